Context: an optimization exercise on an open-source flow, tuned for small area, a short achievable clock period and few clock cycles. The choices shown serve that exercise and are no tape-out recipe. Where RTL was checked, it was by simulation tests only, not by an equivalence proof against the original. Order is by start time. A run may have started before the one above it ended, and the first run may already hold edits. The series may have gaps, and a smaller design here may also do less where the tests do not look. For runs 1, 4, 5, 7, 17, 22 and 23, only the layout was checked, not whether the RTL still works.

## flow/run.sh

```bash
#!/bin/bash
# synth_recipe.tcl (not shown) runs the flow's synth.tcl, then flattens the netlist and writes it again
# the make line also repeats each setting of config.mk as NAME=value (left out here)
make -C /OpenROAD-flow-scripts/flow DESIGN_CONFIG=/design/flow/config.mk WORK_HOME=/design/flow/orfs CLKGATE_MAP_FILE= SYNTH_SCRIPT=/design/flow/synth_recipe.tcl finish
```

## flow/config.mk

```make
export PLATFORM = sky130hd
export DESIGN_NAME = spsl_core
export DESIGN_NICKNAME = spsl_core
export VERILOG_FILES = /design/flow/design.v
export SDC_FILE = /design/flow/constraint.sdc
export NUM_CORES = 4
export LEC_CHECK = 0
export CAP_MARGIN = 20
export CORE_MARGIN = 2
export CORE_UTILIZATION = 40
export SLEW_MARGIN = 20
```

## flow/constraint.sdc

```tcl
create_clock -name core_clock -period 10.0 [get_ports {clk}]
set_input_delay 2.0000 -clock core_clock [delete_from_list [all_inputs] [get_ports {clk}]]
set_output_delay 2.0000 -clock core_clock [all_outputs]
set_load 0.01 [all_outputs]
```

## flow/design.v

```verilog
module spsl_core (
    input  wire        clk,
    input  wire        rst,           
    input  wire        req_we,        
    input  wire [31:0] req_wdata,
    output reg  [31:0] rsp,
    output reg         busy,
    output reg         done,
    output reg         ovr,
    output reg         mem_en,
    output reg         mem_we,
    output reg  [15:0] mem_addr,
    output reg  [7:0]  mem_wdata,
    input  wire        mem_ready,
    input  wire [7:0]  mem_rdata,
    output reg         tmr_arm,
    input  wire        tmr_exp,
    output reg         adc_on,
    output reg         conv_start,
    input  wire        conv_done,
    input  wire [15:0] conv_data,
    output reg  [2:0]  adc_sel,
    output reg  [3:0]  amp_en,
    output reg         fe_pwr
);
    localparam [15:0] SAMPLE_COUNT = 16'd8;
    localparam [7:0]  MAXMSGLEN    = 8'd254;
    localparam [7:0]  DIAG_D0      = 8'hA5;
    localparam [7:0]  DIAG_D1      = 8'h5A;
    localparam [15:0] TYPE_SENSOR  = 16'h0001;
    localparam [15:0] TYPE_ERROR   = 16'hFFFF;
    localparam [7:0] OPC_CRC_SEND = 8'h01, OPC_CRC_RECV = 8'h02,
                     OPC_DISPATCH = 8'h10, OPC_FETCH    = 8'h20,
                     OPC_RRESET   = 8'h21, OPC_RWRITE   = 8'h22,
                     OPC_LABEL    = 8'h30, OPC_TCOUNT   = 8'h31,
                     OPC_TTYPE    = 8'h32, OPC_TDUR     = 8'h33,
                     OPC_SHUTOK   = 8'h34, OPC_READCH   = 8'h40;
    localparam [7:0] RC_OK = 8'h00, RC_ILLEGAL = 8'h01,
                     RC_BAD_OPERAND = 8'h02, RC_BAD_RANGE = 8'h03;
    localparam [3:0] S_IDLE    = 4'd0,
                     S_EXEC    = 4'd1,
                     S_CRC_RD  = 4'd2,
                     S_CRC_N1  = 4'd3,
                     S_CRC_N2  = 4'd4,
                     S_CRC_WH  = 4'd5,
                     S_CRC_WL  = 4'd6,
                     S_FETCH   = 4'd7,
                     S_LABEL   = 4'd8,
                     S_WARMUP  = 4'd9,
                     S_LOOP    = 4'd10,
                     S_SLEEP   = 4'd11,
                     S_DIV     = 4'd12,
                     S_FINISH  = 4'd13;
    reg  [3:0]  state;
    reg  [31:0] req;
    wire [7:0]  opc = req[31:24];
    wire [7:0]  fa  = req[23:16];
    wire [15:0] fb  = req[15:0];
    reg  [15:0] crc;
    reg  [7:0]  crc_byte;
    reg  [7:0]  byte_cnt;
    reg  [7:0]  slot_d0  [0:5];
    reg  [7:0]  slot_d1  [0:5];
    reg  [1:0]  slot_len [0:5];
    reg  [5:0]  slot_flag;
    reg  [2:0]  f_slot;
    reg  [1:0]  f_byte;
    reg  [3:0]  l_idx;
    reg  [31:0] acc [1:4];
    reg  [15:0] cnt;
    reg  [15:0] n_tgt;
    reg  [2:0]  ach;
    reg  [3:0]  ie;
    reg         conv_busy;
    reg         conv_ifg;
    reg  [15:0] conv_res;
    reg  [31:0] div_q;
    reg  [16:0] div_r;
    reg  [5:0]  div_i;
    integer i;
    reg  [3:0]  nib_in;
    reg  [3:0]  nib_t;
    reg  [15:0] nib_tbl;
    reg  [15:0] crc_next;
    always @* begin
        nib_in = (state == S_CRC_N1) ? crc_byte[7:4] : crc_byte[3:0];
        nib_t  = crc[15:12] ^ nib_in;
        case (nib_t)
            4'h0: nib_tbl = 16'h0000;  4'h1: nib_tbl = 16'h1021;
            4'h2: nib_tbl = 16'h2042;  4'h3: nib_tbl = 16'h3063;
            4'h4: nib_tbl = 16'h4084;  4'h5: nib_tbl = 16'h50A5;
            4'h6: nib_tbl = 16'h60C6;  4'h7: nib_tbl = 16'h70E7;
            4'h8: nib_tbl = 16'h8108;  4'h9: nib_tbl = 16'h9129;
            4'hA: nib_tbl = 16'hA14A;  4'hB: nib_tbl = 16'hB16B;
            4'hC: nib_tbl = 16'hC18C;  4'hD: nib_tbl = 16'hD1AD;
            4'hE: nib_tbl = 16'hE1CE;  default: nib_tbl = 16'hF1EF;
        endcase
        crc_next = {crc[11:0], 4'h0} ^ nib_tbl;
    end
    reg [127:0] label_str;
    reg [7:0]   label_byte;
    always @* begin
        case (fa)
            8'd0:    label_str = "SPSL DIAGNOSTIC ";
            8'd1:    label_str = "LIGHT CHANNEL 1 ";
            8'd2:    label_str = "LIGHT CHANNEL 2 ";
            8'd3:    label_str = "LIGHT CHANNEL 3 ";
            8'd4:    label_str = "LIGHT CHANNEL 4 ";
            default: label_str = "CANNOT COMPUTE!!";
        endcase
        label_byte = label_str[127 - 8*l_idx -: 8];
    end
    reg [7:0] fetch_n;
    always @* begin
        fetch_n = 8'd0;
        for (i = 0; i < 6; i = i + 1)
            if (slot_flag[i])
                fetch_n = fetch_n + 8'd2 + {6'd0, slot_len[i]};
    end
    wire [16:0] base_ext  = {1'b0, fb};
    wire        crc_len_ok = (fa >= 8'd3) && (fa <= MAXMSGLEN + 8'd1);
    wire        crc_oor    = (base_ext + {9'd0, fa}) > 17'h10000;
    wire        fetch_oor  = (base_ext + {9'd0, fetch_n}) > 17'h10000;
    wire        label_oor  = (base_ext + 17'd16) > 17'h10000;
    wire [3:0]  rw_len  = fa[7:4];
    wire [3:0]  rw_slot = fa[3:0];
    reg [2:0] f_next;
    reg       f_any;
    always @* begin
        f_any  = 1'b0;
        f_next = 3'd0;
        for (i = 5; i >= 0; i = i - 1)
            if (slot_flag[i] && (i[2:0] >= f_slot)) begin
                f_any  = 1'b1;
                f_next = i[2:0];
            end
    end
    reg [7:0] fetch_byte;
    always @* begin
        case (f_byte)
            2'd0:    fetch_byte = {5'd0, f_next};
            2'd1:    fetch_byte = {6'd0, slot_len[f_next]};
            2'd2:    fetch_byte = slot_d0[f_next];
            default: fetch_byte = slot_d1[f_next];
        endcase
    end
    wire [16:0] div_sh  = {div_r[15:0], div_q[31]};
    wire [16:0] div_sub = div_sh - {1'b0, n_tgt};
    task respond(input [7:0] code, input [15:0] value);
        begin
            rsp   <= {code, 8'h00, value};
            busy  <= 1'b0;
            done  <= 1'b1;
            state <= S_IDLE;
        end
    endtask
    always @(posedge clk) begin
        if (rst) begin
            state      <= S_IDLE;
            req        <= 32'd0;
            rsp        <= 32'd0;
            busy       <= 1'b0;
            done       <= 1'b0;
            ovr        <= 1'b0;
            mem_en     <= 1'b0;
            mem_we     <= 1'b0;
            mem_addr   <= 16'd0;
            mem_wdata  <= 8'd0;
            tmr_arm    <= 1'b0;
            adc_on     <= 1'b0;
            conv_start <= 1'b0;
            adc_sel    <= 3'd0;
            amp_en     <= 4'd0;
            fe_pwr     <= 1'b0;
            crc        <= 16'hFFFF;
            crc_byte   <= 8'd0;
            byte_cnt   <= 8'd0;
            slot_flag  <= 6'd0;
            for (i = 0; i < 6; i = i + 1) begin
                slot_d0[i]  <= 8'd0;
                slot_d1[i]  <= 8'd0;
                slot_len[i] <= 2'd0;
            end
            f_slot     <= 3'd0;
            f_byte     <= 2'd0;
            l_idx      <= 4'd0;
            for (i = 1; i <= 4; i = i + 1)
                acc[i] <= 32'd0;
            cnt        <= 16'd0;
            n_tgt      <= 16'd0;
            ach        <= 3'd0;
            ie         <= 4'd0;
            conv_busy  <= 1'b0;
            conv_ifg   <= 1'b0;
            conv_res   <= 16'd0;
            div_q      <= 32'd0;
            div_r      <= 17'd0;
            div_i      <= 6'd0;
        end else begin
            conv_start <= 1'b0;
            if (req_we) begin
                if (!busy) begin
                    req   <= req_wdata;
                    busy  <= 1'b1;
                    done  <= 1'b0;
                    state <= S_EXEC;
                end else begin
                    ovr <= 1'b1;
                end
            end
            if (conv_done && conv_busy && adc_on) begin
                conv_res  <= conv_data;
                conv_busy <= 1'b0;
                conv_ifg  <= 1'b1;
            end
            case (state)
            S_IDLE: ;
            S_EXEC: begin
                case (opc)
                OPC_CRC_SEND, OPC_CRC_RECV: begin
                    if (!crc_len_ok)
                        respond(RC_OK, 16'd0);
                    else if (crc_oor)
                        respond(RC_BAD_RANGE, fb);
                    else begin
                        crc      <= 16'hFFFF;
                        mem_addr <= fb;
                        byte_cnt <= (opc == OPC_CRC_SEND) ? fa - 8'd2 : fa;
                        mem_en   <= 1'b1;
                        mem_we   <= 1'b0;
                        state    <= S_CRC_RD;
                    end
                end
                OPC_DISPATCH: begin
                    if (fb[15:8] != 8'd0)
                        respond(RC_BAD_OPERAND, 16'd0);
                    else if (fa == 8'd0) begin
                        slot_d0[0]   <= DIAG_D0;
                        slot_d1[0]   <= DIAG_D1;
                        slot_len[0]  <= 2'd2;
                        slot_flag[0] <= 1'b1;
                        respond(RC_OK, 16'd0);
                    end else if (fa <= 8'd4) begin
                        fe_pwr  <= 1'b1;
                        ach     <= fa[2:0];
                        n_tgt   <= SAMPLE_COUNT;
                        tmr_arm <= 1'b1;
                        state   <= S_WARMUP;
                    end else
                        respond(RC_OK, 16'd0);
                end
                OPC_FETCH: begin
                    if (fa != 8'd0)
                        respond(RC_BAD_OPERAND, 16'd0);
                    else if (fetch_n == 8'd0)
                        respond(RC_OK, 16'd0);
                    else if (fetch_oor)
                        respond(RC_BAD_RANGE, fb);
                    else begin
                        f_slot   <= 3'd0;
                        f_byte   <= 2'd0;
                        byte_cnt <= fetch_n;
                        mem_addr <= fb;
                        state    <= S_FETCH;
                    end
                end
                OPC_RRESET: begin
                    if (fa != 8'd0 || fb != 16'd0)
                        respond(RC_BAD_OPERAND, 16'd0);
                    else begin
                        slot_flag <= 6'd0;
                        for (i = 0; i < 6; i = i + 1) begin
                            slot_d0[i]  <= 8'd0;
                            slot_d1[i]  <= 8'd0;
                            slot_len[i] <= 2'd0;
                        end
                        respond(RC_OK, 16'd0);
                    end
                end
                OPC_RWRITE: begin
                    if ((rw_len == 4'd1 && fb[7:0] != 8'd0) || rw_slot > 4'd5 ||
                        rw_len == 4'd0 || rw_len > 4'd2)
                        respond(RC_BAD_OPERAND, 16'd0);
                    else begin
                        slot_d0[rw_slot]   <= fb[15:8];
                        if (rw_len == 4'd2)
                            slot_d1[rw_slot] <= fb[7:0];
                        slot_len[rw_slot]  <= rw_len[1:0];
                        slot_flag[rw_slot] <= 1'b1;
                        respond(RC_OK, 16'd0);
                    end
                end
                OPC_LABEL: begin
                    if (label_oor)
                        respond(RC_BAD_RANGE, fb);
                    else begin
                        l_idx    <= 4'd0;
                        mem_addr <= fb;
                        state    <= S_LABEL;
                    end
                end
                OPC_TCOUNT: begin
                    if (fa != 8'd0 || fb != 16'd0)
                        respond(RC_BAD_OPERAND, 16'd0);
                    else
                        respond(RC_OK, 16'd4);
                end
                OPC_TTYPE: begin
                    if (fb != 16'd0)
                        respond(RC_BAD_OPERAND, 16'd0);
                    else if (fa >= 8'd1 && fa <= 8'd4)
                        respond(RC_OK, TYPE_SENSOR);
                    else
                        respond(RC_OK, TYPE_ERROR);
                end
                OPC_TDUR: begin
                    if (fb != 16'd0)
                        respond(RC_BAD_OPERAND, 16'd0);
                    else
                        respond(RC_OK, 16'd0);
                end
                OPC_SHUTOK: begin
                    if (fa != 8'd0 || fb != 16'd0)
                        respond(RC_BAD_OPERAND, 16'd0);
                    else
                        respond(RC_OK, 16'd1);
                end
                OPC_READCH: begin
                    if (fa < 8'd1 || fa > 8'd4 || fb == 16'd0)
                        respond(RC_BAD_OPERAND, 16'd0);
                    else begin
                        ach     <= fa[2:0];
                        n_tgt   <= fb;
                        tmr_arm <= 1'b1;
                        state   <= S_WARMUP;
                    end
                end
                default:
                    respond(RC_ILLEGAL, {8'd0, opc});
                endcase
            end
            S_CRC_RD: begin
                if (mem_ready) begin
                    crc_byte <= mem_rdata;
                    mem_en   <= 1'b0;
                    state    <= S_CRC_N1;
                end
            end
            S_CRC_N1: begin
                crc   <= crc_next;
                state <= S_CRC_N2;
            end
            S_CRC_N2: begin
                crc      <= crc_next;
                byte_cnt <= byte_cnt - 8'd1;
                mem_addr <= mem_addr + 16'd1;
                if (byte_cnt == 8'd1) begin
                    if (opc == OPC_CRC_SEND) begin
                        mem_en    <= 1'b1;
                        mem_we    <= 1'b1;
                        mem_wdata <= crc_next[15:8];
                        state     <= S_CRC_WH;
                    end else
                        respond(RC_OK, {15'd0, crc_next == 16'd0});
                end else begin
                    mem_en <= 1'b1;
                    state  <= S_CRC_RD;
                end
            end
            S_CRC_WH: begin
                if (mem_ready) begin
                    mem_addr  <= mem_addr + 16'd1;
                    mem_wdata <= crc[7:0];
                    state     <= S_CRC_WL;
                end
            end
            S_CRC_WL: begin
                if (mem_ready) begin
                    mem_en <= 1'b0;
                    mem_we <= 1'b0;
                    respond(RC_OK, 16'd1);
                end
            end
            S_FETCH: begin
                if (!mem_en) begin
                    if (!f_any)
                        respond(RC_OK, {8'd0, byte_cnt});
                    else begin
                        mem_en    <= 1'b1;
                        mem_we    <= 1'b1;
                        mem_wdata <= fetch_byte;
                    end
                end else if (mem_ready) begin
                    mem_en   <= 1'b0;
                    mem_we   <= 1'b0;
                    mem_addr <= mem_addr + 16'd1;
                    if (f_byte == 2'd1 + {1'b0, slot_len[f_next]}) begin
                        slot_d0[f_next]   <= 8'd0;
                        slot_d1[f_next]   <= 8'd0;
                        slot_len[f_next]  <= 2'd0;
                        slot_flag[f_next] <= 1'b0;
                        f_slot <= f_next + 3'd1;
                        f_byte <= 2'd0;
                    end else begin
                        f_slot <= f_next;
                        f_byte <= f_byte + 2'd1;
                    end
                end
            end
            S_LABEL: begin
                if (!mem_en) begin
                    mem_en    <= 1'b1;
                    mem_we    <= 1'b1;
                    mem_wdata <= label_byte;
                end else if (mem_ready) begin
                    mem_en   <= 1'b0;
                    mem_we   <= 1'b0;
                    mem_addr <= mem_addr + 16'd1;
                    l_idx    <= l_idx + 4'd1;
                    if (l_idx == 4'd15)
                        respond(RC_OK, 16'd16);
                end
            end
            S_WARMUP: begin
                if (tmr_exp) begin
                    tmr_arm     <= 1'b0;
                    amp_en      <= 4'd1 << (ach - 3'd1);
                    adc_sel     <= ach;
                    ie          <= 4'd1 << (ach - 3'd1);
                    conv_ifg    <= 1'b0;
                    acc[ach]    <= 32'd0;
                    cnt         <= 16'd0;
                    state       <= S_LOOP;
                end
            end
            S_LOOP: begin
                if (cnt < n_tgt) begin
                    adc_on     <= 1'b1;
                    conv_busy  <= 1'b1;
                    conv_start <= 1'b1;
                    state      <= S_SLEEP;
                end else begin
                    ie     <= 4'd0;
                    adc_on <= 1'b0;
                    amp_en <= 4'd0;
                    div_q  <= acc[ach];
                    div_r  <= 17'd0;
                    div_i  <= 6'd0;
                    state  <= S_DIV;
                end
            end
            S_SLEEP: begin
                if (conv_ifg && ie[ach - 3'd1]) begin
                    conv_ifg <= 1'b0;
                    acc[ach] <= acc[ach] + {16'd0, conv_res};
                    cnt      <= cnt + 16'd1;
                    state    <= S_LOOP;
                end
            end
            S_DIV: begin
                if (div_sub[16]) begin
                    div_r <= div_sh;
                    div_q <= {div_q[30:0], 1'b0};
                end else begin
                    div_r <= div_sub;
                    div_q <= {div_q[30:0], 1'b1};
                end
                div_i <= div_i + 6'd1;
                if (div_i == 6'd31)
                    state <= S_FINISH;
            end
            S_FINISH: begin
                acc[ach] <= 32'd0;
                cnt      <= 16'd0;
                n_tgt    <= 16'd0;
                ach      <= 3'd0;
                if (opc == OPC_DISPATCH) begin
                    slot_d0[ach]   <= div_q[15:8];
                    slot_d1[ach]   <= div_q[7:0];
                    slot_len[ach]  <= 2'd2;
                    slot_flag[ach] <= 1'b1;
                    fe_pwr         <= 1'b0;
                    respond(RC_OK, 16'd1);
                end else
                    respond(RC_OK, div_q[15:0]);
            end
            default: state <= S_IDLE;
            endcase
        end
    end
endmodule
```

==> flow_summary.json, run 1 <==
{
  "ys_seq_elements": 617,
  "fmax_ghz": 0.1094,
  "dp_worst_setup_slack_ns": 0.9842,
  "skew_ns": 0.03408,
  "dpl.cell_count": 4713,
  "hold_end": "div_q[26]$_SDFFE_PP0P_",
  "synth_compound_area_share_pct": 17.27,
  "period_needed_ns": 9.143,
  "ctsHtreeMaxLevel": 3,
  "min-delay-start": "div_q[25]$_SDFFE_PP0P_",
  "hold_depth": 2,
  "finalNonFillerCells": 4843,
  "ios": 134,
  "synthSimpleGateAreaFrac_pct": 18.63,
  "cpPeakStageDelay_ns": 0.65,
  "worstSetupStartpointType": "flip-flop",
  "yosysTopAreaCellShare_pct": 32.08,
  "syn-instance-count": 3614,
  "synth_comb_area_leader": "simple AND/OR/NAND/NOR gates",
  "path_class": "flip-flop to flip-flop",
  "grt_pass1_vias": 26810,
  "slew_viol_final": 0,
  "synthTopCellsByCount": "491 x nand2_1, 422 x nor2_1, 366 x edfxtp_1",
  "fin_crit_sh_pct": 91.43,
  "root_buffer": "clkbuf_16",
  "yosysTopAreaCell": "edfxtp_1",
  "synth.area.top_cells": "edfxtp_1 32%, dfxtp_1 15%, nand2_1 5.4%",
  "cts_sinks": 617,
  "synth_edf_count": 366,
  "row_count": 107,
  "postRouteWirelength_um": 111400,
  "synth.most_common_cell": "nand2_1",
  "worstSkewPairLatency_ns": 0.64,
  "antenna_found_initial": 0,
  "drive_above_1_share_pct": 8.354,
  "numCtsBuffers": 70,
  "rsz0062_at_grt": "no",
  "core_um2": 85010,
  "avgViaCountPerCell": 5.941,
  "hold_class": "flip-flop to flip-flop",
  "critPathArrivalTime_ns": 9.64,
  "slew-limit-headroom_pct": 18.69,
  "synth-seq-area-share_pct": 46.74,
  "numPortBuffers": 119,
  "rrSetupSlack_ns": 0.86,
  "synth_xor_area_share_pct": 2.187,
  "synthAdderAreaFrac_pct": 4.630,
  "setup_viol": 0,
  "r2r-start": "slot_flag[0]$_SDFFE_PP0P_",
  "ff_latch_area_um2": 16020,
  "synth.distinct_cells": 104,
  "initial_core_util_pct": 40.30,
  "grt_pass1_wl_um": 166800,
  "hold_violations": 0,
  "end_kind": "flip-flop",
  "clk_pin_slew_ns": 0.06,
  "crit_fanout": 11,
  "synthMuxAreaShare_pct": 6.131,
  "clockBufferDepth": 3,
  "utilization_pct": 45.67,
  "status": "finished clean",
  "nets": 3826,
  "vias": 28770,
  "fillers": 8075,
  "groute.usage.overall_pct": 25.02,
  "cp_data_required_time_ns": 10.50,
  "place_congestion": 0.9724,
  "avgSynthCellArea_um2": 9.481,
  "dp_hpwl_um": 75890,
  "worstRegToRegCells": 30,
  "tightestPinTransition_ns": 1.220,
  "drc": 0,
  "cts_tree": "done",
  "synthesis.area_um2": 34260,
  "die_h_um": 296.7,
  "final_antenna_net_count": 0,
  "async_flop_share_pct": 0,
  "maxCapViolCount": 0,
  "setup_ws_ns": 0.8572,
  "multi_input_area_um2": 16880,
  "die_w_um": 296.7,
  "first_iter_violations": 2894,
  "yosysWarnings": 1,
  "wl_per_cell_um": 23.00,
  "area_growth_pct": 13.30,
  "drtPass1Iterations": 5,
  "ys_dominant_reg_cell": "edfxtp_1",
  "grt_max_degree": 136,
  "cpMaxStageDelayCell": "a221oi_2",
  "gr-total-overflow": 0,
  "diodes": 0,
  "dieArea_um2": 88020,
  "tns_ns": 0,
  "r2r_end": "mem_addr[3]$_SDFFE_PP0P_"
}
[kinds of logic after synthesis]
logic type                 after synthesis
and+or+nand+nor                       1390
AOI/OAI and AO/OA                      903
DFF                                    617
buffers and inverters                  369
muxes                                  128
adders and majority gates              122
xor gates and xnor gates                84
other                                    1
[stage by stage]
stage | hold slack [ns] | cell area, um^2
3_5_place_dp | 0.4449 | 36470
4_1_cts | 0.4541 | 38800
3_3_place_gp | 0.4391 | 36450
6_report | 0.4555 | 38820
2_1_floorplan | 0.4319 | 34320
5_1_grt | 0.4630 | 38820
[final cells by class]
class                   instances  area share, %
clock buffers                  93          5.050
repair buffers                177          4.257
clock inverters                36         0.9701
inverters                     133          1.286
multi-input cells            2643          43.48
well taps                    1144          3.687
flip-flops and latches        617          41.27
[worst max-delay path: cells and delay by family, from the launching register on]
kind	cells	cell delay [ns]
and+or+nand+nor	6	1.61
AOI/OAI and AO/OA	10	2.96
xor gates and xnor gates	1	0.19
muxes	1	0.25
buffers and inverters	4	0.28
adders and majority gates	8	3.20
DFF	1	0.53
[state kept, by name, indices dropped and copies added, names as in the netlist, 4 cells and up, named ones only]
| signal | flops |
|---|---|
| state | 4 |
| l_idx | 4 |
| slot_flag | 6 |
| mem_wdata | 8 |
| div_r | 16 |
| req | 32 |
| slot_d1 | 48 |
| div_q | 32 |
| slot_d0 | 48 |
| crc_byte | 8 |
| conv_res | 16 |
| div_i | 6 |
| acc | 256 |
| byte_cnt | 8 |
| ie | 4 |
| mem_addr | 16 |
| cnt | 16 |
| crc | 16 |
| slot_len | 14 |
| rsp | 18 |
| n_tgt | 16 |
[worst max-delay path by stage]
stage,start,endpoint,slack (ns),cells past startpoint
2_1_floorplan,slot_len[0][1]$_DFFE_PP_,mem_addr[11]$_SDFFE_PP0P_,2.45,32
3_3_place_gp,slot_flag[0]$_SDFFE_PP0P_,mem_addr[3]$_SDFFE_PP0P_,1.16,31
3_5_place_dp,slot_flag[0]$_SDFFE_PP0P_,mem_addr[2]$_SDFFE_PP0P_,0.98,31
4_1_cts,slot_flag[0]$_SDFFE_PP0P_,mem_addr[3]$_SDFFE_PP0P_,0.86,31
5_1_grt,slot_flag[0]$_SDFFE_PP0P_,mem_addr[0]$_SDFFE_PP0P_,0.08,30
6_report,slot_flag[0]$_SDFFE_PP0P_,mem_addr[3]$_SDFFE_PP0P_,0.86,30
[repair_timing]
item	in CTS	in global routing
hold buffers	0	0
resized for setup	0	1
setup buffers	0	0
endpoints found under the setup margin	0	1
[metal layers]
metal / track usage [%] / vias to the layer above / share of wire (%) / routed length [um]
met1: 33.73 / 14020 / 42 / 47240
li1: - / 13360 / - / -
met3: 4.946 / 211 / 8.0 / 8858
met4: 9.941 / 0 / 3.9 / 4385
met5: 0 / - / 0 / 0
met2: 39.58 / 1185 / 46 / 50890
[placed cells by master (no fill, tap or decap), types with 16 or more instances in the layout]
master	n
clkdlybuf4s50_1	118
nand2_1	487
o22ai_1	31
nand4_1	28
a31oi_1	34
nand3_1	110
o21bai_1	30
a21oi_1	298
o21ai_0	145
edfxtp_1	366
a22oi_1	16
nor3_1	77
mux2i_1	58
ha_1	114
mux4_2	65
and3_1	59
buf_4	56
o31ai_1	19
nor2_1	421
dfxtp_1	249
nor4_1	30
o21a_1	18
xnor2_1	44
clkbuf_16	72
o221ai_1	25
inv_1	129
nand2b_1	24
xor2_1	39
nor2b_1	21
nor3b_1	19
o211ai_1	58
o311ai_0	19
conb_1	16
a211oi_1	33
a21o_1	21
or3_1	20
Power of run 1 is not shown: the default activity estimate is doubtful for this run.
==> run 2, diff against run 1 <==
==> flow/design.v (replaced) <==
module spsl_core (
    input  wire        clk,
    input  wire        rst,           
    input  wire        req_we,        
    input  wire [31:0] req_wdata,
    output wire [31:0] rsp,
    output wire        busy,
    output reg         done,
    output reg         ovr,
    output reg         mem_en,
    output wire        mem_we,
    output reg  [15:0] mem_addr,
    output reg  [7:0]  mem_wdata,
    input  wire        mem_ready,
    input  wire [7:0]  mem_rdata,
    output reg         tmr_arm,
    input  wire        tmr_exp,
    output reg         adc_on,
    output wire        conv_start,
    input  wire        conv_done,
    input  wire [15:0] conv_data,
    output reg  [2:0]  adc_sel,
    output wire [3:0]  amp_en,
    output reg         fe_pwr
);
    localparam [7:0] RC_OK = 8'h00, RC_ILLEGAL = 8'h01,
                     RC_BAD_OPERAND = 8'h02, RC_BAD_RANGE = 8'h03;
    localparam [3:0] S_IDLE  = 4'd0,
                     S_RESP  = 4'd1,     
                     S_CRCS  = 4'd2,     
                     S_CRCR  = 4'd3,     
                     S_CRCH  = 4'd4,     
                     S_CRCL  = 4'd5,     
                     S_FETCH = 4'd6,
                     S_LABEL = 4'd7,
                     S_WARM  = 4'd8,
                     S_SAMP  = 4'd9,
                     S_DIV   = 4'd10;
    reg  [3:0]  state;
    reg  [1:0]  rcode;       
    reg  [1:0]  rsp_code;
    reg  [15:0] rsp_val;
    reg  [31:0] acc;         
    reg  [15:0] cnt;         
    reg  [1:0]  fbyte;       
    reg  [7:0]  slot_d0 [0:5];
    reg  [7:0]  slot_d1 [0:5];
    reg  [5:0]  slot_f;      
    reg  [5:0]  slot_l2;     
    integer i;
    assign rsp    = {6'd0, rsp_code, 8'h00, rsp_val};
    assign busy   = (state != S_IDLE);
    assign mem_we = (state == S_CRCH) || (state == S_CRCL) ||
                    (state == S_FETCH) || (state == S_LABEL);
    assign amp_en = adc_on ? (4'd1 << (adc_sel[1:0] - 2'd1)) : 4'd0;
    wire [7:0]  w_opc = req_wdata[31:24];
    wire [7:0]  w_a   = req_wdata[23:16];
    wire [15:0] w_b   = req_wdata[15:0];
    wire        accept = req_we && !busy;
    wire        a_zero  = (w_a == 8'd0);
    wire        b_zero  = (w_b == 16'd0);
    wire        a_chan  = (w_a >= 8'd1) && (w_a <= 8'd4);
    reg [15:0] crc_next;
    integer k;
    always @* begin
        crc_next = acc[15:0] ^ {mem_rdata, 8'h00};
        for (k = 0; k < 8; k = k + 1)
            crc_next = crc_next[15] ? ({crc_next[14:0], 1'b0} ^ 16'h1021)
                                    : {crc_next[14:0], 1'b0};
    end
    reg [4:0] fetch_n;
    always @* begin
        fetch_n = 5'd0;
        for (i = 0; i < 6; i = i + 1)
            if (slot_f[i])
                fetch_n = fetch_n + (slot_l2[i] ? 5'd4 : 5'd3);
    end
    reg [2:0] cur;
    always @* begin
        cur = 3'd0;
        for (i = 5; i >= 0; i = i - 1)
            if (slot_f[i]) cur = i[2:0];
    end
    wire       any_f  = |slot_f;
    wire       cur_l2 = slot_l2[cur];
    wire [7:0] cur_d0 = slot_d0[cur];
    wire [7:0] cur_d1 = slot_d1[cur];
    function [7:0] label_byte(input [2:0] tid, input [3:0] j);
        reg [127:0] s;
        begin
            case (tid)
                3'd0:    s = "SPSL DIAGNOSTIC ";
                3'd1:    s = "LIGHT CHANNEL 1 ";
                3'd2:    s = "LIGHT CHANNEL 2 ";
                3'd3:    s = "LIGHT CHANNEL 3 ";
                3'd4:    s = "LIGHT CHANNEL 4 ";
                default: s = "CANNOT COMPUTE!!";
            endcase
            label_byte = s[127 - 8*j -: 8];
        end
    endfunction
    wire [2:0] w_tid = (w_a > 8'd4) ? 3'd5 : w_a[2:0];
    wire [16:0] b_ext     = {1'b0, w_b};
    wire        crc_oor   = (b_ext + {9'd0, w_a}) > 17'h10000;
    wire        fetch_oor = (b_ext + {12'd0, fetch_n}) > 17'h10000;
    wire        label_oor = (b_ext + 17'd16) > 17'h10000;
    wire [31:0] sum      = acc + {16'd0, conv_data};
    wire        last_smp = (cnt == 16'd0);
    wire        samp_done = (state == S_SAMP) && conv_done;
    reg         conv_start_r;
    assign conv_start = conv_start_r;
    wire [16:0] dv_sub = acc[31:15] - {1'b0, mem_addr};
    wire        dv_ge  = !dv_sub[16];
    wire [31:0] dv_nxt = dv_ge ? {dv_sub[15:0], acc[14:0], 1'b1}
                               : {acc[30:0], 1'b0};
    reg [5:0] s_we;
    reg [7:0] s_wd0, s_wd1;
    reg       s_wl2;
    always @(posedge clk) begin
        if (rst) begin
            state        <= S_IDLE;
            rsp_code     <= 2'd0;
            rsp_val      <= 16'd0;
            done         <= 1'b0;
            ovr          <= 1'b0;
            mem_en       <= 1'b0;
            tmr_arm      <= 1'b0;
            adc_on       <= 1'b0;
            conv_start_r <= 1'b0;
            adc_sel      <= 3'd0;
            fe_pwr       <= 1'b0;
            slot_f       <= 6'd0;
        end else begin
            conv_start_r <= 1'b0;
            if (req_we && busy)
                ovr <= 1'b1;
            if (accept) begin
                done  <= 1'b0;
                state <= S_RESP;
                rcode <= RC_OK[1:0];
                mem_addr <= 16'd0;
                case (w_opc)
                8'h01, 8'h02: begin
                    if (w_a < 8'd3) begin
                        mem_addr <= 16'd0;
                    end else if (crc_oor) begin
                        rcode    <= RC_BAD_RANGE[1:0];
                        mem_addr <= w_b;
                    end else begin
                        state      <= (w_opc == 8'h01) ? S_CRCS : S_CRCR;
                        mem_en     <= 1'b1;
                        mem_addr   <= w_b;
                        acc[15:0]  <= 16'hFFFF;
                        cnt[7:0]   <= (w_opc == 8'h01) ? w_a - 8'd2 : w_a;
                    end
                end
                8'h10: begin
                    if (w_b[15:8] != 8'd0)
                        rcode <= RC_BAD_OPERAND[1:0];
                    else if (a_chan) begin
                        state    <= S_WARM;
                        tmr_arm  <= 1'b1;
                        fe_pwr   <= 1'b1;
                        adc_sel  <= w_a[2:0];
                        mem_addr <= 16'd8;
                        cnt      <= 16'd7;
                        acc      <= 32'd0;
                    end
                end
                8'h20: begin
                    if (!a_zero)
                        rcode <= RC_BAD_OPERAND[1:0];
                    else if (fetch_n == 5'd0) begin
                        mem_addr <= 16'd0;
                    end else if (fetch_oor) begin
                        rcode    <= RC_BAD_RANGE[1:0];
                        mem_addr <= w_b;
                    end else begin
                        state     <= S_FETCH;
                        mem_en    <= 1'b1;
                        mem_addr  <= w_b;
                        mem_wdata <= {5'd0, cur};
                        fbyte     <= 2'd1;
                        cnt       <= {11'd0, fetch_n};
                    end
                end
                8'h21: begin
                    if (!a_zero || !b_zero)
                        rcode <= RC_BAD_OPERAND[1:0];
                    else
                        slot_f <= 6'd0;
                end
                8'h22: begin
                    if ((w_a[7:4] == 4'd1 && w_b[7:0] != 8'd0) || w_a[3:0] > 4'd5 ||
                        w_a[7:4] == 4'd0 || w_a[7:4] > 4'd2)
                        rcode <= RC_BAD_OPERAND[1:0];
                end
                8'h30: begin
                    if (label_oor) begin
                        rcode    <= RC_BAD_RANGE[1:0];
                        mem_addr <= w_b;
                    end else begin
                        state     <= S_LABEL;
                        mem_en    <= 1'b1;
                        mem_addr  <= w_b;
                        mem_wdata <= label_byte(w_tid, 4'd0);
                        cnt       <= {8'd0, w_tid, 5'd1};
                    end
                end
                8'h31: begin
                    if (!a_zero || !b_zero)
                        rcode <= RC_BAD_OPERAND[1:0];
                    else
                        mem_addr <= 16'd4;
                end
                8'h32: begin
                    if (!b_zero)
                        rcode <= RC_BAD_OPERAND[1:0];
                    else
                        mem_addr <= a_chan ? 16'h0001 : 16'hFFFF;
                end
                8'h33: begin
                    if (!b_zero)
                        rcode <= RC_BAD_OPERAND[1:0];
                end
                8'h34: begin
                    if (!a_zero || !b_zero)
                        rcode <= RC_BAD_OPERAND[1:0];
                    else
                        mem_addr <= 16'd1;
                end
                8'h40: begin
                    if (!a_chan || b_zero)
                        rcode <= RC_BAD_OPERAND[1:0];
                    else begin
                        state    <= S_WARM;
                        tmr_arm  <= 1'b1;
                        adc_sel  <= w_a[2:0];
                        mem_addr <= w_b;
                        cnt      <= w_b - 16'd1;
                        acc      <= 32'd0;
                    end
                end
                default: begin
                    rcode    <= RC_ILLEGAL[1:0];
                    mem_addr <= {8'd0, w_opc};
                end
                endcase
            end
            case (state)
            S_RESP: begin
                rsp_code <= rcode;
                rsp_val  <= mem_addr;
                done     <= 1'b1;
                state    <= S_IDLE;
            end
            S_CRCS, S_CRCR: begin
                if (mem_ready) begin
                    acc[15:0] <= crc_next;
                    mem_addr  <= mem_addr + 16'd1;
                    cnt[7:0]  <= cnt[7:0] - 8'd1;
                    if (cnt[7:0] == 8'd1) begin
                        if (state == S_CRCS) begin
                            mem_wdata <= crc_next[15:8];
                            state     <= S_CRCH;
                        end else begin
                            mem_en   <= 1'b0;
                            rsp_code <= RC_OK[1:0];
                            rsp_val  <= {15'd0, crc_next == 16'd0};
                            done     <= 1'b1;
                            state    <= S_IDLE;
                        end
                    end
                end
            end
            S_CRCH: begin
                if (mem_ready) begin
                    mem_addr  <= mem_addr + 16'd1;
                    mem_wdata <= acc[7:0];
                    state     <= S_CRCL;
                end
            end
            S_CRCL: begin
                if (mem_ready) begin
                    mem_en   <= 1'b0;
                    rsp_code <= RC_OK[1:0];
                    rsp_val  <= 16'd1;
                    done     <= 1'b1;
                    state    <= S_IDLE;
                end
            end
            S_FETCH: begin
                if (mem_ready) begin
                    mem_addr <= mem_addr + 16'd1;
                    case (fbyte)
                    2'd0: begin
                        if (any_f) begin
                            mem_wdata <= {5'd0, cur};
                            fbyte     <= 2'd1;
                        end else begin
                            mem_en   <= 1'b0;
                            rsp_code <= RC_OK[1:0];
                            rsp_val  <= cnt;
                            done     <= 1'b1;
                            state    <= S_IDLE;
                        end
                    end
                    2'd1: begin
                        mem_wdata <= {6'd0, cur_l2, !cur_l2};
                        fbyte     <= 2'd2;
                    end
                    2'd2: begin
                        mem_wdata <= cur_d0;
                        fbyte     <= cur_l2 ? 2'd3 : 2'd0;
                        if (!cur_l2) slot_f[cur] <= 1'b0;
                    end
                    default: begin
                        mem_wdata <= cur_d1;
                        fbyte     <= 2'd0;
                        slot_f[cur] <= 1'b0;
                    end
                    endcase
                end
            end
            S_LABEL: begin
                if (mem_ready) begin
                    mem_addr  <= mem_addr + 16'd1;
                    mem_wdata <= label_byte(cnt[7:5], cnt[3:0]);
                    cnt[4:0]  <= cnt[4:0] + 5'd1;
                    if (cnt[4]) begin
                        mem_en   <= 1'b0;
                        rsp_code <= RC_OK[1:0];
                        rsp_val  <= 16'd16;
                        done     <= 1'b1;
                        state    <= S_IDLE;
                    end
                end
            end
            S_WARM: begin
                if (tmr_exp) begin
                    tmr_arm      <= 1'b0;
                    adc_on       <= 1'b1;
                    conv_start_r <= 1'b1;
                    state        <= S_SAMP;
                end
            end
            S_SAMP: begin
                if (conv_done) begin
                    acc <= sum;
                    cnt <= cnt - 16'd1;
                    if (!last_smp)
                        conv_start_r <= 1'b1;
                    else begin
                        adc_on <= 1'b0;
                        cnt    <= 16'd0;
                        if (fe_pwr) begin
                            fe_pwr   <= 1'b0;
                            rsp_code <= RC_OK[1:0];
                            rsp_val  <= 16'd1;
                            done     <= 1'b1;
                            state    <= S_IDLE;
                        end else
                            state <= S_DIV;
                    end
                end
            end
            S_DIV: begin
                acc      <= dv_nxt;
                cnt[3:0] <= cnt[3:0] + 4'd1;
                if (cnt[3:0] == 4'd15) begin
                    rsp_code <= RC_OK[1:0];
                    rsp_val  <= dv_nxt[15:0];
                    done     <= 1'b1;
                    state    <= S_IDLE;
                end
            end
            default: ;
            endcase
            for (i = 0; i < 6; i = i + 1)
                if (s_we[i]) begin
                    slot_f[i]  <= 1'b1;
                    slot_l2[i] <= s_wl2;
                end
        end
        for (i = 0; i < 6; i = i + 1)
            if (s_we[i] && !rst) begin
                slot_d0[i] <= s_wd0;
                slot_d1[i] <= s_wd1;
            end
    end
    always @* begin
        s_we  = 6'd0;
        s_wd0 = w_b[15:8];
        s_wd1 = w_b[7:0];
        s_wl2 = 1'b1;
        if (samp_done && last_smp && fe_pwr) begin
            s_we[adc_sel] = 1'b1;
            s_wd0 = sum[18:11];
            s_wd1 = sum[10:3];
        end else if (accept && w_opc == 8'h10 && w_b[15:8] == 8'd0 && a_zero) begin
            s_we[0] = 1'b1;
            s_wd0 = 8'hA5;
            s_wd1 = 8'h5A;
        end else if (accept && w_opc == 8'h22 &&
                     !((w_a[7:4] == 4'd1 && w_b[7:0] != 8'd0) || w_a[3:0] > 4'd5 ||
                       w_a[7:4] == 4'd0 || w_a[7:4] > 4'd2)) begin
            s_we[w_a[2:0]] = 1'b1;
            s_wl2 = w_a[5];
        end
    end
endmodule
==> run 2 against run 1 <==
Against the previous run:
- still clean
- clock skew decreased by 0.012 ns
- fmax increased by 8.8%
- global-route usage increased by 3.7 points
- worst setup slack improved by 0.74 ns
- first-iteration DRC count decreased by 15%
- hold slack improved by 0.0097 ns
- final cell count decreased by 43%
- flip-flop and latch count decreased by 401
- largest cell class unchanged
==> flow_summary.json, run 2 <==
{
  "path_buf_inv": 1,
  "die_h_um": 215.0,
  "setup_viol": 0,
  "crit_top_cell": "ha_1",
  "initial_core_util_pct": 40.37,
  "core_um2": 44120,
  "synthesis.area_um2": 17810,
  "ios": 134,
  "synthTopCellsByCount": "217 x nor2_1, 197 x nand2_1, 178 x edfxtp_1",
  "die_w_um": 215.0,
  "row_count": 77,
  "grt_max_degree": 76,
  "synth.most_common_cell": "nor2_1",
  "nets": 2302,
  "slew_viol_final": 0,
  "dp_worst_setup_slack_ns": 1.686,
  "critPathArrivalTime_ns": 8.69,
  "first_iter_violations": 2453,
  "hold_class": "flip-flop to flip-flop",
  "vias": 17830,
  "worstSkewPairLatency_ns": 0.56,
  "wl_per_cell_um": 24.97,
  "tns_ns": 0,
  "end_kind": "flip-flop",
  "tightestPinTransition_ns": 1.212,
  "place_congestion": 0.9863,
  "cts_tree": "done",
  "worstSetupStartpointType": "flip-flop",
  "final_cell_mix": "215 x nor2_1, 197 x nand2_1, 178 x edfxtp_1, 158 x o21ai_0, 154 x a21oi_1",
  "gr-total-overflow": 0,
  "ys_seq_elements": 216,
  "fmax_ghz": 0.1190,
  "diodes": 0,
  "setup_ws_ns": 1.595,
  "drtPass1Iterations": 6,
  "ctsHtreeMaxLevel": 1,
  "cts_setup_buffers": 0,
  "min-delay-start": "rsp_val[0]$_SDFFE_PP0P_",
  "skew_ns": 0.02233,
  "syn-instance-count": 2095,
  "dieArea_um2": 46240,
  "cts_sinks": 216,
  "synth.area.top_cells": "edfxtp_1 30%, ha_1 5.7%, nor2_1 4.6%",
  "numPortBuffers": 119,
  "root_buffer": "clkbuf_16",
  "ff_latch_area_um2": 6106,
  "status": "finished clean",
  "final_common_cell": "nor2_1",
  "final_antenna_net_count": 0,
  "drive_above_1_share_pct": 6.771,
  "crit_fanout": 7,
  "postRouteWirelength_um": 69000,
  "cpPeakStageDelay_ns": 0.56,
  "slew-limit-headroom_pct": 18.84,
  "area_growth_pct": 14.30,
  "rsz0062_at_grt": "no",
  "crit_start": "slot_f[0]$_SDFF_PP0_",
  "maxCapViolCount": 0,
  "r2r-start": "slot_f[0]$_SDFF_PP0_",
  "yosysWarnings": 3,
  "period_needed_ns": 8.405,
  "synth_edf_count": 178,
  "clockBufferDepth": 3,
  "ys_dominant_reg_cell": "edfxtp_1",
  "grt_pass1_vias": 16670,
  "avgViaCountPerCell": 6.452,
  "groute.usage.overall_pct": 28.76,
  "antenna_found_initial": 0,
  "multi_input_area_um2": 10850,
  "fillers": 4364,
  "synth-seq-area-share_pct": 34.27,
  "cp_data_required_time_ns": 10.28,
  "clk_pin_slew_ns": 0.06,
  "avgSynthCellArea_um2": 8.503,
  "fin_crit_sh_pct": 84.05,
  "reg.largest.list": "slot_d0 (48), slot_d1 (48), acc (32)",
  "hold_violations": 0,
  "drc": 0,
  "cts_resized": 0,
  "dp_hpwl_um": 50900,
  "yosysTopAreaCell": "edfxtp_1",
  "async_flop_share_pct": 0,
  "crit_family": "compound AO/OA/AOI/OAI gates",
  "postCtsHoldBufs": 0,
  "grt_pass1_wl_um": 103500,
  "utilization_pct": 46.15,
  "numCtsBuffers": 27,
  "synth.distinct_cells": 101,
  "cpMaxStageDelayCell": "nor3_1",
  "yosysTopAreaCellShare_pct": 30.00,
  "path_class": "flip-flop to flip-flop"
}
==> run 2: worst paths after layout <==
check,end,slack [ns],cells after the start
hold / removal,rsp_val[0]$_SDFFE_PP0P_,0.47,2
hold reg to reg,rsp_val[0]$_SDFFE_PP0P_,0.47,2
setup / recovery,cnt[8]$_DFFE_PN_,1.60,32
setup reg to reg,cnt[8]$_DFFE_PN_,1.60,32
==> run 2: logic make-up after synthesis <==
family,after synthesis,share of synthesized area [%]
flops,216,34.27
buf+inv,228,5.289
simple gates,701,19.01
compound gates,720,27.52
mux,34,1.988
other cells,1,0.02105
xor+xnor,105,5.204
fa+ha+maj,90,6.700
==> run 2: routing by layer <==
metal	track usage, %	vias up	share of wire, %
met4	10.32	0	4.2
li1	-	8060	-
met1	39.15	8581	42
met5	0	-	0
met3	4.982	182	9.6
met2	45.95	1003	45
==> run 2: cell type report <==
type	count	area share, %
sequential	216	29.99
inverter	86	1.585
multi-input combinational	1664	53.28
tap	592	3.638
clock inverter	16	0.5592
clock buffer	34	3.705
timing repair buffer	155	7.251
==> run 2: tightest hold or removal path, delay by kind of cell, from the launching register on <==
| family | cells | cell delay (ns) |
|---|---|---|
| simple gates | 1 | 0.06 |
| compound gates | 1 | 0.05 |
| flops | 1 | 0.31 |
==> run 2: per-stage QoR <==
stage	hold slack [ns]	instance area [um^2]	instances
floorplan	0.4761	17860	2108
global placement	0.4527	19470	2712
detailed placement	0.4641	19470	2712
CTS	0.4720	20330	2762
global route	0.5083	20360	2763
finish	0.4651	20360	2763
Testbench counts for the RTL of run 2, summed over its fixed seeds: cycles 28,129.
Power of run 2 is not shown: the default activity estimate is doubtful for this run.
==> run 3, diff against run 2 <==
==> flow/design.v (replaced) <==
module spsl_core (
    input  wire        clk,
    input  wire        rst,           
    input  wire        req_we,        
    input  wire [31:0] req_wdata,
    output wire [31:0] rsp,
    output wire        busy,
    output reg         done,
    output reg         ovr,
    output wire        mem_en,
    output wire        mem_we,
    output reg  [15:0] mem_addr,
    output reg  [7:0]  mem_wdata,
    input  wire        mem_ready,
    input  wire [7:0]  mem_rdata,
    output wire        tmr_arm,
    input  wire        tmr_exp,
    output wire        adc_on,
    output wire        conv_start,
    input  wire        conv_done,
    input  wire [15:0] conv_data,
    output reg  [2:0]  adc_sel,
    output wire [3:0]  amp_en,
    output wire        fe_pwr
);
    localparam [1:0] RC_OK = 2'd0, RC_ILLEGAL = 2'd1,
                     RC_BAD_OPERAND = 2'd2, RC_BAD_RANGE = 2'd3;
    localparam [3:0] S_IDLE  = 4'd0,
                     S_RESP  = 4'd1,     
                     S_CRCS  = 4'd2,     
                     S_CRCR  = 4'd3,     
                     S_CRCH  = 4'd4,     
                     S_CRCL  = 4'd5,     
                     S_FETCH = 4'd6,
                     S_LABEL = 4'd7,
                     S_WARM  = 4'd8,     
                     S_TRIG  = 4'd9,     
                     S_SAMP  = 4'd10,    
                     S_DIV   = 4'd11;
    reg  [3:0]  state;
    reg  [1:0]  rcode;       
    reg  [1:0]  rsp_code;
    reg  [15:0] rsp_val;
    reg  [31:0] acc;         
    reg  [15:0] cnt;         
    reg  [1:0]  fbyte;       
    reg         disp;        
    reg  [4:0]  fetch_n;     
    reg  [7:0]  slot_d0 [0:5];
    reg  [7:0]  slot_d1 [0:5];
    reg  [5:0]  slot_f;      
    reg  [5:0]  slot_l2;     
    integer i;
    wire st_crcw = (state == S_CRCH) || (state == S_CRCL);
    wire st_mem  = (state == S_CRCS) || (state == S_CRCR) || st_crcw ||
                   (state == S_FETCH) || (state == S_LABEL);
    wire st_acq  = (state == S_WARM) || (state == S_TRIG) || (state == S_SAMP);
    assign rsp      = {6'd0, rsp_code, 8'h00, rsp_val};
    assign busy     = (state != S_IDLE);
    assign mem_en   = st_mem;
    assign mem_we   = st_crcw || (state == S_FETCH) || (state == S_LABEL);
    assign tmr_arm  = (state == S_WARM);
    assign adc_on   = (state == S_TRIG) || (state == S_SAMP);
    assign fe_pwr   = st_acq && disp;
    assign amp_en   = adc_on ? (4'd1 << (adc_sel[1:0] - 2'd1)) : 4'd0;
    wire        last     = (cnt == 16'd0);
    wire [15:0] cnt_dec  = cnt - 16'd1;
    wire [15:0] addr_inc = mem_addr + 16'd1;
    wire [7:0]  w_opc = req_wdata[31:24];
    wire [7:0]  w_a   = req_wdata[23:16];
    wire [15:0] w_b   = req_wdata[15:0];
    wire        accept = req_we && !busy;
    wire op_send   = (w_opc == 8'h01);
    wire op_recv   = (w_opc == 8'h02);
    wire op_crc    = op_send || op_recv;
    wire op_disp   = (w_opc == 8'h10);
    wire op_fetch  = (w_opc == 8'h20);
    wire op_rreset = (w_opc == 8'h21);
    wire op_rwrite = (w_opc == 8'h22);
    wire op_label  = (w_opc == 8'h30);
    wire op_tcount = (w_opc == 8'h31);
    wire op_ttype  = (w_opc == 8'h32);
    wire op_tdur   = (w_opc == 8'h33);
    wire op_shutok = (w_opc == 8'h34);
    wire op_readch = (w_opc == 8'h40);
    wire op_known  = op_crc || op_disp || op_fetch || op_rreset || op_rwrite ||
                     op_label || op_tcount || op_ttype || op_tdur || op_shutok ||
                     op_readch;
    wire a_zero  = (w_a == 8'd0);
    wire b_zero  = (w_b == 16'd0);
    wire bh_zero = (w_b[15:8] == 8'd0);
    wire ab_zero = a_zero && b_zero;
    wire a_chan  = (w_a >= 8'd1) && (w_a <= 8'd4);
    wire a_ge3   = (w_a >= 8'd3);
    wire n_nz    = (fetch_n != 5'd0);
    wire rw_bad  = (w_a[7:4] == 4'd1 && w_b[7:0] != 8'd0) || w_a[3:0] > 4'd5 ||
                   w_a[7:4] == 4'd0 || w_a[7:4] > 4'd2;
    wire       b_top     = &w_b[15:8];
    wire [8:0] crc_s     = {1'b0, w_b[7:0]} + {1'b0, w_a};
    wire [8:0] fetch_s   = {1'b0, w_b[7:0]} + {4'd0, fetch_n};
    wire       crc_oor   = b_top && crc_s[8] && (crc_s[7:0] != 8'd0);
    wire       fetch_oor = b_top && fetch_s[8] && (fetch_s[7:0] != 8'd0);
    wire       label_oor = b_top && (&w_b[7:4]) && (w_b[3:0] != 4'd0);
    wire crc_use   = op_crc && a_ge3;
    wire fetch_use = op_fetch && a_zero && n_nz;
    wire acq_go    = (op_disp && bh_zero && a_chan) ||
                     (op_readch && a_chan && !b_zero);
    wire crc_go    = crc_use && !crc_oor;
    wire fetch_go  = fetch_use && !fetch_oor;
    wire label_go  = op_label && !label_oor;
    wire rc_range  = (crc_use && crc_oor) || (fetch_use && fetch_oor) ||
                     (op_label && label_oor);
    wire rc_oper   = (op_disp && !bh_zero) || (op_fetch && !a_zero) ||
                     ((op_rreset || op_tcount || op_shutok) && !ab_zero) ||
                     (op_rwrite && rw_bad) || ((op_ttype || op_tdur) && !b_zero) ||
                     (op_readch && !(a_chan && !b_zero));
    wire rc_ill    = !op_known;
    wire        use_b  = crc_use || fetch_use || op_label ||
                         (op_readch && a_chan && !b_zero);
    wire        rw_ok  = op_rwrite && !rw_bad;
    wire        diag   = op_disp && bh_zero && a_zero;
    wire [15:0] val_pre =
        (use_b || rw_ok) ? w_b :
        diag ? 16'hA55A :
        rc_ill ? {8'd0, w_opc} :
        rc_oper ? 16'd0 :
        op_tcount ? 16'd4 :
        op_shutok ? 16'd1 :
        op_ttype ? (a_chan ? 16'h0001 : 16'hFFFF) : 16'd0;
    wire [3:0] state_acc =
        crc_go   ? (op_send ? S_CRCS : S_CRCR) :
        fetch_go ? S_FETCH :
        label_go ? S_LABEL :
        acq_go   ? S_WARM : S_RESP;
    reg [15:0] crc_next;
    integer k;
    always @* begin
        crc_next = acc[15:0] ^ {mem_rdata, 8'h00};
        for (k = 0; k < 8; k = k + 1)
            crc_next = crc_next[15] ? ({crc_next[14:0], 1'b0} ^ 16'h1021)
                                    : {crc_next[14:0], 1'b0};
    end
    reg [2:0] cur;
    always @* begin
        cur = 3'd0;
        for (i = 5; i >= 0; i = i - 1)
            if (slot_f[i]) cur = i[2:0];
    end
    wire cur_l2   = slot_l2[cur];
    wire rec_last = fbyte[1] && (fbyte[0] || !cur_l2);    
    wire only_cur = (slot_f == (6'd1 << cur));
    reg [127:0] lstr;
    always @* begin
        case (acc[2:0])
            3'd0:    lstr = "SPSL DIAGNOSTIC ";
            3'd1:    lstr = "LIGHT CHANNEL 1 ";
            3'd2:    lstr = "LIGHT CHANNEL 2 ";
            3'd3:    lstr = "LIGHT CHANNEL 3 ";
            3'd4:    lstr = "LIGHT CHANNEL 4 ";
            default: lstr = "CANNOT COMPUTE!!";
        endcase
    end
    wire [7:0] label_byte = lstr[8*cnt[3:0] +: 8];
    always @* begin
        if (state == S_LABEL)
            mem_wdata = label_byte;
        else if (state == S_FETCH)
            case (fbyte)
                2'd0:    mem_wdata = {5'd0, cur};
                2'd1:    mem_wdata = {6'd0, cur_l2, !cur_l2};
                2'd2:    mem_wdata = slot_d0[cur];
                default: mem_wdata = slot_d1[cur];
            endcase
        else if (state == S_CRCH)
            mem_wdata = acc[15:8];
        else
            mem_wdata = acc[7:0];
    end
    wire [31:0] sum       = acc + {16'd0, conv_data};
    wire        samp_done = (state == S_SAMP) && conv_done;
    assign conv_start = (state == S_TRIG) || (samp_done && !last);
    wire [16:0] dv_sub = acc[31:15] - {1'b0, mem_addr};
    wire        dv_ge  = !dv_sub[16];
    wire [31:0] dv_nxt = dv_ge ? {dv_sub[15:0], acc[14:0], 1'b1}
                               : {acc[30:0], 1'b0};
    wire       resp    = (state == S_RESP);
    wire       wr_disp = samp_done && last && disp;
    wire       wr_resp = resp && fbyte[0];
    wire [2:0] s_idx   = resp ? cnt[2:0] : adc_sel;
    wire [7:0] s_wd0   = resp ? mem_addr[15:8] : sum[18:11];
    wire [7:0] s_wd1   = resp ? mem_addr[7:0] : sum[10:3];
    wire       s_wl2   = !resp || cnt[3];
    wire       s_wr    = wr_disp || wr_resp;
    wire [5:0] s_we    = s_wr ? (6'd1 << s_idx) : 6'd0;
    wire [4:0] n_wr = fetch_n + {4'd0, s_wl2} +
                      (slot_f[s_idx] ? (slot_l2[s_idx] ? 5'd31 : 5'd0) : 5'd3);
    wire       n_clr = (resp && fbyte[1]) ||
                       (state == S_FETCH && mem_ready && rec_last && only_cur);
    always @(posedge clk) begin
        if (rst) begin
            state    <= S_IDLE;
            rsp_code <= RC_OK;
            rsp_val  <= 16'd0;
            done     <= 1'b0;
            ovr      <= 1'b0;
            adc_sel  <= 3'd0;
            slot_f   <= 6'd0;
            fetch_n  <= 5'd0;
        end else begin
            if (req_we && busy)
                ovr <= 1'b1;
            if (accept) begin
                done     <= 1'b0;
                state    <= state_acc;
                rcode    <= {rc_oper || rc_range, rc_ill || rc_range};
                mem_addr <= val_pre;
                fbyte    <= {op_rreset && ab_zero, rw_ok || diag};
                disp     <= op_disp;
                if (acq_go)
                    adc_sel <= w_a[2:0];
                cnt <= op_crc    ? {8'd0, w_a - (op_send ? 8'd3 : 8'd1)} :
                       op_label  ? 16'd15 :
                       op_readch ? w_b - 16'd1 :
                       op_disp   ? (diag ? 16'd8 : 16'd7) :
                       {12'd0, w_a[5], w_a[2:0]};
                acc <= op_crc   ? 32'h0000FFFF :
                       op_label ? {29'd0, (w_a > 8'd4) ? 3'd5 : w_a[2:0]} : 32'd0;
            end
            case (state)
            S_RESP: begin
                if (fbyte[1])
                    slot_f <= 6'd0;      
                rsp_code <= rcode;
                rsp_val  <= fbyte[0] ? 16'd0 : mem_addr;
                done     <= 1'b1;
                state    <= S_IDLE;
            end
            S_CRCS, S_CRCR: begin
                if (mem_ready) begin
                    acc[15:0] <= crc_next;
                    mem_addr  <= addr_inc;
                    cnt       <= cnt_dec;
                    if (last) begin
                        if (state == S_CRCS)
                            state <= S_CRCH;
                        else begin
                            rsp_code <= RC_OK;
                            rsp_val  <= {15'd0, crc_next == 16'd0};
                            done     <= 1'b1;
                            state    <= S_IDLE;
                        end
                    end
                end
            end
            S_CRCH: begin
                if (mem_ready) begin
                    mem_addr <= addr_inc;
                    state    <= S_CRCL;
                end
            end
            S_CRCL: begin
                if (mem_ready) begin
                    rsp_code <= RC_OK;
                    rsp_val  <= 16'd1;
                    done     <= 1'b1;
                    state    <= S_IDLE;
                end
            end
            S_FETCH: begin
                if (mem_ready) begin
                    mem_addr <= addr_inc;
                    fbyte    <= fbyte + 2'd1;
                    if (rec_last) begin
                        slot_f[cur] <= 1'b0;
                        fbyte       <= 2'd0;
                        if (only_cur) begin
                            rsp_code <= RC_OK;
                            rsp_val  <= {11'd0, fetch_n};
                            done     <= 1'b1;
                            state    <= S_IDLE;
                        end
                    end
                end
            end
            S_LABEL: begin
                if (mem_ready) begin
                    mem_addr <= addr_inc;
                    cnt      <= cnt_dec;
                    if (last) begin
                        rsp_code <= RC_OK;
                        rsp_val  <= 16'd16;
                        done     <= 1'b1;
                        state    <= S_IDLE;
                    end
                end
            end
            S_WARM: begin
                if (tmr_exp)
                    state <= S_TRIG;
            end
            S_TRIG:
                state <= S_SAMP;
            S_SAMP: begin
                if (conv_done) begin
                    acc <= sum;
                    cnt <= cnt_dec;
                    if (last) begin
                        cnt <= 16'd15;
                        if (disp) begin
                            rsp_code <= RC_OK;
                            rsp_val  <= 16'd1;
                            done     <= 1'b1;
                            state    <= S_IDLE;
                        end else
                            state <= S_DIV;
                    end
                end
            end
            S_DIV: begin
                acc <= dv_nxt;
                cnt <= cnt_dec;
                if (last) begin
                    rsp_code <= RC_OK;
                    rsp_val  <= dv_nxt[15:0];
                    done     <= 1'b1;
                    state    <= S_IDLE;
                end
            end
            default: ;
            endcase
            for (i = 0; i < 6; i = i + 1)
                if (s_we[i]) begin
                    slot_f[i]  <= 1'b1;
                    slot_l2[i] <= s_wl2;
                end
            if (s_wr)
                fetch_n <= n_wr;
            else if (n_clr)
                fetch_n <= 5'd0;
        end
        for (i = 0; i < 6; i = i + 1)
            if (s_we[i] && !rst) begin
                slot_d0[i] <= s_wd0;
                slot_d1[i] <= s_wd1;
            end
    end
endmodule
==> run 3 against run 2 <==
Against the previous run:
- routed wire length down 19%
- critical path type is now flip-flop to output pin
- final area is 9.7% lower
- sequential share of layout area grew 2.1 points
- final cell count is 13% lower
- via count decreased by 15%
- worst setup slack better by 1.8 ns
- first-iteration DRC count decreased by 22%
- synthesized cell count fell by 15%
- clock-buffer cell count fell by 4
- critical path depth fell by 21
- highest routed layer is now met5
- still clean on timing, DRC and antenna
- synthesized area fell by 11%
==> flow_summary.json, run 3 <==
{
  "wl_met3_um": 4698,
  "ys_dominant_reg_cell": "edfxtp_1",
  "synth.area.top_cells": "edfxtp_1 32%, ha_1 5.3%, dfxtp_1 4.8%",
  "initial_core_util_pct": 40.31,
  "postRouteWirelength_um": 55860,
  "status": "finished clean",
  "hold_violations": 0,
  "fillers": 3788,
  "grt_pass1_wl_um": 85720,
  "critPathArrivalTime_ns": 4.62,
  "maxCapViolCount": 0,
  "avgSynthCellArea_um2": 8.947,
  "hold_class": "flip-flop to flip-flop",
  "diodes": 0,
  "ff_latch_area_um2": 5896,
  "place_congestion": 0.9241,
  "rsz0062_at_grt": "no",
  "drtPass1Iterations": 6,
  "yosysTopAreaCellShare_pct": 32.21,
  "tns_ns": 0,
  "drt-met1-wl_um": 24500,
  "multi_input_area_um2": 9339,
  "clk_pin_slew_ns": 0.07,
  "cp_data_required_time_ns": 8.00,
  "gr-total-overflow": 0,
  "end_kind": "output pin",
  "timing.hold.ws_ns": 0.4601,
  "synthesis.area_um2": 15940,
  "slew-limit-headroom_pct": 26.57,
  "worstSkewPairLatency_ns": 0.54,
  "dieArea_um2": 41470,
  "ios": 134,
  "postCtsHoldBufs": 0,
  "skew_ns": 0.01601,
  "final_cell_mix": "171 x edfxtp_1, 170 x nand2_1, 146 x o21ai_0, 122 x nor2_1, 120 x a21oi_1",
  "synth-seq-area-share_pct": 36.98,
  "slew_viol_final": 0,
  "drive_above_1_share_pct": 7.433,
  "antenna_found_initial": 1,
  "cts_sinks": 209,
  "cts_setup_buffers": 0,
  "avgViaCountPerCell": 6.310,
  "die_w_um": 203.6,
  "async_flop_share_pct": 0,
  "finalNonFillerCells": 2395,
  "synthTopCellsByCount": "171 x edfxtp_1, 170 x nand2_1, 147 x o21ai_0",
  "first_iter_violations": 1921,
  "path_class": "flip-flop to output pin",
  "fin_crit_sh_pct": 66.16,
  "final_common_cell": "edfxtp_1",
  "final_antenna_net_count": 0,
  "dr_wl_met2_um": 24980,
  "vias": 15110,
  "yosysWarnings": 3,
  "row_count": 73,
  "nets": 1989,
  "groute.usage.overall_pct": 26.56,
  "crit_fanout": 19,
  "worstSetupStartpointType": "flip-flop",
  "cts_resized": 0,
  "wl_per_cell_um": 23.32,
  "drc": 0,
  "setup_viol": 0,
  "syn-instance-count": 1782,
  "reg.largest.list": "slot_d0 (48), slot_d1 (48), acc (32)",
  "dp_hpwl_um": 40460,
  "synth_edf_count": 171,
  "numCtsBuffers": 24,
  "synth.most_common_cell": "edfxtp_1",
  "numPortBuffers": 119,
  "fmax_ghz": 0.1511,
  "area_growth_pct": 15.30,
  "grt_max_degree": 62,
  "dpl.cell_count": 2349,
  "core_um2": 39550,
  "routed.top_layer": "met5",
  "clockBufferDepth": 3,
  "root_buffer": "clkbuf_16",
  "yosysTopAreaCell": "edfxtp_1",
  "ctsHtreeMaxLevel": 1,
  "ys_seq_elements": 209,
  "tightestPinTransition_ns": 1.090,
  "die_h_um": 203.6,
  "grt_pass1_vias": 14210,
  "cts_tree": "done",
  "period_needed_ns": 6.616,
  "synth.distinct_cells": 107
}
-- run 3: changes by cell type in the layout (fill, tap and decap cells not counted), sizes merged, moves of 13 or more --
cell    previous run  this run
nand4             16        31
nand2            199       172
a222oi            27         9
nor2b             14        27
ha                81        68
a21oi            158       123
inv               88        66
nor2             217       126
and3              34        14
a211o             19         4
nand2b            27        12
o21ai            167       151
-- run 3: per-stage QoR --
step	area (um^2)	setup WS, ns	utilization [%]
after CTS	18360	3.391	46.41
after detailed placement	17510	3.850	44.27
after global routing	18380	3.038	46.48
final	18380	3.384	46.48
after floorplan	15990	5.146	-
after global placement	17500	3.866	44.26
-- run 3: critical path, stage by stage, from the launching register on --
cell and delay, ns:
dfxtp_1 0.61, nor2_2 0.13, a211oi_4 0.48, ha_1 0.45, a21boi_0 0.22, buf_4 0.24
nor2_1 0.07, buf_4 0.20, a221o_1 0.33, a211oi_1 0.48, o21ai_0 0.30, clkdlybuf4s50_1 0.55
-- run 3: layout make-up --
class | instances | area share, %
Sequential cell | 209 | 32.07
Clock buffer | 30 | 3.614
Clock inverter | 14 | 1.001
Tap cell | 525 | 3.573
Multi-Input combinational cell | 1406 | 50.80
Inverter | 66 | 1.361
Timing Repair Buffer | 145 | 7.576
-- run 3: kinds of logic after synthesis --
group / count (synthesis) / share of synthesized area, %
buf+inv: 180 / 4.874
mux: 26 / 1.719
fa+ha+maj: 75 / 6.216
simple gates: 585 / 18.58
xor+xnor: 88 / 4.834
compound gates: 618 / 26.77
other cells: 1 / 0.02352
flops: 209 / 36.98
-- run 3: per-layer routing --
metal | global-route usage, % | vias to the layer above
li1 | - | 6961
met1 | 38.09 | 7263
met2 | 41.21 | 765
met3 | 3.851 | 122
met4 | 8.290 | 2
met5 | 0 | -
-- run 3: path summary, 6_finish.rpt --
| path | to | cells after the start | startpoint | slack [ns] |
|---|---|---|---|---|
| worst min register to register | rsp_val[2]$_SDFFE_PP0P_ | 2 | rsp_val[2]$_SDFFE_PP0P_ | 0.46 |
| worst max register to register | fetch_n[4]$_SDFFE_PP0P_ | 13 | state[0]$_SDFF_PP0_ | 5.64 |
| worst max-delay path | mem_wdata[6] | 11 | slot_f[1]$_SDFFE_PP0P_ | 3.38 |
| worst min-delay path | rsp_val[2]$_SDFFE_PP0P_ | 2 | rsp_val[2]$_SDFFE_PP0P_ | 0.46 |
Testbench counts for the RTL of run 3, summed over its fixed seeds: cycles 26,948.
Power of run 3 is not shown: the default activity estimate is doubtful for this run.
==> run 4, diff against run 3 <==
--- a/flow/design.v
+++ b/flow/design.v
@@ -63,7 +63,7 @@
     assign adc_on   = (state == S_TRIG) || (state == S_SAMP);
     assign fe_pwr   = st_acq && disp;
     assign amp_en   = adc_on ? (4'd1 << (adc_sel[1:0] - 2'd1)) : 4'd0;
-    wire        last     = (cnt == 16'd0);
+    wire        last     = (cnt == {14'd0, state == S_CRCS, 1'b1});
     wire [15:0] cnt_dec  = cnt - 16'd1;
     wire [15:0] addr_inc = mem_addr + 16'd1;
     wire [7:0]  w_opc = req_wdata[31:24];
@@ -160,7 +160,7 @@
             default: lstr = "CANNOT COMPUTE!!";
         endcase
     end
-    wire [7:0] label_byte = lstr[8*cnt[3:0] +: 8];
+    wire [7:0] label_byte = lstr[8*cnt_dec[3:0] +: 8];
     always @* begin
         if (state == S_LABEL)
             mem_wdata = label_byte;
@@ -218,10 +218,10 @@
                 disp     <= op_disp;
                 if (acq_go)
                     adc_sel <= w_a[2:0];
-                cnt <= op_crc    ? {8'd0, w_a - (op_send ? 8'd3 : 8'd1)} :
-                       op_label  ? 16'd15 :
-                       op_readch ? w_b - 16'd1 :
-                       op_disp   ? (diag ? 16'd8 : 16'd7) :
+                cnt <= op_crc    ? {8'd0, w_a} :
+                       op_label  ? 16'd16 :
+                       op_readch ? w_b :
+                       op_disp   ? 16'd8 :
                        {12'd0, w_a[5], w_a[2:0]};
                 acc <= op_crc   ? 32'h0000FFFF :
                        op_label ? {29'd0, (w_a > 8'd4) ? 3'd5 : w_a[2:0]} : 32'd0;
@@ -305,7 +305,7 @@
                     acc <= sum;
                     cnt <= cnt_dec;
                     if (last) begin
-                        cnt <= 16'd15;
+                        cnt <= 16'd16;
                         if (disp) begin
                             rsp_code <= RC_OK;
                             rsp_val  <= 16'd1;
--- a/flow/config.mk
+++ b/flow/config.mk
@@ -8,4 +8,5 @@
 export CAP_MARGIN = 20
 export CORE_MARGIN = 2
 export CORE_UTILIZATION = 40
+export SETUP_SLACK_MARGIN = 5
 export SLEW_MARGIN = 20
==> run 4 against run 3 <==
Against the previous run:
- fmax increased by 27%
- clock-buffer cell count grew 6
- die area is 2.4% lower
- hold slack better by 0.023 ns
==> flow_summary.json, run 4 <==
{
  "status": "finished clean",
  "synth.area.top_cells": "edfxtp_1 33%, ha_1 5.3%, dfxtp_1 4.9%",
  "skew_ns": 0.01908,
  "synth.distinct_cells": 104,
  "diodes": 0,
  "postCtsHoldBufs": 0,
  "grt_max_degree": 72,
  "synthesis.area_um2": 15540,
  "groute.usage.overall_pct": 27.36,
  "worstSkewPairLatency_ns": 0.55,
  "end_kind": "output pin",
  "ios": 134,
  "synthTopCellsByCount": "178 x nand2_1, 171 x edfxtp_1, 131 x a21oi_1",
  "cts_sinks": 209,
  "finalNonFillerCells": 2385,
  "fin_crit_sh_pct": 51.94,
  "initial_core_util_pct": 40.41,
  "ys_dominant_reg_cell": "edfxtp_1",
  "rsz0062_at_grt": "yes",
  "antenna_found_initial": 0,
  "maxCapViolCount": 0,
  "die_h_um": 201.1,
  "gr-total-overflow": 0,
  "hold_depth": 2,
  "path_class": "flip-flop to output pin",
  "async_flop_share_pct": 0,
  "hold_end": "rsp_code[0]$_SDFFE_PP0P_",
  "cp_data_required_time_ns": 8.00,
  "synth_edf_count": 171,
  "final_antenna_net_count": 0,
  "numCtsBuffers": 25,
  "grt_pass1_vias": 14300,
  "r2r-start": "state[3]$_SDFF_PP0_",
  "root_buffer": "clkbuf_16",
  "ctsHtreeMaxLevel": 1,
  "postRouteWirelength_um": 57520,
  "slew_viol_final": 0,
  "tightestPinTransition_ns": 1.144,
  "postLayoutCellArea_um2": 18990,
  "clockBufferDepth": 3,
  "fillers": 3557,
  "reg.largest.list": "slot_d0 (48), slot_d1 (48), acc (32)",
  "clk_pin_slew_ns": 0.07,
  "ys_seq_elements": 209,
  "cts_tree": "done",
  "drtPass1Iterations": 6,
  "final_common_cell": "nand2_1",
  "yosysTopAreaCell": "edfxtp_1",
  "vias": 15040,
  "worstSetupStartpointType": "flip-flop",
  "wl_per_cell_um": 24.12,
  "drc": 0,
  "place_congestion": 0.9453,
  "avgViaCountPerCell": 6.308,
  "row_count": 72,
  "dieArea_um2": 40460,
  "avgSynthCellArea_um2": 9.096,
  "area_growth_pct": 22.15,
  "yosysWarnings": 3,
  "synth.most_common_cell": "nand2_1",
  "fmax_ghz": 0.1925,
  "final_cell_mix": "176 x nand2_1, 171 x edfxtp_1, 127 x a21oi_1, 121 x nor2_1, 116 x o21ai_0",
  "dp_hpwl_um": 40190,
  "rrSetupSlack_ns": 5.28,
  "drive_above_1_share_pct": 14.94,
  "grt_pass1_wl_um": 86600,
  "core_um2": 38470,
  "placed_cell_area_um2": 17050,
  "yosysTopAreaCellShare_pct": 33.03,
  "slew-limit-headroom_pct": 23.74,
  "setup_viol": 0,
  "synth-seq-area-share_pct": 37.93,
  "numPortBuffers": 119,
  "hold_class": "flip-flop to flip-flop",
  "crit_fanout": 6,
  "critPathArrivalTime_ns": 3.19,
  "period_needed_ns": 5.194,
  "first_iter_violations": 1932,
  "min-delay-start": "rsp_code[0]$_SDFFE_PP0P_",
  "nets": 1982,
  "worstRegToRegCells": 15,
  "dpl.cell_count": 2267,
  "hold_violations": 0,
  "die_w_um": 201.1,
  "syn-instance-count": 1709,
  "r2r_end": "fetch_n[4]$_SDFFE_PP0P_",
  "tns_ns": 0
}
==> run 4: stage by stage <==
stage	hold slack (ns)	util [%]	worst slack [ns]
floorplan	0.4891	-	5.148
global placement	0.4560	44.33	3.713
finish	0.4830	49.36	4.806
CTS	0.4819	48.82	4.857
detailed placement	0.4614	44.33	3.478
global route	0.5159	49.36	4.748
==> run 4: timing repair <==
action | 4_1_cts | 5_1_grt
resized for setup | 133 | 33
gates cloned | 4 | 0
hold endpoints to repair | 0 | 0
setup endpoints to repair | 30 | 47
setup buffers | 54 | 14
pin swaps | 30 | 15
==> run 4: how the worst max path moves through the flow <==
| stage | start | slack, ns | endpoint |
|---|---|---|---|
| detailed placement | slot_f[2]$_SDFFE_PP0P_ | 3.48 | mem_wdata[2] |
| CTS | slot_f[4]$_SDFFE_PP0P_ | 4.86 | mem_wdata[2] |
| floorplan | conv_done | 5.15 | slot_d0[4][0]$_DFFE_PP_ |
| finish | slot_f[1]$_SDFFE_PP0P_ | 4.81 | mem_wdata[2] |
| global placement | slot_f[2]$_SDFFE_PP0P_ | 3.71 | mem_wdata[2] |
| global route | slot_f[1]$_SDFFE_PP0P_ | 4.75 | mem_wdata[2] |
==> run 4: area by class of cell <==
type / instances / area (um^2) / share of cell area (%)
clock buffer: 36 / 728.2 / 3.835
clock inverter: 10 / 91.34 / 0.4810
inverter: 57 / 230.2 / 1.212
multi-input combinational: 1347 / 9380 / 49.40
sequential: 209 / 5922 / 31.19
tap: 518 / 648.1 / 3.413
timing repair buffer: 208 / 1988 / 10.47
==> run 4: worst max-delay path: stages (launching register included) <==
cell	delay, ns
dfxtp_4	0.35
or4_4	0.58
nor2_8	0.19
inv_6	0.05
ha_4	0.24
nand2b_4	0.20
buf_4	0.16
o211ai_1	0.18
a21oi_1	0.11
nor3_2	0.29
o22ai_2	0.14
buf_2	0.16
==> run 4: kinds of logic after synthesis <==
family / synth area share (%)
simple gates: 18.10
fa+ha+maj: 6.085
flops: 37.93
other cells: 0.02412
xor+xnor: 4.845
compound gates: 25.86
mux: 2.197
buf+inv: 4.958
==> run 4: metal layers <==
layer / up-vias / share of wire [%] / global-route usage [%]
met1: 7233 / 42 / 37.59
met3: 159 / 9.2 / 4.017
li1: 6803 / - / -
met4: 0 / 4.1 / 10.50
met5: - / 0 / 0
met2: 849 / 45 / 43.61
Power of run 4 is not shown: the default activity estimate is doubtful for this run.
==> run 5, diff against run 4 <==
--- a/flow/config.mk
+++ b/flow/config.mk
@@ -8,5 +8,4 @@
 export CAP_MARGIN = 20
 export CORE_MARGIN = 2
 export CORE_UTILIZATION = 40
-export SETUP_SLACK_MARGIN = 5
 export SLEW_MARGIN = 20
==> run 5 against run 4 <==
Against the previous run:
- clock skew increased by 0.0079 ns
- final area is 5.8% lower
- non-clock buffer count down 69
- synthesized cell count unchanged
- flip-flop and latch count unchanged
- clock-buffer cell count unchanged
- final cell count decreased by 3.0%
- global-route usage shrank 0.97 points
- routed wire length decreased by 4.7%
- fmax is 23% lower
- largest cell class unchanged
==> flow_summary.json, run 5 <==
{
  "final_cell_mix": "178 x nand2_1, 171 x edfxtp_1, 131 x a21oi_1, 129 x o21ai_0, 122 x nor2_1",
  "synthTopCellsByCount": "178 x nand2_1, 171 x edfxtp_1, 131 x a21oi_1",
  "ys_dominant_reg_cell": "edfxtp_1",
  "tns_ns": 0,
  "syn-instance-count": 1709,
  "tightestPinTransition_ns": 1.136,
  "synth_edf_count": 171,
  "period_needed_ns": 6.734,
  "dp_hpwl_um": 40190,
  "vias": 14500,
  "groute.usage.overall_pct": 26.39,
  "async_flop_share_pct": 0,
  "hold_depth": 2,
  "rrSetupSlack_ns": 4.73,
  "first_iter_violations": 1643,
  "reg.largest.list": "slot_d0 (48), slot_d1 (48), acc (32)",
  "postRouteWirelength_um": 54790,
  "postLayoutCellArea_um2": 17880,
  "drive_above_1_share_pct": 7.517,
  "die_w_um": 201.1,
  "critPathArrivalTime_ns": 4.73,
  "grt_max_degree": 72,
  "final_common_cell": "nand2_1",
  "worstRegToRegCells": 14,
  "postCtsHoldBufs": 0,
  "fin_crit_sh_pct": 67.34,
  "final_antenna_net_count": 0,
  "rsz0062_at_grt": "no",
  "path_depth": 11,
  "crit_family": "simple AND/OR/NAND/NOR gates",
  "slew-limit-headroom_pct": 23.46,
  "setup_viol": 0,
  "clk_pin_slew_ns": 0.06,
  "ios": 134,
  "hold_end": "rsp_code[0]$_SDFFE_PP0P_",
  "core_um2": 38470,
  "yosysTopAreaCellShare_pct": 33.03,
  "yosysWarnings": 3,
  "cp_data_required_time_ns": 8.00,
  "diodes": 0,
  "antenna_found_initial": 0,
  "ctsHtreeMaxLevel": 1,
  "hold_class": "flip-flop to flip-flop",
  "grt_pass1_wl_um": 83520,
  "cpMaxStageDelayCell": "nand2b_1",
  "drtPass1Iterations": 6,
  "skew_ns": 0.02699,
  "crit_top_cell": "nor3_1",
  "placed_cell_area_um2": 17050,
  "end_kind": "output pin",
  "worstSetupStartpointType": "flip-flop",
  "nets": 1911,
  "cts_tree": "done",
  "r2r_end": "fetch_n[4]$_SDFFE_PP0P_",
  "die_h_um": 201.1,
  "initial_core_util_pct": 40.41,
  "dieArea_um2": 40460,
  "avgSynthCellArea_um2": 9.096,
  "hold_violations": 0,
  "cpPeakStageDelay_ns": 0.57,
  "place_congestion": 0.9453,
  "worstSkewPairLatency_ns": 0.55,
  "clockBufferDepth": 3,
  "cts_setup_buffers": 0,
  "cts_resized": 0,
  "gr-total-overflow": 0,
  "ys_seq_elements": 209,
  "crit_start": "slot_f[2]$_SDFFE_PP0P_",
  "path_buf_inv": 2,
  "numPortBuffers": 119,
  "crit_fanout": 22,
  "synth-seq-area-share_pct": 37.93,
  "synthesis.area_um2": 15540,
  "row_count": 72,
  "min-delay-start": "rsp_code[0]$_SDFFE_PP0P_",
  "grt_pass1_vias": 13810,
  "area_growth_pct": 15.02,
  "yosysTopAreaCell": "edfxtp_1",
  "slew_viol_final": 0,
  "synth.most_common_cell": "nand2_1",
  "avgViaCountPerCell": 6.268,
  "path_class": "flip-flop to output pin",
  "root_buffer": "clkbuf_16",
  "numCtsBuffers": 25,
  "cts_sinks": 209,
  "worstPathCellList": "nor2_1, nor3_1, inv_1, ha_1, o21ai_1, nand2b_1, o211ai_1, a21oi_1, nor3_1, o22ai_1, clkdlybuf4s50_1",
  "r2r-start": "state[0]$_SDFF_PP0_",
  "synth.area.top_cells": "edfxtp_1 33%, ha_1 5.3%, dfxtp_1 4.9%",
  "fmax_ghz": 0.1485,
  "status": "finished clean",
  "drc": 0,
  "synth.distinct_cells": 104,
  "maxCapViolCount": 0,
  "wl_per_cell_um": 23.68
}
run 5: cell counts after synthesis:
Identical to the previous run, type by type.
run 5: cells by family after synthesis:
group / count (synthesis) / share of synthesized area, %
AO/OA/AOI/OAI: 587 / 25.86
XOR/XNOR: 86 / 4.845
adder cells (fa/ha/maj): 72 / 6.085
buffers and inverters: 168 / 4.958
flip-flops: 209 / 37.93
multiplexers: 30 / 2.197
other: 1 / 0.02412
AND/OR/NAND/NOR: 556 / 18.10
run 5: worst max path at each step:
stage / end / slack, ns
6_report: mem_wdata[2] / 3.27
5_1_grt: mem_wdata[2] / 2.99
4_1_cts: mem_wdata[2] / 2.90
3_5_place_dp: mem_wdata[2] / 3.48
3_3_place_gp: mem_wdata[2] / 3.71
2_1_floorplan: slot_d0[4][0]$_DFFE_PP_ / 5.15
run 5: layout make-up:
cell class / instances / area [um^2]
Clock buffer: 36 / 728.2
Clock inverter: 10 / 91.34
Fill cell: 3695 / 20590
Inverter: 57 / 216.5
Multi-Input combinational cell: 1345 / 8964
Sequential cell: 209 / 5896
Tap cell: 518 / 648.1
Timing Repair Buffer: 139 / 1336
run 5: metal layers:
metal / GRT usage (%) / vias to the layer above / part of all wire [%]
met1: 36.52 / 6968 / 43
met5: 0 / - / 0
met3: 4.098 / 127 / 8.5
li1: - / 6656 / -
met4: 9.497 / 0 / 3.7
met2: 41.86 / 753 / 45
run 5: tightest hold or removal path, stage by stage, from the launching register on:
cell and delay (ns):
dfxtp_1 0.31, nand2b_1 0.07, a21oi_1 0.05
run 5: through the flow:
step                      hold WS [ns]  setup slack (ns)  utilization, %  cells
after floorplan                 0.4891             5.148               -   1722
after detailed placement        0.4614             3.478           44.33   2267
after global placement          0.4560             3.713           44.33   2267
final                           0.4832             3.266           46.48   2314
after global routing            0.5159             2.994           46.48   2314
after CTS                       0.4819             2.900           46.46   2313
Power of run 5 is not shown: the default activity estimate is doubtful for this run.
==> run 6, diff against run 5 <==
--- a/flow/design.v
+++ b/flow/design.v
@@ -149,6 +149,15 @@
     wire cur_l2   = slot_l2[cur];
     wire rec_last = fbyte[1] && (fbyte[0] || !cur_l2);    
     wire only_cur = (slot_f == (6'd1 << cur));
+    reg [2:0] cur2;
+    always @* begin
+        cur2 = 3'd0;
+        for (i = 5; i >= 0; i = i - 1)
+            if (slot_f[i] && i[2:0] != cur) cur2 = i[2:0];
+    end
+    wire [7:0] fetch_nxt = rec_last       ? {5'd0, cur2} :
+                           (fbyte == 2'd0) ? {6'd0, cur_l2, !cur_l2} :
+                           (fbyte == 2'd1) ? slot_d0[cur] : slot_d1[cur];
     reg [127:0] lstr;
     always @* begin
         case (acc[2:0])
@@ -160,22 +169,9 @@
             default: lstr = "CANNOT COMPUTE!!";
         endcase
     end
-    wire [7:0] label_byte = lstr[8*cnt_dec[3:0] +: 8];
-    always @* begin
-        if (state == S_LABEL)
-            mem_wdata = label_byte;
-        else if (state == S_FETCH)
-            case (fbyte)
-                2'd0:    mem_wdata = {5'd0, cur};
-                2'd1:    mem_wdata = {6'd0, cur_l2, !cur_l2};
-                2'd2:    mem_wdata = slot_d0[cur];
-                default: mem_wdata = slot_d1[cur];
-            endcase
-        else if (state == S_CRCH)
-            mem_wdata = acc[15:8];
-        else
-            mem_wdata = acc[7:0];
-    end
+    wire [3:0] lidx       = cnt[3:0] - 4'd2;
+    wire [7:0] label_byte = lstr[8*lidx +: 8];
+    wire [7:0] label_b0   = a_zero ? "S" : (w_a <= 8'd4) ? "L" : "C";
     wire [31:0] sum       = acc + {16'd0, conv_data};
     wire        samp_done = (state == S_SAMP) && conv_done;
     assign conv_start = (state == S_TRIG) || (samp_done && !last);
@@ -218,6 +214,7 @@
                 disp     <= op_disp;
                 if (acq_go)
                     adc_sel <= w_a[2:0];
+                mem_wdata <= op_fetch ? {5'd0, cur} : label_b0;
                 cnt <= op_crc    ? {8'd0, w_a} :
                        op_label  ? 16'd16 :
                        op_readch ? w_b :
@@ -241,8 +238,10 @@
                     mem_addr  <= addr_inc;
                     cnt       <= cnt_dec;
                     if (last) begin
-                        if (state == S_CRCS)
-                            state <= S_CRCH;
+                        if (state == S_CRCS) begin
+                            mem_wdata <= crc_next[15:8];
+                            state     <= S_CRCH;
+                        end
                         else begin
                             rsp_code <= RC_OK;
                             rsp_val  <= {15'd0, crc_next == 16'd0};
@@ -254,8 +253,9 @@
             end
             S_CRCH: begin
                 if (mem_ready) begin
-                    mem_addr <= addr_inc;
-                    state    <= S_CRCL;
+                    mem_addr  <= addr_inc;
+                    mem_wdata <= acc[7:0];
+                    state     <= S_CRCL;
                 end
             end
             S_CRCL: begin
@@ -268,8 +268,9 @@
             end
             S_FETCH: begin
                 if (mem_ready) begin
-                    mem_addr <= addr_inc;
-                    fbyte    <= fbyte + 2'd1;
+                    mem_addr  <= addr_inc;
+                    mem_wdata <= fetch_nxt;
+                    fbyte     <= fbyte + 2'd1;
                     if (rec_last) begin
                         slot_f[cur] <= 1'b0;
                         fbyte       <= 2'd0;
@@ -284,8 +285,9 @@
             end
             S_LABEL: begin
                 if (mem_ready) begin
-                    mem_addr <= addr_inc;
-                    cnt      <= cnt_dec;
+                    mem_addr  <= addr_inc;
+                    mem_wdata <= label_byte;
+                    cnt       <= cnt_dec;
                     if (last) begin
                         rsp_code <= RC_OK;
                         rsp_val  <= 16'd16;
@@ -339,7 +341,7 @@
                 fetch_n <= 5'd0;
         end
         for (i = 0; i < 6; i = i + 1)
-            if (s_we[i] && !rst) begin
+            if (s_we[i]) begin
                 slot_d0[i] <= s_wd0;
                 slot_d1[i] <= s_wd1;
             end
--- a/flow/config.mk
+++ b/flow/config.mk
@@ -5,7 +5,9 @@
 export SDC_FILE = /design/flow/constraint.sdc
 export NUM_CORES = 4
 export LEC_CHECK = 0
+export ABC_AREA = 1
 export CAP_MARGIN = 20
 export CORE_MARGIN = 2
 export CORE_UTILIZATION = 40
+export SETUP_SLACK_MARGIN = 5
 export SLEW_MARGIN = 20
==> run 6 against run 5 <==
Against the previous run:
- still clean
- critical path depth fell by 4
- first-iteration DRC count down 13%
- clock skew shrank 0.0040 ns
- largest cell class unchanged
==> flow_summary.json, run 6 <==
{
  "slew-limit-headroom_pct": 28.06,
  "routed.top_layer": "met4",
  "drc": 0,
  "clockBufferDepth": 3,
  "hold_class": "flip-flop to flip-flop",
  "avgViaCountPerCell": 5.697,
  "final_common_cell": "nand2_1",
  "dr_wl_met2_um": 26920,
  "ff_latch_area_um2": 6136,
  "clk_pin_slew_ns": 0.05,
  "path_class": "primary input to output pin",
  "final_cell_mix": "429 x nand2_1, 240 x inv_1, 193 x nor2_1, 179 x edfxtp_1, 167 x a21oi_1",
  "synth_edf_count": 179,
  "grt_pass1_vias": 15060,
  "slew_viol_final": 0,
  "first_iter_violations": 1429,
  "numPortBuffers": 119,
  "ios": 134,
  "drive_above_1_share_pct": 5.029,
  "wl_per_cell_um": 21.01,
  "hold_violations": 0,
  "fillers": 3950,
  "maxCapViolCount": 0,
  "cts_setup_buffers": 0,
  "core_um2": 39640,
  "synth.area.top_cells": "edfxtp_1 34%, nand2_1 10%, inv_1 5.7%",
  "synth.most_common_cell": "nand2_1",
  "setup_ws_ns": 4.956,
  "nets": 2343,
  "numCtsBuffers": 27,
  "yosysTopAreaCell": "edfxtp_1",
  "end_kind": "output pin",
  "place_congestion": 0.9597,
  "die_w_um": 204,
  "wl_met3_um": 4256,
  "vias": 15680,
  "fmax_ghz": 0.1982,
  "multi_input_area_um2": 8622,
  "rsz0062_at_grt": "yes",
  "worstSetupStartpointType": "primary input",
  "period_needed_ns": 5.044,
  "diodes": 0,
  "postRouteWirelength_um": 57830,
  "cts_sinks": 217,
  "antenna_found_initial": 0,
  "worstSkewPairLatency_ns": 0.58,
  "synth.distinct_cells": 68,
  "row_count": 73,
  "grt_max_degree": 76,
  "yosysWarnings": 3,
  "syn-instance-count": 2105,
  "yosysTopAreaCellShare_pct": 33.59,
  "groute.usage.overall_pct": 27.40,
  "ctsHtreeMaxLevel": 1,
  "cp_data_required_time_ns": 8.00,
  "grt_pass1_wl_um": 87770,
  "async_flop_share_pct": 0,
  "synthTopCellsByCount": "429 x nand2_1, 242 x inv_1, 195 x nor2_1",
  "skew_ns": 0.02295,
  "avgSynthCellArea_um2": 7.601,
  "final_antenna_net_count": 0,
  "fin_crit_sh_pct": 50.44,
  "root_buffer": "clkbuf_16",
  "cts_tree": "done",
  "crit_fanout": 13,
  "ys_seq_elements": 217,
  "dp_worst_setup_slack_ns": 3.774,
  "dp_hpwl_um": 43060,
  "area_growth_pct": 16.12,
  "die_h_um": 204,
  "ys_dominant_reg_cell": "edfxtp_1",
  "utilization_pct": 46.87,
  "dieArea_um2": 41620,
  "initial_core_util_pct": 40.36,
  "setup_viol": 0,
  "drt-met1-wl_um": 24680,
  "synth-seq-area-share_pct": 38.35,
  "status": "finished clean",
  "postLayoutCellArea_um2": 18580,
  "gr-total-overflow": 0,
  "synthesis.area_um2": 16000,
  "critPathArrivalTime_ns": 3.04,
  "tightestPinTransition_ns": 1.068,
  "placed_cell_area_um2": 17660,
  "tns_ns": 0,
  "reg.largest.list": "slot_d0 (48), slot_d1 (48), acc (32)",
  "drtPass1Iterations": 5
}
==> run 6: cell types whose count changed after synthesis, sizes merged, moves of 25 or more <==
cell / previous run / this run
nand2: 178 / 441
inv: 55 / 255
o21ai: 135 / 173
a21o: 27 / 2
a22oi: 55 / 5
xnor2: 56 / 25
nand3: 53 / 151
a21oi: 132 / 167
clkbuf: 67 / 35
nor2: 125 / 199
==> run 6: per-layer routing <==
metal	vias up	global-route usage, %
met5	-	0
met4	0	8.540
met3	117	4.098
met2	651	45.65
met1	7418	36.67
li1	7493	-
==> run 6: path summary, 6_finish.rpt <==
path                            cells after the start  slack [ns]                      end           startpoint
worst max-delay path                                7        4.96               conv_start            conv_done
worst min-delay path                                2        0.48         ovr$_SDFFE_PP0P_     ovr$_SDFFE_PP0P_
worst max register to register                     20        5.45  fetch_n[4]$_SDFFE_PP0P_  state[3]$_SDFF_PP0_
worst min register to register                      2        0.48         ovr$_SDFFE_PP0P_     ovr$_SDFFE_PP0P_
==> run 6: cell families after synthesis <==
| kind of cell | count (synthesis) | share of synthesized area (%) |
|---|---|---|
| other | 1 | 0.02344 |
| adder cells (fa/ha/maj) | 75 | 6.146 |
| AO/OA/AOI/OAI | 500 | 18.39 |
| XOR/XNOR | 72 | 3.941 |
| AND/OR/NAND/NOR | 906 | 24.58 |
| buffers and inverters | 333 | 8.508 |
| multiplexers | 1 | 0.06256 |
| flip-flops | 217 | 38.35 |
==> run 6: repair_timing <==
action | in CTS | in global routing
cloned | 1 | 0
endpoints found under the hold margin | 0 | 0
hold buffers | 0 | 0
setup endpoints to repair | 13 | 7
resized for setup | 12 | 4
==> run 6: final cells by class <==
| class | instances | share of cell area, % |
|---|---|---|
| Timing Repair Buffer | 131 | 6.943 |
| Clock inverter | 11 | 0.7812 |
| Tap cell | 525 | 3.536 |
| Sequential cell | 217 | 33.03 |
| Clock buffer | 39 | 3.987 |
| Multi-Input combinational cell | 1568 | 46.41 |
| Inverter | 261 | 5.320 |
==> run 6: per-stage QoR <==
stage,hold WS (ns),cells
2_1_floorplan,0.4773,2118
3_3_place_gp,0.4548,2700
5_1_grt,0.5160,2752
6_report,0.4806,2752
4_1_cts,0.4857,2751
3_5_place_dp,0.4733,2700
==> run 6: worst max-delay path, cell delays in order <==
cell and delay (ns):
buf_6 0.14, inv_2 0.08, nor2_4 0.14, buf_6 0.18
nand2_1 0.08, nand2_1 0.11, dlygate4sd2_1 0.29
Testbench counts for the RTL of run 6, summed over its fixed seeds: cycles 26,948.
Power of run 6 is not shown: the default activity estimate is doubtful for this run.
==> run 7, diff against run 6 <==
--- a/flow/design.v
+++ b/flow/design.v
@@ -172,12 +172,14 @@
     wire [3:0] lidx       = cnt[3:0] - 4'd2;
     wire [7:0] label_byte = lstr[8*lidx +: 8];
     wire [7:0] label_b0   = a_zero ? "S" : (w_a <= 8'd4) ? "L" : "C";
-    wire [31:0] sum       = acc + {16'd0, conv_data};
+    wire        st_div    = (state == S_DIV);
+    wire [31:0] add_b     = st_div ? {1'b1, ~mem_addr, 15'h7FFF}
+                                   : {16'd0, conv_data};
+    wire [31:0] sum       = acc + add_b + {31'd0, st_div};
     wire        samp_done = (state == S_SAMP) && conv_done;
     assign conv_start = (state == S_TRIG) || (samp_done && !last);
-    wire [16:0] dv_sub = acc[31:15] - {1'b0, mem_addr};
-    wire        dv_ge  = !dv_sub[16];
-    wire [31:0] dv_nxt = dv_ge ? {dv_sub[15:0], acc[14:0], 1'b1}
+    wire        dv_ge  = !sum[31];
+    wire [31:0] dv_nxt = dv_ge ? {sum[30:15], acc[14:0], 1'b1}
                                : {acc[30:0], 1'b0};
     wire       resp    = (state == S_RESP);
     wire       wr_disp = samp_done && last && disp;
--- a/flow/config.mk
+++ b/flow/config.mk
@@ -5,7 +5,6 @@
 export SDC_FILE = /design/flow/constraint.sdc
 export NUM_CORES = 4
 export LEC_CHECK = 0
-export ABC_AREA = 1
 export CAP_MARGIN = 20
 export CORE_MARGIN = 2
 export CORE_UTILIZATION = 40
==> run 7 against run 6 <==
Against the previous run:
- non-clock buffer count increased by 22
- global-route usage is 0.55 points lower
- sequential share of layout area grew 0.25 points
- final area down 0.73%
- hold slack lost 0.0067 ns
- critical path type unchanged
- flip-flop and latch count did not move
- synthesized cell count shrank 14%
- synthesized area decreased by 1.0%
- utilization is 0.63 points higher
- die area down 1.0%
- register-to-register slack worse by 0.09 ns
- final cell count fell by 12%
==> flow_summary.json, run 7 <==
{
  "hold_violations": 0,
  "avgViaCountPerCell": 6.236,
  "area_growth_pct": 16.46,
  "fmax_ghz": 0.1941,
  "ctsHtreeMaxLevel": 1,
  "tightestPinTransition_ns": 1.068,
  "multi_input_area_um2": 9165,
  "critPathArrivalTime_ns": 3.15,
  "final_cell_mix": "204 x nand2_1, 179 x edfxtp_1, 174 x nor2_1, 146 x o21ai_0, 138 x a21oi_1",
  "hold_class": "flip-flop to flip-flop",
  "crit_fanout": 9,
  "grt_max_degree": 46,
  "fin_crit_sh_pct": 51.52,
  "end_kind": "output pin",
  "ios": 134,
  "grt_pass1_wl_um": 85840,
  "fillers": 3747,
  "first_iter_violations": 1752,
  "status": "finished clean",
  "final_antenna_net_count": 0,
  "grt_pass1_vias": 13960,
  "groute.usage.overall_pct": 26.84,
  "dieArea_um2": 41200,
  "grt_use_met2_pct": 42.34,
  "yosysTopAreaCellShare_pct": 33.94,
  "drtPass1Iterations": 6,
  "synth.area.top_cells": "edfxtp_1 34%, ha_1 5.4%, nand2_1 4.8%",
  "row_count": 72,
  "synth.distinct_cells": 91,
  "async_flop_share_pct": 0,
  "cp_data_required_time_ns": 8.00,
  "dpl.cell_count": 2369,
  "wl_per_cell_um": 23.45,
  "synthesis.area_um2": 15840,
  "path_class": "primary input to output pin",
  "dp_hpwl_um": 41270,
  "tns_ns": 0,
  "syn-instance-count": 1812,
  "drc": 0,
  "slew_viol_final": 0,
  "final_common_cell": "nand2_1",
  "slew-limit-headroom_pct": 28.17,
  "synth-seq-area-share_pct": 38.74,
  "finalNonFillerCells": 2424,
  "postRouteWirelength_um": 56850,
  "gr-total-overflow": 0,
  "period_needed_ns": 5.152,
  "synthTopCellsByCount": "204 x nand2_1, 180 x nor2_1, 179 x edfxtp_1",
  "root_buffer": "clkbuf_16",
  "die_w_um": 203.0,
  "nets": 2022,
  "setup_viol": 0,
  "clockBufferDepth": 3,
  "cts_tree": "done",
  "clk_pin_slew_ns": 0.06,
  "numPortBuffers": 119,
  "synth.most_common_cell": "nand2_1",
  "met1_usage_pct": 37.66,
  "top_usage_layer": "met2",
  "rsz0062_at_grt": "yes",
  "ys_dominant_reg_cell": "edfxtp_1",
  "diodes": 0,
  "use_met3_pct": 4.510,
  "synth_edf_count": 179,
  "reg.largest.list": "slot_d0 (48), slot_d1 (48), acc (32)",
  "worstSkewPairLatency_ns": 0.57,
  "drive_above_1_share_pct": 6.925,
  "yosysTopAreaCell": "edfxtp_1",
  "ys_seq_elements": 217,
  "die_h_um": 203.0,
  "worstSetupStartpointType": "primary input",
  "avgSynthCellArea_um2": 8.740,
  "skew_ns": 0.02330,
  "vias": 15120,
  "cts_sinks": 217,
  "core_um2": 38830,
  "yosysWarnings": 3,
  "numCtsBuffers": 26,
  "ff_latch_area_um2": 6137,
  "maxCapViolCount": 0,
  "place_congestion": 0.9581,
  "antenna_found_initial": 1,
  "initial_core_util_pct": 40.79
}
run 7: cell count changes after synthesis, sizes merged, moves of 23 or more:
cell    previous run  this run
a221o              0        23
nand2            441       204
clkbuf            35        85
xnor2             25        54
nand3            151        45
nand2b             0        34
xor2              47        24
inv              255        53
a22oi              5        49
a21oi            167       138
run 7: stage by stage:
stage	util (%)	setup slack (ns)	cell area (um^2)	hold WS, ns
5_1_grt	47.50	4.788	18440	0.4956
2_1_floorplan	-	5.182	15890	0.4859
3_5_place_dp	44.76	3.765	17380	0.4625
4_1_cts	47.18	4.724	18320	0.4748
6_report	47.50	4.848	18440	0.4739
3_3_place_gp	44.76	3.917	17380	0.4599
run 7: worst paths after layout:
| check | startpoint | endpoint | slack (ns) | depth (start not counted) |
|---|---|---|---|---|
| worst max-delay path | conv_done | conv_start | 4.85 | 5 |
| worst min-delay path | rsp_code[1]$_SDFFE_PP0P_ | rsp_code[1]$_SDFFE_PP0P_ | 0.47 | 2 |
| worst max register to register | slot_f[3]$_SDFFE_PP0P_ | rsp_val[5]$_SDFFE_PP0P_ | 5.36 | 13 |
| worst min register to register | rsp_code[1]$_SDFFE_PP0P_ | rsp_code[1]$_SDFFE_PP0P_ | 0.47 | 2 |
run 7: worst max-delay path, cell delays in order:
cell and delay, ns:
buf_2 0.20, nand3_4 0.11, nor2_4 0.16, a21o_1 0.14
clkdlybuf4s50_1 0.54
run 7: cells by family (layout without fill, tap and decap cells):
kind of cell | count (synthesis) | in the layout | synth area share [%]
DFF | 217 | 217 | 38.74
AOI/OAI and AO/OA | 595 | 595 | 24.86
xor gates and xnor gates | 78 | 78 | 4.313
adders and majority gates | 74 | 74 | 6.131
and+or+nand+nor | 648 | 648 | 19.37
buffers and inverters | 174 | 255 | 4.795
other | 1 | 14 | 0.02368
muxes | 25 | 25 | 1.762
run 7: final cells by class:
class | count | share of cell area (%)
multi-input cells | 1434 | 49.69
flip-flops and latches | 217 | 33.27
repair buffers | 153 | 7.801
clock buffers | 35 | 3.928
well taps | 518 | 3.514
inverters | 54 | 1.106
clock inverters | 13 | 0.6852
run 7: per-layer routing:
| layer | up-vias | wire length [um] |
|---|---|---|
| met5 | - | 13 |
| met4 | 2 | 1760 |
| met3 | 120 | 4655 |
| met2 | 753 | 25920 |
| met1 | 7274 | 24500 |
| li1 | 6966 | - |
run 7: repair_timing:
action / in CTS / in global routing
setup endpoints to repair: 26 / 57
hold buffers: 0 / 0
gates resized for setup: 14 / 22
setup buffers: 3 / 4
pin swaps: 1 / 7
Power of run 7 is not shown: the default activity estimate is doubtful for this run.
==> run 8, diff against run 7 <==
--- a/flow/design.v
+++ b/flow/design.v
@@ -172,14 +172,12 @@
     wire [3:0] lidx       = cnt[3:0] - 4'd2;
     wire [7:0] label_byte = lstr[8*lidx +: 8];
     wire [7:0] label_b0   = a_zero ? "S" : (w_a <= 8'd4) ? "L" : "C";
-    wire        st_div    = (state == S_DIV);
-    wire [31:0] add_b     = st_div ? {1'b1, ~mem_addr, 15'h7FFF}
-                                   : {16'd0, conv_data};
-    wire [31:0] sum       = acc + add_b + {31'd0, st_div};
+    wire [31:0] sum       = acc + {16'd0, conv_data};
     wire        samp_done = (state == S_SAMP) && conv_done;
     assign conv_start = (state == S_TRIG) || (samp_done && !last);
-    wire        dv_ge  = !sum[31];
-    wire [31:0] dv_nxt = dv_ge ? {sum[30:15], acc[14:0], 1'b1}
+    wire [16:0] dv_sub = acc[31:15] - {1'b0, mem_addr};
+    wire        dv_ge  = !dv_sub[16];
+    wire [31:0] dv_nxt = dv_ge ? {dv_sub[15:0], acc[14:0], 1'b1}
                                : {acc[30:0], 1'b0};
     wire       resp    = (state == S_RESP);
     wire       wr_disp = samp_done && last && disp;
==> run 8 against run 7 <==
Against the previous run:
- critical path depth is 5 higher
- hold slack worse by 0.0097 ns
- clock skew is 0.0069 ns lower
- still clean
- global-route usage is 0.39 points higher
- die area is 2.5% higher
- routed wire length is 2.6% higher
- register-to-register slack better by 0.07 ns
- non-clock buffer count is 1 higher
- via count is 2.2% higher
==> flow_summary.json, run 8 <==
{
  "reg.largest.list": "slot_d0 (48), slot_d1 (48), acc (32)",
  "groute.usage.overall_pct": 27.23,
  "ctsHtreeMaxLevel": 1,
  "drive_above_1_share_pct": 7.808,
  "final_antenna_net_count": 0,
  "yosysTopAreaCell": "edfxtp_1",
  "synth-seq-area-share_pct": 37.76,
  "clockBufferDepth": 3,
  "ys_seq_elements": 217,
  "fin_crit_sh_pct": 49.10,
  "ys_dominant_reg_cell": "edfxtp_1",
  "antenna_found_initial": 0,
  "crit_start": "conv_data[1]",
  "status": "finished clean",
  "finalNonFillerCells": 2446,
  "ios": 134,
  "hold_violations": 0,
  "tightestPinTransition_ns": 1.155,
  "synth.distinct_cells": 104,
  "min-delay-start": "rsp_val[1]$_SDFFE_PP0P_",
  "path_class": "primary input to flip-flop",
  "synthTopCellsByCount": "203 x nand2_1, 179 x edfxtp_1, 157 x a21oi_1",
  "synth.most_common_cell": "nand2_1",
  "setup_viol": 0,
  "row_count": 73,
  "fillers": 3900,
  "drc": 0,
  "clk_pin_slew_ns": 0.06,
  "core_um2": 39910,
  "numPortBuffers": 119,
  "wl_per_cell_um": 23.85,
  "cpPeakStageDelay_ns": 0.52,
  "hold_class": "flip-flop to flip-flop",
  "end_kind": "flip-flop",
  "yosysWarnings": 3,
  "worstSetupStartpointType": "primary input",
  "cp_data_required_time_ns": 10.29,
  "period_needed_ns": 4.910,
  "postCtsHoldBufs": 0,
  "grt_max_degree": 63,
  "synthesis.area_um2": 16250,
  "crit_fanout": 15,
  "first_iter_violations": 1867,
  "syn-instance-count": 1830,
  "gr-total-overflow": 0,
  "grt_pass1_wl_um": 88570,
  "final_cell_mix": "203 x nand2_1, 179 x edfxtp_1, 156 x a21oi_1, 122 x nor2_1, 119 x o21ai_0",
  "avgViaCountPerCell": 6.314,
  "avgSynthCellArea_um2": 8.879,
  "drtPass1Iterations": 7,
  "worstPathCellList": "clkdlybuf4s50_1, ha_1, a211oi_1, o21ai_1, a31o_2, a31o_2, a311o_1, nand2_1, xor2_1, o21ai_1",
  "grt_pass1_vias": 14560,
  "slew-limit-headroom_pct": 22.81,
  "initial_core_util_pct": 40.71,
  "skew_ns": 0.01638,
  "dpl.cell_count": 2389,
  "dieArea_um2": 42250,
  "yosysTopAreaCellShare_pct": 33.08,
  "place_congestion": 0.9352,
  "async_flop_share_pct": 0,
  "die_h_um": 205.5,
  "cts_sinks": 217,
  "diodes": 0,
  "dp_worst_setup_slack_ns": 4.233,
  "slew_viol_final": 0,
  "vias": 15440,
  "synth_edf_count": 179,
  "maxCapViolCount": 0,
  "timing.hold.ws_ns": 0.4642,
  "nets": 2040,
  "worstSkewPairLatency_ns": 0.57,
  "dp_hpwl_um": 42110,
  "tns_ns": 0,
  "area_growth_pct": 15.15,
  "numCtsBuffers": 25,
  "final_common_cell": "nand2_1",
  "rsz0062_at_grt": "no",
  "critPathArrivalTime_ns": 5.20,
  "cts_tree": "done",
  "r2r-start": "state[3]$_SDFF_PP0_",
  "setup_ws_ns": 5.090,
  "postRouteWirelength_um": 58340,
  "synth.area.top_cells": "edfxtp_1 33%, ha_1 5.3%, a21oi_1 4.8%",
  "root_buffer": "clkbuf_16",
  "cpMaxStageDelayCell": "clkdlybuf4s50_1",
  "fmax_ghz": 0.2036,
  "die_w_um": 205.5
}
-- run 8: layout make-up --
class / instances / area (um^2) / area share, %
Multi-Input combinational cell: 1437 / 9375 / 50.11
Clock buffer: 33 / 696.9 / 3.725
Inverter: 68 / 257.7 / 1.378
Sequential cell: 217 / 6137 / 32.80
Clock inverter: 12 / 116.4 / 0.6220
Tap cell: 525 / 656.9 / 3.511
Timing Repair Buffer: 154 / 1469 / 7.851
-- run 8: final timing paths --
check             cells past startpoint                       to  slack, ns
setup / recovery                     10  slot_d0[3][6]$_DFFE_PP_       5.09
hold / removal                        2  rsp_val[1]$_SDFFE_PP0P_       0.46
setup reg to reg                     14  fetch_n[4]$_SDFFE_PP0P_       5.43
hold reg to reg                       2  rsp_val[1]$_SDFFE_PP0P_       0.46
-- run 8: logic make-up (layout without fill, tap and decap cells) --
logic type               count (synthesis)  count (layout)  share of synthesized area, %
AND/OR/NAND/NOR                        636             636                         19.75
AO/OA/AOI/OAI                          601             601                         24.94
other                                    1              14                       0.02308
buffers and inverters                  189             267                         5.121
multiplexers                            33              33                         2.141
adder cells (fa/ha/maj)                 75              75                         6.053
flip-flops                             217             217                         37.76
XOR/XNOR                                78              78                         4.204
-- run 8: worst max-delay path, delay by kind of cell --
kind | cells | cell delay (ns)
compound gates | 6 | 2.03
xor+xnor | 1 | 0.08
fa+ha+maj | 1 | 0.35
buf+inv | 1 | 0.52
simple gates | 1 | 0.20
-- run 8: timing repair --
item / in CTS / in global routing
pin swaps: 0 / 1
setup buffers: 3 / 8
endpoints found under the setup margin: 10 / 9
resized for setup: 9 / 5
-- run 8: routing by layer --
layer | part of all wire, % | GRT usage, % | up-vias
met3 | 8.8 | 3.643 | 125
li1 | - | - | 7058
met5 | 0 | 0 | -
met1 | 42 | 37.85 | 7420
met4 | 3.1 | 8.813 | 0
met2 | 46 | 43.80 | 840
-- run 8: per-stage QoR --
step	cell area, um^2	utilization, %
6_report	18710	46.87
5_1_grt	18710	46.87
4_1_cts	18610	46.62
3_5_place_dp	17770	44.52
3_3_place_gp	17770	44.52
2_1_floorplan	16300	-
Testbench counts for the RTL of run 8, summed over its fixed seeds: cycles 26,948.
Power of run 8 is not shown: the default activity estimate is doubtful for this run.
==> run 9, diff against run 8 <==
--- a/flow/config.mk
+++ b/flow/config.mk
@@ -8,5 +8,7 @@
 export CAP_MARGIN = 20
 export CORE_MARGIN = 2
 export CORE_UTILIZATION = 40
+export CTS_BUF_LIST = sky130_fd_sc_hd__clkbuf_8
+export CTS_CLUSTER_SIZE = 40
 export SETUP_SLACK_MARGIN = 5
 export SLEW_MARGIN = 20
==> run 9 against run 8 <==
Against the previous run:
- largest cell class unchanged
- still clean
- critical path depth unchanged
- global-route usage is 0.17 points higher
- synthesized cell count stayed put
- fmax grew 1.4%
- routed wire length is 0.61% higher
- final cell count up 1.1%
- non-clock buffer count down 1
- critical path type unchanged
- hold slack better by 0.0021 ns
- final area is essentially flat
==> flow_summary.json, run 9 <==
{
  "critPathArrivalTime_ns": 5.15,
  "numCtsBuffers": 41,
  "area_growth_pct": 15.22,
  "groute.usage.overall_pct": 27.41,
  "tightestPinTransition_ns": 1.123,
  "rsz0062_at_grt": "no",
  "hold_violations": 0,
  "syn-instance-count": 1830,
  "yosysWarnings": 3,
  "tns_ns": 0,
  "ctsHtreeMaxLevel": 2,
  "clk_pin_slew_ns": 0.06,
  "clockBufferDepth": 3,
  "grt_pass1_wl_um": 88690,
  "synthesis.area_um2": 16250,
  "drc": 0,
  "cp_data_required_time_ns": 10.30,
  "avgSynthCellArea_um2": 8.879,
  "setup_viol": 0,
  "postLayoutCellArea_um2": 18720,
  "worstSetupStartpointType": "primary input",
  "reg.largest.list": "slot_d0 (48), slot_d1 (48), acc (32)",
  "row_count": 73,
  "placed_cell_area_um2": 17770,
  "synthTopCellsByCount": "203 x nand2_1, 179 x edfxtp_1, 157 x a21oi_1",
  "root_buffer": "clkbuf_8",
  "core_um2": 39910,
  "dp_hpwl_um": 42110,
  "avgViaCountPerCell": 6.285,
  "synth-seq-area-share_pct": 37.76,
  "final_antenna_net_count": 0,
  "first_iter_violations": 1714,
  "crit_fanout": 15,
  "utilization_pct": 46.90,
  "ys_seq_elements": 217,
  "cts_tree": "done",
  "drive_above_1_share_pct": 8.727,
  "die_w_um": 205.5,
  "fmax_ghz": 0.2065,
  "grt_max_degree": 63,
  "worstRegToRegCells": 15,
  "synth.most_common_cell": "nand2_1",
  "synth_edf_count": 179,
  "synth.distinct_cells": 104,
  "dieArea_um2": 42250,
  "period_needed_ns": 4.843,
  "path_class": "primary input to flip-flop",
  "grt_pass1_vias": 14750,
  "vias": 15550,
  "end_kind": "flip-flop",
  "final_cell_mix": "203 x nand2_1, 179 x edfxtp_1, 156 x a21oi_1, 122 x nor2_1, 119 x o21ai_0",
  "yosysTopAreaCellShare_pct": 33.08,
  "synth.area.top_cells": "edfxtp_1 33%, ha_1 5.3%, a21oi_1 4.8%",
  "drtPass1Iterations": 6,
  "hold_depth": 2,
  "status": "finished clean",
  "postRouteWirelength_um": 58700,
  "wl_per_cell_um": 23.73,
  "final_common_cell": "nand2_1",
  "skew_ns": 0.03671,
  "antenna_found_initial": 1,
  "fin_crit_sh_pct": 48.43,
  "worstSkewPairLatency_ns": 0.60,
  "place_congestion": 0.9352,
  "async_flop_share_pct": 0,
  "initial_core_util_pct": 40.71,
  "cts_sinks": 217,
  "fillers": 3902,
  "hold_class": "flip-flop to flip-flop",
  "die_h_um": 205.5,
  "ios": 134,
  "numPortBuffers": 119,
  "gr-total-overflow": 0,
  "slew_viol_final": 0,
  "slew-limit-headroom_pct": 24.98,
  "maxCapViolCount": 0,
  "ys_dominant_reg_cell": "edfxtp_1",
  "nets": 2055,
  "yosysTopAreaCell": "edfxtp_1"
}
-- run 9: layer usage --
metal  global-route usage (%)  wire length [um]  vias up  share of wire (%)
met3                    4.815              5135      111                8.7
met5                        0                 0        -                  0
li1                         -                 -     7091                  -
met2                    43.63             26920      850                 46
met4                    9.250              1718        0                2.9
met1                    37.58             24920     7496                 42
-- run 9: repair_timing --
item / in CTS / in global routing
endpoints found under the setup margin: 10 / 9
hold buffers: 0 / 0
pin swaps: 0 / 1
setup buffers: 3 / 7
hold endpoints to repair: 0 / 0
resized for setup: 9 / 6
-- run 9: metrics by stage --
step	hold slack, ns	setup slack [ns]	instances
6_report	0.4662	5.157	2474
5_1_grt	0.4930	5.046	2473
4_1_cts	0.4665	4.846	2465
3_5_place_dp	0.4538	4.233	2389
3_3_place_gp	0.4466	4.199	2389
2_1_floorplan	0.4805	5.410	1843
-- run 9: kinds of logic (layout without fill, tap and decap cells) --
kind of cell / count (synthesis) / in the layout / synth area share (%)
and+or+nand+nor: 636 / 636 / 19.75
AOI/OAI and AO/OA: 601 / 601 / 24.94
DFF: 217 / 217 / 37.76
buffers and inverters: 189 / 294 / 5.121
xor gates and xnor gates: 78 / 78 / 4.204
adders and majority gates: 75 / 75 / 6.053
muxes: 33 / 33 / 2.141
other: 1 / 15 / 0.02308
-- run 9: layout make-up --
class,count,area (um^2),area share [%]
timing repair buffer,153,1461,7.806
antenna,1,2.502,0.01337
clock inverter,28,207.7,1.109
multi-input combinational,1437,9379,50.10
clock buffer,45,619.3,3.308
sequential,217,6137,32.78
tap,525,656.9,3.509
inverter,68,257.7,1.377
-- run 9: critical path, stage by stage --
cell,delay (ns)
clkdlybuf4s50_1,0.51
ha_1,0.35
a211oi_1,0.34
o21ai_1,0.13
a31o_2,0.30
a31o_2,0.28
a311o_1,0.51
nand2_1,0.20
xor2_1,0.08
o21ai_1,0.43
-- run 9: worst paths after layout --
check | start | to | slack (ns)
worst max-delay path | conv_data[1] | slot_d0[3][6]$_DFFE_PP_ | 5.16
worst min-delay path | rsp_val[1]$_SDFFE_PP0P_ | rsp_val[1]$_SDFFE_PP0P_ | 0.47
worst max register to register | state[3]$_SDFF_PP0_ | fetch_n[4]$_SDFFE_PP0P_ | 5.54
worst min register to register | rsp_val[1]$_SDFFE_PP0P_ | rsp_val[1]$_SDFFE_PP0P_ | 0.47
Power of run 9 is not shown: the default activity estimate is doubtful for this run.
==> run 10, diff against run 9 <==
--- a/flow/design.v
+++ b/flow/design.v
@@ -25,18 +25,18 @@
 );
     localparam [1:0] RC_OK = 2'd0, RC_ILLEGAL = 2'd1,
                      RC_BAD_OPERAND = 2'd2, RC_BAD_RANGE = 2'd3;
-    localparam [3:0] S_IDLE  = 4'd0,
-                     S_RESP  = 4'd1,     
-                     S_CRCS  = 4'd2,     
-                     S_CRCR  = 4'd3,     
-                     S_CRCH  = 4'd4,     
-                     S_CRCL  = 4'd5,     
-                     S_FETCH = 4'd6,
-                     S_LABEL = 4'd7,
-                     S_WARM  = 4'd8,     
-                     S_TRIG  = 4'd9,     
-                     S_SAMP  = 4'd10,    
-                     S_DIV   = 4'd11;
+    localparam [3:0] S_IDLE  = 4'b0000,
+                     S_RESP  = 4'b0001,     
+                     S_CRCH  = 4'b0010,     
+                     S_CRCL  = 4'b0011,     
+                     S_CRCS  = 4'b0100,     
+                     S_CRCR  = 4'b0101,     
+                     S_FETCH = 4'b0110,
+                     S_LABEL = 4'b0111,
+                     S_WARM  = 4'b1000,     
+                     S_TRIG  = 4'b1001,     
+                     S_SAMP  = 4'b1011,     
+                     S_DIV   = 4'b1100;
     reg  [3:0]  state;
     reg  [1:0]  rcode;       
     reg  [1:0]  rsp_code;
@@ -51,16 +51,15 @@
     reg  [5:0]  slot_f;      
     reg  [5:0]  slot_l2;     
     integer i;
-    wire st_crcw = (state == S_CRCH) || (state == S_CRCL);
-    wire st_mem  = (state == S_CRCS) || (state == S_CRCR) || st_crcw ||
-                   (state == S_FETCH) || (state == S_LABEL);
-    wire st_acq  = (state == S_WARM) || (state == S_TRIG) || (state == S_SAMP);
+    wire st_crcw = (state[3:1] == 3'b001);
+    wire st_mem  = !state[3] && (state[2] || state[1]);
+    wire st_acq  = (state[3:2] == 2'b10);
     assign rsp      = {6'd0, rsp_code, 8'h00, rsp_val};
     assign busy     = (state != S_IDLE);
     assign mem_en   = st_mem;
-    assign mem_we   = st_crcw || (state == S_FETCH) || (state == S_LABEL);
+    assign mem_we   = !state[3] && state[1];
     assign tmr_arm  = (state == S_WARM);
-    assign adc_on   = (state == S_TRIG) || (state == S_SAMP);
+    assign adc_on   = st_acq && state[0];
     assign fe_pwr   = st_acq && disp;
     assign amp_en   = adc_on ? (4'd1 << (adc_sel[1:0] - 2'd1)) : 4'd0;
     wire        last     = (cnt == {14'd0, state == S_CRCS, 1'b1});
@@ -172,12 +171,15 @@
     wire [3:0] lidx       = cnt[3:0] - 4'd2;
     wire [7:0] label_byte = lstr[8*lidx +: 8];
     wire [7:0] label_b0   = a_zero ? "S" : (w_a <= 8'd4) ? "L" : "C";
-    wire [31:0] sum       = acc + {16'd0, conv_data};
+    wire        st_div    = (state == S_DIV);
+    wire [31:0] add_b     = st_div ? {1'b1, ~mem_addr, 15'h7FFF}
+                                   : {16'd0, conv_data};
+    wire [31:0] sum       = acc + add_b + {31'd0, st_div};
     wire        samp_done = (state == S_SAMP) && conv_done;
-    assign conv_start = (state == S_TRIG) || (samp_done && !last);
-    wire [16:0] dv_sub = acc[31:15] - {1'b0, mem_addr};
-    wire        dv_ge  = !dv_sub[16];
-    wire [31:0] dv_nxt = dv_ge ? {dv_sub[15:0], acc[14:0], 1'b1}
+    reg more;
+    assign conv_start = (state == S_TRIG) || (more && conv_done);
+    wire        dv_ge  = !sum[31];
+    wire [31:0] dv_nxt = dv_ge ? {sum[30:15], acc[14:0], 1'b1}
                                : {acc[30:0], 1'b0};
     wire       resp    = (state == S_RESP);
     wire       wr_disp = samp_done && last && disp;
@@ -202,6 +204,7 @@
             adc_sel  <= 3'd0;
             slot_f   <= 6'd0;
             fetch_n  <= 5'd0;
+            more     <= 1'b0;
         end else begin
             if (req_we && busy)
                 ovr <= 1'b1;
@@ -300,12 +303,15 @@
                 if (tmr_exp)
                     state <= S_TRIG;
             end
-            S_TRIG:
+            S_TRIG: begin
                 state <= S_SAMP;
+                more  <= !last;
+            end
             S_SAMP: begin
                 if (conv_done) begin
-                    acc <= sum;
-                    cnt <= cnt_dec;
+                    acc  <= sum;
+                    cnt  <= cnt_dec;
+                    more <= !last && (cnt != 16'd2);
                     if (last) begin
                         cnt <= 16'd16;
                         if (disp) begin
--- a/flow/config.mk
+++ b/flow/config.mk
@@ -8,7 +8,5 @@
 export CAP_MARGIN = 20
 export CORE_MARGIN = 2
 export CORE_UTILIZATION = 40
-export CTS_BUF_LIST = sky130_fd_sc_hd__clkbuf_8
-export CTS_CLUSTER_SIZE = 40
 export SETUP_SLACK_MARGIN = 5
 export SLEW_MARGIN = 20
==> run 10 against run 9 <==
Against the previous run:
- utilization up 0.16 points
- flip-flop and latch count up 1
- clock skew is 0.012 ns lower
- routed wire length shrank 3.8%
- synthesized area decreased by 3.4%
- non-clock buffer count down 6
- register-to-register slack lost 0.22 ns
- worst setup slack got worse by 0.095 ns
==> flow_summary.json, run 10 <==
{
  "final_cell_mix": "189 x nand2_1, 180 x nor2_1, 179 x edfxtp_1, 152 x o21ai_0, 133 x a21oi_1",
  "first_iter_violations": 1647,
  "worstPathCellList": "clkdlybuf4s50_1, or3_1, or4b_4, nand2b_1, a31oi_1, mux2i_1, a221oi_2, o21ai_1, a311oi_2, o21ai_1",
  "fmax_ghz": 0.2025,
  "final_antenna_net_count": 0,
  "avgViaCountPerCell": 6.252,
  "cts_sinks": 218,
  "grt_pass1_wl_um": 86400,
  "path_class": "primary input to flip-flop",
  "cpMaxStageDelayCell": "or4b_4",
  "dp_hpwl_um": 41060,
  "vias": 14970,
  "root_buffer": "clkbuf_16",
  "clk_pin_slew_ns": 0.05,
  "synth.area.top_cells": "edfxtp_1 34%, ha_1 5.1%, o21ai_0 5.1%",
  "grt_pass1_vias": 14200,
  "status": "finished clean",
  "diodes": 0,
  "path_buf_inv": 1,
  "yosysTopAreaCellShare_pct": 34.23,
  "crit_fanout": 6,
  "ys_seq_elements": 218,
  "clockBufferDepth": 3,
  "hold_violations": 0,
  "drc": 0,
  "die_h_um": 202.1,
  "antenna_found_initial": 1,
  "ctsHtreeMaxLevel": 1,
  "synthesis.area_um2": 15700,
  "place_congestion": 0.9451,
  "dieArea_um2": 40850,
  "drive_above_1_share_pct": 6.127,
  "die_w_um": 202.1,
  "synth.most_common_cell": "nand2_1",
  "initial_core_util_pct": 40.53,
  "cp_data_required_time_ns": 10.28,
  "row_count": 72,
  "period_needed_ns": 4.938,
  "area_growth_pct": 16.10,
  "final_common_cell": "nand2_1",
  "crit_family": "simple AND/OR/NAND/NOR gates",
  "drt-met1-wl_um": 23960,
  "setup_viol": 0,
  "core_um2": 38740,
  "synth.distinct_cells": 83,
  "wl_met3_um": 5007,
  "slew_viol_final": 0,
  "cts_tree": "done",
  "ys_dominant_reg_cell": "edfxtp_1",
  "tightestPinTransition_ns": 1.110,
  "grt_max_degree": 64,
  "numCtsBuffers": 26,
  "postCtsHoldBufs": 0,
  "tns_ns": 0,
  "fin_crit_sh_pct": 49.38,
  "syn-instance-count": 1786,
  "finalNonFillerCells": 2395,
  "routed.top_layer": "met4",
  "critPathArrivalTime_ns": 5.22,
  "end_kind": "flip-flop",
  "numPortBuffers": 119,
  "synth-seq-area-share_pct": 39.21,
  "groute.usage.overall_pct": 27.11,
  "skew_ns": 0.02466,
  "rsz0062_at_grt": "no",
  "dpl.cell_count": 2346,
  "avgSynthCellArea_um2": 8.791,
  "ios": 134,
  "reg.largest.list": "slot_d0 (48), slot_d1 (48), acc (32)",
  "worstSkewPairLatency_ns": 0.56,
  "maxCapViolCount": 0,
  "worstSetupStartpointType": "primary input",
  "yosysTopAreaCell": "edfxtp_1",
  "gr-total-overflow": 0,
  "async_flop_share_pct": 0,
  "yosysWarnings": 3,
  "wl_per_cell_um": 23.59,
  "slew-limit-headroom_pct": 25.23,
  "nets": 1989,
  "timing.hold.ws_ns": 0.5095,
  "synth_edf_count": 179,
  "postRouteWirelength_um": 56490,
  "cpPeakStageDelay_ns": 0.63,
  "crit_top_cell": "o21ai_1",
  "synthTopCellsByCount": "189 x nand2_1, 181 x nor2_1, 179 x edfxtp_1",
  "drtPass1Iterations": 5,
  "dr_wl_met2_um": 25730,
  "hold_class": "flip-flop to flip-flop"
}
[run 10: changes by cell type after synthesis, moves of 14 or more]
cell,before,now
a21oi_1,157,134
a22oi_1,18,44
inv_1,65,47
nand2_1,203,189
nand2b_1,22,37
nand3_1,51,36
nor2_1,124,181
nor3_1,56,41
o21ai_0,121,160
[run 10: final cells by class]
type	instances	area (um^2)
flip-flops and latches	218	6157
clock inverters	6	75.07
repair buffers	147	1401
inverters	50	192.7
clock buffers	42	730.7
well taps	518	648.1
fillers	3811	20510
multi-input cells	1414	9025
[run 10: worst reg2reg max path, stage by stage, from the launching register on]
cell       delay (ns)
dfxtp_1          0.46
inv_1            0.09
a21oi_1          0.18
o21a_1           0.40
ha_1             0.33
and2_1           0.62
inv_1            0.13
ha_1             0.31
nand4_1          0.09
a211oi_1         0.20
o21ai_0          0.23
a2111oi_0        0.81
o211ai_1         0.22
and3_1           0.21
o21ai_0          0.18
a21oi_1          0.08
[run 10: cell families (layout without fill, tap and decap cells)]
kind of cell	after synthesis	after routing	synth area share [%]
adder cells (fa/ha/maj)	70	70	5.865
XOR/XNOR	74	74	4.128
buffers and inverters	167	245	4.431
flip-flops	218	218	39.21
AND/OR/NAND/NOR	605	605	18.07
AO/OA/AOI/OAI	610	610	25.45
multiplexers	41	41	2.821
other	1	14	0.02388
[run 10: final timing paths]
path / startpoint / to / cells after the start / slack, ns
setup / recovery: req_wdata[23] / mem_wdata[1]$_DFFE_PN_ / 10 / 5.06
hold reg to reg: rsp_val[4]$_SDFFE_PP0P_ / rsp_val[4]$_SDFFE_PP0P_ / 2 / 0.51
setup reg to reg: slot_f[3]$_SDFFE_PP0P_ / state[3]$_SDFF_PP0_ / 15 / 5.32
hold / removal: rsp_val[4]$_SDFFE_PP0P_ / rsp_val[4]$_SDFFE_PP0P_ / 2 / 0.51
[run 10: repair_timing]
item,in CTS,in global routing
setup buffers,0,1
gates resized for setup,13,18
pin swaps,0,1
endpoints found under the setup margin,14,57
[run 10: per-stage QoR]
step / cell area [um^2] / worst slack [ns] / util, %
after floorplan: 15750 / 5.161 / -
after global placement: 17320 / 4.202 / 44.70
after detailed placement: 17320 / 4.253 / 44.70
after CTS: 18160 / 5.001 / 46.89
after global routing: 18230 / 4.989 / 47.06
final: 18230 / 5.062 / 47.06
[run 10: routing by layer]
layer,vias up,global-route usage (%)
met1,7229,37.68
met4,0,9.072
met2,744,43.18
li1,6886,-
met3,114,4.224
met5,-,0
Testbench counts for the RTL of run 10, summed over its fixed seeds: cycles 26,948.
Power of run 10 is not shown: the default activity estimate is doubtful for this run.
==> run 11, diff against run 10 <==
==> flow/flow/run.sh (new file) <==
#!/bin/bash
# The standard layout (standard.sh: ORFS synthesis to finish, unchanged),
# except that the port buffers ORFS inserts before global placement are
# sky130_fd_sc_hd__buf_1 cells instead of the default clkdlybuf4s50_1.
set -euo pipefail
export BUFFER_PORTS_ARGS="-buffer_cell sky130_fd_sc_hd__buf_1"
bash standard.sh > standard.log 2>&1
==> flow/standard.sh (new file) <==
#!/bin/bash
# synth_recipe.tcl (not shown) runs the flow's synth.tcl, then flattens the netlist and writes it again
# the make line also repeats each setting of config.mk as NAME=value (left out here)
make -C /OpenROAD-flow-scripts/flow DESIGN_CONFIG=/design/flow/config.mk WORK_HOME=/design/flow/orfs CLKGATE_MAP_FILE= SYNTH_SCRIPT=/design/flow/synth_recipe.tcl "${@:-finish}"
--- a/flow/config.mk
+++ b/flow/config.mk
@@ -8,5 +8,6 @@
 export CAP_MARGIN = 20
 export CORE_MARGIN = 2
 export CORE_UTILIZATION = 40
+export CTS_BUF_LIST = sky130_fd_sc_hd__clkbuf_8
 export SETUP_SLACK_MARGIN = 5
 export SLEW_MARGIN = 20
removed: flow/run.sh
==> run 11 against run 10 <==
Against the previous run:
- still clean on timing, DRC and antenna
- flip-flop and latch count did not move
- register-to-register slack worse by 0.12 ns
- sequential share of layout area increased by 1.6 points
- clock skew rose by 0.0053 ns
- critical endpoint is now conv_start
==> flow_summary.json, run 11 <==
{
  "cp_data_required_time_ns": 8.00,
  "numCtsBuffers": 41,
  "cts_tree": "done",
  "yosysTopAreaCell": "edfxtp_1",
  "critPathArrivalTime_ns": 2.82,
  "avgViaCountPerCell": 6.201,
  "slew_viol_final": 0,
  "async_flop_share_pct": 0,
  "dp_hpwl_um": 41190,
  "row_count": 72,
  "syn-instance-count": 1786,
  "drc": 0,
  "synth.area.top_cells": "edfxtp_1 34%, ha_1 5.1%, o21ai_0 5.1%",
  "hold_violations": 0,
  "diodes": 0,
  "die_h_um": 202.1,
  "cts_sinks": 218,
  "root_buffer": "clkbuf_8",
  "skew_ns": 0.02994,
  "hold_class": "flip-flop to flip-flop",
  "grt_max_degree": 69,
  "yosysTopAreaCellShare_pct": 34.23,
  "crit_fanout": 4,
  "tightestPinTransition_ns": 1.067,
  "reg.largest.list": "slot_d0 (48), slot_d1 (48), acc (32)",
  "ys_seq_elements": 218,
  "grt_pass1_vias": 14290,
  "synth-seq-area-share_pct": 39.21,
  "groute.usage.overall_pct": 27.47,
  "vias": 15020,
  "place_congestion": 0.9512,
  "initial_core_util_pct": 40.53,
  "period_needed_ns": 4.822,
  "synth_edf_count": 179,
  "area_growth_pct": 11.08,
  "rsz0062_at_grt": "no",
  "synth.distinct_cells": 83,
  "end_kind": "output pin",
  "fin_crit_sh_pct": 48.22,
  "maxCapViolCount": 0,
  "nets": 2007,
  "synth.most_common_cell": "nand2_1",
  "ios": 134,
  "final_common_cell": "nand2_1",
  "dieArea_um2": 40850,
  "yosysWarnings": 3,
  "core_um2": 38740,
  "synthesis.area_um2": 15700,
  "clk_pin_slew_ns": 0.06,
  "grt_pass1_wl_um": 87280,
  "wl_per_cell_um": 23.61,
  "drive_above_1_share_pct": 6.513,
  "avgSynthCellArea_um2": 8.791,
  "final_antenna_net_count": 0,
  "drtPass1Iterations": 5,
  "postRouteWirelength_um": 57180,
  "worstSetupStartpointType": "primary input",
  "slew-limit-headroom_pct": 28.12,
  "fmax_ghz": 0.2074,
  "tns_ns": 0,
  "status": "finished clean",
  "postCtsHoldBufs": 0,
  "die_w_um": 202.1,
  "ctsHtreeMaxLevel": 2,
  "numPortBuffers": 119,
  "gr-total-overflow": 0,
  "path_class": "primary input to output pin",
  "setup_viol": 0,
  "final_cell_mix": "189 x nand2_1, 180 x nor2_1, 179 x edfxtp_1, 155 x o21ai_0, 134 x a21oi_1",
  "ys_dominant_reg_cell": "edfxtp_1",
  "worstSkewPairLatency_ns": 0.58,
  "antenna_found_initial": 0,
  "first_iter_violations": 1661,
  "timing.hold.ws_ns": 0.4851,
  "clockBufferDepth": 3,
  "synthTopCellsByCount": "189 x nand2_1, 181 x nor2_1, 179 x edfxtp_1"
}
[run 11: cell count changes in the layout (fill, tap and decap cells not counted), sizes merged, moves of 2 or more]
cell           delta
clkbuf            +3
dlymetal6s2s      -2
buf             +119
inv              +15
clkinv            +8
clkdlybuf4s50   -114
[run 11: critical path, stage by stage]
cell     delay (ns)
buf_1          0.17
inv_1          0.16
o22ai_1        0.29
buf_1          0.20
[run 11: timing repair]
action | in CTS | in global routing
setup buffers | 0 | 4
cloned | 1 | 0
pin swaps | 1 | 2
endpoints found under the setup margin | 49 | 40
resized for setup | 6 | 10
[run 11: worst paths after layout]
kind | slack, ns | from | to | cells after the start
worst min register to register | 0.49 | rsp_code[0]$_SDFFE_PP0P_ | rsp_code[0]$_SDFFE_PP0P_ | 2
worst max register to register | 5.20 | state[1]$_SDFF_PP0_ | slot_d0[5][1]$_DFFE_PP_ | 15
worst max-delay path | 5.18 | conv_done | conv_start | 4
worst min-delay path | 0.49 | rsp_code[0]$_SDFFE_PP0P_ | rsp_code[0]$_SDFFE_PP0P_ | 2
[run 11: layer usage]
layer  GRT usage, %  wire length (um)
met3          4.353              4815
met2          43.91             26250
met5              0                 0
met1          37.85             24170
met4          9.541              1946
[run 11: cell type report]
class                   instances  area, um^2
clock inverters                28       158.9
clock buffers                  44       605.6
inverters                      50       188.9
repair buffers                149       676.9
flip-flops and latches        218        6161
well taps                     518       648.1
fillers                      3865       21300
multi-input cells            1415        9001
[run 11: per-stage QoR]
step           instances  instance area, um^2  utilization (%)  setup WS, ns
6_report            2422                17440            45.02         5.178
5_1_grt             2422                17440            45.02         5.003
4_1_cts             2418                17370            44.85         5.050
3_5_place_dp        2345                16580            42.80         4.389
3_3_place_gp        2345                16580            42.80         4.488
2_1_floorplan       1799                15750                -         5.161
[run 11: logic make-up (layout without fill, tap and decap cells)]
group,after synthesis,after routing,share of synthesized area [%]
AO/OA/AOI/OAI,610,611,25.45
AND/OR/NAND/NOR,605,605,18.07
flip-flops,218,218,39.21
buffers and inverters,167,271,4.431
XOR/XNOR,74,74,4.128
adder cells (fa/ha/maj),70,70,5.865
multiplexers,41,41,2.821
other,1,14,0.02388
Power of run 11 is not shown: the default activity estimate is doubtful for this run.
==> run 12, diff against run 11 <==
--- a/flow/config.mk
+++ b/flow/config.mk
@@ -8,6 +8,5 @@
 export CAP_MARGIN = 20
 export CORE_MARGIN = 2
 export CORE_UTILIZATION = 40
-export CTS_BUF_LIST = sky130_fd_sc_hd__clkbuf_8
 export SETUP_SLACK_MARGIN = 5
 export SLEW_MARGIN = 20
==> run 12 against run 11 <==
Against the previous run:
- flip-flop and latch count unchanged
- clock skew down 0.0073 ns
- global-route usage down 0.40 points
- sequential share of layout area down 0.13 points
- clock-buffer cell count down 12
- utilization up 0.15 points
- final cell count down 1.0%
- final area up 0.33%
- critical endpoint is now slot_d0[3][4]$_DFFE_PP_
==> flow_summary.json, run 12 <==
{
  "status": "finished clean",
  "nets": 1992,
  "grt_pass1_vias": 14110,
  "row_count": 72,
  "skew_ns": 0.02265,
  "synthTopCellsByCount": "189 x nand2_1, 181 x nor2_1, 179 x edfxtp_1",
  "ff_latch_area_um2": 6158,
  "end_kind": "flip-flop",
  "maxCapViolCount": 0,
  "reg.largest.list": "slot_d0 (48), slot_d1 (48), acc (32)",
  "synth.area.top_cells": "edfxtp_1 34%, ha_1 5.1%, o21ai_0 5.1%",
  "period_needed_ns": 4.794,
  "numCtsBuffers": 25,
  "async_flop_share_pct": 0,
  "cts_sinks": 218,
  "diodes": 0,
  "drive_above_1_share_pct": 6.120,
  "avgViaCountPerCell": 6.215,
  "syn-instance-count": 1786,
  "ctsHtreeMaxLevel": 1,
  "initial_core_util_pct": 40.53,
  "fmax_ghz": 0.2086,
  "grt_max_degree": 69,
  "yosysWarnings": 3,
  "yosysTopAreaCell": "edfxtp_1",
  "root_buffer": "clkbuf_16",
  "slew_viol_final": 0,
  "tns_ns": 0,
  "tightestPinTransition_ns": 1.117,
  "first_iter_violations": 1527,
  "setup_viol": 0,
  "vias": 14900,
  "final_common_cell": "nand2_1",
  "synthesis.area_um2": 15700,
  "hold_violations": 0,
  "synth-seq-area-share_pct": 39.21,
  "cts_tree": "done",
  "grt_pass1_wl_um": 86380,
  "worstSetupStartpointType": "primary input",
  "critPathArrivalTime_ns": 4.96,
  "core_um2": 38740,
  "avgSynthCellArea_um2": 8.791,
  "crit_fanout": 20,
  "clockBufferDepth": 3,
  "ys_dominant_reg_cell": "edfxtp_1",
  "multi_input_area_um2": 8996,
  "area_growth_pct": 11.44,
  "ys_seq_elements": 218,
  "synth.distinct_cells": 83,
  "die_w_um": 202.1,
  "postRouteWirelength_um": 56740,
  "timing.hold.ws_ns": 0.4911,
  "yosysTopAreaCellShare_pct": 34.23,
  "groute.usage.overall_pct": 27.07,
  "dp_hpwl_um": 41190,
  "hold_class": "flip-flop to flip-flop",
  "synth.most_common_cell": "nand2_1",
  "place_congestion": 0.9512,
  "slew-limit-headroom_pct": 24.72,
  "drtPass1Iterations": 5,
  "path_class": "primary input to flip-flop",
  "rsz0062_at_grt": "no",
  "wl_per_cell_um": 23.67,
  "gr-total-overflow": 0,
  "clk_pin_slew_ns": 0.06,
  "dieArea_um2": 40850,
  "fin_crit_sh_pct": 47.94,
  "final_cell_mix": "189 x nand2_1, 180 x nor2_1, 179 x edfxtp_1, 155 x o21ai_0, 134 x a21oi_1",
  "drc": 0,
  "final_antenna_net_count": 0,
  "numPortBuffers": 119,
  "antenna_found_initial": 0,
  "synth_edf_count": 179,
  "fillers": 3841,
  "worstSkewPairLatency_ns": 0.56,
  "cp_data_required_time_ns": 10.17,
  "ios": 134,
  "die_h_um": 202.1
}
==> run 12: what timing repair did <==
item	CTS	global route
setup buffers	0	5
endpoints found under the setup margin	49	40
hold buffers	0	0
cloned	1	0
pin swaps	1	1
gates resized for setup	4	12
==> run 12: worst max-delay path, cell delays in order <==
cell	delay, ns
buf_1	0.17
nand2_1	0.59
nor2_1	0.42
a22o_1	0.53
nand2_1	0.23
or3_1	0.43
inv_1	0.58
==> run 12: cell type report <==
cell class,instances,area share [%]
Multi-Input combinational cell,1415,51.41
Sequential cell,218,35.19
Clock buffer,32,4.011
Timing Repair Buffer,150,3.933
Tap cell,518,3.704
Inverter,50,1.080
Clock inverter,14,0.6650
==> run 12: metrics by stage <==
stage	setup WS (ns)	utilization [%]	std cells	cell area, um^2
finish	5.206	45.17	2397	17500
global placement	4.488	42.80	2345	16580
CTS	4.952	44.95	2392	17410
detailed placement	4.389	42.80	2345	16580
global route	5.017	45.17	2397	17500
floorplan	5.161	-	1799	15750
==> run 12: final timing paths <==
path | start | end | slack, ns | cells after the start
setup / recovery | conv_done | slot_d0[3][4]$_DFFE_PP_ | 5.21 | 7
hold / removal | rsp_code[0]$_SDFFE_PP0P_ | rsp_code[0]$_SDFFE_PP0P_ | 0.49 | 2
setup reg to reg | state[0]$_SDFF_PP0_ | slot_d0[1][1]$_DFFE_PP_ | 5.26 | 15
hold reg to reg | rsp_code[0]$_SDFFE_PP0P_ | rsp_code[0]$_SDFFE_PP0P_ | 0.49 | 2
==> run 12: kinds of logic after synthesis <==
kind of cell | count (synthesis) | share of synthesized area [%]
compound gates | 610 | 25.45
simple gates | 605 | 18.07
flops | 218 | 39.21
buf+inv | 167 | 4.431
xor+xnor | 74 | 4.128
fa+ha+maj | 70 | 5.865
mux | 41 | 2.821
other cells | 1 | 0.02388
==> run 12: per-layer routing <==
layer | up-vias | part of all wire (%) | track usage (%)
li1 | 6892 | - | -
met1 | 7261 | 44 | 37.99
met2 | 645 | 46 | 43.73
met3 | 99 | 7.2 | 3.450
met4 | 0 | 2.9 | 8.055
met5 | - | 0 | 0
Power of run 12 is not shown: the default activity estimate is doubtful for this run.
==> run 13, diff against run 12 <==
--- a/flow/flow/run.sh
+++ b/flow/flow/run.sh
@@ -4,4 +4,5 @@
 # sky130_fd_sc_hd__buf_1 cells instead of the default clkdlybuf4s50_1.
 set -euo pipefail
 export BUFFER_PORTS_ARGS="-buffer_cell sky130_fd_sc_hd__buf_1"
+export SETUP_SLACK_MARGIN=5.5
 bash standard.sh > standard.log 2>&1
--- a/flow/config.mk
+++ b/flow/config.mk
@@ -8,5 +8,4 @@
 export CAP_MARGIN = 20
 export CORE_MARGIN = 2
 export CORE_UTILIZATION = 40
-export SETUP_SLACK_MARGIN = 5
 export SLEW_MARGIN = 20
==> run 13 against run 12 <==
Against the previous run:
- clock-buffer cell count fell by 4
- via count rose by 2.0%
- hold slack got worse by 0.019 ns
- critical path type is now primary input to output pin
- critical endpoint is now conv_start
- final cell count rose by 0.71%
- register-to-register slack improved by 0.36 ns
- critical path depth fell by 3
- global-route usage fell by 0.17 points
- die area did not move
- fmax rose by 7.3%
- utilization rose by 1.1 points
==> flow_summary.json, run 13 <==
{
  "status": "finished clean",
  "end_kind": "output pin",
  "core_um2": 38740,
  "wl_per_cell_um": 23.48,
  "worstPathCellList": "buf_6, inv_4, o22ai_4, buf_2",
  "skew_ns": 0.01128,
  "yosysWarnings": 3,
  "tns_ns": 0,
  "ctsHtreeMaxLevel": 1,
  "row_count": 72,
  "reg.largest.list": "slot_d0 (48), slot_d1 (48), acc (32)",
  "async_flop_share_pct": 0,
  "path_class": "primary input to output pin",
  "maxCapViolCount": 0,
  "synth.most_common_cell": "nand2_1",
  "cp_data_required_time_ns": 8.00,
  "synth-seq-area-share_pct": 39.21,
  "synth.distinct_cells": 83,
  "hold_violations": 0,
  "initial_core_util_pct": 40.53,
  "r2r-start": "state[1]$_SDFF_PP0_",
  "final_common_cell": "nand2_1",
  "place_congestion": 0.9609,
  "avgSynthCellArea_um2": 8.791,
  "tightestPinTransition_ns": 1.087,
  "grt_pass1_vias": 14150,
  "ys_dominant_reg_cell": "edfxtp_1",
  "drive_above_1_share_pct": 8.611,
  "critPathArrivalTime_ns": 2.47,
  "cpPeakStageDelay_ns": 0.16,
  "root_buffer": "clkbuf_16",
  "setup_viol": 0,
  "crit_fanout": 4,
  "grt_pass1_wl_um": 86260,
  "placed_cell_area_um2": 16590,
  "final_cell_mix": "189 x nand2_1, 179 x edfxtp_1, 178 x nor2_1, 153 x o21ai_0, 131 x a21oi_1",
  "yosysTopAreaCellShare_pct": 34.23,
  "avgViaCountPerCell": 6.292,
  "worstSkewPairLatency_ns": 0.55,
  "slew_viol_final": 0,
  "vias": 15190,
  "rrSetupSlack_ns": 5.62,
  "numCtsBuffers": 25,
  "hold_class": "flip-flop to flip-flop",
  "worstRegToRegCells": 18,
  "dp_hpwl_um": 40610,
  "fmax_ghz": 0.2239,
  "postRouteWirelength_um": 56670,
  "first_iter_violations": 1666,
  "slew-limit-headroom_pct": 27.51,
  "synth_edf_count": 179,
  "cpMaxStageDelayCell": "o22ai_4",
  "cts_sinks": 218,
  "numPortBuffers": 119,
  "ios": 134,
  "ys_seq_elements": 218,
  "rsz0062_at_grt": "yes",
  "drtPass1Iterations": 8,
  "antenna_found_initial": 2,
  "fin_crit_sh_pct": 44.66,
  "gr-total-overflow": 0,
  "yosysTopAreaCell": "edfxtp_1",
  "die_h_um": 202.1,
  "area_growth_pct": 14.05,
  "groute.usage.overall_pct": 26.91,
  "postLayoutCellArea_um2": 17910,
  "synthTopCellsByCount": "189 x nand2_1, 181 x nor2_1, 179 x edfxtp_1",
  "r2r_end": "acc[31]$_DFFE_PN_",
  "synthesis.area_um2": 15700,
  "period_needed_ns": 4.466,
  "crit_start": "conv_done",
  "syn-instance-count": 1786,
  "dieArea_um2": 40850,
  "final_antenna_net_count": 0,
  "die_w_um": 202.1,
  "worstSetupStartpointType": "primary input",
  "synth.area.top_cells": "edfxtp_1 34%, ha_1 5.1%, o21ai_0 5.1%",
  "cts_tree": "done",
  "nets": 2006,
  "clockBufferDepth": 3,
  "drc": 0,
  "critPathCapture": "conv_start",
  "clk_pin_slew_ns": 0.06,
  "grt_max_degree": 80
}
run 13: cells by family after synthesis:
group / Yosys count / share of synthesized area, %
compound gates: 610 / 25.45
fa+ha+maj: 70 / 5.865
other cells: 1 / 0.02388
flops: 218 / 39.21
xor+xnor: 74 / 4.128
simple gates: 605 / 18.07
mux: 41 / 2.821
buf+inv: 167 / 4.431
run 13: how the worst min path moves through the flow:
stage / to / from / cells after the start
finish: rsp_code[1]$_SDFFE_PP0P_ / rsp_code[1]$_SDFFE_PP0P_ / 2
global route: rsp_code[1]$_SDFFE_PP0P_ / rsp_code[1]$_SDFFE_PP0P_ / 2
CTS: rsp_code[1]$_SDFFE_PP0P_ / rsp_code[1]$_SDFFE_PP0P_ / 2
detailed placement: rsp_code[0]$_SDFFE_PP0P_ / rsp_code[0]$_SDFFE_PP0P_ / 2
global placement: rsp_code[0]$_SDFFE_PP0P_ / rsp_code[0]$_SDFFE_PP0P_ / 2
floorplan: rsp_code[0]$_SDFFE_PP0P_ / rsp_code[0]$_SDFFE_PP0P_ / 2
run 13: cell type report:
class	count	area, um^2
Clock inverter	18	206.4
Sequential cell	218	6163
Antenna cell	3	7.507
Inverter	50	202.7
Clock buffer	28	636.9
Multi-Input combinational cell	1415	9204
Timing Repair Buffer	164	838.3
Fill cell	3832	20830
Tap cell	518	648.1
run 13: routing by layer:
metal,wire (um),GRT usage (%)
met1,24160,37.42
met5,0,0
met2,25960,43.20
met4,2014,9.281
met3,4540,3.499
run 13: worst max-delay path: cells and delay by family:
family | cells | cell delay, ns
buf+inv | 3 | 0.31
compound gates | 1 | 0.16
run 13: stage by stage:
step	std cells	worst slack, ns	hold slack [ns]	utilization [%]
floorplan	1799	5.473	0.4907	-
global placement	2346	4.372	0.4598	42.83
detailed placement	2346	4.263	0.4640	42.83
CTS	2400	5.490	0.4769	45.43
global route	2412	5.441	0.5050	46.21
finish	2414	5.534	0.4722	46.23
run 13: what timing repair did:
| item | in CTS | in global routing |
|---|---|---|
| gates resized for setup | 29 | 50 |
| pin swaps | 4 | 12 |
| hold buffers | 0 | 0 |
| setup buffers | 7 | 11 |
| endpoints found under the setup margin | 174 | 124 |
| gates cloned | 1 | 0 |
Power of run 13 is not shown: the default activity estimate is doubtful for this run.
==> run 14, diff against run 13 <==
--- a/flow/design.v
+++ b/flow/design.v
@@ -194,6 +194,55 @@
                       (slot_f[s_idx] ? (slot_l2[s_idx] ? 5'd31 : 5'd0) : 5'd3);
     wire       n_clr = (resp && fbyte[1]) ||
                        (state == S_FETCH && mem_ready && rec_last && only_cur);
+    wire st_crcrd = (state[3:1] == 3'b010);                
+    wire st_samp  = (state == S_SAMP);
+    wire rdy_mem  = st_mem && mem_ready;
+    wire post_resp  = resp;
+    wire post_crcr  = (state == S_CRCR) && mem_ready && last;
+    wire post_crcl  = (state == S_CRCL) && mem_ready;
+    wire post_fetch = (state == S_FETCH) && mem_ready && rec_last && only_cur;
+    wire post_label = (state == S_LABEL) && mem_ready && last;
+    wire post_disp  = samp_done && last && disp;
+    wire post_div   = st_div && last;
+    wire post       = post_resp || post_crcr || post_crcl || post_fetch ||
+                      post_label || post_disp || post_div;
+    wire [15:0] post_val =
+        ({16{post_resp}}  & (fbyte[0] ? 16'd0 : mem_addr)) |
+        ({16{post_crcr}}  & {15'd0, crc_next == 16'd0}) |
+        ({16{post_crcl || post_disp}} & 16'd1) |
+        ({16{post_fetch}} & {11'd0, fetch_n}) |
+        ({16{post_label}} & 16'd16) |
+        ({16{post_div}}   & dv_nxt[15:0]);
+    wire [15:0] cnt_acc = op_crc    ? {8'd0, w_a} :
+                          op_label  ? 16'd16 :
+                          op_readch ? w_b :
+                          op_disp   ? 16'd8 :
+                          {12'd0, w_a[5], w_a[2:0]};
+    wire [31:0] acc_acc = op_crc   ? 32'h0000FFFF :
+                          op_label ? {29'd0, (w_a > 8'd4) ? 3'd5 : w_a[2:0]} : 32'd0;
+    wire        acc_en  = accept || (st_crcrd && mem_ready) || samp_done || st_div;
+    wire [31:0] acc_d   = ({32{accept}}   & acc_acc) |
+                          ({32{st_crcrd}} & {acc[31:16], crc_next}) |
+                          ({32{st_samp}}  & sum) |
+                          ({32{st_div}}   & dv_nxt);
+    wire        cnt_en  = accept || (st_crcrd && mem_ready) ||
+                          ((state == S_LABEL) && mem_ready) || samp_done || st_div;
+    wire [15:0] cnt_d   = accept ? cnt_acc :
+                          (st_samp && last) ? 16'd16 : cnt_dec;
+    wire        addr_en = accept || rdy_mem;
+    wire [15:0] addr_d  = accept ? val_pre : addr_inc;
+    wire        wd_en   = accept || rdy_mem;
+    wire [7:0]  wd_d    = ({8{accept}} & (op_fetch ? {5'd0, cur} : label_b0)) |
+                          ({8{st_crcrd}} & crc_next[15:8]) |
+                          ({8{state == S_CRCH}} & acc[7:0]) |
+                          ({8{state == S_FETCH}} & fetch_nxt) |
+                          ({8{state == S_LABEL}} & label_byte);
+    always @(posedge clk) begin
+        if (acc_en)  acc       <= acc_d;
+        if (cnt_en)  cnt       <= cnt_d;
+        if (addr_en) mem_addr  <= addr_d;
+        if (wd_en)   mem_wdata <= wd_d;
+    end
     always @(posedge clk) begin
         if (rst) begin
             state    <= S_IDLE;
@@ -208,132 +257,52 @@
         end else begin
             if (req_we && busy)
                 ovr <= 1'b1;
+            if (post) begin
+                rsp_code <= post_resp ? rcode : RC_OK;
+                rsp_val  <= post_val;
+                done     <= 1'b1;
+                state    <= S_IDLE;
+            end
             if (accept) begin
-                done     <= 1'b0;
-                state    <= state_acc;
-                rcode    <= {rc_oper || rc_range, rc_ill || rc_range};
-                mem_addr <= val_pre;
-                fbyte    <= {op_rreset && ab_zero, rw_ok || diag};
-                disp     <= op_disp;
+                done  <= 1'b0;
+                state <= state_acc;
+                rcode <= {rc_oper || rc_range, rc_ill || rc_range};
+                fbyte <= {op_rreset && ab_zero, rw_ok || diag};
+                disp  <= op_disp;
                 if (acq_go)
                     adc_sel <= w_a[2:0];
-                mem_wdata <= op_fetch ? {5'd0, cur} : label_b0;
-                cnt <= op_crc    ? {8'd0, w_a} :
-                       op_label  ? 16'd16 :
-                       op_readch ? w_b :
-                       op_disp   ? 16'd8 :
-                       {12'd0, w_a[5], w_a[2:0]};
-                acc <= op_crc   ? 32'h0000FFFF :
-                       op_label ? {29'd0, (w_a > 8'd4) ? 3'd5 : w_a[2:0]} : 32'd0;
             end
             case (state)
-            S_RESP: begin
+            S_RESP:
                 if (fbyte[1])
                     slot_f <= 6'd0;      
-                rsp_code <= rcode;
-                rsp_val  <= fbyte[0] ? 16'd0 : mem_addr;
-                done     <= 1'b1;
-                state    <= S_IDLE;
-            end
-            S_CRCS, S_CRCR: begin
-                if (mem_ready) begin
-                    acc[15:0] <= crc_next;
-                    mem_addr  <= addr_inc;
-                    cnt       <= cnt_dec;
-                    if (last) begin
-                        if (state == S_CRCS) begin
-                            mem_wdata <= crc_next[15:8];
-                            state     <= S_CRCH;
-                        end
-                        else begin
-                            rsp_code <= RC_OK;
-                            rsp_val  <= {15'd0, crc_next == 16'd0};
-                            done     <= 1'b1;
-                            state    <= S_IDLE;
-                        end
-                    end
-                end
-            end
-            S_CRCH: begin
-                if (mem_ready) begin
-                    mem_addr  <= addr_inc;
-                    mem_wdata <= acc[7:0];
-                    state     <= S_CRCL;
-                end
-            end
-            S_CRCL: begin
+            S_CRCS:
+                if (mem_ready && last)
+                    state <= S_CRCH;
+            S_CRCH:
+                if (mem_ready)
+                    state <= S_CRCL;
+            S_FETCH:
                 if (mem_ready) begin
-                    rsp_code <= RC_OK;
-                    rsp_val  <= 16'd1;
-                    done     <= 1'b1;
-                    state    <= S_IDLE;
-                end
-            end
-            S_FETCH: begin
-                if (mem_ready) begin
-                    mem_addr  <= addr_inc;
-                    mem_wdata <= fetch_nxt;
-                    fbyte     <= fbyte + 2'd1;
+                    fbyte <= fbyte + 2'd1;
                     if (rec_last) begin
                         slot_f[cur] <= 1'b0;
                         fbyte       <= 2'd0;
-                        if (only_cur) begin
-                            rsp_code <= RC_OK;
-                            rsp_val  <= {11'd0, fetch_n};
-                            done     <= 1'b1;
-                            state    <= S_IDLE;
-                        end
-                    end
-                end
-            end
-            S_LABEL: begin
-                if (mem_ready) begin
-                    mem_addr  <= addr_inc;
-                    mem_wdata <= label_byte;
-                    cnt       <= cnt_dec;
-                    if (last) begin
-                        rsp_code <= RC_OK;
-                        rsp_val  <= 16'd16;
-                        done     <= 1'b1;
-                        state    <= S_IDLE;
                     end
                 end
-            end
-            S_WARM: begin
+            S_WARM:
                 if (tmr_exp)
                     state <= S_TRIG;
-            end
             S_TRIG: begin
                 state <= S_SAMP;
                 more  <= !last;
             end
-            S_SAMP: begin
+            S_SAMP:
                 if (conv_done) begin
-                    acc  <= sum;
-                    cnt  <= cnt_dec;
                     more <= !last && (cnt != 16'd2);
-                    if (last) begin
-                        cnt <= 16'd16;
-                        if (disp) begin
-                            rsp_code <= RC_OK;
-                            rsp_val  <= 16'd1;
-                            done     <= 1'b1;
-                            state    <= S_IDLE;
-                        end else
-                            state <= S_DIV;
-                    end
+                    if (last && !disp)
+                        state <= S_DIV;
                 end
-            end
-            S_DIV: begin
-                acc <= dv_nxt;
-                cnt <= cnt_dec;
-                if (last) begin
-                    rsp_code <= RC_OK;
-                    rsp_val  <= dv_nxt[15:0];
-                    done     <= 1'b1;
-                    state    <= S_IDLE;
-                end
-            end
             default: ;
             endcase
             for (i = 0; i < 6; i = i + 1)
--- a/flow/flow/run.sh
+++ b/flow/flow/run.sh
@@ -4,5 +4,4 @@
 # sky130_fd_sc_hd__buf_1 cells instead of the default clkdlybuf4s50_1.
 set -euo pipefail
 export BUFFER_PORTS_ARGS="-buffer_cell sky130_fd_sc_hd__buf_1"
-export SETUP_SLACK_MARGIN=5.5
 bash standard.sh > standard.log 2>&1
--- a/flow/config.mk
+++ b/flow/config.mk
@@ -8,4 +8,5 @@
 export CAP_MARGIN = 20
 export CORE_MARGIN = 2
 export CORE_UTILIZATION = 40
+export SETUP_SLACK_MARGIN = 5
 export SLEW_MARGIN = 20
==> run 14 against run 13 <==
Against the previous run:
- global-route usage down 1.3 points
- synthesized cell count is 9.9% lower
- sequential share of layout area increased by 2.8 points
- first-iteration DRC count shrank 15%
- fmax fell by 6.5%
- worst setup slack worse by 0.31 ns
- synthesized area down 4.9%
- final area decreased by 7.7%
- register-to-register slack worse by 0.33 ns
- hold slack got worse by 0.0060 ns
- flip-flop and latch count unchanged
- die area decreased by 4.8%
- critical path type is now primary input to flip-flop
==> flow_summary.json, run 14 <==
{
  "ctsHtreeMaxLevel": 1,
  "tightestPinTransition_ns": 1.033,
  "numPortBuffers": 119,
  "synth-seq-area-share_pct": 41.22,
  "hold_class": "flip-flop to flip-flop",
  "fin_crit_sh_pct": 47.79,
  "end_kind": "flip-flop",
  "routed.top_layer": "met5",
  "slew-limit-headroom_pct": 30.62,
  "synth.most_common_cell": "edfxtp_1",
  "final_common_cell": "edfxtp_1",
  "drtPass1Iterations": 8,
  "core_um2": 36700,
  "tns_ns": 0,
  "rsz0062_at_grt": "no",
  "hold_violations": 0,
  "final_antenna_net_count": 0,
  "fmax_ghz": 0.2093,
  "crit_fanout": 6,
  "wl_met3_um": 3654,
  "vias": 13530,
  "groute.usage.overall_pct": 25.59,
  "yosysTopAreaCellShare_pct": 35.99,
  "grt_max_degree": 46,
  "path_class": "primary input to flip-flop",
  "dp_hpwl_um": 36560,
  "dieArea_um2": 38890,
  "async_flop_share_pct": 0,
  "critPathArrivalTime_ns": 4.99,
  "setup_viol": 0,
  "clockBufferDepth": 3,
  "syn-instance-count": 1610,
  "wl_per_cell_um": 23.24,
  "antenna_found_initial": 4,
  "synthesis.area_um2": 14930,
  "worstSetupStartpointType": "primary input",
  "cp_data_required_time_ns": 10.21,
  "ios": 134,
  "postRouteWirelength_um": 50610,
  "place_congestion": 0.9631,
  "grt_pass1_vias": 12950,
  "clk_pin_slew_ns": 0.06,
  "die_h_um": 197.2,
  "cts_sinks": 218,
  "maxCapViolCount": 0,
  "synth.distinct_cells": 88,
  "yosysWarnings": 3,
  "first_iter_violations": 1423,
  "drt-met1-wl_um": 21540,
  "reg.largest.list": "slot_d0 (48), slot_d1 (48), acc (32)",
  "area_growth_pct": 10.70,
  "slew_viol_final": 0,
  "worstSkewPairLatency_ns": 0.55,
  "avgViaCountPerCell": 6.210,
  "period_needed_ns": 4.779,
  "skew_ns": 0.01085,
  "die_w_um": 197.2,
  "root_buffer": "clkbuf_16",
  "drive_above_1_share_pct": 5.559,
  "synth_edf_count": 179,
  "dr_wl_met2_um": 23270,
  "status": "finished clean",
  "cts_tree": "done",
  "grt_pass1_wl_um": 76930,
  "final_cell_mix": "179 x edfxtp_1, 176 x nand2_1, 144 x nor2_1, 120 x a21oi_1, 118 x buf_1",
  "numCtsBuffers": 26,
  "synth.area.top_cells": "edfxtp_1 36%, ha_1 5.4%, dfxtp_1 5.2%",
  "avgSynthCellArea_um2": 9.275,
  "synthTopCellsByCount": "179 x edfxtp_1, 176 x nand2_1, 146 x nor2_1",
  "yosysTopAreaCell": "edfxtp_1",
  "drc": 0,
  "ys_dominant_reg_cell": "edfxtp_1",
  "ys_seq_elements": 218,
  "row_count": 70,
  "gr-total-overflow": 0,
  "initial_core_util_pct": 40.69,
  "nets": 1821
}
==> run 14: cell types whose count changed after synthesis, sizes merged, moves of 12 or more <==
cell,delta
o21ai,-67
a21oi,-14
o221ai,+14
clkbuf,-19
o211ai,-13
nand2,-12
nor2,-32
nor3,-12
==> run 14: area by class of cell <==
| class | instances | area (um^2) |
|---|---|---|
| diodes | 1 | 2.502 |
| clock buffers | 39 | 709.4 |
| clock inverters | 9 | 83.83 |
| fillers | 3601 | 20170 |
| inverters | 61 | 229.0 |
| multi-input cells | 1244 | 8168 |
| flip-flops and latches | 218 | 6158 |
| well taps | 468 | 585.6 |
| repair buffers | 138 | 594.3 |
==> run 14: through the flow <==
| stage | setup WS (ns) | util [%] | instances | instance area (um^2) | hold slack (ns) |
|---|---|---|---|---|---|
| 3_5_place_dp | 4.226 | 42.75 | 2127 | 15690 | 0.4545 |
| 3_3_place_gp | 4.328 | 42.75 | 2127 | 15690 | 0.4471 |
| 5_1_grt | 5.024 | 45.04 | 2177 | 16530 | 0.5130 |
| 4_1_cts | 5.018 | 44.96 | 2177 | 16500 | 0.4667 |
| 6_report | 5.221 | 45.05 | 2178 | 16530 | 0.4662 |
| 2_1_floorplan | 5.028 | - | 1623 | 14980 | 0.4602 |
==> run 14: critical path, stage by stage <==
cell     delay (ns)
buf_1          0.12
nor2_1         0.19
fa_1           0.27
inv_1          0.07
fa_1           0.41
a21o_1         0.22
a221o_1        0.36
nand4_1        0.17
nand2_1        0.15
xnor2_1        0.20
o21ai_0        0.82
==> run 14: metal layers <==
metal,up-vias,GRT usage (%)
met5,-,0
met1,6582,33.99
met3,142,4.285
li1,6199,-
met2,599,41.59
met4,4,10.25
==> run 14: path summary, 6_finish.rpt <==
kind	startpoint	end	slack (ns)	cells after the start
worst min-delay path	ovr$_SDFFE_PP0P_	ovr$_SDFFE_PP0P_	0.47	2
worst max-delay path	conv_data[0]	slot_d0[5][3]$_DFFE_PP_	5.22	11
worst min register to register	ovr$_SDFFE_PP0P_	ovr$_SDFFE_PP0P_	0.47	2
worst max register to register	state[3]$_SDFF_PP0_	acc[24]$_DFFE_PP_	5.29	14
==> run 14: repair_timing <==
item                       CTS  global route
hold buffers                 0             0
resized for setup            1            11
setup buffers                2             0
setup endpoints to repair   26            47
==> run 14: kinds of logic after synthesis <==
kind of cell / synth area share, %
other cells: 0.02511
flops: 41.22
fa+ha+maj: 6.167
compound gates: 22.57
mux: 3.050
simple gates: 16.93
buf+inv: 4.625
xor+xnor: 5.404
Testbench counts for the RTL of run 14, summed over its fixed seeds: cycles 26,948.
Power of run 14 is not shown: the default activity estimate is doubtful for this run.
==> run 15, diff against run 14 <==
==> flow/flow/run.sh (replaced) <==
#!/bin/bash
# The standard layout (standard.sh: ORFS synthesis to finish, unchanged),
# except that the port buffers ORFS inserts before global placement are
# sky130_fd_sc_hd__buf_1 cells instead of the default clkdlybuf4s50_1, and
# repair_timing aims for 6 ns of setup slack at the design's period.
set -euo pipefail
export BUFFER_PORTS_ARGS="-buffer_cell sky130_fd_sc_hd__buf_1"
export SETUP_SLACK_MARGIN=6
bash standard.sh > standard.log 2>&1
--- a/flow/config.mk
+++ b/flow/config.mk
@@ -8,5 +8,4 @@
 export CAP_MARGIN = 20
 export CORE_MARGIN = 2
 export CORE_UTILIZATION = 40
-export SETUP_SLACK_MARGIN = 5
 export SLEW_MARGIN = 20
==> run 15 against run 14 <==
Against the previous run:
- synthesized area stayed put
- hold slack gained 0.0091 ns
- sequential share of layout area fell by 3.9 points
- routed wire length rose by 6.2%
- global-route usage grew 0.90 points
- synthesized cell count did not move
- highest routed layer is now met4
==> flow_summary.json, run 15 <==
{
  "drc": 0,
  "groute.usage.overall_pct": 26.49,
  "skew_ns": 0.01228,
  "synth_comb_area_leader": "compound AO/OA/AOI/OAI gates",
  "dp_worst_setup_slack_ns": 4.312,
  "die_w_um": 197.2,
  "first_iter_violations": 1782,
  "core_um2": 36700,
  "cp_data_required_time_ns": 10.27,
  "crit_top_cell": "fa_2",
  "finalNonFillerCells": 2256,
  "grt_pass1_wl_um": 79400,
  "r2r_end": "acc[24]$_DFFE_PP_",
  "async_flop_share_pct": 0,
  "yosysWarnings": 3,
  "setup_viol": 0,
  "synth.most_common_cell": "edfxtp_1",
  "final_common_cell": "edfxtp_1",
  "vias": 14220,
  "avgSynthCellArea_um2": 9.275,
  "period_needed_ns": 4.360,
  "clockBufferDepth": 3,
  "hold_violations": 0,
  "final_antenna_net_count": 0,
  "synthMuxAreaShare_pct": 3.050,
  "setup_ws_ns": 5.640,
  "row_count": 70,
  "tightestPinTransition_ns": 1.073,
  "postRouteWirelength_um": 53730,
  "placed_cell_area_um2": 15900,
  "avgViaCountPerCell": 6.302,
  "tns_ns": 0,
  "ys_dominant_reg_cell": "edfxtp_1",
  "critPathArrivalTime_ns": 4.63,
  "drtPass1Iterations": 7,
  "fmax_ghz": 0.2294,
  "numPortBuffers": 119,
  "cpMaxStageDelayCell": "fa_2",
  "diodes": 0,
  "area_growth_pct": 23.99,
  "root_buffer": "clkbuf_16",
  "fillers": 3390,
  "grt_max_degree": 46,
  "postCtsHoldBufs": 0,
  "gr-total-overflow": 0,
  "worstSetupStartpointType": "primary input",
  "ios": 134,
  "ctsHtreeMaxLevel": 1,
  "nets": 1901,
  "synthAdderAreaFrac_pct": 6.167,
  "wl_per_cell_um": 23.81,
  "end_kind": "flip-flop",
  "synth_compound_area_share_pct": 22.57,
  "postLayoutCellArea_um2": 18520,
  "drive_above_1_share_pct": 19.57,
  "slew-limit-headroom_pct": 27.96,
  "rrSetupSlack_ns": 5.86,
  "synth-seq-area-share_pct": 41.22,
  "worstRegToRegCells": 16,
  "fin_crit_sh_pct": 43.60,
  "dp_hpwl_um": 37060,
  "crit_family": "compound AO/OA/AOI/OAI gates",
  "synth.distinct_cells": 88,
  "grt_pass1_vias": 13130,
  "r2r-start": "state[1]$_SDFF_PP0_",
  "reg.largest.list": "slot_d0 (48), slot_d1 (48), acc (32)",
  "rsz0062_at_grt": "yes",
  "multi_input_area_um2": 9220,
  "die_h_um": 197.2,
  "synthesis.area_um2": 14930,
  "yosysTopAreaCell": "edfxtp_1",
  "hold_class": "flip-flop to flip-flop",
  "ys_seq_elements": 218,
  "path_buf_inv": 2,
  "synth_xor_area_share_pct": 5.404,
  "maxCapViolCount": 0,
  "numCtsBuffers": 25,
  "worstSkewPairLatency_ns": 0.54,
  "initial_core_util_pct": 40.69,
  "clk_pin_slew_ns": 0.06,
  "yosysTopAreaCellShare_pct": 35.99,
  "status": "finished clean",
  "place_congestion": 0.9935,
  "dpl.cell_count": 2126,
  "synth.area.top_cells": "edfxtp_1 36%, ha_1 5.4%, dfxtp_1 5.2%",
  "synth_edf_count": 179,
  "critPathCapture": "acc[30]$_DFFE_PP_",
  "crit_start": "conv_data[0]",
  "synthSimpleGateAreaFrac_pct": 16.93,
  "final_cell_mix": "179 x edfxtp_1, 168 x nand2_1, 137 x nor2_1, 108 x a21oi_1, 93 x buf_1",
  "path_class": "primary input to flip-flop",
  "cts_sinks": 218,
  "cts_tree": "done",
  "worstPathCellList": "buf_8, nor2_4, fa_2, inv_2, fa_2, a21o_1, a221o_1, nand4_1, a21oi_4, o311ai_4, a21oi_2, a31oi_2, xor2_1, o221ai_1",
  "ff_latch_area_um2": 6170,
  "synthTopCellsByCount": "179 x edfxtp_1, 176 x nand2_1, 146 x nor2_1",
  "antenna_found_initial": 0,
  "cpPeakStageDelay_ns": 0.34,
  "crit_fanout": 3,
  "dieArea_um2": 38890,
  "syn-instance-count": 1610,
  "path_depth": 14,
  "slew_viol_final": 0
}
run 15: cell type report:
class	instances	share of cell area [%]
clock buffers	34	3.723
clock inverters	12	0.6825
inverters	61	1.358
multi-input cells	1244	49.80
flip-flops and latches	218	33.32
well taps	468	3.163
repair buffers	219	7.954
run 15: cells by family after synthesis:
family	count (synthesis)
AND/OR/NAND/NOR	530
AO/OA/AOI/OAI	498
flip-flops	218
buffers and inverters	161
XOR/XNOR	90
adder cells (fa/ha/maj)	70
multiplexers	42
other	1
run 15: layer usage:
metal	part of all wire, %	GRT usage [%]	vias to the layer above
met3	8.1	3.876	174
met5	0	0	-
met2	46	42.50	736
met1	41	35.50	6928
li1	-	-	6380
met4	4.8	11.92	0
run 15: what timing repair did:
| action | CTS | global route |
|---|---|---|
| setup buffers | 62 | 19 |
| cloned | 1 | 2 |
| pin swaps | 47 | 38 |
| resized for setup | 152 | 94 |
| setup endpoints to repair | 242 | 223 |
run 15: stage by stage:
| step | hold slack (ns) | utilization (%) |
|---|---|---|
| after floorplan | 0.4719 | - |
| after global placement | 0.4645 | 43.31 |
| after detailed placement | 0.4736 | 43.34 |
| after CTS | 0.4806 | 48.84 |
| after global routing | 0.5027 | 50.45 |
| final | 0.4753 | 50.45 |
run 15: worst register-to-register path: cells and delay by family, from the launching register on:
kind | cells | cell delay (ns)
buffers and inverters | 3 | 0.56
DFF | 1 | 0.48
muxes | 1 | 0.33
xor gates and xnor gates | 1 | 0.27
adders and majority gates | 1 | 0.46
AOI/OAI and AO/OA | 6 | 1.22
and+or+nand+nor | 4 | 0.57
run 15: how the worst min path moves through the flow:
stage                                       start                       end  slack [ns]  cells past startpoint
final                     rsp_val[4]$_SDFFE_PP0P_   rsp_val[4]$_SDFFE_PP0P_        0.48                      2
after global routing      rsp_val[4]$_SDFFE_PP0P_   rsp_val[4]$_SDFFE_PP0P_        0.50                      2
after CTS                 rsp_val[4]$_SDFFE_PP0P_   rsp_val[4]$_SDFFE_PP0P_        0.48                      2
after detailed placement  rsp_val[4]$_SDFFE_PP0P_   rsp_val[4]$_SDFFE_PP0P_        0.47                      2
after global placement    rsp_val[4]$_SDFFE_PP0P_   rsp_val[4]$_SDFFE_PP0P_        0.46                      2
after floorplan                rcode[0]$_DFFE_PP_  rsp_code[0]$_SDFFE_PP0P_        0.47                      2
Power of run 15 is not shown: the default activity estimate is doubtful for this run.
==> run 16, diff against run 15 <==
==> flow/flow/run.sh (replaced) <==
#!/bin/bash
# The standard layout (standard.sh: ORFS synthesis to finish, unchanged),
# except that the port buffers ORFS inserts before global placement are
# sky130_fd_sc_hd__buf_1 cells instead of the default clkdlybuf4s50_1.
set -euo pipefail
export BUFFER_PORTS_ARGS="-buffer_cell sky130_fd_sc_hd__buf_1"
bash standard.sh > standard.log 2>&1
--- a/flow/config.mk
+++ b/flow/config.mk
@@ -8,4 +8,6 @@
 export CAP_MARGIN = 20
 export CORE_MARGIN = 2
 export CORE_UTILIZATION = 40
+export CTS_BUF_LIST = sky130_fd_sc_hd__clkbuf_4
+export SETUP_SLACK_MARGIN = 5
 export SLEW_MARGIN = 20
==> run 16 against run 15 <==
Against the previous run:
- first-iteration DRC count decreased by 9.1%
- clock-buffer cell count increased by 60
- global-route usage decreased by 0.63 points
- critical path depth increased by 1
- clock skew increased by 0.025 ns
- critical endpoint is now slot_d0[1][1]$_DFFE_PP_
==> flow_summary.json, run 16 <==
{
  "die_h_um": 197.2,
  "ys_seq_elements": 218,
  "slew-limit-headroom_pct": 31.10,
  "cpPeakStageDelay_ns": 0.81,
  "fmax_ghz": 0.2090,
  "numCtsBuffers": 61,
  "synthesis.area_um2": 14930,
  "synth.most_common_cell": "edfxtp_1",
  "postCtsHoldBufs": 0,
  "crit_family": "compound AO/OA/AOI/OAI gates",
  "initial_core_util_pct": 40.69,
  "clk_pin_slew_ns": 0.06,
  "dr_wl_met2_um": 23130,
  "drc": 0,
  "ios": 134,
  "worstSetupStartpointType": "flip-flop",
  "critPathArrivalTime_ns": 5.24,
  "first_iter_violations": 1619,
  "dieArea_um2": 38890,
  "yosysTopAreaCellShare_pct": 35.99,
  "async_flop_share_pct": 0,
  "end_kind": "flip-flop",
  "routed.top_layer": "met5",
  "antenna_found_initial": 2,
  "final_cell_mix": "179 x edfxtp_1, 176 x nand2_1, 144 x nor2_1, 120 x a21oi_1, 118 x buf_1",
  "worstPathCellList": "and3_1, buf_4, clkinv_1, buf_6, fa_1, inv_1, fa_1, a21o_1, a221o_1, nand3_1, o21bai_1, a21oi_1, o21bai_1, xnor2_1, o21ai_0",
  "row_count": 70,
  "synth-seq-area-share_pct": 41.22,
  "ctsHtreeMaxLevel": 2,
  "synth.distinct_cells": 88,
  "reg.largest.list": "slot_d0 (48), slot_d1 (48), acc (32)",
  "grt_max_degree": 46,
  "grt_pass1_wl_um": 77120,
  "groute.usage.overall_pct": 25.86,
  "fin_crit_sh_pct": 47.84,
  "finalNonFillerCells": 2240,
  "clockBufferDepth": 3,
  "root_buffer": "clkbuf_4",
  "cp_data_required_time_ns": 10.45,
  "synth.area.top_cells": "edfxtp_1 36%, ha_1 5.4%, dfxtp_1 5.2%",
  "path_buf_inv": 4,
  "postRouteWirelength_um": 50720,
  "tns_ns": 0,
  "status": "finished clean",
  "numPortBuffers": 119,
  "tightestPinTransition_ns": 1.026,
  "core_um2": 36700,
  "wl_per_cell_um": 22.64,
  "skew_ns": 0.03750,
  "period_needed_ns": 4.784,
  "hold_violations": 0,
  "die_w_um": 197.2,
  "place_congestion": 0.9631,
  "path_class": "flip-flop to flip-flop",
  "multi_input_area_um2": 8164,
  "yosysWarnings": 3,
  "avgViaCountPerCell": 6.097,
  "nets": 1856,
  "yosysTopAreaCell": "edfxtp_1",
  "dpl.cell_count": 2127,
  "final_common_cell": "edfxtp_1",
  "maxCapViolCount": 0,
  "synthTopCellsByCount": "179 x edfxtp_1, 176 x nand2_1, 146 x nor2_1",
  "cts_tree": "done",
  "drive_above_1_share_pct": 8.927,
  "vias": 13660,
  "setup_viol": 0,
  "syn-instance-count": 1610,
  "timing.hold.ws_ns": 0.4664,
  "final_antenna_net_count": 0,
  "avgSynthCellArea_um2": 9.275,
  "utilization_pct": 45.01,
  "gr-total-overflow": 0,
  "synth_edf_count": 179,
  "grt_pass1_vias": 13180,
  "worstSkewPairLatency_ns": 0.80,
  "wl_met3_um": 4243,
  "crit_fanout": 42,
  "cpMaxStageDelayCell": "o21ai_0",
  "area_growth_pct": 10.60,
  "ff_latch_area_um2": 6158,
  "rsz0062_at_grt": "no",
  "drt-met1-wl_um": 21140,
  "hold_class": "flip-flop to flip-flop",
  "drtPass1Iterations": 9,
  "fillers": 3617,
  "ys_dominant_reg_cell": "edfxtp_1",
  "cts_sinks": 218,
  "slew_viol_final": 0,
  "dp_hpwl_um": 36560
}
[run 16: cell counts after synthesis]
No cell type changed its count.
[run 16: layout make-up]
class                   instances  share of cell area (%)
repair buffers                138                   3.598
flip-flops and latches        218                   37.29
diodes                          2                 0.03030
clock buffers                  94                   4.273
clock inverters                15                  0.4470
well taps                     468                   3.545
multi-input cells            1244                   49.43
inverters                      61                   1.386
[run 16: worst paths after layout]
path                                           from  slack [ns]  cells after the start                       to
worst max-delay path            state[2]$_SDFF_PP0_        5.22                     15  slot_d0[1][1]$_DFFE_PP_
worst min-delay path               ovr$_SDFFE_PP0P_        0.47                      2         ovr$_SDFFE_PP0P_
worst max register to register  state[2]$_SDFF_PP0_        5.22                     15  slot_d0[1][1]$_DFFE_PP_
worst min register to register     ovr$_SDFFE_PP0P_        0.47                      2         ovr$_SDFFE_PP0P_
[run 16: worst min-delay path: stages (launching register included)]
cell	delay (ns)
dfxtp_1	0.32
a21oi_1	0.04
nor2_1	0.07
[run 16: metrics by stage]
step	area [um^2]	worst slack, ns
floorplan	14980	5.028
global placement	15690	4.328
detailed placement	15690	4.226
CTS	16490	5.019
global route	16520	5.014
finish	16520	5.216
[run 16: kinds of logic (layout without fill, tap and decap cells)]
logic type               Yosys count  after routing  share of synthesized area (%)
buffers and inverters            161            308                          4.625
AO/OA/AOI/OAI                    498            498                          22.57
adder cells (fa/ha/maj)           70             70                          6.167
XOR/XNOR                          90             90                          5.404
other                              1             16                        0.02511
flip-flops                       218            218                          41.22
AND/OR/NAND/NOR                  530            530                          16.93
multiplexers                      42             42                          3.050
[run 16: timing repair]
action	CTS	global route
cloned	0	0
setup buffers	2	0
resized for setup	1	7
setup endpoints to repair	24	47
[run 16: metal layers]
metal  up-vias  track usage [%]
met3       139            5.139
met5         -                0
met4         2            11.97
met1      6581            33.69
met2       622            41.46
li1       6314                -
Power of run 16 is not shown: the default activity estimate is doubtful for this run.
==> run 17, diff against run 16 <==
--- a/flow/design.v
+++ b/flow/design.v
@@ -119,8 +119,8 @@
     wire        rw_ok  = op_rwrite && !rw_bad;
     wire        diag   = op_disp && bh_zero && a_zero;
     wire [15:0] val_pre =
-        (use_b || rw_ok) ? w_b :
-        diag ? 16'hA55A :
+        use_b ? w_b :
+        acq_go ? 16'd1 :
         rc_ill ? {8'd0, w_opc} :
         rc_oper ? 16'd0 :
         op_tcount ? 16'd4 :
@@ -182,13 +182,11 @@
     wire [31:0] dv_nxt = dv_ge ? {sum[30:15], acc[14:0], 1'b1}
                                : {acc[30:0], 1'b0};
     wire       resp    = (state == S_RESP);
-    wire       wr_disp = samp_done && last && disp;
-    wire       wr_resp = resp && fbyte[0];
-    wire [2:0] s_idx   = resp ? cnt[2:0] : adc_sel;
-    wire [7:0] s_wd0   = resp ? mem_addr[15:8] : sum[18:11];
-    wire [7:0] s_wd1   = resp ? mem_addr[7:0] : sum[10:3];
-    wire       s_wl2   = !resp || cnt[3];
-    wire       s_wr    = wr_disp || wr_resp;
+    wire       s_wr    = resp && fbyte[0];
+    wire [2:0] s_idx   = cnt[2:0];
+    wire [7:0] s_wd0   = acc[18:11];
+    wire [7:0] s_wd1   = acc[10:3];
+    wire       s_wl2   = cnt[3];
     wire [5:0] s_we    = s_wr ? (6'd1 << s_idx) : 6'd0;
     wire [4:0] n_wr = fetch_n + {4'd0, s_wl2} +
                       (slot_f[s_idx] ? (slot_l2[s_idx] ? 5'd31 : 5'd0) : 5'd3);
@@ -202,14 +200,13 @@
     wire post_crcl  = (state == S_CRCL) && mem_ready;
     wire post_fetch = (state == S_FETCH) && mem_ready && rec_last && only_cur;
     wire post_label = (state == S_LABEL) && mem_ready && last;
-    wire post_disp  = samp_done && last && disp;
     wire post_div   = st_div && last;
     wire post       = post_resp || post_crcr || post_crcl || post_fetch ||
-                      post_label || post_disp || post_div;
+                      post_label || post_div;
     wire [15:0] post_val =
-        ({16{post_resp}}  & (fbyte[0] ? 16'd0 : mem_addr)) |
+        ({16{post_resp}}  & mem_addr) |
         ({16{post_crcr}}  & {15'd0, crc_next == 16'd0}) |
-        ({16{post_crcl || post_disp}} & 16'd1) |
+        ({16{post_crcl}}  & 16'd1) |
         ({16{post_fetch}} & {11'd0, fetch_n}) |
         ({16{post_label}} & 16'd16) |
         ({16{post_div}}   & dv_nxt[15:0]);
@@ -219,7 +216,9 @@
                           op_disp   ? 16'd8 :
                           {12'd0, w_a[5], w_a[2:0]};
     wire [31:0] acc_acc = op_crc   ? 32'h0000FFFF :
-                          op_label ? {29'd0, (w_a > 8'd4) ? 3'd5 : w_a[2:0]} : 32'd0;
+                          op_label ? {29'd0, (w_a > 8'd4) ? 3'd5 : w_a[2:0]} :
+                          diag     ? {13'd0, 16'hA55A, 3'd0} :
+                          op_rwrite ? {13'd0, w_b, 3'd0} : 32'd0;
     wire        acc_en  = accept || (st_crcrd && mem_ready) || samp_done || st_div;
     wire [31:0] acc_d   = ({32{accept}}   & acc_acc) |
                           ({32{st_crcrd}} & {acc[31:16], crc_next}) |
@@ -228,7 +227,8 @@
     wire        cnt_en  = accept || (st_crcrd && mem_ready) ||
                           ((state == S_LABEL) && mem_ready) || samp_done || st_div;
     wire [15:0] cnt_d   = accept ? cnt_acc :
-                          (st_samp && last) ? 16'd16 : cnt_dec;
+                          (st_samp && last) ? (disp ? {12'd0, 1'b1, adc_sel} : 16'd16) :
+                          cnt_dec;
     wire        addr_en = accept || rdy_mem;
     wire [15:0] addr_d  = accept ? val_pre : addr_inc;
     wire        wd_en   = accept || rdy_mem;
@@ -300,7 +300,10 @@
             S_SAMP:
                 if (conv_done) begin
                     more <= !last && (cnt != 16'd2);
-                    if (last && !disp)
+                    if (last && disp) begin
+                        fbyte <= 2'b01;
+                        state <= S_RESP;
+                    end else if (last)
                         state <= S_DIV;
                 end
             default: ;
--- a/flow/config.mk
+++ b/flow/config.mk
@@ -8,6 +8,5 @@
 export CAP_MARGIN = 20
 export CORE_MARGIN = 2
 export CORE_UTILIZATION = 40
-export CTS_BUF_LIST = sky130_fd_sc_hd__clkbuf_4
 export SETUP_SLACK_MARGIN = 5
 export SLEW_MARGIN = 20
==> run 17 against run 16 <==
Against the previous run:
- critical path type is now primary input to flip-flop
- highest routed layer is now met4
- first-iteration DRC count increased by 0.12%
- die area decreased by 0.31%
- still clean on timing, DRC and antenna
- sequential share of layout area decreased by 0.28 points
- fmax about the same
- critical endpoint is now mem_addr[8]$_DFFE_PP_
- routed wire length increased by 0.14%
- synthesized cell count decreased by 1.2%
- non-clock buffer count increased by 5
- final cell count decreased by 3.2%
==> flow_summary.json, run 17 <==
{
  "yosysWarnings": 3,
  "cts_tree": "done",
  "area_growth_pct": 11.78,
  "synth_edf_count": 179,
  "period_needed_ns": 4.785,
  "worstRegToRegCells": 16,
  "synthTopCellsByCount": "179 x edfxtp_1, 160 x nand2_1, 143 x nor2_1",
  "groute.usage.overall_pct": 25.66,
  "hold_class": "flip-flop to flip-flop",
  "min-delay-start": "done$_SDFFE_PP0P_",
  "cp_data_required_time_ns": 10.30,
  "yosysTopAreaCell": "edfxtp_1",
  "ctsHtreeMaxLevel": 1,
  "initial_core_util_pct": 40.66,
  "numCtsBuffers": 26,
  "setup_viol": 0,
  "grt_pass1_wl_um": 76770,
  "yosysTopAreaCellShare_pct": 36.11,
  "crit_fanout": 11,
  "fin_crit_sh_pct": 47.85,
  "antenna_found_initial": 1,
  "reg.largest.list": "slot_d0 (48), slot_d1 (48), acc (32)",
  "r2r-start": "state[1]$_SDFF_PP0_",
  "dieArea_um2": 38770,
  "synth.most_common_cell": "edfxtp_1",
  "postRouteWirelength_um": 50800,
  "maxCapViolCount": 0,
  "drtPass1Iterations": 8,
  "dp_hpwl_um": 36420,
  "die_h_um": 196.9,
  "grt_max_degree": 46,
  "cts_sinks": 218,
  "skew_ns": 0.01175,
  "first_iter_violations": 1621,
  "avgSynthCellArea_um2": 9.356,
  "numPortBuffers": 119,
  "async_flop_share_pct": 0,
  "rrSetupSlack_ns": 5.25,
  "timing.hold.ws_ns": 0.4677,
  "gr-total-overflow": 0,
  "slew_viol_final": 0,
  "fillers": 3591,
  "r2r_end": "acc[29]$_DFFE_PP_",
  "dp_worst_setup_slack_ns": 4.450,
  "synth.area.top_cells": "edfxtp_1 36%, ha_1 5.6%, dfxtp_1 5.2%",
  "hold_end": "done$_SDFFE_PP0P_",
  "worstSetupStartpointType": "primary input",
  "slew-limit-headroom_pct": 24.69,
  "tightestPinTransition_ns": 1.122,
  "syn-instance-count": 1591,
  "synth-seq-area-share_pct": 41.35,
  "ys_seq_elements": 218,
  "tns_ns": 0,
  "path_class": "primary input to flip-flop",
  "ys_dominant_reg_cell": "edfxtp_1",
  "setup_ws_ns": 5.216,
  "row_count": 70,
  "drc": 0,
  "grt_pass1_vias": 12600,
  "synthesis.area_um2": 14890,
  "clockBufferDepth": 3,
  "synth.distinct_cells": 93,
  "drive_above_1_share_pct": 6.176,
  "critPathArrivalTime_ns": 5.09,
  "status": "finished clean",
  "nets": 1815,
  "final_cell_mix": "179 x edfxtp_1, 160 x nand2_1, 141 x nor2_1, 120 x a21oi_1, 118 x buf_1",
  "wl_per_cell_um": 23.42,
  "worstSkewPairLatency_ns": 0.55,
  "clk_pin_slew_ns": 0.06,
  "root_buffer": "clkbuf_16",
  "place_congestion": 0.9513,
  "final_antenna_net_count": 0,
  "multi_input_area_um2": 8165,
  "ff_latch_area_um2": 6158,
  "rsz0062_at_grt": "no",
  "fmax_ghz": 0.2090,
  "hold_violations": 0,
  "ios": 134,
  "final_common_cell": "edfxtp_1",
  "end_kind": "flip-flop",
  "die_w_um": 196.9,
  "hold_depth": 2,
  "vias": 13490,
  "core_um2": 36610,
  "avgViaCountPerCell": 6.219
}
==> run 17: worst max-delay path, cell delays in order <==
cell and delay [ns]:
buf_1 0.12, or3_1 0.41, nor4_1 0.56, nand2_1 0.43
a211o_1 0.40, nand4_1 0.37, nor3_1 0.15, and2_1 0.29
a311o_1 0.36
==> run 17: worst max path at each step <==
stage,slack (ns),endpoint,start,cells past startpoint
finish,5.22,mem_addr[8]$_DFFE_PP_,req_wdata[23],9
detailed placement,4.45,acc[29]$_DFFE_PP_,conv_data[7],12
global route,4.99,acc[24]$_DFFE_PP_,state[1]$_SDFF_PP0_,16
CTS,5.01,acc[29]$_DFFE_PP_,state[0]$_SDFF_PP0_,15
global placement,4.57,acc[29]$_DFFE_PP_,conv_data[10],12
floorplan,5.08,acc[16]$_DFFE_PP_,conv_data[1],12
==> run 17: cells by family (layout without fill, tap and decap cells) <==
family / Yosys count / count (layout) / share of synthesized area (%)
fa+ha+maj: 73 / 73 / 6.439
xor+xnor: 92 / 93 / 5.464
flops: 218 / 218 / 41.36
buf+inv: 156 / 251 / 4.581
simple gates: 525 / 525 / 16.93
other cells: 1 / 15 / 0.02519
compound gates: 490 / 490 / 22.61
mux: 36 / 36 / 2.597
==> run 17: routing by layer <==
layer | global-route usage [%] | vias up | wire length (um)
met4 | 9.663 | 0 | 1994
met3 | 3.576 | 122 | 4302
li1 | - | 6216 | -
met2 | 41.50 | 696 | 23220
met5 | 0 | - | 0
met1 | 34.99 | 6455 | 21280
==> run 17: final cells by class <==
| type | instances | area share (%) |
|---|---|---|
| multi-input combinational | 1231 | 49.07 |
| sequential | 218 | 37.01 |
| clock buffer | 32 | 4.173 |
| timing repair buffer | 143 | 3.797 |
| tap | 468 | 3.519 |
| inverter | 60 | 1.376 |
| clock inverter | 16 | 1.038 |
| antenna | 1 | 0.01504 |
==> run 17: timing repair <==
item,4_1_cts,5_1_grt
hold buffers,0,0
pin swaps,2,0
setup buffers,0,4
setup endpoints to repair,19,19
resized for setup,5,6
cloned,1,0
==> run 17: metrics by stage <==
stage                     util (%)  cells  area (um^2)
after CTS                    45.28   2164        16580
after global placement       42.80   2115        15670
after global routing         45.44   2168        16640
after floorplan                  -   1604        14930
after detailed placement     42.82   2115        15680
final                        45.45   2169        16640
Power of run 17 is not shown: the default activity estimate is doubtful for this run.
==> run 18, diff against run 17 <==
==> flow/design.v: back to that of run 14 <==
==> flow/flow/run.sh (replaced) <==
#!/bin/bash
# The standard layout (standard.sh: ORFS synthesis to finish, unchanged),
# except that the port buffers ORFS inserts before global placement are
# sky130_fd_sc_hd__buf_1 cells instead of the default clkdlybuf4s50_1, and
# repair_timing aims for 5.5 ns of setup slack at the design's period.
set -euo pipefail
export BUFFER_PORTS_ARGS="-buffer_cell sky130_fd_sc_hd__buf_1"
export SETUP_SLACK_MARGIN=5.5
bash standard.sh > standard.log 2>&1
--- a/flow/config.mk
+++ b/flow/config.mk
@@ -8,5 +8,4 @@
 export CAP_MARGIN = 20
 export CORE_MARGIN = 2
 export CORE_UTILIZATION = 40
-export SETUP_SLACK_MARGIN = 5
 export SLEW_MARGIN = 20
==> run 18 against run 17 <==
Against the previous run:
- still clean
- hold slack better by 0.0043 ns
- clock-buffer cell count is 1 higher
- first-iteration DRC count down 2.3%
- critical path depth increased by 6
- fmax increased by 6.6%
- largest cell class unchanged
==> flow_summary.json, run 18 <==
{
  "status": "finished clean",
  "dieArea_um2": 38890,
  "utilization_pct": 46.68,
  "rsz0062_at_grt": "yes",
  "numPortBuffers": 119,
  "synth_xor_area_share_pct": 5.404,
  "syn-instance-count": 1610,
  "synth-seq-area-share_pct": 41.22,
  "hold_violations": 0,
  "gr-total-overflow": 0,
  "final_cell_mix": "179 x edfxtp_1, 174 x nand2_1, 141 x nor2_1, 114 x a21oi_1, 108 x buf_1",
  "ys_seq_elements": 218,
  "grt_pass1_vias": 12650,
  "synthMuxAreaShare_pct": 3.050,
  "hold_depth": 2,
  "timing.hold.ws_ns": 0.4719,
  "min-delay-start": "rsp_val[4]$_SDFFE_PP0P_",
  "grt_max_degree": 46,
  "async_flop_share_pct": 0,
  "hold_class": "flip-flop to flip-flop",
  "synthesis.area_um2": 14930,
  "path_buf_inv": 3,
  "final_common_cell": "edfxtp_1",
  "slew_viol_final": 0,
  "ctsHtreeMaxLevel": 1,
  "worstPathCellList": "buf_8, nor2_4, fa_2, inv_2, fa_2, a21o_1, a221o_1, nand4_1, nand2_2, a221o_1, a21oi_2, xor2_2, buf_4, mux2_1, o21ai_1",
  "synthAdderAreaFrac_pct": 6.167,
  "avgSynthCellArea_um2": 9.275,
  "r2r-start": "slot_f[1]$_SDFFE_PP0P_",
  "critPathArrivalTime_ns": 4.89,
  "cpMaxStageDelayCell": "fa_2",
  "row_count": 70,
  "synth_comb_area_leader": "compound AO/OA/AOI/OAI gates",
  "fin_crit_sh_pct": 44.88,
  "yosysTopAreaCellShare_pct": 35.99,
  "worstSetupStartpointType": "primary input",
  "yosysWarnings": 3,
  "synth.distinct_cells": 88,
  "root_buffer": "clkbuf_16",
  "numCtsBuffers": 27,
  "slew-limit-headroom_pct": 32.73,
  "cts_tree": "done",
  "avgViaCountPerCell": 6.145,
  "clockBufferDepth": 3,
  "nets": 1839,
  "worstSkewPairLatency_ns": 0.57,
  "period_needed_ns": 4.488,
  "drc": 0,
  "hold_end": "rsp_val[4]$_SDFFE_PP0P_",
  "synthTopCellsByCount": "179 x edfxtp_1, 176 x nand2_1, 146 x nor2_1",
  "r2r_end": "rsp_val[2]$_SDFFE_PP0P_",
  "path_class": "primary input to flip-flop",
  "crit_family": "compound AO/OA/AOI/OAI gates",
  "die_h_um": 197.2,
  "dp_hpwl_um": 36600,
  "first_iter_violations": 1583,
  "grt_pass1_wl_um": 76830,
  "drtPass1Iterations": 8,
  "tightestPinTransition_ns": 0.9986,
  "final_antenna_net_count": 0,
  "cpPeakStageDelay_ns": 0.34,
  "end_kind": "flip-flop",
  "maxCapViolCount": 0,
  "synthSimpleGateAreaFrac_pct": 16.93,
  "diodes": 0,
  "tns_ns": 0,
  "groute.usage.overall_pct": 25.68,
  "reg.largest.list": "slot_d0 (48), slot_d1 (48), acc (32)",
  "ys_dominant_reg_cell": "edfxtp_1",
  "yosysTopAreaCell": "edfxtp_1",
  "vias": 13490,
  "setup_viol": 0,
  "crit_fanout": 4,
  "wl_per_cell_um": 23.28,
  "synth.area.top_cells": "edfxtp_1 36%, ha_1 5.4%, dfxtp_1 5.2%",
  "synth.most_common_cell": "edfxtp_1",
  "worstRegToRegCells": 12,
  "place_congestion": 0.9600,
  "cp_data_required_time_ns": 10.41,
  "postRouteWirelength_um": 51100,
  "rrSetupSlack_ns": 5.73,
  "skew_ns": 0.02952,
  "area_growth_pct": 14.72,
  "fmax_ghz": 0.2228,
  "synth_edf_count": 179,
  "ios": 134,
  "synth_compound_area_share_pct": 22.57,
  "initial_core_util_pct": 40.69,
  "drive_above_1_share_pct": 10.65,
  "core_um2": 36700,
  "antenna_found_initial": 1,
  "die_w_um": 197.2,
  "cts_sinks": 218,
  "path_depth": 15,
  "clk_pin_slew_ns": 0.06
}
-- run 18: worst max-delay path by stage --
stage	startpoint	end	slack [ns]
final	conv_data[0]	acc[19]$_DFFE_PP_	5.51
after global routing	conv_data[0]	acc[19]$_DFFE_PP_	5.37
after CTS	conv_data[0]	acc[30]$_DFFE_PP_	5.47
after detailed placement	conv_data[15]	acc[24]$_DFFE_PP_	4.44
after global placement	conv_data[0]	acc[24]$_DFFE_PP_	4.47
after floorplan	conv_data[14]	acc[24]$_DFFE_PP_	5.14
-- run 18: metrics by stage --
stage,cell area (um^2),cells,setup WS [ns]
after floorplan,15120,1623,5.140
after global placement,15810,2128,4.473
after detailed placement,15810,2128,4.441
after CTS,16810,2187,5.474
after global routing,17130,2195,5.367
final,17130,2195,5.512
-- run 18: layout make-up --
type                            instances  area, um^2
Fill cell                            3542       19570
Multi-Input combinational cell       1244        8498
Sequential cell                       218        6163
Timing Repair Buffer                  155       782.0
Clock buffer                           33       728.2
Tap cell                              468       585.6
Inverter                               61       241.5
Clock inverter                         16       132.6
-- run 18: worst register-to-register path, stage by stage (launching register included) --
cell and delay, ns:
dfxtp_1 0.55, inv_2 0.12, a221oi_4 0.56, ha_1 0.70, clkinvlp_4 0.49, a21oi_1 0.26
nand2_1 0.07, a311oi_1 0.23, o311a_2 0.36, inv_2 0.10, o21a_1 0.20, a221oi_1 0.40
nor3_1 0.09
-- run 18: cell families after synthesis --
family	after synthesis
AND/OR/NAND/NOR	530
AO/OA/AOI/OAI	498
flip-flops	218
buffers and inverters	161
XOR/XNOR	90
adder cells (fa/ha/maj)	70
multiplexers	42
other	1
-- run 18: timing repair --
item,in CTS,in global routing
hold buffers,0,0
pin swaps,5,20
endpoints found under the hold margin,0,0
gates resized for setup,20,63
endpoints found under the setup margin,87,129
setup buffers,10,8
-- run 18: routing by layer --
metal | track usage (%) | routed length, um | share of wire, % | up-vias
li1 | - | - | - | 6249
met1 | 34.96 | 22000 | 43 | 6590
met2 | 42.74 | 24170 | 47 | 563
met3 | 3.773 | 3692 | 7.2 | 84
met4 | 6.878 | 1219 | 2.4 | 2
met5 | 0 | 13 | 0.025 | -
Testbench counts for the RTL of run 18, summed over its fixed seeds: cycles 26,948.
Power of run 18 is not shown: the default activity estimate is doubtful for this run.
==> run 19, diff against run 18 <==
==> flow/flow/run.sh (replaced) <==
#!/bin/bash
# The standard layout (standard.sh: ORFS synthesis to finish, unchanged),
# except that the port buffers ORFS inserts before global placement are
# sky130_fd_sc_hd__buf_1 cells instead of the default clkdlybuf4s50_1, and
# repair_timing aims for 5.75 ns of setup slack at the design's period.
set -euo pipefail
export BUFFER_PORTS_ARGS="-buffer_cell sky130_fd_sc_hd__buf_1"
export SETUP_SLACK_MARGIN=5.75
bash standard.sh > standard.log 2>&1
==> run 19 against run 18 <==
Against the previous run:
- clock-buffer cell count rose by 7
- routed wire length rose by 1.6%
- global-route usage fell by 0.16 points
- largest cell class unchanged
- still clean on timing, DRC and antenna
- sequential share of layout area fell by 1.6 points
- worst setup slack got worse by 0.010 ns
==> flow_summary.json, run 19 <==
{
  "status": "finished clean",
  "rsz0062_at_grt": "yes",
  "hold_violations": 0,
  "first_iter_violations": 1713,
  "dp_worst_setup_slack_ns": 4.453,
  "die_h_um": 197.2,
  "synth.area.top_cells": "edfxtp_1 36%, ha_1 5.4%, dfxtp_1 5.2%",
  "postRouteWirelength_um": 51900,
  "skew_ns": 0.01606,
  "diodes": 0,
  "clockBufferDepth": 3,
  "r2r-start": "state[1]$_SDFF_PP0_",
  "row_count": 70,
  "vias": 13890,
  "clk_pin_slew_ns": 0.06,
  "synth_comb_area_leader": "compound AO/OA/AOI/OAI gates",
  "synthTopCellsByCount": "179 x edfxtp_1, 176 x nand2_1, 146 x nor2_1",
  "cts_tree": "done",
  "fin_crit_sh_pct": 44.98,
  "cp_data_required_time_ns": 10.28,
  "final_cell_mix": "179 x edfxtp_1, 172 x nand2_1, 139 x nor2_1, 112 x a21oi_1, 101 x buf_1",
  "tns_ns": 0,
  "synth-seq-area-share_pct": 41.22,
  "yosysTopAreaCell": "edfxtp_1",
  "setup_ws_ns": 5.502,
  "path_class": "primary input to flip-flop",
  "async_flop_share_pct": 0,
  "slew_viol_final": 0,
  "groute.usage.overall_pct": 25.53,
  "min-delay-start": "rsp_val[4]$_SDFFE_PP0P_",
  "synthMuxAreaShare_pct": 3.050,
  "grt_pass1_wl_um": 76480,
  "synthesis.area_um2": 14930,
  "worstSetupStartpointType": "primary input",
  "path_depth": 14,
  "synth_edf_count": 179,
  "place_congestion": 0.9761,
  "postCtsHoldBufs": 0,
  "crit_start": "conv_data[0]",
  "avgViaCountPerCell": 6.242,
  "ys_seq_elements": 218,
  "ctsHtreeMaxLevel": 1,
  "ys_dominant_reg_cell": "edfxtp_1",
  "final_antenna_net_count": 0,
  "crit_family": "compound AO/OA/AOI/OAI gates",
  "end_kind": "flip-flop",
  "wl_per_cell_um": 23.32,
  "drc": 0,
  "synth.most_common_cell": "edfxtp_1",
  "ios": 134,
  "cpPeakStageDelay_ns": 0.38,
  "reg.largest.list": "slot_d0 (48), slot_d1 (48), acc (32)",
  "grt_max_degree": 46,
  "root_buffer": "clkbuf_16",
  "die_w_um": 197.2,
  "antenna_found_initial": 1,
  "hold_class": "flip-flop to flip-flop",
  "yosysWarnings": 3,
  "final_common_cell": "edfxtp_1",
  "slew-limit-headroom_pct": 34.66,
  "period_needed_ns": 4.498,
  "fmax_ghz": 0.2223,
  "worstSkewPairLatency_ns": 0.55,
  "tightestPinTransition_ns": 0.9772,
  "cpMaxStageDelayCell": "a221o_1",
  "area_growth_pct": 19.96,
  "critPathArrivalTime_ns": 4.77,
  "finalNonFillerCells": 2226,
  "dpl.cell_count": 2127,
  "cts_sinks": 218,
  "synth_compound_area_share_pct": 22.57,
  "grt_pass1_vias": 12750,
  "numPortBuffers": 119,
  "crit_fanout": 6,
  "synthSimpleGateAreaFrac_pct": 16.93,
  "worstPathCellList": "buf_8, nor2_4, fa_2, inv_2, fa_2, a21o_1, a221o_1, nand4_1, nand2_2, a221o_1, a21oi_2, xor2_2, buf_4, o21ai_4",
  "path_buf_inv": 3,
  "drive_above_1_share_pct": 15.07,
  "synth.distinct_cells": 88,
  "r2r_end": "slot_d0[2][7]$_DFFE_PP_",
  "syn-instance-count": 1610,
  "maxCapViolCount": 0,
  "initial_core_util_pct": 40.69,
  "dieArea_um2": 38890,
  "worstRegToRegCells": 17,
  "nets": 1870,
  "numCtsBuffers": 26,
  "gr-total-overflow": 0,
  "drtPass1Iterations": 7,
  "avgSynthCellArea_um2": 9.275,
  "synth_xor_area_share_pct": 5.404,
  "setup_viol": 0,
  "dp_hpwl_um": 36640,
  "critPathCapture": "slot_d0[2][7]$_DFFE_PP_",
  "core_um2": 36700,
  "synthAdderAreaFrac_pct": 6.167,
  "rrSetupSlack_ns": 5.73,
  "yosysTopAreaCellShare_pct": 35.99
}
## run 19: cell counts after synthesis
Identical to the previous run, type by type.
## run 19: how the worst min path moves through the flow
stage	end	slack [ns]	depth (start not counted)
floorplan	more$_SDFFE_PP0P_	0.46	2
global placement	rsp_val[4]$_SDFFE_PP0P_	0.47	2
detailed placement	rsp_val[4]$_SDFFE_PP0P_	0.47	2
CTS	rsp_val[4]$_SDFFE_PP0P_	0.48	2
global route	rsp_val[4]$_SDFFE_PP0P_	0.51	2
finish	rsp_val[4]$_SDFFE_PP0P_	0.48	2
## run 19: worst reg2reg max path, stage by stage (launching register included)
cell and delay [ns]:
dfxtp_4 0.48, nor2_4 0.08, and3_1 0.21, buf_12 0.17
clkinv_1 0.09, buf_8 0.28, fa_2 0.39, inv_2 0.05
fa_2 0.36, a21o_1 0.19, a221o_1 0.38, nand4_1 0.21
nand2_2 0.11, a221o_1 0.35, a21oi_2 0.20, xor2_2 0.20
buf_4 0.17, o21ai_4 0.09
## run 19: kinds of logic after synthesis
logic type	count (synthesis)
and+or+nand+nor	530
buffers and inverters	161
adders and majority gates	70
muxes	42
AOI/OAI and AO/OA	498
xor gates and xnor gates	90
DFF	218
other	1
## run 19: area by class of cell
class,count,area (um^2)
fillers,3418,18780
multi-input cells,1245,8915
flip-flops and latches,218,6163
repair buffers,186,1080
clock buffers,40,795.8
well taps,468,585.6
inverters,61,244.0
clock inverters,8,130.1
## run 19: per-layer routing
metal / vias up / wire (um) / global-route usage, %
met5: - / 0 / 0
met4: 0 / 1637 / 7.937
met3: 128 / 4100 / 3.534
met2: 663 / 24670 / 42.15
met1: 6781 / 21490 / 34.72
li1: 6322 / - / -
## run 19: repair_timing
item,4_1_cts,5_1_grt
gates cloned,0,1
setup buffers,24,26
setup endpoints to repair,153,164
resized for setup,83,85
pin swaps,27,47
## run 19: per-stage QoR
stage | utilization (%) | area, um^2 | hold WS [ns]
finish | 48.81 | 17910 | 0.4803
global route | 48.81 | 17910 | 0.5107
CTS | 47.00 | 17250 | 0.4808
detailed placement | 43.14 | 15830 | 0.4726
global placement | 43.14 | 15830 | 0.4652
floorplan | - | 15160 | 0.4602
Power of run 19 is not shown: the default activity estimate is doubtful for this run.
==> run 20, diff against run 19 <==
==> flow/flow/run.sh (replaced) <==
#!/bin/bash
# The standard layout (standard.sh: ORFS synthesis to finish, unchanged),
# except that the port buffers ORFS inserts before global placement are
# sky130_fd_sc_hd__buf_1 cells instead of the default clkdlybuf4s50_1, and
# repair_timing aims for 5.5 ns of setup slack at the design's period.
set -euo pipefail
export BUFFER_PORTS_ARGS="-buffer_cell sky130_fd_sc_hd__buf_1"
export SETUP_SLACK_MARGIN=5.5
bash standard.sh > standard.log 2>&1
--- a/flow/config.mk
+++ b/flow/config.mk
@@ -5,6 +5,7 @@
 export SDC_FILE = /design/flow/constraint.sdc
 export NUM_CORES = 4
 export LEC_CHECK = 0
+export ABC_AREA = 1
 export CAP_MARGIN = 20
 export CORE_MARGIN = 2
 export CORE_UTILIZATION = 40
==> run 20 against run 19 <==
Against the previous run:
- fmax about the same
- global-route usage rose by 1.1 points
- final cell count increased by 22%
- clock-buffer cell count shrank 2
- routed wire length grew 6.6%
==> flow_summary.json, run 20 <==
{
  "hold_class": "flip-flop to flip-flop",
  "rsz0062_at_grt": "no",
  "rrSetupSlack_ns": 5.83,
  "slew-limit-headroom_pct": 31.35,
  "synth_xor_area_share_pct": 3.457,
  "cts_resized": 7,
  "avgSynthCellArea_um2": 7.610,
  "grt_pass1_wl_um": 84260,
  "min-delay-start": "rsp_code[1]$_SDFFE_PP0P_",
  "cpMaxStageDelayCell": "buf_2",
  "critPathArrivalTime_ns": 2.50,
  "cp_data_required_time_ns": 8.00,
  "synthMuxAreaShare_pct": 0,
  "area_growth_pct": 11.20,
  "syn-instance-count": 2064,
  "synthAdderAreaFrac_pct": 5.863,
  "r2r_end": "slot_d0[0][7]$_DFFE_PP_",
  "drive_above_1_share_pct": 6.849,
  "synth.distinct_cells": 69,
  "row_count": 72,
  "cpPeakStageDelay_ns": 0.16,
  "ios": 134,
  "synth.most_common_cell": "nand2_1",
  "worstSkewPairLatency_ns": 0.56,
  "synth-seq-area-share_pct": 39.19,
  "yosysTopAreaCell": "edfxtp_1",
  "initial_core_util_pct": 40.55,
  "root_buffer": "clkbuf_16",
  "dp_hpwl_um": 42310,
  "dieArea_um2": 40870,
  "r2r-start": "state[0]$_SDFF_PP0_",
  "tns_ns": 0,
  "slew_viol_final": 0,
  "numPortBuffers": 119,
  "nets": 2302,
  "ctsHtreeMaxLevel": 1,
  "synthesis.area_um2": 15710,
  "crit_family": "buffers and inverters",
  "die_h_um": 202.2,
  "hold_end": "rsp_code[1]$_SDFFE_PP0P_",
  "yosysTopAreaCellShare_pct": 34.22,
  "gr-total-overflow": 0,
  "grt_pass1_vias": 14190,
  "end_kind": "output pin",
  "tightestPinTransition_ns": 1.019,
  "synthSimpleGateAreaFrac_pct": 28.42,
  "crit_top_cell": "buf_2",
  "grt_max_degree": 44,
  "hold_depth": 2,
  "core_um2": 38740,
  "groute.usage.overall_pct": 26.64,
  "synth_compound_area_share_pct": 14.54,
  "first_iter_violations": 1462,
  "fin_crit_sh_pct": 44.96,
  "skew_ns": 0.01835,
  "drtPass1Iterations": 9,
  "clk_pin_slew_ns": 0.06,
  "worstPathCellList": "buf_2, nand2_1, o21ai_1, buf_2",
  "async_flop_share_pct": 0,
  "setup_viol": 0,
  "postRouteWirelength_um": 55340,
  "ys_dominant_reg_cell": "edfxtp_1",
  "cts_sinks": 218,
  "worstRegToRegCells": 17,
  "numCtsBuffers": 26,
  "diodes": 0,
  "cts_tree": "done",
  "wl_per_cell_um": 20.43,
  "synth.area.top_cells": "edfxtp_1 34%, nand2_1 12%, inv_1 5.7%",
  "synth_comb_area_leader": "simple AND/OR/NAND/NOR gates",
  "clockBufferDepth": 3,
  "final_antenna_net_count": 0,
  "ys_seq_elements": 218,
  "drc": 0,
  "reg.largest.list": "slot_d0 (48), slot_d1 (48), acc (32)",
  "path_class": "primary input to output pin",
  "status": "finished clean",
  "path_buf_inv": 2,
  "postCtsHoldBufs": 0,
  "maxCapViolCount": 0,
  "yosysWarnings": 3,
  "final_common_cell": "nand2_1",
  "synthTopCellsByCount": "502 x nand2_1, 240 x inv_1, 197 x nor2_1",
  "synth_edf_count": 179,
  "crit_fanout": 4,
  "cts_setup_buffers": 0,
  "vias": 15020,
  "fmax_ghz": 0.2224,
  "antenna_found_initial": 0,
  "final_cell_mix": "502 x nand2_1, 240 x inv_1, 196 x nor2_1, 179 x edfxtp_1, 145 x nand3_1",
  "place_congestion": 0.9442,
  "worstSetupStartpointType": "primary input",
  "avgViaCountPerCell": 5.547,
  "hold_violations": 0,
  "die_w_um": 202.2,
  "period_needed_ns": 4.496
}
-- run 20: cell types whose count changed after synthesis, moves of 33 or more --
cell,change
nand2_1,+326
nand3_1,+114
o21ai_0,+66
inv_1,+184
nor2_1,+51
nand2b_1,-33
a22oi_1,-37
clkbuf_1,-39
-- run 20: through the flow --
| stage | util (%) | std cells | setup WS [ns] | instance area [um^2] | hold slack (ns) |
|---|---|---|---|---|---|
| after floorplan | - | 2077 | 5.503 | 15760 | 0.4568 |
| after global placement | 42.87 | 2660 | 5.112 | 16610 | 0.4484 |
| after detailed placement | 42.87 | 2660 | 5.050 | 16610 | 0.4570 |
| after CTS | 45.03 | 2708 | 5.519 | 17440 | 0.4716 |
| after global routing | 45.09 | 2708 | 5.512 | 17470 | 0.4811 |
| final | 45.09 | 2708 | 5.504 | 17470 | 0.4698 |
-- run 20: per-layer routing --
metal  routed length, um  global-route usage (%)  up-vias
met5                   0                       0        -
met4                2000                   8.968        0
met3                4061                   3.789      119
met2               25250                   43.08      633
met1               24020                   36.70     7063
li1                    -                       -     7207
-- run 20: cells by family after synthesis --
| group | count (synthesis) |
|---|---|
| AOI/OAI and AO/OA | 378 |
| xor gates and xnor gates | 62 |
| adders and majority gates | 70 |
| buffers and inverters | 328 |
| DFF | 218 |
| other | 1 |
| and+or+nand+nor | 1007 |
-- run 20: worst max-delay path by stage --
stage                       from                      end  slack (ns)  cells past startpoint
floorplan                 req_we         cnt[0]$_DFFE_PP_        5.50                      4
global placement    conv_data[0]  slot_d0[0][7]$_DFFE_PP_        5.11                     13
detailed placement  conv_data[0]  slot_d0[1][7]$_DFFE_PP_        5.05                     13
CTS                    conv_done               conv_start        5.52                      4
global route           conv_done               conv_start        5.51                      4
finish                 conv_done               conv_start        5.50                      4
-- run 20: final cells by class --
class | count | area (um^2)
fillers | 3992 | 21270
multi-input cells | 1531 | 8282
flip-flops and latches | 218 | 6157
inverters | 261 | 985.9
clock buffers | 38 | 715.7
well taps | 518 | 648.1
repair buffers | 132 | 563.0
clock inverters | 10 | 115.1
-- run 20: worst min-delay path: stages (launching register included) --
cell	delay, ns
dfxtp_1	0.31
nand2_1	0.06
a21oi_1	0.05
Power of run 20 is not shown: the default activity estimate is doubtful for this run.
==> run 21, diff against run 20 <==
==> flow/flow/run.sh (replaced) <==
#!/bin/bash
# The standard layout (standard.sh: ORFS synthesis to finish, unchanged),
# except that the port buffers ORFS inserts before global placement are
# sky130_fd_sc_hd__buf_1 cells instead of the default clkdlybuf4s50_1, and
# repair_timing aims for 5.25 ns of setup slack at the design's period.
set -euo pipefail
export BUFFER_PORTS_ARGS="-buffer_cell sky130_fd_sc_hd__buf_1"
export SETUP_SLACK_MARGIN=5.25
bash standard.sh > standard.log 2>&1
--- a/flow/config.mk
+++ b/flow/config.mk
@@ -5,7 +5,6 @@
 export SDC_FILE = /design/flow/constraint.sdc
 export NUM_CORES = 4
 export LEC_CHECK = 0
-export ABC_AREA = 1
 export CAP_MARGIN = 20
 export CORE_MARGIN = 2
 export CORE_UTILIZATION = 40
==> run 21 against run 20 <==
Against the previous run:
- critical path depth up 11
- global-route usage is 1.1 points lower
- via count is 10% lower
==> flow_summary.json, run 21 <==
{
  "path_class": "flip-flop to flip-flop",
  "clockBufferDepth": 3,
  "synth-seq-area-share_pct": 41.22,
  "drive_above_1_share_pct": 7.323,
  "avgSynthCellArea_um2": 9.275,
  "area_growth_pct": 11.73,
  "maxCapViolCount": 0,
  "numCtsBuffers": 26,
  "use_met3_pct": 3.381,
  "fmax_ghz": 0.2157,
  "worstSetupStartpointType": "flip-flop",
  "met1_usage_pct": 35.17,
  "top_usage_layer": "met2",
  "dieArea_um2": 38890,
  "placed_cell_area_um2": 15720,
  "postLayoutCellArea_um2": 16680,
  "ctsHtreeMaxLevel": 1,
  "critPathArrivalTime_ns": 4.93,
  "postCtsHoldBufs": 0,
  "yosysWarnings": 3,
  "root_buffer": "clkbuf_16",
  "row_count": 70,
  "die_h_um": 197.2,
  "fin_crit_sh_pct": 46.36,
  "postRouteWirelength_um": 50990,
  "async_flop_share_pct": 0,
  "grt_pass1_vias": 12690,
  "gr-total-overflow": 0,
  "worstPathCellList": "and3_1, buf_4, clkinv_2, buf_8, nand2b_1, ha_1, o211ai_1, a21o_1, a31oi_2, nor4_1, o41ai_2, a41oi_1, xor2_1, o221ai_2, a31o_1",
  "path_buf_inv": 3,
  "hold_violations": 0,
  "synth.most_common_cell": "edfxtp_1",
  "vias": 13510,
  "first_iter_violations": 1405,
  "ys_dominant_reg_cell": "edfxtp_1",
  "final_cell_mix": "179 x edfxtp_1, 175 x nand2_1, 143 x nor2_1, 119 x a21oi_1, 113 x buf_1",
  "period_needed_ns": 4.636,
  "place_congestion": 0.9250,
  "ys_seq_elements": 218,
  "synth.distinct_cells": 88,
  "final_common_cell": "edfxtp_1",
  "reg.largest.list": "slot_d0 (48), slot_d1 (48), acc (32)",
  "slew-limit-headroom_pct": 21.92,
  "synthesis.area_um2": 14930,
  "worstSkewPairLatency_ns": 0.54,
  "nets": 1820,
  "tns_ns": 0,
  "clk_pin_slew_ns": 0.06,
  "yosysTopAreaCell": "edfxtp_1",
  "cts_tree": "done",
  "wl_per_cell_um": 23.45,
  "cp_data_required_time_ns": 10.29,
  "diodes": 0,
  "crit_fanout": 41,
  "setup_viol": 0,
  "rsz0062_at_grt": "yes",
  "cpMaxStageDelayCell": "dfxtp_1",
  "fillers": 3572,
  "slew_viol_final": 0,
  "antenna_found_initial": 0,
  "tightestPinTransition_ns": 1.159,
  "avgViaCountPerCell": 6.213,
  "grt_use_met2_pct": 41.16,
  "cpPeakStageDelay_ns": 0.64,
  "die_w_um": 197.2,
  "initial_core_util_pct": 40.69,
  "skew_ns": 0.02022,
  "status": "finished clean",
  "ios": 134,
  "syn-instance-count": 1610,
  "synth_edf_count": 179,
  "groute.usage.overall_pct": 25.59,
  "dp_hpwl_um": 37050,
  "yosysTopAreaCellShare_pct": 35.99,
  "grt_max_degree": 46,
  "end_kind": "flip-flop",
  "core_um2": 36700,
  "drc": 0,
  "final_antenna_net_count": 0,
  "drtPass1Iterations": 5,
  "crit_family": "compound AO/OA/AOI/OAI gates",
  "synth.area.top_cells": "edfxtp_1 36%, ha_1 5.4%, dfxtp_1 5.2%",
  "synthTopCellsByCount": "179 x edfxtp_1, 176 x nand2_1, 146 x nor2_1",
  "hold_class": "flip-flop to flip-flop",
  "grt_pass1_wl_um": 76950,
  "numPortBuffers": 119,
  "cts_sinks": 218
}
==> run 21: changes by cell type after synthesis, moves of 26 or more <==
| cell | before | now |
|---|---|---|
| nand2_1 | 502 | 176 |
| nor2_1 | 197 | 146 |
| a21oi_1 | 92 | 120 |
| nand3_1 | 145 | 31 |
| o21ai_0 | 135 | 69 |
| xnor2_1 | 21 | 49 |
| nand2b_1 | 0 | 33 |
| a22oi_1 | 2 | 39 |
| clkbuf_1 | 27 | 66 |
| mux2i_1 | 0 | 32 |
| nand4_1 | 38 | 12 |
| inv_1 | 240 | 56 |
==> run 21: what timing repair did <==
action                     4_1_cts  5_1_grt
setup endpoints to repair       55       88
resized for setup                5       31
setup buffers                    2        0
pin swaps                        1        3
==> run 21: area by class of cell <==
class | count | area (um^2) | share of cell area, %
Multi-Input combinational cell | 1244 | 8277 | 49.61
Sequential cell | 218 | 6160 | 36.92
Clock buffer | 34 | 700.7 | 4.199
Timing Repair Buffer | 137 | 596.8 | 3.577
Tap cell | 468 | 585.6 | 3.510
Inverter | 61 | 237.7 | 1.425
Clock inverter | 13 | 127.6 | 0.7649
==> run 21: stage by stage <==
| step | setup WS [ns] | instances | util, % | hold WS (ns) |
|---|---|---|---|---|
| after CTS | 5.265 | 2175 | 45.17 | 0.4741 |
| after detailed placement | 4.467 | 2126 | 42.85 | 0.4607 |
| after global placement | 4.572 | 2126 | 42.85 | 0.4478 |
| after floorplan | 5.111 | 1623 | - | 0.4602 |
| final | 5.364 | 2175 | 45.47 | 0.4695 |
| after global routing | 5.233 | 2175 | 45.47 | 0.5134 |
==> run 21: cells by family after synthesis <==
group,after synthesis,synth area share (%)
xor+xnor,90,5.404
buf+inv,161,4.625
other cells,1,0.02511
mux,42,3.050
compound gates,498,22.57
flops,218,41.22
simple gates,530,16.93
fa+ha+maj,70,6.167
==> run 21: worst paths after layout <==
kind | startpoint | end | slack, ns | depth (start not counted)
hold / removal | ovr$_SDFFE_PP0P_ | ovr$_SDFFE_PP0P_ | 0.47 | 2
setup / recovery | state[3]$_SDFF_PP0_ | acc[25]$_DFFE_PP_ | 5.36 | 15
hold reg to reg | ovr$_SDFFE_PP0P_ | ovr$_SDFFE_PP0P_ | 0.47 | 2
setup reg to reg | state[3]$_SDFF_PP0_ | acc[25]$_DFFE_PP_ | 5.36 | 15
==> run 21: worst min-delay path: stages (launching register included) <==
cell     delay [ns]
dfxtp_1        0.32
a21oi_1        0.04
nor2_1         0.07
==> run 21: per-layer routing <==
metal  wire length (um)  up-vias
li1                   -     6214
met1              21860     6549
met2              23300      643
met3               4041      107
met4               1795        0
met5                  0        -
Power of run 21 is not shown: the default activity estimate is doubtful for this run.
==> run 22, diff against run 21 <==
--- a/flow/design.v
+++ b/flow/design.v
@@ -140,23 +140,9 @@
                                     : {crc_next[14:0], 1'b0};
     end
     reg [2:0] cur;
-    always @* begin
-        cur = 3'd0;
-        for (i = 5; i >= 0; i = i - 1)
-            if (slot_f[i]) cur = i[2:0];
-    end
     wire cur_l2   = slot_l2[cur];
     wire rec_last = fbyte[1] && (fbyte[0] || !cur_l2);    
     wire only_cur = (slot_f == (6'd1 << cur));
-    reg [2:0] cur2;
-    always @* begin
-        cur2 = 3'd0;
-        for (i = 5; i >= 0; i = i - 1)
-            if (slot_f[i] && i[2:0] != cur) cur2 = i[2:0];
-    end
-    wire [7:0] fetch_nxt = rec_last       ? {5'd0, cur2} :
-                           (fbyte == 2'd0) ? {6'd0, cur_l2, !cur_l2} :
-                           (fbyte == 2'd1) ? slot_d0[cur] : slot_d1[cur];
     reg [127:0] lstr;
     always @* begin
         case (acc[2:0])
@@ -168,9 +154,7 @@
             default: lstr = "CANNOT COMPUTE!!";
         endcase
     end
-    wire [3:0] lidx       = cnt[3:0] - 4'd2;
-    wire [7:0] label_byte = lstr[8*lidx +: 8];
-    wire [7:0] label_b0   = a_zero ? "S" : (w_a <= 8'd4) ? "L" : "C";
+    wire [7:0] label_byte = lstr[8*cnt_dec[3:0] +: 8];
     wire        st_div    = (state == S_DIV);
     wire [31:0] add_b     = st_div ? {1'b1, ~mem_addr, 15'h7FFF}
                                    : {16'd0, conv_data};
@@ -231,17 +215,38 @@
                           (st_samp && last) ? 16'd16 : cnt_dec;
     wire        addr_en = accept || rdy_mem;
     wire [15:0] addr_d  = accept ? val_pre : addr_inc;
-    wire        wd_en   = accept || rdy_mem;
-    wire [7:0]  wd_d    = ({8{accept}} & (op_fetch ? {5'd0, cur} : label_b0)) |
-                          ({8{st_crcrd}} & crc_next[15:8]) |
-                          ({8{state == S_CRCH}} & acc[7:0]) |
-                          ({8{state == S_FETCH}} & fetch_nxt) |
-                          ({8{state == S_LABEL}} & label_byte);
+    always @* begin
+        case (state)
+            S_LABEL: mem_wdata = label_byte;
+            S_FETCH:
+                case (fbyte)
+                    2'd0:    mem_wdata = {5'd0, cur};
+                    2'd1:    mem_wdata = {6'd0, cur_l2, !cur_l2};
+                    2'd2:    mem_wdata = slot_d0[cur];
+                    default: mem_wdata = slot_d1[cur];
+                endcase
+            S_CRCH:  mem_wdata = acc[15:8];
+            default: mem_wdata = acc[7:0];
+        endcase
+    end
+    wire [5:0] f_clr  = (state == S_FETCH && mem_ready && rec_last) ?
+                        (6'd1 << cur) : 6'd0;
+    wire [5:0] f_next = rst ? 6'd0 :
+                        (((resp && fbyte[1]) ? 6'd0 : slot_f) & ~f_clr) | s_we;
+    reg  [2:0] cur_next;
+    always @* begin
+        cur_next = 3'd0;
+        for (i = 5; i >= 0; i = i - 1)
+            if (f_next[i]) cur_next = i[2:0];
+    end
+    always @(posedge clk) begin
+        slot_f <= f_next;
+        cur    <= cur_next;
+    end
     always @(posedge clk) begin
         if (acc_en)  acc       <= acc_d;
         if (cnt_en)  cnt       <= cnt_d;
         if (addr_en) mem_addr  <= addr_d;
-        if (wd_en)   mem_wdata <= wd_d;
     end
     always @(posedge clk) begin
         if (rst) begin
@@ -251,7 +256,6 @@
             done     <= 1'b0;
             ovr      <= 1'b0;
             adc_sel  <= 3'd0;
-            slot_f   <= 6'd0;
             fetch_n  <= 5'd0;
             more     <= 1'b0;
         end else begin
@@ -273,9 +277,6 @@
                     adc_sel <= w_a[2:0];
             end
             case (state)
-            S_RESP:
-                if (fbyte[1])
-                    slot_f <= 6'd0;      
             S_CRCS:
                 if (mem_ready && last)
                     state <= S_CRCH;
@@ -286,8 +287,7 @@
                 if (mem_ready) begin
                     fbyte <= fbyte + 2'd1;
                     if (rec_last) begin
-                        slot_f[cur] <= 1'b0;
-                        fbyte       <= 2'd0;
+                        fbyte <= 2'd0;    
                     end
                 end
             S_WARM:
@@ -306,10 +306,8 @@
             default: ;
             endcase
             for (i = 0; i < 6; i = i + 1)
-                if (s_we[i]) begin
-                    slot_f[i]  <= 1'b1;
+                if (s_we[i])
                     slot_l2[i] <= s_wl2;
-                end
             if (s_wr)
                 fetch_n <= n_wr;
             else if (n_clr)
==> flow/flow/run.sh (replaced) <==
#!/bin/bash
# The standard layout (standard.sh: ORFS synthesis to finish, unchanged),
# except that the port buffers ORFS inserts before global placement are
# sky130_fd_sc_hd__buf_1 cells instead of the default clkdlybuf4s50_1, and
# repair_timing aims for 5.5 ns of setup slack at the design's period.
set -euo pipefail
export BUFFER_PORTS_ARGS="-buffer_cell sky130_fd_sc_hd__buf_1"
export SETUP_SLACK_MARGIN=5.5
bash standard.sh > standard.log 2>&1
==> run 22 against run 21 <==
Against the previous run:
- global-route usage is 0.78 points higher
- highest routed layer unchanged
- flip-flop and latch count down 5
- first-iteration DRC count rose by 34%
- still clean
- die area down 0.79%
- hold slack lost 0.0059 ns
==> flow_summary.json, run 22 <==
{
  "root_buffer": "clkbuf_16",
  "dp_hpwl_um": 35040,
  "period_needed_ns": 4.994,
  "ys_seq_elements": 213,
  "final_cell_mix": "171 x edfxtp_1, 134 x nor2_1, 128 x nand2_1, 106 x buf_1, 104 x o21ai_0",
  "avgViaCountPerCell": 6.257,
  "path_buf_inv": 5,
  "first_iter_violations": 1884,
  "postCtsHoldBufs": 0,
  "hold_class": "flip-flop to flip-flop",
  "final_antenna_net_count": 0,
  "hold_violations": 0,
  "area_growth_pct": 20.58,
  "cp_data_required_time_ns": 8.00,
  "nets": 1878,
  "yosysTopAreaCell": "edfxtp_1",
  "cts_tree": "done",
  "clockBufferDepth": 3,
  "synth-seq-area-share_pct": 40.34,
  "ys_dominant_reg_cell": "edfxtp_1",
  "grt_max_degree": 45,
  "yosysWarnings": 3,
  "cts_sinks": 213,
  "worstSetupStartpointType": "flip-flop",
  "ios": 134,
  "row_count": 70,
  "die_h_um": 196.4,
  "drtPass1Iterations": 12,
  "rsz0062_at_grt": "yes",
  "numCtsBuffers": 25,
  "tns_ns": 0,
  "slew_viol_final": 0,
  "diodes": 0,
  "slew-limit-headroom_pct": 24.64,
  "dpl.cell_count": 2106,
  "tightestPinTransition_ns": 1.119,
  "gr-total-overflow": 0,
  "async_flop_share_pct": 0,
  "synth.distinct_cells": 97,
  "ctsHtreeMaxLevel": 1,
  "fin_crit_sh_pct": 49.94,
  "place_congestion": 0.9289,
  "synthTopCellsByCount": "171 x edfxtp_1, 143 x nor2_1, 131 x nand2_1",
  "worstSkewPairLatency_ns": 0.55,
  "crit_top_cell": "buf_4",
  "worstPathCellList": "buf_4, inv_2, ha_4, buf_4, buf_6, xor2_4, nor3_2, a21oi_4, o22ai_2, o21ai_1, a21oi_1, a221oi_2, nand2_1, buf_2",
  "drive_above_1_share_pct": 16.79,
  "synthesis.area_um2": 14810,
  "reg.largest.list": "slot_d0 (48), slot_d1 (48), acc (32)",
  "syn-instance-count": 1595,
  "avgSynthCellArea_um2": 9.286,
  "vias": 14040,
  "crit_family": "compound AO/OA/AOI/OAI gates",
  "cpPeakStageDelay_ns": 0.46,
  "yosysTopAreaCellShare_pct": 34.67,
  "initial_core_util_pct": 40.55,
  "die_w_um": 196.4,
  "synth_edf_count": 171,
  "drc": 0,
  "postRouteWirelength_um": 53220,
  "status": "finished clean",
  "maxCapViolCount": 0,
  "cpMaxStageDelayCell": "edfxtp_1",
  "groute.usage.overall_pct": 26.37,
  "antenna_found_initial": 0,
  "numPortBuffers": 119,
  "synth.area.top_cells": "edfxtp_1 35%, dfxtp_1 5.7%, ha_1 4.5%",
  "fmax_ghz": 0.2003,
  "crit_fanout": 6,
  "dieArea_um2": 38580,
  "wl_per_cell_um": 23.72,
  "skew_ns": 0.01245,
  "end_kind": "output pin",
  "grt_pass1_vias": 13210,
  "clk_pin_slew_ns": 0.06,
  "synth.most_common_cell": "edfxtp_1",
  "grt_pass1_wl_um": 79170,
  "final_common_cell": "edfxtp_1",
  "setup_viol": 0,
  "finalNonFillerCells": 2243,
  "critPathArrivalTime_ns": 2.99,
  "path_class": "flip-flop to output pin",
  "core_um2": 36520
}
==> run 22: through the flow <==
stage	worst slack [ns]	area, um^2	hold slack, ns	utilization (%)
6_report	5.006	17860	0.4637	48.90
5_1_grt	4.880	17860	0.4886	48.90
3_5_place_dp	3.856	15590	0.4596	42.68
4_1_cts	5.139	17420	0.4710	47.68
3_3_place_gp	3.956	15590	0.4491	42.68
2_1_floorplan	5.483	14870	0.4719	-
==> run 22: worst min-delay path: stages, from the launching register on <==
cell,delay (ns)
dfxtp_1,0.31
nand2_1,0.05
a21oi_1,0.05
==> run 22: what timing repair did <==
action,4_1_cts,5_1_grt
endpoints found under the setup margin,139,75
gates resized for setup,116,70
gates cloned,12,1
pin swaps,27,31
setup buffers,61,18
==> run 22: logic make-up after synthesis <==
logic type / Yosys count / synth area share, %
and+or+nand+nor: 518 / 17.56
AOI/OAI and AO/OA: 503 / 22.94
DFF: 213 / 40.34
buffers and inverters: 157 / 4.469
xor gates and xnor gates: 93 / 5.499
adders and majority gates: 59 / 5.288
muxes: 51 / 3.869
other: 1 / 0.02532
==> run 22: layout make-up <==
cell class              instances  area, um^2
repair buffers                226        1510
fillers                      3335       18660
clock inverters                12       93.84
inverters                      46       192.7
well taps                     468       585.6
repair inverters                4       27.53
multi-input cells            1241        8756
flip-flops and latches        213        5997
clock buffers                  33       696.9
==> run 22: final timing paths <==
path	from	end	slack [ns]	cells past startpoint
setup / recovery	cnt[1]$_DFFE_PP_	mem_wdata[0]	5.01	14
hold / removal	rsp_val[3]$_SDFFE_PP0P_	rsp_val[3]$_SDFFE_PP0P_	0.46	2
setup reg to reg	state[0]$_SDFF_PP0_	acc[18]$_DFFE_PP_	5.76	16
hold reg to reg	rsp_val[3]$_SDFFE_PP0P_	rsp_val[3]$_SDFFE_PP0P_	0.46	2
==> run 22: routing by layer <==
metal,GRT usage (%),up-vias,part of all wire [%]
met5,0,-,0
met4,8.754,0,3.9
met3,3.867,147,8.4
met2,43.28,722,46
met1,35.80,6799,41
li1,-,6367,-
Power of run 22 is not shown: the default activity estimate is doubtful for this run.
==> run 23, diff against run 22 <==
--- a/flow/config.mk
+++ b/flow/config.mk
@@ -7,5 +7,5 @@
 export LEC_CHECK = 0
 export CAP_MARGIN = 20
 export CORE_MARGIN = 2
-export CORE_UTILIZATION = 40
+export CORE_UTILIZATION = 60
 export SLEW_MARGIN = 20
==> run 23 against run 22 <==
Against the previous run:
- critical path depth shrank 4
- final cell count shrank 6.9%
- via count grew 1.8%
- flip-flop and latch count is the same
- sequential share of layout area grew 0.62 points
- worst setup slack gained 0.010 ns
- routed wire length shrank 5.3%
- global-route usage grew 11 points
- hold slack lost 0.0084 ns
- synthesized area is the same
- register-to-register slack lost 0.05 ns
- critical path type unchanged
- highest routed layer unchanged
==> flow_summary.json, run 23 <==
{
  "status": "finished clean",
  "setup_viol": 0,
  "path_buf_inv": 3,
  "vias": 14290,
  "async_flop_share_pct": 0,
  "rsz0062_at_grt": "yes",
  "synth.most_common_cell": "edfxtp_1",
  "r2r-start": "state[2]$_SDFF_PP0_",
  "end_kind": "output pin",
  "synth_edf_count": 171,
  "skew_ns": 0.01878,
  "die_h_um": 161.1,
  "final_cell_mix": "171 x edfxtp_1, 134 x nor2_1, 127 x nand2_1, 105 x o21ai_0, 105 x buf_1",
  "dp_hpwl_um": 32890,
  "syn-instance-count": 1595,
  "drtPass1Iterations": 9,
  "groute.usage.overall_pct": 37.41,
  "synth.distinct_cells": 97,
  "cts_tree": "done",
  "gr-total-overflow": 0,
  "nets": 1869,
  "worstSkewPairLatency_ns": 0.53,
  "utilization_pct": 72.31,
  "avgViaCountPerCell": 6.842,
  "grt_pass1_vias": 13220,
  "postCtsHoldBufs": 0,
  "synth.area.top_cells": "edfxtp_1 35%, dfxtp_1 5.7%, ha_1 4.5%",
  "worstPathCellList": "buf_6, nor3_4, buf_6, xnor2_4, nor2_2, a2111oi_4, a211oi_2, a222oi_1, nand2_1, buf_2",
  "tightestPinTransition_ns": 1.034,
  "synth-seq-area-share_pct": 40.34,
  "drc": 0,
  "numPortBuffers": 119,
  "place_congestion": 0.9526,
  "first_iter_violations": 2220,
  "row_count": 57,
  "multi_input_area_um2": 8760,
  "fmax_ghz": 0.2007,
  "hold_violations": 0,
  "postRouteWirelength_um": 50400,
  "root_buffer": "clkbuf_16",
  "area_growth_pct": 18.38,
  "grt_max_degree": 45,
  "worstSetupStartpointType": "flip-flop",
  "clk_pin_slew_ns": 0.06,
  "slew_viol_final": 0,
  "reg.largest.list": "slot_d0 (48), slot_d1 (48), acc (32)",
  "ios": 134,
  "tns_ns": 0,
  "synthesis.area_um2": 14810,
  "ff_latch_area_um2": 5997,
  "yosysWarnings": 3,
  "avgSynthCellArea_um2": 9.286,
  "final_common_cell": "edfxtp_1",
  "grt_pass1_wl_um": 76070,
  "cpMaxStageDelayCell": "a222oi_1",
  "path_class": "flip-flop to output pin",
  "dp_worst_setup_slack_ns": 4.155,
  "die_w_um": 161.1,
  "ys_dominant_reg_cell": "edfxtp_1",
  "diodes": 0,
  "numCtsBuffers": 23,
  "crit_top_cell": "buf_6",
  "clockBufferDepth": 3,
  "synthTopCellsByCount": "171 x edfxtp_1, 143 x nor2_1, 131 x nand2_1",
  "slew-limit-headroom_pct": 30.35,
  "cts_sinks": 213,
  "min-delay-start": "rsp_val[3]$_SDFFE_PP0P_",
  "wl_per_cell_um": 24.14,
  "ys_seq_elements": 213,
  "dieArea_um2": 25960,
  "cpPeakStageDelay_ns": 0.54,
  "hold_class": "flip-flop to flip-flop",
  "initial_core_util_pct": 61.08,
  "yosysTopAreaCell": "edfxtp_1",
  "maxCapViolCount": 0,
  "core_um2": 24250,
  "period_needed_ns": 4.983,
  "drive_above_1_share_pct": 16.10,
  "critPathArrivalTime_ns": 2.98,
  "crit_family": "compound AO/OA/AOI/OAI gates",
  "cp_data_required_time_ns": 8.00,
  "crit_fanout": 3,
  "yosysTopAreaCellShare_pct": 34.67,
  "setup_ws_ns": 5.017,
  "final_antenna_net_count": 0,
  "fin_crit_sh_pct": 49.83,
  "ctsHtreeMaxLevel": 1,
  "crit_start": "cnt[1]$_DFFE_PP_",
  "fillers": 1824,
  "antenna_found_initial": 0
}
[run 23: cell types whose count changed in the layout (fill, tap and decap cells not counted), moves of 3 or more]
cell	previous run	this run
mux2i_4	0	3
buf_2	9	14
buf_6	15	12
nor4_2	3	0
buf_12	6	3
nor3_2	10	7
clkbuf_16	27	24
[run 23: worst paths after layout]
path                                                 to  slack (ns)  depth (start not counted)
worst max-delay path                       mem_wdata[1]        5.02                         10
worst min-delay path            rsp_val[3]$_SDFFE_PP0P_        0.46                          2
worst max register to register  fetch_n[4]$_SDFFE_PP0P_        5.71                         15
worst min register to register  rsp_val[3]$_SDFFE_PP0P_        0.46                          2
[run 23: cell families after synthesis]
| kind of cell | after synthesis | synth area share [%] |
|---|---|---|
| adders and majority gates | 59 | 5.288 |
| muxes | 51 | 3.869 |
| buffers and inverters | 157 | 4.469 |
| DFF | 213 | 40.34 |
| and+or+nand+nor | 518 | 17.56 |
| other | 1 | 0.02532 |
| AOI/OAI and AO/OA | 503 | 22.94 |
| xor gates and xnor gates | 93 | 5.499 |
[run 23: layer usage]
metal	part of all wire [%]	vias up	global-route usage [%]	routed length (um)
met5	0	-	0	0
met4	4.6	0	11.97	2337
met3	11	185	6.292	5615
met2	47	970	62.29	23580
met1	37	6781	50.18	18860
li1	-	6350	-	-
[run 23: cell type report]
type                    instances  share of cell area [%]
clock buffers                  26                   3.347
clock inverters                15                  0.8706
inverters                      46                   1.099
multi-input cells            1240                   49.96
flip-flops and latches        213                   34.20
well taps                     324                   2.312
repair buffers                221                   8.085
repair inverters                3                  0.1284
[run 23: through the flow]
step | hold slack, ns | cell area, um^2 | cells
floorplan | 0.4719 | 14870 | 1608
global placement | 0.4412 | 15410 | 1962
detailed placement | 0.4473 | 15410 | 1962
CTS | 0.4549 | 17040 | 2062
global route | 0.4841 | 17530 | 2088
finish | 0.4553 | 17530 | 2088
[run 23: timing repair]
action                     CTS  global route
pin swaps                   23            32
gates cloned                 8             1
setup endpoints to repair  130            95
setup buffers               51            25
resized for setup          106            72
[run 23: tightest hold or removal path: stages, from the launching register on]
cell     delay (ns)
dfxtp_1        0.31
nand2_1        0.05
a21oi_1        0.05
Power of run 23 is not shown: the default activity estimate is doubtful for this run.
==> run 24, diff against run 23 <==
==> flow/design.v: back to that of run 14 <==
==> run 24 against run 23 <==
Against the previous run:
- still clean on timing, DRC and antenna
- via count down 4.8%
- non-clock buffer count down 67
- worst setup slack better by 0.47 ns
- register-to-register slack worse by 0.04 ns
- routed wire length down 6.7%
- synthesized area up 0.82%
- flip-flop and latch count up 5
- hold slack better by 0.028 ns
- clock-buffer cell count down 1
- sequential share of layout area up 2.3 points
- final cell count down 2.1%
- first-iteration DRC count down 23%
- critical endpoint is now conv_start
==> flow_summary.json, run 24 <==
{
  "synth-seq-area-share_pct": 41.22,
  "worstPathCellList": "buf_2, nand2_1, o21ai_1, buf_2",
  "placed_cell_area_um2": 15630,
  "yosysWarnings": 3,
  "postRouteWirelength_um": 47020,
  "ys_seq_elements": 218,
  "die_w_um": 161.8,
  "setup_viol": 0,
  "synth.area.top_cells": "edfxtp_1 36%, ha_1 5.4%, dfxtp_1 5.2%",
  "critPathCapture": "conv_start",
  "rrSetupSlack_ns": 5.67,
  "syn-instance-count": 1610,
  "row_count": 57,
  "maxCapViolCount": 0,
  "avgSynthCellArea_um2": 9.275,
  "nets": 1835,
  "synthesis.area_um2": 14930,
  "cpMaxStageDelayCell": "buf_2",
  "async_flop_share_pct": 0,
  "fin_crit_sh_pct": 45.16,
  "period_needed_ns": 4.516,
  "hold_violations": 0,
  "crit_fanout": 5,
  "ios": 134,
  "numCtsBuffers": 24,
  "final_antenna_net_count": 0,
  "crit_start": "conv_done",
  "grt_pass1_vias": 12510,
  "postLayoutCellArea_um2": 16880,
  "worstRegToRegCells": 16,
  "cts_tree": "done",
  "drtPass1Iterations": 6,
  "yosysTopAreaCellShare_pct": 35.99,
  "first_iter_violations": 1712,
  "grt_max_degree": 46,
  "worstSkewPairLatency_ns": 0.53,
  "multi_input_area_um2": 8459,
  "ys_dominant_reg_cell": "edfxtp_1",
  "place_congestion": 0.9780,
  "cts_sinks": 218,
  "dp_hpwl_um": 33980,
  "path_class": "primary input to output pin",
  "fillers": 2006,
  "clockBufferDepth": 3,
  "timing.hold.ws_ns": 0.4836,
  "synth.most_common_cell": "edfxtp_1",
  "rsz0062_at_grt": "yes",
  "drc": 0,
  "tightestPinTransition_ns": 1.006,
  "initial_core_util_pct": 61.22,
  "synth.distinct_cells": 88,
  "slew_viol_final": 0,
  "skew_ns": 0.01359,
  "grt_pass1_wl_um": 71460,
  "fmax_ghz": 0.2214,
  "end_kind": "output pin",
  "diodes": 0,
  "root_buffer": "clkbuf_16",
  "hold_class": "flip-flop to flip-flop",
  "ff_latch_area_um2": 6161,
  "area_growth_pct": 13.02,
  "worstSetupStartpointType": "primary input",
  "crit_family": "buffers and inverters",
  "antenna_found_initial": 0,
  "r2r_end": "fetch_n[4]$_SDFFE_PP0P_",
  "die_h_um": 161.8,
  "r2r-start": "state[1]$_SDFF_PP0_",
  "slew-limit-headroom_pct": 32.26,
  "tns_ns": 0,
  "yosysTopAreaCell": "edfxtp_1",
  "reg.largest.list": "slot_d0 (48), slot_d1 (48), acc (32)",
  "vias": 13600,
  "gr-total-overflow": 0,
  "path_buf_inv": 2,
  "dieArea_um2": 26170,
  "setup_ws_ns": 5.484,
  "cp_data_required_time_ns": 8.00,
  "synth_edf_count": 179,
  "path_depth": 4,
  "critPathArrivalTime_ns": 2.52,
  "numPortBuffers": 119,
  "clk_pin_slew_ns": 0.06,
  "avgViaCountPerCell": 6.652,
  "wl_per_cell_um": 22.99,
  "status": "finished clean",
  "final_common_cell": "edfxtp_1",
  "core_um2": 24390,
  "ctsHtreeMaxLevel": 1,
  "dp_worst_setup_slack_ns": 4.530,
  "groute.usage.overall_pct": 35.07,
  "final_cell_mix": "179 x edfxtp_1, 174 x nand2_1, 142 x nor2_1, 115 x a21oi_1, 107 x buf_1",
  "crit_top_cell": "buf_2",
  "synthTopCellsByCount": "179 x edfxtp_1, 176 x nand2_1, 146 x nor2_1",
  "cpPeakStageDelay_ns": 0.18,
  "drive_above_1_share_pct": 10.58
}
==> run 24: metrics by stage <==
step,instances,util [%]
final,2045,69.20
after global routing,2045,69.20
after CTS,2033,68.00
after detailed placement,1983,64.07
after global placement,1983,64.07
after floorplan,1623,-
==> run 24: how the worst min path moves through the flow <==
stage	start	endpoint	slack [ns]	depth (start not counted)
after global placement	rsp_val[4]$_SDFFE_PP0P_	rsp_val[4]$_SDFFE_PP0P_	0.47	2
after detailed placement	rsp_val[4]$_SDFFE_PP0P_	rsp_val[4]$_SDFFE_PP0P_	0.48	2
after CTS	rsp_val[4]$_SDFFE_PP0P_	rsp_val[4]$_SDFFE_PP0P_	0.49	2
final	rsp_val[4]$_SDFFE_PP0P_	rsp_val[4]$_SDFFE_PP0P_	0.48	2
after floorplan	more$_SDFFE_PP0P_	more$_SDFFE_PP0P_	0.46	2
after global routing	rsp_val[4]$_SDFFE_PP0P_	rsp_val[4]$_SDFFE_PP0P_	0.51	2
==> run 24: layout make-up <==
cell class	count	share of cell area, %
clock inverters	19	1.320
repair buffers	154	4.515
inverters	61	1.431
clock buffers	25	3.707
multi-input cells	1244	50.12
well taps	324	2.402
flip-flops and latches	218	36.50
==> run 24: what timing repair did <==
action / in CTS / in global routing
setup buffers: 6 / 12
endpoints found under the setup margin: 57 / 107
hold buffers: 0 / 0
pin swaps: 3 / 28
gates resized for setup: 21 / 48
==> run 24: per-layer routing <==
layer,track usage (%),part of all wire [%],vias up
met4,12.39,3.7,0
met5,0,0,-
met3,5.286,9.2,128
met2,56.83,47,732
met1,48.28,40,6499
li1,-,-,6245
==> run 24: logic make-up (layout without fill, tap and decap cells) <==
logic type / count (synthesis) / in the layout / share of synthesized area (%)
flops: 218 / 218 / 41.22
mux: 42 / 42 / 3.050
buf+inv: 161 / 259 / 4.625
other cells: 1 / 14 / 0.02511
fa+ha+maj: 70 / 70 / 6.167
simple gates: 530 / 530 / 16.93
xor+xnor: 90 / 90 / 5.404
compound gates: 498 / 498 / 22.57
==> run 24: worst reg2reg max path: cells and delay by family (launching register included) <==
family | cells | cell delay (ns)
fa+ha+maj | 2 | 0.56
compound gates | 4 | 0.58
buf+inv | 3 | 0.67
flops | 1 | 0.41
simple gates | 3 | 0.73
mux | 3 | 1.09
xor+xnor | 1 | 0.17
Testbench counts for the RTL of run 24, summed over its fixed seeds: cycles 26,948.
Power of run 24 is not shown: the default activity estimate is doubtful for this run.
==> run 25, diff against run 24 <==
--- a/flow/config.mk
+++ b/flow/config.mk
@@ -8,4 +8,5 @@
 export CAP_MARGIN = 20
 export CORE_MARGIN = 2
 export CORE_UTILIZATION = 60
+export GPL_TIMING_DRIVEN = 1
 export SLEW_MARGIN = 20
==> run 25 against run 24 <==
Against the previous run:
- still clean
- clock-buffer cell count unchanged
- final area unchanged
- non-clock buffer count unchanged
- global-route usage unchanged
- die area unchanged
- final cell count unchanged
- utilization unchanged
- first-iteration DRC count unchanged
- flip-flop and latch count unchanged
- synthesized cell count unchanged
- largest cell class unchanged
==> flow_summary.json, run 25 <==
{
  "status": "finished clean",
  "numPortBuffers": 119,
  "clk_pin_slew_ns": 0.06,
  "path_class": "primary input to output pin",
  "min-delay-start": "rsp_val[4]$_SDFFE_PP0P_",
  "synth.most_common_cell": "edfxtp_1",
  "yosysWarnings": 3,
  "slew_viol_final": 0,
  "worstSkewPairLatency_ns": 0.53,
  "dieArea_um2": 26170,
  "synthesis.area_um2": 14930,
  "root_buffer": "clkbuf_16",
  "hold_class": "flip-flop to flip-flop",
  "postRouteWirelength_um": 47020,
  "syn-instance-count": 1610,
  "utilization_pct": 69.20,
  "groute.usage.overall_pct": 35.07,
  "tightestPinTransition_ns": 1.006,
  "dp_worst_setup_slack_ns": 4.530,
  "yosysTopAreaCell": "edfxtp_1",
  "nets": 1835,
  "ctsHtreeMaxLevel": 1,
  "period_needed_ns": 4.516,
  "maxCapViolCount": 0,
  "slew-limit-headroom_pct": 32.26,
  "numCtsBuffers": 24,
  "cp_data_required_time_ns": 8.00,
  "reg.largest.list": "slot_d0 (48), slot_d1 (48), acc (32)",
  "final_antenna_net_count": 0,
  "ios": 134,
  "postCtsHoldBufs": 0,
  "grt_max_degree": 46,
  "final_cell_mix": "179 x edfxtp_1, 174 x nand2_1, 142 x nor2_1, 115 x a21oi_1, 107 x buf_1",
  "diodes": 0,
  "setup_ws_ns": 5.484,
  "ys_dominant_reg_cell": "edfxtp_1",
  "drive_above_1_share_pct": 10.58,
  "cts_tree": "done",
  "crit_fanout": 5,
  "synth_edf_count": 179,
  "cpMaxStageDelayCell": "buf_2",
  "place_congestion": 0.9780,
  "area_growth_pct": 13.02,
  "crit_top_cell": "buf_2",
  "skew_ns": 0.01359,
  "drtPass1Iterations": 6,
  "ff_latch_area_um2": 6161,
  "fin_crit_sh_pct": 45.16,
  "row_count": 57,
  "crit_start": "conv_done",
  "cpPeakStageDelay_ns": 0.18,
  "vias": 13600,
  "synth-seq-area-share_pct": 41.22,
  "dp_hpwl_um": 33980,
  "final_common_cell": "edfxtp_1",
  "die_w_um": 161.8,
  "grt_pass1_vias": 12510,
  "synthTopCellsByCount": "179 x edfxtp_1, 176 x nand2_1, 146 x nor2_1",
  "initial_core_util_pct": 61.22,
  "multi_input_area_um2": 8459,
  "synth.area.top_cells": "edfxtp_1 36%, ha_1 5.4%, dfxtp_1 5.2%",
  "rsz0062_at_grt": "yes",
  "setup_viol": 0,
  "worstSetupStartpointType": "primary input",
  "avgSynthCellArea_um2": 9.275,
  "fmax_ghz": 0.2214,
  "cts_sinks": 218,
  "r2r-start": "state[1]$_SDFF_PP0_",
  "async_flop_share_pct": 0,
  "avgViaCountPerCell": 6.652,
  "hold_violations": 0,
  "drc": 0,
  "first_iter_violations": 1712,
  "yosysTopAreaCellShare_pct": 35.99,
  "ys_seq_elements": 218,
  "end_kind": "output pin",
  "fillers": 2006,
  "synth.distinct_cells": 88,
  "core_um2": 24390,
  "grt_pass1_wl_um": 71460,
  "wl_per_cell_um": 22.99,
  "antenna_found_initial": 0,
  "clockBufferDepth": 3,
  "gr-total-overflow": 0,
  "worstPathCellList": "buf_2, nand2_1, o21ai_1, buf_2",
  "die_h_um": 161.8,
  "path_buf_inv": 2,
  "tns_ns": 0,
  "crit_family": "buffers and inverters",
  "critPathArrivalTime_ns": 2.52
}
[run 25: cell counts after synthesis]
Identical to the previous run, type by type.
[run 25: cell type report]
type | count | share of cell area (%)
repair buffers | 154 | 4.515
flip-flops and latches | 218 | 36.50
well taps | 324 | 2.402
multi-input cells | 1244 | 50.12
clock inverters | 19 | 1.320
clock buffers | 25 | 3.707
inverters | 61 | 1.431
[run 25: stage by stage]
step	std cells	hold slack (ns)	instance area (um^2)
global route	2045	0.5104	16880
detailed placement	1983	0.4795	15630
CTS	2033	0.4874	16580
finish	2045	0.4836	16880
global placement	1983	0.4742	15630
floorplan	1623	0.4602	15120
[run 25: per-layer routing]
metal / routed length [um] / global-route usage, % / vias up
li1: - / - / 6245
met1: 19000 / 48.28 / 6499
met2: 21930 / 56.83 / 732
met3: 4348 / 5.286 / 128
met4: 1733 / 12.39 / 0
met5: 0 / 0 / -
[run 25: worst reg2reg max path: stages (launching register included)]
cell and delay (ns):
dfxtp_2 0.41, nor4b_2 0.51, buf_4 0.52, mux2i_1 0.47
mux4_2 0.38, mux2i_1 0.24, nand2b_1 0.16, inv_1 0.09
fa_1 0.16, inv_1 0.06, fa_1 0.40, a21o_1 0.17
a21oi_1 0.18, xnor2_1 0.17, nor2_1 0.06, o21ai_1 0.14
a21oi_1 0.09
[run 25: path summary, 6_finish.rpt]
kind | cells past startpoint | slack, ns | end
worst max-delay path | 4 | 5.48 | conv_start
worst min-delay path | 2 | 0.48 | rsp_val[4]$_SDFFE_PP0P_
worst max register to register | 16 | 5.67 | fetch_n[4]$_SDFFE_PP0P_
worst min register to register | 2 | 0.48 | rsp_val[4]$_SDFFE_PP0P_
[run 25: cells by family (layout without fill, tap and decap cells)]
logic type / count (synthesis) / in the layout / synth area share, %
other cells: 1 / 14 / 0.02511
fa+ha+maj: 70 / 70 / 6.167
mux: 42 / 42 / 3.050
compound gates: 498 / 498 / 22.57
xor+xnor: 90 / 90 / 5.404
simple gates: 530 / 530 / 16.93
buf+inv: 161 / 259 / 4.625
flops: 218 / 218 / 41.22
[run 25: repair_timing]
action | in CTS | in global routing
pin swaps | 3 | 28
cloned | 0 | 0
resized for setup | 21 | 48
setup buffers | 6 | 12
endpoints found under the setup margin | 57 | 107
Power of run 25 is not shown: the default activity estimate is doubtful for this run.
==> run 26, diff against run 25 <==
--- a/flow/config.mk
+++ b/flow/config.mk
@@ -7,6 +7,5 @@
 export LEC_CHECK = 0
 export CAP_MARGIN = 20
 export CORE_MARGIN = 2
-export CORE_UTILIZATION = 60
-export GPL_TIMING_DRIVEN = 1
+export CORE_UTILIZATION = 70
 export SLEW_MARGIN = 20
==> run 26 against run 25 <==
Against the previous run:
- clock-buffer cell count rose by 5
- hold slack gained 0.012 ns
- die area shrank 14%
- fmax grew 0.35%
- synthesized cell count did not move
- routed wire length is 0.88% higher
- critical path depth increased by 10
- first-iteration DRC count grew 5.3%
- flip-flop and latch count unchanged
- clock skew rose by 0.0035 ns
- highest routed layer unchanged
- synthesized area stayed put
- critical path type is now primary input to flip-flop
==> flow_summary.json, run 26 <==
{
  "status": "finished clean",
  "first_iter_violations": 1803,
  "yosysTopAreaCellShare_pct": 35.99,
  "core_um2": 20960,
  "fillers": 1399,
  "avgViaCountPerCell": 7.102,
  "period_needed_ns": 4.501,
  "worstSkewPairLatency_ns": 0.54,
  "grt_pass1_vias": 13190,
  "dpl.cell_count": 1931,
  "rrSetupSlack_ns": 5.61,
  "die_h_um": 150.1,
  "crit_family": "compound AO/OA/AOI/OAI gates",
  "ios": 134,
  "min-delay-start": "rsp_val[4]$_SDFFE_PP0P_",
  "numCtsBuffers": 24,
  "synthTopCellsByCount": "179 x edfxtp_1, 176 x nand2_1, 146 x nor2_1",
  "yosysTopAreaCell": "edfxtp_1",
  "syn-instance-count": 1610,
  "use_met3_pct": 8.018,
  "gr-total-overflow": 0,
  "groute.usage.overall_pct": 41.23,
  "yosysWarnings": 3,
  "row_count": 53,
  "fin_crit_sh_pct": 45.01,
  "synth.area.top_cells": "edfxtp_1 36%, ha_1 5.4%, dfxtp_1 5.2%",
  "worstSetupStartpointType": "primary input",
  "vias": 14150,
  "cts_sinks": 218,
  "maxCapViolCount": 0,
  "clockBufferDepth": 3,
  "cp_data_required_time_ns": 10.24,
  "place_congestion": 1.001,
  "hold_class": "flip-flop to flip-flop",
  "crit_fanout": 6,
  "wl_per_cell_um": 23.80,
  "synthesis.area_um2": 14930,
  "grt_pass1_wl_um": 71980,
  "multi_input_area_um2": 8456,
  "grt_max_degree": 46,
  "setup_viol": 0,
  "diodes": 0,
  "top_usage_layer": "met2",
  "utilization_pct": 79.80,
  "cpPeakStageDelay_ns": 0.55,
  "area_growth_pct": 11.98,
  "r2r-start": "state[1]$_SDFF_PP0_",
  "avgSynthCellArea_um2": 9.275,
  "initial_core_util_pct": 71.26,
  "nets": 1832,
  "rsz0062_at_grt": "yes",
  "dp_hpwl_um": 33160,
  "drtPass1Iterations": 9,
  "drive_above_1_share_pct": 10.19,
  "end_kind": "flip-flop",
  "tns_ns": 0,
  "synth_edf_count": 179,
  "worstRegToRegCells": 17,
  "die_w_um": 150.1,
  "async_flop_share_pct": 0,
  "slew_viol_final": 0,
  "finalNonFillerCells": 1993,
  "tightestPinTransition_ns": 1.089,
  "ys_dominant_reg_cell": "edfxtp_1",
  "antenna_found_initial": 0,
  "slew-limit-headroom_pct": 26.60,
  "postCtsHoldBufs": 0,
  "final_antenna_net_count": 0,
  "skew_ns": 0.01706,
  "numPortBuffers": 119,
  "drc": 0,
  "r2r_end": "acc[24]$_DFFE_PP_",
  "cpMaxStageDelayCell": "o21ai_1",
  "hold_end": "rsp_val[4]$_SDFFE_PP0P_",
  "final_common_cell": "edfxtp_1",
  "dieArea_um2": 22520,
  "postRouteWirelength_um": 47430,
  "synth-seq-area-share_pct": 41.22,
  "ys_seq_elements": 218,
  "path_buf_inv": 3,
  "met1_usage_pct": 54.15,
  "cts_tree": "done",
  "hold_violations": 0,
  "synth.distinct_cells": 88,
  "path_class": "primary input to flip-flop",
  "worstPathCellList": "buf_8, nor2_4, fa_2, inv_2, fa_2, a21o_1, a221o_1, buf_4, nand3_1, o21bai_1, a21oi_1, o21bai_1, xnor2_1, o21ai_1",
  "hold_depth": 2,
  "reg.largest.list": "slot_d0 (48), slot_d1 (48), acc (32)",
  "root_buffer": "clkbuf_16",
  "ff_latch_area_um2": 6163,
  "ctsHtreeMaxLevel": 1,
  "fmax_ghz": 0.2222,
  "synth.most_common_cell": "edfxtp_1",
  "critPathArrivalTime_ns": 4.74,
  "grt_use_met2_pct": 66.28,
  "clk_pin_slew_ns": 0.06,
  "final_cell_mix": "179 x edfxtp_1, 174 x nand2_1, 140 x nor2_1, 115 x a21oi_1, 109 x buf_1"
}
## run 26: per-layer routing
metal  vias up  wire length (um)
met1      6642             17130
met3       209              5903
met5         -                 0
li1       6224                 -
met4         0              2395
met2      1079             22010
## run 26: tightest hold or removal path: stages (launching register included)
cell and delay (ns):
dfxtp_1 0.31, inv_1 0.06, a221oi_1 0.07
## run 26: cell families after synthesis
| group | count (synthesis) | share of synthesized area [%] |
|---|---|---|
| compound gates | 498 | 22.57 |
| xor+xnor | 90 | 5.404 |
| fa+ha+maj | 70 | 6.167 |
| buf+inv | 161 | 4.625 |
| flops | 218 | 41.22 |
| mux | 42 | 3.050 |
| other cells | 1 | 0.02511 |
| simple gates | 530 | 16.93 |
## run 26: area by class of cell
type                    instances  share of cell area (%)
multi-input cells            1244                   50.56
clock buffers                  30                   3.726
repair buffers                151                   4.355
flip-flops and latches        218                   36.86
well taps                     275                   2.058
clock inverters                14                   1.040
inverters                      61                   1.399
## run 26: how the worst max path moves through the flow
stage	start	to	slack, ns	depth (start not counted)
after floorplan	conv_data[14]	acc[24]$_DFFE_PP_	5.14	11
after global placement	conv_data[0]	acc[24]$_DFFE_PP_	4.52	12
after detailed placement	conv_data[0]	acc[24]$_DFFE_PP_	4.47	12
after CTS	state[0]$_SDFF_PP0_	acc[24]$_DFFE_PP_	5.47	17
after global routing	conv_data[0]	slot_d0[5][1]$_DFFE_PP_	5.44	14
final	conv_data[0]	slot_d0[4][1]$_DFFE_PP_	5.50	14
## run 26: timing repair
item / CTS / global route
gates resized for setup: 18 / 54
setup buffers: 6 / 12
pin swaps: 9 / 20
setup endpoints to repair: 101 / 130
## run 26: metrics by stage
step | worst slack (ns) | hold WS [ns] | area [um^2]
after floorplan | 5.140 | 0.4602 | 15120
after global placement | 4.524 | 0.4691 | 15540
after detailed placement | 4.468 | 0.4899 | 15540
after CTS | 5.466 | 0.4975 | 16440
after global routing | 5.440 | 0.5247 | 16720
final | 5.499 | 0.4952 | 16720
Power of run 26 is not shown: the default activity estimate is doubtful for this run.
==> run 27, diff against run 26 <==
==> flow/flow/run.sh (replaced) <==
#!/bin/bash
# The standard layout (standard.sh: ORFS synthesis to finish, unchanged),
# except that the port buffers ORFS inserts before global placement are
# sky130_fd_sc_hd__buf_1 cells instead of the default clkdlybuf4s50_1, and
# repair_timing aims for 5.6 ns of setup slack at the design's period.
set -euo pipefail
export BUFFER_PORTS_ARGS="-buffer_cell sky130_fd_sc_hd__buf_1"
export SETUP_SLACK_MARGIN=5.6
bash standard.sh > standard.log 2>&1
--- a/flow/config.mk
+++ b/flow/config.mk
@@ -7,5 +7,5 @@
 export LEC_CHECK = 0
 export CAP_MARGIN = 20
 export CORE_MARGIN = 2
-export CORE_UTILIZATION = 70
+export CORE_UTILIZATION = 60
 export SLEW_MARGIN = 20
==> run 27 against run 26 <==
Against the previous run:
- still clean on timing, DRC and antenna
- fmax up 0.14%
- final area up 1.3%
- final cell count increased by 2.8%
- highest routed layer unchanged
==> flow_summary.json, run 27 <==
{
  "drc": 0,
  "root_buffer": "clkbuf_16",
  "gr-total-overflow": 0,
  "path_class": "primary input to flip-flop",
  "dieArea_um2": 26170,
  "synth-seq-area-share_pct": 41.22,
  "row_count": 57,
  "worstPathCellList": "buf_6, nor2_4, fa_2, inv_2, fa_2, a21o_1, a221o_1, nand4_1, buf_4, a21oi_4, o311ai_4, a21oi_2, a31oi_1, xor2_1, o221ai_1",
  "yosysTopAreaCellShare_pct": 35.99,
  "area_growth_pct": 13.47,
  "skew_ns": 0.02663,
  "hold_depth": 2,
  "rrSetupSlack_ns": 5.71,
  "critPathArrivalTime_ns": 4.74,
  "hold_class": "flip-flop to flip-flop",
  "numPortBuffers": 119,
  "worstSkewPairLatency_ns": 0.54,
  "hold_end": "rsp_val[4]$_SDFFE_PP0P_",
  "final_antenna_net_count": 0,
  "synth.most_common_cell": "edfxtp_1",
  "period_needed_ns": 4.494,
  "reg.largest.list": "slot_d0 (48), slot_d1 (48), acc (32)",
  "utilization_pct": 69.47,
  "cpPeakStageDelay_ns": 0.35,
  "syn-instance-count": 1610,
  "crit_top_cell": "fa_2",
  "avgSynthCellArea_um2": 9.275,
  "fmax_ghz": 0.2225,
  "avgViaCountPerCell": 6.793,
  "cts_sinks": 218,
  "final_common_cell": "edfxtp_1",
  "cp_data_required_time_ns": 10.25,
  "slew-limit-headroom_pct": 25.34,
  "tns_ns": 0,
  "hold_violations": 0,
  "place_congestion": 0.9678,
  "synthesis.area_um2": 14930,
  "grt_max_degree": 46,
  "grt_pass1_wl_um": 72860,
  "min-delay-start": "rsp_val[4]$_SDFFE_PP0P_",
  "rsz0062_at_grt": "yes",
  "end_kind": "flip-flop",
  "core_um2": 24390,
  "worstRegToRegCells": 17,
  "synth_edf_count": 179,
  "die_h_um": 161.8,
  "tightestPinTransition_ns": 1.108,
  "dp_hpwl_um": 34490,
  "synth.distinct_cells": 88,
  "fin_crit_sh_pct": 44.94,
  "final_cell_mix": "179 x edfxtp_1, 173 x nand2_1, 140 x nor2_1, 113 x a21oi_1, 107 x buf_1",
  "setup_viol": 0,
  "crit_family": "compound AO/OA/AOI/OAI gates",
  "r2r_end": "acc[24]$_DFFE_PP_",
  "r2r-start": "state[1]$_SDFF_PP0_",
  "ys_seq_elements": 218,
  "vias": 13920,
  "clockBufferDepth": 3,
  "grt_pass1_vias": 12920,
  "clk_pin_slew_ns": 0.06,
  "postRouteWirelength_um": 48350,
  "crit_fanout": 3,
  "drtPass1Iterations": 8,
  "first_iter_violations": 1718,
  "maxCapViolCount": 0,
  "async_flop_share_pct": 0,
  "cpMaxStageDelayCell": "fa_2",
  "ctsHtreeMaxLevel": 1,
  "status": "finished clean",
  "wl_per_cell_um": 23.60,
  "worstSetupStartpointType": "primary input",
  "slew_viol_final": 0,
  "drive_above_1_share_pct": 11.54,
  "nets": 1844,
  "cts_tree": "done",
  "antenna_found_initial": 0,
  "ys_dominant_reg_cell": "edfxtp_1",
  "die_w_um": 161.8,
  "yosysWarnings": 3,
  "postCtsHoldBufs": 0,
  "synth.area.top_cells": "edfxtp_1 36%, ha_1 5.4%, dfxtp_1 5.2%",
  "groute.usage.overall_pct": 35.74,
  "ios": 134,
  "yosysTopAreaCell": "edfxtp_1",
  "path_buf_inv": 3,
  "numCtsBuffers": 24,
  "crit_start": "conv_data[0]",
  "initial_core_util_pct": 61.22,
  "synthTopCellsByCount": "179 x edfxtp_1, 176 x nand2_1, 146 x nor2_1",
  "diodes": 0
}
run 27: per-layer routing:
layer  vias to the layer above  track usage (%)  part of all wire [%]
met5                         -                0                     0
met3                       160            6.691                    11
li1                       6243                -                     -
met4                         0            13.92                   4.0
met1                      6667            46.60                    38
met2                       848            59.34                    47
run 27: layout make-up:
class,count,area (um^2)
Clock inverter,6,42.54
Sequential cell,218,6161
Clock buffer,33,654.4
Tap cell,324,405.4
Inverter,61,245.2
Fill cell,2001,7446
Multi-Input combinational cell,1244,8592
Timing Repair Buffer,163,844.6
run 27: stage by stage:
step / cells / instance area (um^2) / hold slack, ns / setup WS, ns
3_5_place_dp: 1984 / 15650 / 0.4665 / 4.506
6_report: 2049 / 16950 / 0.4821 / 5.506
3_3_place_gp: 1984 / 15650 / 0.4578 / 4.618
2_1_floorplan: 1623 / 15150 / 0.4602 / 5.140
4_1_cts: 2035 / 16590 / 0.4868 / 5.568
5_1_grt: 2049 / 16950 / 0.5160 / 5.386
run 27: tightest hold or removal path: stages, from the launching register on:
cell	delay (ns)
dfxtp_1	0.31
inv_1	0.05
a221oi_1	0.07
run 27: how the worst max path moves through the flow:
stage | end | slack [ns] | depth (start not counted)
finish | acc[30]$_DFFE_PP_ | 5.51 | 15
global route | acc[30]$_DFFE_PP_ | 5.39 | 15
CTS | acc[24]$_DFFE_PP_ | 5.57 | 15
detailed placement | acc[24]$_DFFE_PP_ | 4.51 | 12
global placement | acc[24]$_DFFE_PP_ | 4.62 | 12
floorplan | acc[24]$_DFFE_PP_ | 5.14 | 11
run 27: what timing repair did:
action / in CTS / in global routing
gates cloned: 0 / 0
pin swaps: 17 / 19
endpoints found under the setup margin: 84 / 134
gates resized for setup: 40 / 59
setup buffers: 12 / 14
run 27: cell families (layout without fill, tap and decap cells):
group                    count (synthesis)  count (layout)  synth area share, %
adder cells (fa/ha/maj)                 70              70                6.167
AO/OA/AOI/OAI                          498             498                22.57
XOR/XNOR                                90              90                5.404
flip-flops                             218             218                41.22
AND/OR/NAND/NOR                        530             530                16.93
other                                    1              14              0.02511
multiplexers                            42              42                3.050
buffers and inverters                  161             263                4.625
Power of run 27 is not shown: the default activity estimate is doubtful for this run.

port drivers added, routing unchanged:
The flow's constraints put no driver on any port. The routed layouts listed below were extracted and timed again, unchanged, in two steps. Step 1: set_driving_cell puts a clkbuf_16 on clk and a buf_2 on each other input, an assumption about the parent block. Step 2, shift: input delay + t, output delay - t, t = (earliest + latest rising clock arrival at the registers) / 2. This alone moves slack from input paths to output paths. a / b / c = ideal / step 1 / step 2; a / b = the first two.
run	shift t [ns]	setup slack, ns	hold slack, ns	slew at the worst register clock pin (ns)	worst slew at a driven data input, ns
run 1	0.698	0.857 / 0.857 / 0.857	0.455 / 0.455 / 0.455	0.07 / 0.07	0.13
run 2	0.610	1.595 / 1.595 / 1.595	0.465 / 0.465 / 0.465	0.07 / 0.07	0.06
run 3	0.591	3.384 / 3.326 / 3.717	0.460 / 0.460 / 0.460	0.07 / 0.07	0.07
run 4	0.595	4.806 / 4.750 / 4.537	0.483 / 0.483 / 0.483	0.07 / 0.07	0.04
run 5	0.594	3.266 / 3.207 / 3.709	0.483 / 0.483 / 0.483	0.06 / 0.06	0.04
run 6	0.621	4.956 / 4.898 / 4.535	0.481 / 0.481 / 0.481	0.07 / 0.07	0.06
run 7	0.610	4.848 / 4.788 / 4.548	0.474 / 0.474 / 0.474	0.07 / 0.07	0.06
run 8	0.621	5.090 / 5.118 / 4.497	0.464 / 0.464 / 0.464	0.07 / 0.07	0.04
run 9	0.637	5.157 / 5.184 / 4.547	0.466 / 0.466 / 0.466	0.07 / 0.07	0.04
run 10	0.607	5.062 / 5.083 / 4.482	0.509 / 0.509 / 0.509	0.07 / 0.07	0.04
run 11	0.619	5.178 / 5.120 / 4.603	0.485 / 0.485 / 0.485	0.07 / 0.07	0.06
run 12	0.603	5.206 / 5.151 / 4.600	0.491 / 0.491 / 0.491	0.07 / 0.07	0.06
run 13	0.600	5.534 / 5.495 / 4.973	0.472 / 0.472 / 0.472	0.06 / 0.06	0.08
run 14	0.607	5.221 / 5.255 / 4.649	0.466 / 0.466 / 0.466	0.06 / 0.06	0.08
run 15	0.593	5.640 / 5.613 / 5.063	0.475 / 0.475 / 0.475	0.07 / 0.07	0.07
run 16	0.833	5.216 / 5.216 / 4.531	0.466 / 0.466 / 0.466	0.08 / 0.08	0.08
run 17	0.601	5.216 / 5.234 / 4.643	0.468 / 0.468 / 0.468	0.07 / 0.07	0.10
run 18	0.608	5.512 / 5.508 / 4.920	0.472 / 0.472 / 0.472	0.07 / 0.07	0.05
run 19	0.594	5.502 / 5.516 / 4.922	0.480 / 0.480 / 0.480	0.06 / 0.06	0.06
run 20	0.599	5.504 / 5.482 / 5.141	0.470 / 0.470 / 0.470	0.06 / 0.06	0.04
run 21	0.588	5.364 / 5.364 / 4.848	0.470 / 0.470 / 0.470	0.06 / 0.06	0.06
run 22	0.595	5.006 / 4.956 / 5.032	0.464 / 0.464 / 0.464	0.06 / 0.06	0.07
run 23	0.567	5.017 / 4.966 / 5.084	0.455 / 0.455 / 0.455	0.07 / 0.07	0.05
run 24	0.577	5.484 / 5.460 / 4.998	0.484 / 0.484 / 0.484	0.07 / 0.07	0.04
run 25	0.577	5.484 / 5.460 / 4.998	0.484 / 0.484 / 0.484	0.07 / 0.07	0.04
run 26	0.581	5.499 / 5.511 / 4.930	0.495 / 0.495 / 0.495	0.07 / 0.07	0.05
run 27	0.577	5.506 / 5.522 / 4.945	0.482 / 0.482 / 0.482	0.06 / 0.06	0.05
After both steps every run listed still meets setup and hold. The setup slack of run 16, which loses most, moves by 0.000 ns with the drivers and by -0.685 ns with both steps.
